Context: an optimization exercise on an open-source flow, tuned for small area. The choices shown serve that exercise and are no tape-out recipe.
Function was checked by simulation only, so behaviour that the tests miss may differ from the original.
Runs are listed by start time; runs that overlapped did not see each other's results, and the first one shown may already differ from the original design.
The series may have gaps, and a smaller design here may also do less where the tests do not look.
Power is estimated from default activity; no workload was simulated.

==> flow/design.v <==
module fcr_enc (
    input  wire       clk,
    input  wire       rst,
    input  wire       in_valid,
    input  wire [7:0] in_data,
    output wire       in_ready,
    output reg        err,
    output wire       out_valid,
    output reg  [7:0] out_data,
    output wire       out_last,
    input  wire       out_ready
);
    localparam [3:0] E_IDLE = 4'd0, E_START = 4'd1, E_LEN = 4'd2, E_PAY = 4'd3,
                     E_PESC = 4'd4, E_PDAT = 4'd5, E_CESC = 4'd6, E_CHK = 4'd7,
                     E_END = 4'd8;
    reg [3:0] state;
    reg [7:0] len;
    reg [7:0] left;
    reg [7:0] sum;
    reg [7:0] data;
    function needs_esc(input [7:0] b);
        needs_esc = (b == 8'h03) || (b == 8'h10);
    endfunction
    assign in_ready  = (state == E_IDLE) || (state == E_PAY);
    assign out_valid = (state == E_START) || (state == E_LEN) || (state == E_PESC) ||
                       (state == E_PDAT) || (state == E_CESC) || (state == E_CHK) ||
                       (state == E_END);
    assign out_last  = (state == E_END);
    always @(*) begin
        case (state)
            E_START: out_data = 8'h02;
            E_LEN:   out_data = len;
            E_PESC:  out_data = 8'h10;
            E_PDAT:  out_data = data;
            E_CESC:  out_data = 8'h10;
            E_CHK:   out_data = sum;
            E_END:   out_data = 8'h03;
            default: out_data = 8'h00;
        endcase
    end
    always @(posedge clk) begin
        if (rst) begin
            state <= E_IDLE;
            len   <= 8'd0;
            left  <= 8'd0;
            sum   <= 8'd0;
            data  <= 8'd0;
            err   <= 1'b0;
        end else begin
            err <= 1'b0;
            case (state)
                E_IDLE:
                    if (in_valid) begin
                        if (in_data == 8'd0) begin
                            err <= 1'b1;
                        end else begin
                            len   <= in_data;
                            left  <= in_data;
                            sum   <= in_data;
                            state <= E_START;
                        end
                    end
                E_START:
                    if (out_ready) state <= E_LEN;
                E_LEN:
                    if (out_ready) state <= E_PAY;
                E_PAY:
                    if (in_valid) begin
                        data  <= in_data;
                        sum   <= sum + in_data;
                        left  <= left - 8'd1;
                        state <= needs_esc(in_data) ? E_PESC : E_PDAT;
                    end
                E_PESC:
                    if (out_ready) state <= E_PDAT;
                E_PDAT:
                    if (out_ready) begin
                        if (left == 8'd0)
                            state <= needs_esc(sum) ? E_CESC : E_CHK;
                        else
                            state <= E_PAY;
                    end
                E_CESC:
                    if (out_ready) state <= E_CHK;
                E_CHK:
                    if (out_ready) state <= E_END;
                E_END:
                    if (out_ready) state <= E_IDLE;
                default:
                    state <= E_IDLE;
            endcase
        end
    end
endmodule
module fcr_rx_chan (
    input  wire        clk,
    input  wire        rst,
    input  wire        rd_start,
    input  wire [15:0] rd_natt,
    input  wire [15:0] rd_explen,
    input  wire        rx_valid,
    input  wire [7:0]  rx_data,
    input  wire        rx_empty,
    output wire        rx_ready,
    output reg         pl_valid,
    output reg  [7:0]  pl_data,
    output reg         pl_clear,
    output wire        done,
    output wire        rc_frame,
    output wire [1:0]  dstat,
    output wire [9:0]  dlen,
    output wire [9:0]  raw_cnt,
    output wire        f_lenerr,
    output wire        f_ovf,
    output wire        f_resync,
    output wire [7:0]  d_len,
    output wire [7:0]  d_chk
);
    localparam [1:0] ST_IDLE = 2'd0, ST_ACTIVE = 2'd1, ST_DONE = 2'd2;
    localparam [9:0] BUF_CAP = 10'd515;
    localparam [7:0] START_MARKER = 8'h02;
    localparam [7:0] END_MARKER   = 8'h03;
    localparam [7:0] ESCAPE       = 8'h10;
    localparam [1:0] DS_OK = 2'd0, DS_SHORT = 2'd1, DS_CHK = 2'd2, DS_MALF = 2'd3;
    reg [1:0]  st;
    reg        rc_r;         
    reg [9:0]  cnt;          
    reg        esc;          
    reg        started;      
    reg [15:0] att;          
    reg [15:0] explen;
    reg        fh, fo, fr;
    reg [9:0]  n;            
    reg [7:0]  sum;          
    reg [7:0]  prev1;        
    reg [7:0]  prev2;        
    reg [7:0]  lenb;         
    assign rx_ready = (st == ST_ACTIVE);
    assign done     = (st == ST_DONE);
    wire take_byte  = rx_ready && rx_valid;
    wire take_empty = rx_ready && !rx_valid && rx_empty;
    wire is_resync = (rx_data == START_MARKER) && (cnt != 10'd0) && !started;
    wire is_ovf    = (cnt == BUF_CAP);
    wire [9:0] k   = is_ovf ? 10'd0 : cnt;
    wire [9:0] nk  = is_ovf ? 10'd0 : n;
    wire       ek  = is_ovf ? 1'b0 : esc;
    wire       started_k = (k == 10'd0) ? (rx_data == START_MARKER) : started;
    wire cls_len     = (k == 10'd1) && started;
    wire cls_start   = (k == 10'd0) && (rx_data == START_MARKER);
    wire cls_literal = !cls_len && !cls_start && ek;
    wire cls_esc     = !cls_len && !cls_start && !ek && (rx_data == ESCAPE);
    wire cls_end     = !cls_len && !cls_start && !ek && (rx_data != ESCAPE) && (rx_data == END_MARKER);
    always @(posedge clk) begin
        if (rst) begin
            st       <= ST_IDLE;
            rc_r     <= 1'b0;
            cnt      <= 10'd0;
            esc      <= 1'b0;
            started  <= 1'b0;
            att      <= 16'd0;
            explen     <= 16'd0;
            fh       <= 1'b0;
            fo       <= 1'b0;
            fr       <= 1'b0;
            n        <= 10'd0;
            sum      <= 8'd0;
            prev1    <= 8'd0;
            prev2    <= 8'd0;
            lenb     <= 8'd0;
            pl_valid <= 1'b0;
            pl_data  <= 8'd0;
            pl_clear <= 1'b0;
        end else begin
            pl_valid <= 1'b0;
            pl_clear <= 1'b0;
            if (rd_start && !rx_ready) begin
                cnt     <= 10'd0;
                esc     <= 1'b0;
                started <= 1'b0;
                fh      <= 1'b0;
                fo      <= 1'b0;
                fr      <= 1'b0;
                n       <= 10'd0;
                sum     <= 8'd0;
                prev1   <= 8'd0;
                prev2   <= 8'd0;
                lenb    <= 8'd0;
                att     <= rd_natt;
                explen    <= rd_explen;
                pl_clear <= 1'b1;
                if (rd_natt == 16'd0) begin
                    st   <= ST_DONE;
                    rc_r <= 1'b0;
                end else begin
                    st   <= ST_ACTIVE;
                    rc_r <= 1'b0;
                end
            end else if (take_byte) begin
                if (is_resync) begin
                    cnt     <= 10'd1;
                    esc     <= 1'b0;
                    started <= 1'b1;
                    fr      <= 1'b1;
                    n       <= 10'd1;
                    sum     <= 8'd0;
                    prev1   <= START_MARKER;
                    prev2   <= 8'd0;
                end else begin
                    if (is_ovf) begin
                        fo       <= 1'b1;
                        pl_clear <= 1'b1;
                    end
                    cnt     <= k + 10'd1;
                    started <= started_k;
                    if (cls_esc)
                        esc <= 1'b1;
                    else if (cls_literal)
                        esc <= 1'b0;
                    else
                        esc <= ek;
                    if (!cls_esc) begin
                        n     <= nk + 10'd1;
                        prev1 <= rx_data;
                        prev2 <= prev1;
                        if (nk != 10'd0)
                            sum <= sum + rx_data;
                        else
                            sum <= 8'd0;
                        if (nk == 10'd1)
                            lenb <= rx_data;
                        if (started_k && nk >= 10'd4) begin
                            pl_valid <= 1'b1;
                            pl_data  <= prev2;
                        end
                    end else begin
                        n <= nk;
                    end
                    if (cls_end) begin
                        st   <= ST_DONE;
                        rc_r <= 1'b1;
                        fh   <= ({6'd0, k + 10'd1} != explen);
                    end
                end
            end else if (take_empty) begin
                att <= att - 16'd1;
                if (att == 16'd1) begin
                    st   <= ST_DONE;
                    rc_r <= 1'b0;
                end
            end
        end
    end
    wire [7:0] chk_calc = sum - prev1 - prev2;
    reg  [1:0] ds;
    always @(*) begin
        if (n < 10'd5)
            ds = DS_SHORT;
        else if (!started)
            ds = DS_MALF;
        else if (!rc_r)
            ds = DS_MALF;
        else if (chk_calc != prev2)
            ds = DS_CHK;
        else
            ds = DS_OK;
    end
    wire ok = (ds == DS_OK);
    assign rc_frame = rc_r;
    assign dstat    = ds;
    assign dlen     = ok ? n : 10'd0;
    assign raw_cnt  = cnt;
    assign f_lenerr   = fh;
    assign f_ovf    = fo;
    assign f_resync = fr;
    assign d_len    = ok ? lenb : 8'd0;
    assign d_chk    = ok ? prev2 : 8'd0;
endmodule
module fcr_top (
    input  wire        clk,
    input  wire        rst,
    input  wire        enc_valid,
    input  wire [7:0]  enc_data,
    output wire        enc_ready,
    output wire        enc_err,
    output wire        wire_valid,
    output wire [7:0]  wire_data,
    output wire        wire_last,
    input  wire        wire_ready,
    input  wire [15:0] rd_natt,
    input  wire [15:0] rd_explen,
    input  wire [3:0]  rd_start,
    input  wire [3:0]  rx_valid,
    input  wire [31:0] rx_data,
    input  wire [3:0]  rx_empty,
    output wire [3:0]  rx_ready,
    output wire [3:0]  pl_valid,
    output wire [31:0] pl_data,
    output wire [3:0]  pl_clear,
    output wire [3:0]  rx_done,
    output wire [3:0]  rc_frame,
    output wire [7:0]  dstat,
    output wire [39:0] dlen,
    output wire [39:0] raw_cnt,
    output wire [3:0]  f_lenerr,
    output wire [3:0]  f_ovf,
    output wire [3:0]  f_resync,
    output wire [31:0] d_len,
    output wire [31:0] d_chk
);
    localparam N_CH = 4;
    fcr_enc u_enc (
        .clk       (clk),
        .rst       (rst),
        .in_valid  (enc_valid),
        .in_data   (enc_data),
        .in_ready  (enc_ready),
        .err       (enc_err),
        .out_valid (wire_valid),
        .out_data  (wire_data),
        .out_last  (wire_last),
        .out_ready (wire_ready)
    );
    genvar c;
    generate
        for (c = 0; c < N_CH; c = c + 1) begin : g_ch
            fcr_rx_chan u_ch (
                .clk      (clk),
                .rst      (rst),
                .rd_start (rd_start[c]),
                .rd_natt  (rd_natt),
                .rd_explen  (rd_explen),
                .rx_valid (rx_valid[c]),
                .rx_data  (rx_data[8*c +: 8]),
                .rx_empty (rx_empty[c]),
                .rx_ready (rx_ready[c]),
                .pl_valid (pl_valid[c]),
                .pl_data  (pl_data[8*c +: 8]),
                .pl_clear (pl_clear[c]),
                .done     (rx_done[c]),
                .rc_frame (rc_frame[c]),
                .dstat    (dstat[2*c +: 2]),
                .dlen     (dlen[10*c +: 10]),
                .raw_cnt  (raw_cnt[10*c +: 10]),
                .f_lenerr   (f_lenerr[c]),
                .f_ovf    (f_ovf[c]),
                .f_resync (f_resync[c]),
                .d_len    (d_len[8*c +: 8]),
                .d_chk    (d_chk[8*c +: 8])
            );
        end
    endgenerate
endmodule
==> flow/run.sh <==
#!/bin/bash
# synth_recipe.tcl (not shown) runs the flow's synth.tcl, then flattens the netlist and writes it again
# the make line also repeats each setting of config.mk as NAME=value (left out here)
make -C /OpenROAD-flow-scripts/flow DESIGN_CONFIG=/design/flow/config.mk WORK_HOME=/design/flow/orfs CLKGATE_MAP_FILE= SYNTH_SCRIPT=/design/flow/synth_recipe.tcl finish
==> flow/config.mk <==
export PLATFORM = sky130hd
export DESIGN_NAME = fcr_top
export DESIGN_NICKNAME = fcr_top
export VERILOG_FILES = /design/flow/design.v
export SDC_FILE = /design/flow/constraint.sdc
export NUM_CORES = 4
export LEC_CHECK = 0
export CAP_MARGIN = 20
export CORE_MARGIN = 2
export CORE_UTILIZATION = 40
export PLACE_DENSITY = 0.6
export SLEW_MARGIN = 20
==> flow/constraint.sdc <==
create_clock -name core_clock -period 7.0 [get_ports {clk}]
set_input_delay 1.4000 -clock core_clock [delete_from_list [all_inputs] [get_ports {clk}]]
set_output_delay 1.4000 -clock core_clock [all_outputs]
set_load 0.01 [all_outputs]
==> results.rst, run 1 <==
.. list-table::
   :header-rows: 1

   * - Metric
     - Value
   * - Status
     - finished clean
   * - Post-route fraction of the period consumed by the critical path
     - 0.933
   * - Beginning of the worst register-to-register path
     - g_ch[1].u_ch.cnt[5]$_SDFFE_PP0P_
   * - Hold crit path type
     - flop to flop
   * - Number of nets with antenna violations after detailed routing
     - 0
   * - Portion of synthesized cell area occupied by the leading cell type
     - 0.346
   * - Slew at the pin closest to its max-slew limit
     - 1050 ps
   * - Total detailed-routing wirelength
     - 78.5 mm
   * - Pre-Repair DR Iteration Count
     - 6
   * - Worst hold-check slack
     - 444 ps
   * - Count of warnings emitted by yosys
     - 2
   * - CP Depth
     - 15
   * - Peak ir drop on the vdd network
     - 170 uV
   * - Post-cts sizing count
     - 0
   * - Final layout net count
     - 3,675
   * - Worst hold path stage count
     - 2
   * - Worst path bufs/invs
     - 4
   * - CTS buffer count
     - between 50 and 60
   * - Post-synth EDFFs
     - 0
   * - DP Cell Count
     - 4,250
   * - Area inside the core boundary
     - 0.0640 mm^2
   * - Final hold vios
     - 0
   * - Fraction of layout instances using a drive strength above 1
     - 0.0404
   * - Global-route wire length before repair
     - 123 mm
   * - Most common cell after layout, fill and taps aside
     - dfxtp_1
   * - Dominant cell type by area after synthesis
     - dfxtp_1
   * - Die Footprint
     - 0.0664 mm^2
   * - Maximum fanout encountered on the critical timing path
     - 23
   * - Initial detailed-routing violation count
     - approximately 1,500
   * - Sequential cell area
     - around 0.009 mm^2
   * - R2r worst-path depth
     - 11
   * - HPWL after detailed placement
     - 55.0 mm
   * - Setup Buffers After CTS
     - 0
   * - Largest family of logic cells by synthesized area
     - simple AND/OR/NAND/NOR gates
   * - Leak Pwr
     - between 10 and 15 nW
   * - Worst Setup Start Kind
     - flop
   * - Endpoint of the worst-slack reg-to-reg timing path
     - g_ch[1].u_ch.prev1[4]$_SDFFE_PP0P_
   * - Count of non-filler cells in the finished layout
     - ~4,300
   * - Number of antenna violations at the first check in global routing
     - 18
   * - Average size of a mapped cell
     - slightly below 8 um^2
   * - Clock sink count
     - around 450
   * - Fillers
     - 6,380
   * - Clock tree buffer depth
     - 3
   * - Average via count per standard cell
     - 5.45
   * - Clock latency at the later pin of the worst-skew pair
     - 600 ps
   * - Cell count after synthesis
     - roughly 3,300
   * - Most instantiated flip-flop cell in the synthesis netlist
     - dfxtp_1
   * - Routed length per instance
     - 18.0 um
   * - Stage delay of the slowest cell on the critical path
     - 580 ps
   * - CTS H-Tree Depth
     - 2
   * - Crit Path Class
     - flop to output port
   * - Commonest cells after routing, fill and taps aside
     - dfxtp_1 (445), nand2_1 (400), nor2_1 (355)
   * - Overflow after GRT
     - 0
   * - Total track usage
     - 0.229
   * - Post-synthesis compound-gate area fraction
     - 0.178
   * - Detailed-route DRC error count
     - 0
   * - Number of max-cap violations
     - 0
   * - Cell-by-cell trace of the critical path
     - inv_1 > fa_1 > inv_1 > ha_1 > or2_2 > fa_1 > xnor2_1 > nand3_1 > a2111oi_0 > o211ai_1 > nor4_1 > nor2b_1 > buf_4 > and2_1 > clkdlybuf4s50_1
   * - Xor-xnor portion of the synthesized cell area
     - 0.0619
   * - Critical path data arrival time
     - 5130 ps
   * - Area share of and/or/nand/nor cells after synthesis
     - 0.255
   * - IO buf count
     - 315
   * - Minimum period implied by the final worst setup slack
     - 6530 ps
   * - Clock Tree Root
     - clkbuf_16
   * - Area of the multi-input gates
     - 0.0155 mm^2
   * - Startpoint of the lowest-slack hold path
     - g_ch[0].u_ch.lenb[4]$_SDFFE_PP0P_
   * - Flop and latch count out of synthesis
     - 445
   * - Number of placement rows
     - 93
   * - Setup crit end kind
     - output port
   * - Initial Util
     - 0.402
   * - Post-Synthesis Cell Area
     - 0.0257 mm^2
   * - Worst reg2reg setup slack
     - between 2000 and 2500 ps
   * - Number of endpoints failing setup at the final stage
     - 0
   * - Fraction of synthesized area in multiplexers
     - 0.0274
   * - RSZ-0062 raised after global routing
     - no
   * - Yosys cell types
     - 80
   * - I/O Pins
     - 316
   * - Routability-driven placement congestion ratio
     - between 0.8 and 0.9
   * - Post-Syn Nets
     - between 3,000 and 4,000
   * - Die Ht
     - 258 um
   * - Largest net degree at the start of global routing
     - 74
   * - CTS tree
     - done
   * - Vias
     - 23,700
   * - Peak Freq
     - 153 MHz
   * - End of the critical path
     - d_len[13]
   * - Asr flop ratio synth
     - 0
   * - Final count of pins violating max slew
     - 0
   * - Vias in the first global route
     - 21,800
   * - Clk slew on worst S/H paths
     - ~60 ps
   * - Skew final
     - 10.6 ps
   * - Adder-cell share of the synthesized area
     - 0.0767
   * - Width of the chip
     - approximately 260 um
   * - Crit path max-delay family
     - adder cells
   * - Power per standard cell area
     - between 200 and 250 mW/mm^2
   * - Critical path launch point
     - g_ch[1].u_ch.prev2[0]$_SDFFE_PP0P_
   * - Required arrival time at the worst endpoint
     - 5600 ps
   * - Worst-case headroom to the max-slew limit
     - 0.296
   * - Hold bufs inserted after CTS
     - 0
   * - Slowest stage cell, crit path
     - fa_1
   * - Synth top area cells
     - dfxtp_1 (35%), nand2_1 (5.8%), nor2_1 (5.2%)
   * - Area added between synthesis and finish
     - 20.4%
   * - Sequential area share after synthesis
     - 0.346
   * - Accumulated negative setup slack
     - 0 ps
layout make-up:
class | instances | area share
Antenna cell | 6 | 0.000484
Clock buffer | 79 | 0.0498
Clock inverter | 13 | 0.00392
Inverter | 128 | 0.0155
Multi-Input combinational cell | 2478 | 0.499
Sequential cell | 445 | 0.287
Tap cell | 855 | 0.0345
Timing Repair Buffer | 344 | 0.109
flip-flops by register name (all words and copies together) (netlist names), 32 cells and up:
name	flops
g_ch.u_ch.lenb	32
g_ch.u_ch.cnt	40
g_ch.u_ch.prev1	32
g_ch.u_ch.explen	64
g_ch.u_ch.pl_data	32
g_ch.u_ch.att	64
g_ch.u_ch.sum	32
g_ch.u_ch.prev2	32
g_ch.u_ch.n	40
cells in the mapped netlist (6+ instances only):
cell / instances
o21ai_0: 129
nand2b_1: 21
a41oi_1: 7
fa_1: 33
nor4_1: 44
buf_4: 32
nand3b_1: 16
o211ai_1: 21
and3_1: 30
buf_2: 6
a21o_1: 16
o21a_1: 12
and2_1: 122
a21oi_1: 262
o21ai_1: 10
o22ai_1: 6
clkbuf_1: 167
nor3b_1: 12
o31ai_1: 25
or2_2: 6
nand4_1: 21
nand2_1: 400
xor2_1: 57
nand4b_1: 11
mux2i_1: 67
a311oi_1: 20
nand3_1: 109
a22oi_1: 76
nor3_1: 115
a211oi_1: 60
or4_1: 26
a31oi_1: 21
dfxtp_1: 445
nor2_1: 355
or3_1: 32
o41ai_1: 11
xnor2_1: 112
nor2b_1: 20
inv_1: 128
ha_1: 105
worst min path at each step:
stage | to | slack [ps]
3_5_place_dp | g_ch[0].u_ch.lenb[3]$_SDFFE_PP0P_ | 440
4_1_cts | g_ch[0].u_ch.lenb[3]$_SDFFE_PP0P_ | 450
6_report | g_ch[0].u_ch.lenb[4]$_SDFFE_PP0P_ | 440
2_1_floorplan | g_ch[0].u_ch.lenb[0]$_SDFFE_PP0P_ | 420
5_1_grt | g_ch[0].u_ch.lenb[4]$_SDFFE_PP0P_ | 470
3_3_place_gp | g_ch[0].u_ch.lenb[4]$_SDFFE_PP0P_ | 430
worst register-to-register path, stage by stage (launching register included):
cell and delay [ps]:
dfxtp_1 380, nor4_1 760, nand2_1 290, o21ai_0 430, ha_1 250, inv_1 40, or4_1 500, a221o_1 420
and3_4 270, nor2_1 800, a22oi_1 220, nor2_1 140
metrics by stage:
stage	area, um^2	power [mW]	utilization	setup WS [ps]
global placement	29300	3.92	0.458	1020
CTS	31000	6.66	0.484	330
global route	31000	6.90	0.484	27.9
detailed placement	29300	3.93	0.458	1010
floorplan	25700	3.58	-	1840
finish	31000	6.58	0.484	472
kinds of logic after synthesis:
kind of cell               count (synthesis)
xor gates and xnor gates                 174
and+or+nand+nor                         1367
adders and majority gates                138
DFF                                      445
AOI/OAI and AO/OA                        730
muxes                                     69
buffers and inverters                    336
power breakdown:
group | internal (mW) | switching, mW | total (mW)
combinational | 0.437 | 0.658 | 1.10
sequential | 2.66 | 0.127 | 2.78
clock | 1.58 | 1.12 | 2.70
per-layer routing:
metal  up-vias  wire [um]  track usage
li1      11800          -            -
met1     11100      37300        0.319
met2       536      34500        0.354
met4        28       1990       0.0666
met3       145       4570       0.0496
met5         -        169            0
==> run 2, diff against run 1 <==
==> flow/design.v (replaced) <==
module fcr_enc (
    input  wire       clk,
    input  wire       rst,
    input  wire       in_valid,
    input  wire [7:0] in_data,
    output wire       in_ready,
    output reg        err,
    output wire       out_valid,
    output reg  [7:0] out_data,
    output wire       out_last,
    input  wire       out_ready
);
    localparam [3:0] E_IDLE = 4'd0, E_START = 4'd1, E_LEN = 4'd2, E_PAY = 4'd3,
                     E_PESC = 4'd4, E_PDAT = 4'd5, E_CESC = 4'd6, E_CHK = 4'd7,
                     E_END = 4'd8;
    reg [3:0] state;
    reg [7:0] left;
    reg [7:0] sum;           
    reg [7:0] data;
    function needs_esc(input [7:0] b);
        needs_esc = (b == 8'h03) || (b == 8'h10);
    endfunction
    assign in_ready  = (state == E_IDLE) || (state == E_PAY);
    assign out_valid = !in_ready;
    assign out_last  = (state == E_END);
    always @(*) begin
        case (state)
            E_START: out_data = 8'h02;
            E_PESC:  out_data = 8'h10;
            E_PDAT:  out_data = data;
            E_CESC:  out_data = 8'h10;
            E_END:   out_data = 8'h03;
            default: out_data = sum;
        endcase
    end
    always @(posedge clk) begin
        if (rst) begin
            state <= E_IDLE;
            err   <= 1'b0;
        end else begin
            err <= 1'b0;
            case (state)
                E_IDLE:
                    if (in_valid) begin
                        if (in_data == 8'd0)
                            err <= 1'b1;
                        else
                            state <= E_START;
                    end
                E_START:
                    if (out_ready) state <= E_LEN;
                E_LEN:
                    if (out_ready) state <= E_PAY;
                E_PAY:
                    if (in_valid) state <= needs_esc(in_data) ? E_PESC : E_PDAT;
                E_PESC:
                    if (out_ready) state <= E_PDAT;
                E_PDAT:
                    if (out_ready) begin
                        if (left == 8'd0)
                            state <= needs_esc(sum) ? E_CESC : E_CHK;
                        else
                            state <= E_PAY;
                    end
                E_CESC:
                    if (out_ready) state <= E_CHK;
                E_CHK:
                    if (out_ready) state <= E_END;
                E_END:
                    if (out_ready) state <= E_IDLE;
                default:
                    state <= E_IDLE;
            endcase
        end
    end
    always @(posedge clk) begin
        if (state == E_IDLE) begin
            left <= in_data;
            sum  <= in_data;
        end else if (state == E_PAY && in_valid) begin
            data <= in_data;
            sum  <= sum + in_data;
            left <= left - 8'd1;
        end
    end
endmodule
module fcr_rx_chan (
    input  wire        clk,
    input  wire        rst,
    input  wire        rd_start,
    input  wire [15:0] rd_natt,
    input  wire [15:0] rd_explen,
    input  wire        rx_valid,
    input  wire [7:0]  rx_data,
    input  wire        rx_empty,
    output wire        rx_ready,
    output reg         pl_valid,
    output wire [7:0]  pl_data,
    output reg         pl_clear,
    output wire        done,
    output wire        rc_frame,
    output wire [1:0]  dstat,
    output wire [9:0]  dlen,
    output wire [9:0]  raw_cnt,
    output wire        f_lenerr,
    output wire        f_ovf,
    output wire        f_resync,
    output wire [7:0]  d_len,
    output wire [7:0]  d_chk
);
    localparam [7:0] START_MARKER = 8'h02;
    localparam [7:0] END_MARKER   = 8'h03;
    localparam [7:0] ESCAPE       = 8'h10;
    reg [1:0]  st;
    reg [9:0]  cnt;          
    reg        esc;          
    reg        started;      
    reg [15:0] att;          
    reg [9:0]  explen;       
    reg        explen_hi;    
    reg        fo, fr;
    reg [9:0]  n;            
    reg [7:0]  sum;          
    reg [7:0]  p1, p2, p3;   
    reg [7:0]  lenb;         
    wire active = (st == 2'b01);
    assign rx_ready = active;
    assign done     = st[1];
    wire start      = rd_start && !active;
    wire take_byte  = active && rx_valid;
    wire take_empty = active && !rx_valid && rx_empty;
    wire b_start = (rx_data == START_MARKER);
    wire b_end   = (rx_data == END_MARKER);
    wire b_esc   = (rx_data == ESCAPE);
    wire is_resync = b_start && (cnt != 10'd0) && !started;
    wire is_ovf    = (cnt == 10'd515);
    wire restart   = is_resync || is_ovf;
    wire k0        = restart || (cnt == 10'd0);
    wire [9:0] nk  = restart ? 10'd0 : n;
    wire started_k = k0 ? b_start : started;
    wire cls_len   = !k0 && (cnt == 10'd1) && started;
    wire cls_start = k0 && b_start;
    wire plain     = !cls_len && !cls_start && !(esc && !restart);
    wire cls_esc   = plain && b_esc;
    wire cls_end   = plain && b_end;
    wire append    = !cls_esc;
    always @(posedge clk) begin
        if (rst) begin
            st       <= 2'b00;
            pl_valid <= 1'b0;
            pl_clear <= 1'b0;
        end else begin
            pl_valid <= take_byte && append && started_k && (nk >= 10'd4);
            pl_clear <= start || (take_byte && is_ovf && !is_resync);
            if (start)
                st <= (rd_natt == 16'd0) ? 2'b10 : 2'b01;
            else if (take_byte && cls_end)
                st <= 2'b11;
            else if (take_empty && att == 16'd1)
                st <= 2'b10;
        end
    end
    always @(posedge clk) begin
        if (start) begin
            cnt       <= 10'd0;
            esc       <= 1'b0;
            fo        <= 1'b0;
            fr        <= 1'b0;
            n         <= 10'd0;
            att       <= rd_natt;
            explen    <= rd_explen[9:0];
            explen_hi <= |rd_explen[15:10];
        end else if (take_byte) begin
            if (is_resync) fr <= 1'b1;
            else if (is_ovf) fo <= 1'b1;
            cnt     <= k0 ? 10'd1 : cnt + 10'd1;
            started <= started_k;
            esc     <= cls_esc;
            if (append) begin
                n  <= nk + 10'd1;
                p1 <= rx_data;
                p2 <= p1;
                p3 <= p2;
                sum <= (nk < 10'd3) ? 8'd0 : sum + p2;
                if (nk == 10'd1)
                    lenb <= rx_data;
            end else begin
                n <= nk;
            end
        end else if (take_empty) begin
            att <= att - 16'd1;
        end
    end
    wire short = (n < 10'd5);
    wire ok    = !short && started && st[0] && (sum == p2);
    assign pl_data  = p3;
    assign rc_frame = st[0];
    assign dstat    = short ? 2'd1 : (!started || !st[0]) ? 2'd3 : (sum != p2) ? 2'd2 : 2'd0;
    assign dlen     = ok ? n : 10'd0;
    assign raw_cnt  = cnt;
    assign f_lenerr = st[0] && (explen_hi || (cnt != explen));
    assign f_ovf    = fo;
    assign f_resync = fr;
    assign d_len    = ok ? lenb : 8'd0;
    assign d_chk    = ok ? p2 : 8'd0;
endmodule
module fcr_top (
    input  wire        clk,
    input  wire        rst,
    input  wire        enc_valid,
    input  wire [7:0]  enc_data,
    output wire        enc_ready,
    output wire        enc_err,
    output wire        wire_valid,
    output wire [7:0]  wire_data,
    output wire        wire_last,
    input  wire        wire_ready,
    input  wire [15:0] rd_natt,
    input  wire [15:0] rd_explen,
    input  wire [3:0]  rd_start,
    input  wire [3:0]  rx_valid,
    input  wire [31:0] rx_data,
    input  wire [3:0]  rx_empty,
    output wire [3:0]  rx_ready,
    output wire [3:0]  pl_valid,
    output wire [31:0] pl_data,
    output wire [3:0]  pl_clear,
    output wire [3:0]  rx_done,
    output wire [3:0]  rc_frame,
    output wire [7:0]  dstat,
    output wire [39:0] dlen,
    output wire [39:0] raw_cnt,
    output wire [3:0]  f_lenerr,
    output wire [3:0]  f_ovf,
    output wire [3:0]  f_resync,
    output wire [31:0] d_len,
    output wire [31:0] d_chk
);
    localparam N_CH = 4;
    fcr_enc u_enc (
        .clk       (clk),
        .rst       (rst),
        .in_valid  (enc_valid),
        .in_data   (enc_data),
        .in_ready  (enc_ready),
        .err       (enc_err),
        .out_valid (wire_valid),
        .out_data  (wire_data),
        .out_last  (wire_last),
        .out_ready (wire_ready)
    );
    genvar c;
    generate
        for (c = 0; c < N_CH; c = c + 1) begin : g_ch
            fcr_rx_chan u_ch (
                .clk      (clk),
                .rst      (rst),
                .rd_start (rd_start[c]),
                .rd_natt  (rd_natt),
                .rd_explen  (rd_explen),
                .rx_valid (rx_valid[c]),
                .rx_data  (rx_data[8*c +: 8]),
                .rx_empty (rx_empty[c]),
                .rx_ready (rx_ready[c]),
                .pl_valid (pl_valid[c]),
                .pl_data  (pl_data[8*c +: 8]),
                .pl_clear (pl_clear[c]),
                .done     (rx_done[c]),
                .rc_frame (rc_frame[c]),
                .dstat    (dstat[2*c +: 2]),
                .dlen     (dlen[10*c +: 10]),
                .raw_cnt  (raw_cnt[10*c +: 10]),
                .f_lenerr   (f_lenerr[c]),
                .f_ovf    (f_ovf[c]),
                .f_resync (f_resync[c]),
                .d_len    (d_len[8*c +: 8]),
                .d_chk    (d_chk[8*c +: 8])
            );
        end
    endgenerate
endmodule
==> run 2 against run 1 <==
  * Clock power fell by 12%
  * Count of clock-buffer cells in the layout fell by 18
  * Global-route usage fell by 2.5 points
  * Cell area fell by 17%
  * Critical endpoint is now d_chk[11]
  * Still clean
  * Fmax rose by 34%
  * Utilization rose by 2.0 points
  * First-iteration DRC count fell by 32%
==> results.rst, run 2 <==
.. list-table::
   :header-rows: 1

   * - Metric
     - Value
   * - Status
     - finished clean (unchanged)
   * - Cell count after synthesis
     - 1,958 (was 3,259)
   * - Area of the multi-input gates
     - 0.00879 mm^2 (was 0.0155 mm^2)
   * - Worst Setup Start Kind
     - flop (unchanged)
   * - CTS H-Tree Depth
     - 2 (unchanged)
   * - Slew at the pin closest to its max-slew limit
     - 913 ps (was 1050 ps)
   * - Global-route wire length before repair
     - 86.0 mm (was 123 mm)
   * - Overall power consumption
     - 6.32 mW (was 6.58 mW)
   * - Hold crit path type
     - flop to flop (unchanged)
   * - I/O Pins
     - 316 (unchanged)
   * - Register name with the most flops
     - g_ch.u_ch.att
   * - CTS tree
     - done (unchanged)
   * - Vias in the first global route
     - 15,300 (was 21,800)
   * - Crit Path Class
     - flop to output port (unchanged)
   * - Antenna diode count
     - 0 (was 6)
   * - Cell-by-cell trace of the critical path
     - ha_1 > nor4_1 > nand3_1 > nor3_1 > buf_4 > and2_1 > clkdlybuf4s50_1 (was inv_1 > fa_1 > inv_1 > ha_1 > or2_2 > fa_1 > xnor2_1 > nand3_1 > a2111oi_0 > o211ai_1 > nor4_1 > nor2b_1 > buf_4 > and2_1 > clkdlybuf4s50_1)
   * - Fraction of layout instances using a drive strength above 1
     - 0.0483 (was 0.0404)
   * - Die Ht
     - 231 um (was 258 um)
   * - Most instantiated flip-flop cell in the synthesis netlist
     - edfxtp_1 (was dfxtp_1)
   * - Yosys cell types
     - 78 (was 80)
   * - Commonest cells after routing, fill and taps aside
     - clkdlybuf4s50_1 (314), edfxtp_1 (296), nand2_1 (178) (was dfxtp_1 (445), nand2_1 (400), nor2_1 (355))
   * - Crit path max-delay family
     - simple AND/OR/NAND/NOR gates (was adder cells)
   * - Setup crit end kind
     - output port (unchanged)
   * - Average via count per standard cell
     - 5.32 (was 5.45)
   * - Total track usage
     - 0.203 (was 0.229)
   * - Count of warnings emitted by yosys
     - 2 (unchanged)
   * - Clock tree buffer depth
     - 3 (unchanged)
   * - Post-cts sizing count
     - 0 (unchanged)
   * - Worst slack after detailed placement
     - 2130 ps (was 1010 ps)
   * - Post-Synthesis Cell Area
     - 0.0207 mm^2 (was 0.0257 mm^2)
   * - Critical path data arrival time
     - 3470 ps (was 5130 ps)
   * - Width of the chip
     - 231 um (was 258 um)
   * - HPWL after detailed placement
     - 40.1 mm (was 55.0 mm)
   * - Maximum fanout encountered on the critical timing path
     - 15 (was 23)
   * - Stage delay of the slowest cell on the critical path
     - 610 ps (was 580 ps)
   * - Final layout net count
     - 2,400 (was 3,675)
   * - Detailed-route DRC error count
     - 0 (unchanged)
   * - CTS buffer count
     - 46 (was 52)
   * - Clock sink count
     - 409 (was 445)
   * - Peak ir drop on the vdd network
     - 205 uV (was 170 uV)
   * - Clk slew on worst S/H paths
     - 60 ps (about the same)
   * - Worst-case headroom to the max-slew limit
     - 0.387 (was 0.296)
   * - Number of nets with antenna violations after detailed routing
     - 0 (unchanged)
   * - Slack of the critical path
     - 2130 ps (was 472 ps)
   * - Most common cell in the netlist
     - edfxtp_1 (was dfxtp_1)
   * - Average size of a mapped cell
     - 10.6 um^2 (was 7.90 um^2)
   * - Clock Tree Root
     - clkbuf_16 (unchanged)
   * - IO buf count
     - 315 (unchanged)
   * - Peak Freq
     - 205 MHz (was 153 MHz)
   * - Number of antenna violations at the first check in global routing
     - 1 (was 18)
   * - Die Footprint
     - 0.0536 mm^2 (was 0.0664 mm^2)
   * - Number of placement rows
     - 83 (was 93)
   * - Area inside the core boundary
     - 0.0512 mm^2 (was 0.0640 mm^2)
   * - Sequential area share after synthesis
     - 0.539 (was 0.346)
   * - Total detailed-routing wirelength
     - 55.1 mm (was 78.5 mm)
   * - Accumulated negative setup slack
     - 0 ps (unchanged)
   * - Synth top area cells
     - edfxtp_1 (43%), dfxtp_1 (11%), ha_1 (4.1%) (was dfxtp_1 (35%), nand2_1 (5.8%), nor2_1 (5.2%))
   * - Final count of pins violating max slew
     - 0 (unchanged)
   * - Area added between synthesis and finish
     - 24.7% (was 20.4%)
   * - Routability-driven placement congestion ratio
     - 0.863 (was 0.868)
   * - Post-Syn Nets
     - 2,119 (was 3,485)
   * - Largest net degree at the start of global routing
     - 51 (was 74)
   * - Slowest stage cell, crit path
     - nor3_1 (was fa_1)
   * - Portion of synthesized cell area occupied by the leading cell type
     - 0.430 (was 0.346)
   * - Most frequent cells after synthesis
     - edfxtp_1 (296), nand2_1 (178), nor2_1 (168), dfxtp_1 (113), and2_1 (109) (was dfxtp_1 (445), nand2_1 (400), nor2_1 (355), a21oi_1 (262), clkbuf_1 (167))
   * - Routed length per instance
     - 18.6 um (was 18.0 um)
   * - Sequential cell area
     - 0.0112 mm^2 (was 0.00891 mm^2)
   * - Post-route fraction of the period consumed by the critical path
     - 0.696 (was 0.933)
   * - Hold bufs inserted after CTS
     - 0 (unchanged)
   * - Worst path bufs/invs
     - 2 (was 4)
   * - Dominant cell type by area after synthesis
     - edfxtp_1 (was dfxtp_1)
   * - Flop and latch count out of synthesis
     - 409 (was 445)
   * - Leak Pwr
     - 9.16 nW (was 11.2 nW)
   * - Number of max-cap violations
     - 0 (unchanged)
   * - Clock latency at the later pin of the worst-skew pair
     - 590 ps (was 600 ps)
   * - Vias
     - 15,700 (was 23,700)
   * - Initial Util
     - 0.404 (was 0.402)
   * - Most common cell after layout, fill and taps aside
     - clkdlybuf4s50_1 (was dfxtp_1)
   * - Asr flop ratio synth
     - 0 (unchanged)
   * - Required arrival time at the worst endpoint
     - 5600 ps (about the same)
   * - Overflow after GRT
     - 0 (unchanged)
   * - RSZ-0062 raised after global routing
     - no (unchanged)
   * - Minimum period implied by the final worst setup slack
     - 4870 ps (was 6530 ps)
   * - Post-synth EDFFs
     - 296 (was 0)
   * - Skew final
     - 15.7 ps (was 10.6 ps)
   * - Number of endpoints failing setup at the final stage
     - 0 (unchanged)
   * - Flip-flop count of the largest register after layout
     - 64
   * - Fillers
     - 4,594 (was 6,380)
   * - Power per standard cell area
     - 245 mW/mm^2 (was 212 mW/mm^2)
   * - Setup Buffers After CTS
     - 0 (unchanged)
   * - Initial detailed-routing violation count
     - 986 (was 1,458)
   * - Pre-Repair DR Iteration Count
     - 5 (was 6)
   * - Final hold vios
     - 0 (unchanged)
==> run 2: cell types whose count changed in the layout (fill, tap and decap cells not counted), sizes merged, moves of 53 or more <==
| cell | before | now |
|---|---|---|
| dfxtp | 445 | 113 |
| nand2 | 400 | 178 |
| edfxtp | 0 | 296 |
| a22oi | 76 | 10 |
| nor2 | 355 | 168 |
| a211oi | 60 | 6 |
| a21oi | 262 | 66 |
| nand3 | 109 | 56 |
| mux2i | 67 | 11 |
==> run 2: layout make-up <==
cell class | instances | area share
clock inverter | 25 | 0.00853
inverter | 78 | 0.0113
clock buffer | 61 | 0.0484
tap | 680 | 0.0330
multi-input combinational | 1375 | 0.341
timing repair buffer | 329 | 0.126
sequential | 409 | 0.432
==> run 2: through the flow <==
stage	util	hold WS (ps)	cells	area, um^2
global route	0.504	395	2957	25800
detailed placement	0.475	405	2871	24300
floorplan	-	400	1958	20700
global placement	0.475	400	2871	24300
finish	0.504	404	2957	25800
CTS	0.504	409	2957	25800
==> run 2: per-layer routing <==
| layer | global-route usage | up-vias | wire length (um) |
|---|---|---|---|
| met5 | 0 | - | 0 |
| met4 | 0.0593 | 0 | 1140 |
| met3 | 0.0279 | 66 | 2810 |
| met2 | 0.334 | 410 | 26200 |
| met1 | 0.280 | 7616 | 24900 |
| li1 | - | 7639 | - |
==> run 2: final timing paths <==
kind         cells after the start                        endpoint  slack (ps)                        startpoint
min                              0    g_ch[0].u_ch.p2[6]$_DFFE_PP_         400      g_ch[0].u_ch.p1[6]$_DFFE_PP_
min reg2reg                      0    g_ch[0].u_ch.p2[6]$_DFFE_PP_         400      g_ch[0].u_ch.p1[6]$_DFFE_PP_
max                              7                       d_chk[11]        2130      g_ch[1].u_ch.p2[2]$_DFFE_PP_
max reg2reg                      8  g_ch[0].u_ch.lenb[4]$_DFFE_PP_        3680  g_ch[0].u_ch.cnt[6]$_SDFFE_PP0P_
==> run 2: logic make-up after synthesis <==
logic type | after synthesis | share of synthesized area
mux | 11 | 0.00532
compound gates | 312 | 0.0976
flops | 409 | 0.539
buf+inv | 174 | 0.0377
simple gates | 815 | 0.205
fa+ha+maj | 73 | 0.0460
xor+xnor | 164 | 0.0694
==> run 2: where the power goes <==
part           switching [mW]  leakage, nW  internal [mW]
registers               0.160         3.69           2.82
logic                   0.547         4.75          0.419
clock network           0.998        0.714           1.37
==> run 3, diff against run 2 <==
--- a/flow/design.v
+++ b/flow/design.v
@@ -73,15 +73,12 @@
             endcase
         end
     end
-    always @(posedge clk) begin
-        if (state == E_IDLE) begin
-            left <= in_data;
-            sum  <= in_data;
-        end else if (state == E_PAY && in_valid) begin
+    wire take_pay = (state == E_PAY) && in_valid;
+    always @(posedge clk) begin
+        left <= (state == E_IDLE) ? in_data : left - {7'd0, take_pay};
+        sum  <= (state == E_IDLE) ? in_data : sum + (take_pay ? in_data : 8'd0);
+        if (take_pay)
             data <= in_data;
-            sum  <= sum + in_data;
-            left <= left - 8'd1;
-        end
     end
 endmodule
 module fcr_rx_chan (
@@ -133,24 +130,28 @@
     wire b_end   = (rx_data == END_MARKER);
     wire b_esc   = (rx_data == ESCAPE);
     wire is_resync = b_start && (cnt != 10'd0) && !started;
-    wire is_ovf    = (cnt == 10'd515);
+    wire is_ovf    = cnt[9] && cnt[1] && cnt[0];
     wire restart   = is_resync || is_ovf;
     wire k0        = restart || (cnt == 10'd0);
-    wire [9:0] nk  = restart ? 10'd0 : n;
     wire started_k = k0 ? b_start : started;
     wire cls_len   = !k0 && (cnt == 10'd1) && started;
     wire cls_start = k0 && b_start;
     wire plain     = !cls_len && !cls_start && !(esc && !restart);
     wire cls_esc   = plain && b_esc;
     wire cls_end   = plain && b_end;
-    wire append    = !cls_esc;
+    wire app       = take_byte && !cls_esc;        
+    wire tr        = take_byte && restart;         
+    wire [9:0] nk  = restart ? 10'd0 : n;
+    wire [9:0]  cnt_inc = cnt + {9'd0, take_byte};
+    wire [9:0]  n_inc   = n + {9'd0, app};
+    wire [15:0] att_dec = att - {15'd0, take_empty};
     always @(posedge clk) begin
         if (rst) begin
             st       <= 2'b00;
             pl_valid <= 1'b0;
             pl_clear <= 1'b0;
         end else begin
-            pl_valid <= take_byte && append && started_k && (nk >= 10'd4);
+            pl_valid <= app && started_k && (nk >= 10'd4);
             pl_clear <= start || (take_byte && is_ovf && !is_resync);
             if (start)
                 st <= (rd_natt == 16'd0) ? 2'b10 : 2'b01;
@@ -161,34 +162,28 @@
         end
     end
     always @(posedge clk) begin
+        cnt <= start ? 10'd0 : tr ? 10'd1 : cnt_inc;
+        n   <= start ? 10'd0 : tr ? {9'd0, app} : n_inc;
+        att <= start ? rd_natt : att_dec;
+        fo  <= !start && (fo || (take_byte && is_ovf && !is_resync));
+        fr  <= !start && (fr || (take_byte && is_resync));
+        p3  <= p2;
+        sum <= (app && nk < 10'd3) ? 8'd0 : sum + (app ? p2 : 8'd0);
+    end
+    always @(posedge clk) begin
         if (start) begin
-            cnt       <= 10'd0;
             esc       <= 1'b0;
-            fo        <= 1'b0;
-            fr        <= 1'b0;
-            n         <= 10'd0;
-            att       <= rd_natt;
             explen    <= rd_explen[9:0];
             explen_hi <= |rd_explen[15:10];
         end else if (take_byte) begin
-            if (is_resync) fr <= 1'b1;
-            else if (is_ovf) fo <= 1'b1;
-            cnt     <= k0 ? 10'd1 : cnt + 10'd1;
             started <= started_k;
             esc     <= cls_esc;
-            if (append) begin
-                n  <= nk + 10'd1;
+            if (!cls_esc) begin
                 p1 <= rx_data;
                 p2 <= p1;
-                p3 <= p2;
-                sum <= (nk < 10'd3) ? 8'd0 : sum + p2;
                 if (nk == 10'd1)
                     lenb <= rx_data;
-            end else begin
-                n <= nk;
             end
-        end else if (take_empty) begin
-            att <= att - 16'd1;
         end
     end
     wire short = (n < 10'd5);
--- a/flow/config.mk
+++ b/flow/config.mk
@@ -7,6 +7,7 @@
 export LEC_CHECK = 0
 export CAP_MARGIN = 20
 export CORE_MARGIN = 2
-export CORE_UTILIZATION = 40
-export PLACE_DENSITY = 0.6
+export CORE_UTILIZATION = 70
+export CTS_BUF_LIST = sky130_fd_sc_hd__clkbuf_4
+export PLACE_DENSITY = 0.8
 export SLEW_MARGIN = 20
==> run 3 against run 2 <==
  * First-iteration DRC count increased by 36%
  * Global-route usage increased by 13 points
  * Synthesized cell count decreased by 1.9%
  * Combinational power increased by 21%
  * Largest cell class unchanged
==> results.rst, run 3 <==
.. list-table::
   :header-rows: 1

   * - Metric
     - Value
   * - Post-synth EDFFs
     - 152 (was 296)
   * - Accumulated negative setup slack
     - 0 ps (unchanged)
   * - HPWL after detailed placement
     - 33.8 mm (was 40.1 mm)
   * - Layout Utilization
     - 0.877 (was 0.504)
   * - Die Footprint
     - 0.0284 mm^2 (was 0.0536 mm^2)
   * - Clk slew on worst S/H paths
     - 70 ps (was 60 ps)
   * - Die Ht
     - 169 um (was 231 um)
   * - Initial Util
     - 0.708 (was 0.404)
   * - Asr flop ratio synth
     - 0 (unchanged)
   * - Clock sink count
     - 409 (unchanged)
   * - Most common cell in the netlist
     - dfxtp_1 (was edfxtp_1)
   * - Area inside the core boundary
     - 0.0268 mm^2 (was 0.0512 mm^2)
   * - I/O Pins
     - 316 (unchanged)
   * - Worst Setup Start Kind
     - flop (unchanged)
   * - Dominant cell type by area after synthesis
     - dfxtp_1 (was edfxtp_1)
   * - Post-Syn Nets
     - 2,074 (was 2,119)
   * - Number of placement rows
     - 60 (was 83)
   * - Clock Tree Root
     - clkbuf_4 (was clkbuf_16)
   * - Placement Cell Area
     - 0.0222 mm^2 (was 0.0243 mm^2)
   * - Number of nets with antenna violations after detailed routing
     - 0 (unchanged)
   * - Worst hold-check slack
     - 394 ps (was 404 ps)
   * - Count of non-filler cells in the finished layout
     - 2,691 (was 2,957)
   * - Number of endpoints failing setup at the final stage
     - 0 (unchanged)
   * - Hold bufs inserted after CTS
     - 0 (unchanged)
   * - Average via count per standard cell
     - 5.81 (was 5.32)
   * - Routed length per instance
     - 18.2 um (was 18.6 um)
   * - Number of max-cap violations
     - 0 (unchanged)
   * - Power per standard cell area
     - 262 mW/mm^2 (was 245 mW/mm^2)
   * - Leak Pwr
     - 9.00 nW (was 9.16 nW)
   * - Status
     - finished clean (unchanged)
   * - Setup Buffers After CTS
     - 0 (unchanged)
   * - Portion of synthesized cell area occupied by the leading cell type
     - 0.271 (was 0.430)
   * - Sequential area share after synthesis
     - 0.512 (was 0.539)
   * - Clock tree buffer depth
     - 3 (unchanged)
   * - Fin area
     - 0.0235 mm^2 (was 0.0258 mm^2)
   * - IO buf count
     - 315 (unchanged)
   * - Area added between synthesis and finish
     - 23.9% (was 24.7%)
   * - Flop and latch count out of synthesis
     - 409 (unchanged)
   * - Register name with the most flops
     - g_ch.u_ch.att (unchanged)
   * - Count of warnings emitted by yosys
     - 2 (unchanged)
   * - Global-route wire length before repair
     - 75.7 mm (was 86.0 mm)
   * - Largest net degree at the start of global routing
     - 44 (was 51)
   * - Worst-case headroom to the max-slew limit
     - 0.320 (was 0.387)
   * - Post-cts sizing count
     - 0 (unchanged)
   * - Flip-flop count of the largest register after layout
     - 64 (unchanged)
   * - Most instantiated flip-flop cell in the synthesis netlist
     - dfxtp_1 (was edfxtp_1)
   * - Pre-Repair DR Iteration Count
     - 5 (unchanged)
   * - Commonest cells after routing, fill and taps aside
     - clkdlybuf4s50_1 (314), dfxtp_1 (257), nor2_1 (220) (was clkdlybuf4s50_1 (314), edfxtp_1 (296), nand2_1 (178))
   * - Width of the chip
     - 169 um (was 231 um)
   * - Skew final
     - 39.9 ps (was 15.7 ps)
   * - Routability-driven placement congestion ratio
     - 0.908 (was 0.863)
   * - Fillers
     - 1,392 (was 4,594)
   * - Fraction of layout instances using a drive strength above 1
     - 0.0891 (was 0.0483)
   * - Cell count after synthesis
     - 1,920 (was 1,958)
   * - Synth top area cells
     - dfxtp_1 (27%), edfxtp_1 (24%), xnor2_1 (5.3%) (was edfxtp_1 (43%), dfxtp_1 (11%), ha_1 (4.1%))
   * - Final layout net count
     - 2,417 (was 2,400)
   * - Total track usage
     - 0.332 (was 0.203)
   * - Crit Path Class
     - flop to output port (unchanged)
   * - Post-route fraction of the period consumed by the critical path
     - 0.768 (was 0.696)
   * - Setup crit end kind
     - output port (unchanged)
   * - Yosys cell types
     - 74 (was 78)
   * - Vias
     - 15,600 (was 15,700)
   * - Vias in the first global route
     - 15,300 (about the same)
   * - Final count of pins violating max slew
     - 0 (unchanged)
   * - Number of antenna violations at the first check in global routing
     - 5 (was 1)
   * - Slew at the pin closest to its max-slew limit
     - 1020 ps (was 913 ps)
   * - Maximum fanout encountered on the critical timing path
     - 19 (was 15)
   * - Minimum period implied by the final worst setup slack
     - 5380 ps (was 4870 ps)
   * - Peak ir drop on the vdd network
     - 337 uV (was 205 uV)
   * - Critical path data arrival time
     - 3980 ps (was 3470 ps)
   * - Overflow after GRT
     - 0 (unchanged)
   * - RSZ-0062 raised after global routing
     - no (unchanged)
   * - Average size of a mapped cell
     - 9.88 um^2 (was 10.6 um^2)
   * - Most common cell after layout, fill and taps aside
     - clkdlybuf4s50_1 (unchanged)
   * - Clock latency at the later pin of the worst-skew pair
     - 730 ps (was 590 ps)
   * - CTS buffer count
     - 99 (was 46)
   * - Detailed-route DRC error count
     - 0 (unchanged)
   * - DP Cell Count
     - 2,503 (was 2,871)
   * - Final hold vios
     - 0 (unchanged)
   * - Peak Freq
     - 186 MHz (was 205 MHz)
   * - Most frequent cells after synthesis
     - dfxtp_1 (257), nor2_1 (220), edfxtp_1 (152), nand2_1 (146), and2_1 (136) (was edfxtp_1 (296), nand2_1 (178), nor2_1 (168), dfxtp_1 (113), and2_1 (109))
   * - CTS tree
     - done (unchanged)
   * - Hold crit path type
     - flop to flop (unchanged)
   * - Post-Synthesis Cell Area
     - 0.0190 mm^2 (was 0.0207 mm^2)
   * - CTS H-Tree Depth
     - 3 (was 2)
   * - Area of the multi-input gates
     - 0.00856 mm^2 (was 0.00879 mm^2)
   * - Total detailed-routing wirelength
     - 48.9 mm (was 55.1 mm)
   * - Initial detailed-routing violation count
     - 1,345 (was 986)
   * - Sequential cell area
     - 0.00971 mm^2 (was 0.0112 mm^2)
   * - Required arrival time at the worst endpoint
     - 5600 ps (about the same)
run 3: changes by cell type after synthesis, moves of 13 or more:
cell / before / now
a21oi_1: 63 / 47
and2_1: 109 / 136
clkbuf_1: 56 / 43
dfxtp_1: 113 / 257
edfxtp_1: 296 / 152
nand2_1: 178 / 146
nand3_1: 56 / 80
nand4_1: 39 / 18
nor2_1: 168 / 220
o21ai_0: 83 / 101
o21ai_1: 29 / 1
xnor2_1: 75 / 115
run 3: critical path, cell delays in order (launching register included):
cell and delay, ps:
edfxtp_1 450, xor2_1 180, nor4_1 290, nand4_1 160, nor4_2 530, nor2b_1 810, and2_1 240, clkdlybuf4s50_1 570
run 3: layout make-up:
type,instances,area share
inverter,71,0.0113
timing repair buffer,325,0.137
clock buffer,156,0.0498
multi-input combinational,1357,0.364
tap,341,0.0182
clock inverter,28,0.00575
sequential,409,0.413
antenna,4,0.000426
run 3: power breakdown:
part | total [mW] | switching [mW] | internal [mW]
Sequential | 2.98 | 0.248 | 2.73
Combinational | 1.17 | 0.614 | 0.557
Clock | 2.00 | 0.956 | 1.05
Total | 6.16 | 1.82 | 4.34
run 3: path summary, 6_finish.rpt:
| check | depth (start not counted) | endpoint | from | slack (ps) |
|---|---|---|---|---|
| hold reg to reg | 0 | g_ch[1].u_ch.p2[1]$_DFFE_PP_ | g_ch[1].u_ch.p1[1]$_DFFE_PP_ | 390 |
| hold / removal | 0 | g_ch[1].u_ch.p2[1]$_DFFE_PP_ | g_ch[1].u_ch.p1[1]$_DFFE_PP_ | 390 |
| setup / recovery | 7 | d_len[21] | g_ch[2].u_ch.p2[5]$_DFFE_PP_ | 1620 |
| setup reg to reg | 18 | g_ch[3].u_ch.sum[6]$_SDFF_PP0_ | g_ch[3].u_ch.st[0]$_SDFFE_PP0P_ | 2840 |
run 3: layer usage:
| layer | routed length, um | up-vias | GRT usage | part of all wire |
|---|---|---|---|---|
| met5 | 0 | - | 0 | 0 |
| li1 | - | 7403 | - | - |
| met3 | 3220 | 138 | 0.0484 | 0.066 |
| met2 | 24300 | 690 | 0.572 | 0.50 |
| met1 | 19600 | 7414 | 0.419 | 0.40 |
| met4 | 1810 | 0 | 0.149 | 0.037 |
run 3: through the flow:
step	power, mW	worst slack (ps)
after floorplan	3.76	2120
after global routing	6.45	1220
after global placement	4.11	1660
after CTS	6.16	1490
after detailed placement	4.18	1460
final	6.16	1620
run 3: logic make-up (layout without fill, tap and decap cells):
kind of cell | after synthesis | count (layout) | synth area share
AND/OR/NAND/NOR | 845 | 845 | 0.231
flip-flops | 409 | 409 | 0.512
AO/OA/AOI/OAI | 235 | 235 | 0.0766
XOR/XNOR | 209 | 209 | 0.0965
buffers and inverters | 154 | 580 | 0.0377
adder cells (fa/ha/maj) | 66 | 66 | 0.0455
multiplexers | 2 | 2 | 0.00106
other | 0 | 4 | 0
==> run 4, diff against run 3 <==
==> flow/flow/run.sh (new file) <==
#!/bin/bash
# Standard ORFS layout with smaller port buffers and no CTS dummy loads.
set -euo pipefail
cd "$(dirname "$0")/.."
export BUFFER_PORTS_ARGS="-buffer_cell sky130_fd_sc_hd__buf_1"
export CTS_ARGS="-sink_clustering_enable -repair_clock_nets -dont_use_dummy_load -buf_list sky130_fd_sc_hd__clkbuf_4"
bash standard.sh > standard_make.log 2>&1
cp -r orfs/logs flow_logs 2>/dev/null || true
==> flow/standard.sh (new file) <==
#!/bin/bash
# synth_recipe.tcl (not shown) runs the flow's synth.tcl, then flattens the netlist and writes it again
# the make line also repeats each setting of config.mk as NAME=value (left out here)
make -C /OpenROAD-flow-scripts/flow DESIGN_CONFIG=/design/flow/config.mk WORK_HOME=/design/flow/orfs CLKGATE_MAP_FILE= SYNTH_SCRIPT=/design/flow/synth_recipe.tcl "${@:-finish}"
--- a/flow/config.mk
+++ b/flow/config.mk
@@ -8,6 +8,5 @@
 export CAP_MARGIN = 20
 export CORE_MARGIN = 2
 export CORE_UTILIZATION = 70
-export CTS_BUF_LIST = sky130_fd_sc_hd__clkbuf_4
 export PLACE_DENSITY = 0.8
 export SLEW_MARGIN = 20
removed: flow/run.sh
==> run 4 against run 3 <==
  * Largest cell class unchanged
  * Highest routed layer unchanged
  * Fmax grew 5.9%
  * Via count shrank 4.6%
  * Clock power shrank 28%
  * Clock skew grew 46 ps
  * Hold slack lost 17 ps
  * First-iteration DRC count shrank 19%
  * Cell area shrank 11%
  * Combinational power shrank about 10%
  * Synthesized cell count is the same
  * Sequential power is essentially flat
  * Global-route usage shrank 3.0 points
==> results.rst, run 4 <==
.. list-table::
   :header-rows: 1

   * - Metric
     - Value
   * - Initial Util
     - 0.708 (unchanged)
   * - Final count of pins violating max slew
     - 0 (unchanged)
   * - Status
     - finished clean (unchanged)
   * - Routability-driven placement congestion ratio
     - 0.926 (was 0.908)
   * - Post-synthesis compound-gate area fraction
     - 0.0766 (unchanged)
   * - Clock Tree Root
     - clkbuf_4 (unchanged)
   * - Synth top area cells
     - dfxtp_1 (27%), edfxtp_1 (24%), xnor2_1 (5.3%) (unchanged)
   * - Die Footprint
     - 0.0284 mm^2 (unchanged)
   * - Hold bufs inserted after CTS
     - 0 (unchanged)
   * - Total track usage
     - 0.302 (was 0.332)
   * - Width of the chip
     - 169 um (unchanged)
   * - Clock tree buffer depth
     - 3 (unchanged)
   * - Register name with the most flops
     - g_ch.u_ch.att (unchanged)
   * - Asr flop ratio synth
     - 0 (unchanged)
   * - Minimum period implied by the final worst setup slack
     - 5070 ps (was 5380 ps)
   * - HPWL after detailed placement
     - 32.0 mm (was 33.8 mm)
   * - Global-route wire length before repair
     - 69.2 mm (was 75.7 mm)
   * - Detailed-route DRC error count
     - 0 (unchanged)
   * - Fraction of synthesized area in multiplexers
     - 0.00106 (unchanged)
   * - Fraction of layout instances using a drive strength above 1
     - 0.0654 (was 0.0891)
   * - Portion of synthesized cell area occupied by the leading cell type
     - 0.271 (unchanged)
   * - CTS buffer count
     - 100 (was 99)
   * - Commonest cells after routing, fill and taps aside
     - buf_1 (315), dfxtp_1 (257), nor2_1 (220) (was clkdlybuf4s50_1 (314), dfxtp_1 (257), nor2_1 (220))
   * - Average via count per standard cell
     - 5.73 (was 5.81)
   * - Crit path max-delay family
     - simple AND/OR/NAND/NOR gates (unchanged)
   * - Overall power consumption
     - 5.48 mW (was 6.16 mW)
   * - Post-cts sizing count
     - 0 (unchanged)
   * - Routed length per instance
     - 16.8 um (was 18.2 um)
   * - Skew final
     - 86.0 ps (was 39.9 ps)
   * - Peak Freq
     - 197 MHz (was 186 MHz)
   * - Clock latency at the later pin of the worst-skew pair
     - 730 ps (about the same)
   * - Post-Synthesis Cell Area
     - 0.0190 mm^2 (unchanged)
   * - Clk slew on worst S/H paths
     - 70 ps (about the same)
   * - CTS tree
     - done (unchanged)
   * - Number of max-cap violations
     - 0 (unchanged)
   * - Most instantiated flip-flop cell in the synthesis netlist
     - dfxtp_1 (unchanged)
   * - Number of endpoints failing setup at the final stage
     - 0 (unchanged)
   * - IO buf count
     - 315 (unchanged)
   * - Vias in the first global route
     - 14,400 (was 15,300)
   * - Largest family of logic cells by synthesized area
     - simple AND/OR/NAND/NOR gates (unchanged)
   * - Internal power
     - 3.84 mW (was 4.34 mW)
   * - Peak ir drop on the vdd network
     - 210 uV (was 337 uV)
   * - Maximum fanout encountered on the critical timing path
     - 19 (unchanged)
   * - Share of total power in sequential cells
     - 0.543 (was 0.484)
   * - Setup crit end kind
     - output port (unchanged)
   * - Area share of and/or/nand/nor cells after synthesis
     - 0.231 (unchanged)
   * - Crit Path Class
     - flop to output port (unchanged)
   * - Required arrival time at the worst endpoint
     - 5600 ps (about the same)
   * - Leak Pwr
     - 7.91 nW (was 9.00 nW)
   * - Slowest stage cell, crit path
     - nor2b_1 (unchanged)
   * - I/O Pins
     - 316 (unchanged)
   * - Vias
     - 14,900 (was 15,600)
   * - Overflow after GRT
     - 0 (unchanged)
   * - Yosys cell types
     - 74 (unchanged)
   * - RSZ-0062 raised after global routing
     - no (unchanged)
   * - Post-synth EDFFs
     - 152 (unchanged)
   * - Worst path bufs/invs
     - 1 (unchanged)
   * - NetSw
     - 1.65 mW (was 1.82 mW)
   * - Sequential area share after synthesis
     - 0.512 (unchanged)
   * - Die Ht
     - 169 um (unchanged)
   * - Worst Setup Start Kind
     - flop (unchanged)
   * - Flop and latch count out of synthesis
     - 409 (unchanged)
   * - Adder-cell share of the synthesized area
     - 0.0455 (unchanged)
   * - Largest net degree at the start of global routing
     - 44 (unchanged)
   * - Post-route fraction of the period consumed by the critical path
     - 0.725 (was 0.768)
   * - Number of antenna violations at the first check in global routing
     - 2 (was 5)
   * - Worst-case headroom to the max-slew limit
     - 0.334 (was 0.320)
   * - Xor-xnor portion of the synthesized cell area
     - 0.0965 (unchanged)
   * - Most frequent cells after synthesis
     - dfxtp_1 (257), nor2_1 (220), edfxtp_1 (152), nand2_1 (146), and2_1 (136) (unchanged)
   * - Final layout net count
     - 2,419 (was 2,417)
   * - Dominant cell type by area after synthesis
     - dfxtp_1 (unchanged)
   * - Pre-Repair DR Iteration Count
     - 5 (unchanged)
   * - Proportion of total power due to net switching
     - 0.300 (was 0.295)
   * - Accumulated negative setup slack
     - 0 ps (unchanged)
   * - Stage delay of the slowest cell on the critical path
     - 820 ps (was 810 ps)
   * - Power per standard cell area
     - 261 mW/mm^2 (was 262 mW/mm^2)
   * - Number of nets with antenna violations after detailed routing
     - 0 (unchanged)
   * - Most common cell after layout, fill and taps aside
     - buf_1 (was clkdlybuf4s50_1)
   * - Clock group share of total power
     - 0.265 (was 0.325)
   * - Hold crit path type
     - flop to flop (unchanged)
   * - Part of the total power dissipated in combinational logic
     - 0.192 (was 0.190)
   * - Cell count after synthesis
     - 1,920 (unchanged)
   * - Slew at the pin closest to its max-slew limit
     - 997 ps (was 1020 ps)
   * - Post-Syn Nets
     - 2,074 (unchanged)
   * - Cell-by-cell trace of the critical path
     - xor2_1 > nor4_1 > nand4_1 > nor4_2 > nor2b_1 > and2_1 > buf_1 (was xor2_1 > nor4_1 > nand4_1 > nor4_2 > nor2b_1 > and2_1 > clkdlybuf4s50_1)
   * - Final hold vios
     - 0 (unchanged)
   * - Clock sink count
     - 409 (unchanged)
   * - Critical path data arrival time
     - 3670 ps (was 3980 ps)
   * - Total detailed-routing wirelength
     - 43.8 mm (was 48.9 mm)
   * - Most common cell in the netlist
     - dfxtp_1 (unchanged)
   * - Area inside the core boundary
     - 0.0268 mm^2 (unchanged)
   * - Number of placement rows
     - 60 (unchanged)
   * - CTS H-Tree Depth
     - 3 (unchanged)
   * - Count of warnings emitted by yosys
     - 2 (unchanged)
   * - Flip-flop count of the largest register after layout
     - 64 (unchanged)
   * - Setup Buffers After CTS
     - 0 (unchanged)
   * - Average size of a mapped cell
     - 9.88 um^2 (unchanged)
   * - Area added between synthesis and finish
     - 10.6% (was 23.9%)
   * - Initial detailed-routing violation count
     - 1,084 (was 1,345)
run 4: metal layers:
| layer | routed length [um] | track usage |
|---|---|---|
| met2 | 21000 | 0.502 |
| met4 | 1240 | 0.127 |
| met3 | 2480 | 0.0489 |
| met1 | 19100 | 0.398 |
| met5 | 0 | 0 |
run 4: final cells by class:
class                   instances  area, um^2
well taps                     341         427
flip-flops and latches        409        9710
fillers                      1954        5820
diodes                          2        5.00
clock buffers                 100         751
inverters                      71         267
multi-input cells            1357        8560
repair buffers                326        1260
run 4: cell families (layout without fill, tap and decap cells):
family                   count (synthesis)  in the layout
flip-flops                             409            409
AO/OA/AOI/OAI                          235            235
XOR/XNOR                               209            209
adder cells (fa/ha/maj)                 66             66
buffers and inverters                  154            497
multiplexers                             2              2
other                                    0              2
AND/OR/NAND/NOR                        845            845
run 4: path summary, 6_finish.rpt:
kind | from | cells past startpoint | slack [ps] | endpoint
max reg2reg | g_ch[3].u_ch.cnt[5]$_SDFF_PP0_ | 15 | 2980 | g_ch[3].u_ch.sum[6]$_SDFF_PP0_
min reg2reg | g_ch[0].u_ch.p1[0]$_DFFE_PP_ | 0 | 380 | g_ch[0].u_ch.p2[0]$_DFFE_PP_
min | g_ch[0].u_ch.p1[0]$_DFFE_PP_ | 0 | 380 | g_ch[0].u_ch.p2[0]$_DFFE_PP_
max | g_ch[2].u_ch.p2[3]$_DFFE_PP_ | 7 | 1930 | d_len[16]
run 4: power by group through the flow:
stage / clock (mW) / combinational (mW) / sequential (mW)
floorplan: 0 / 0.812 / 2.95
global placement: 0 / 1.00 / 3.01
detailed placement: 0 / 1.04 / 3.02
CTS: 1.48 / 1.05 / 2.97
global route: 1.59 / 1.18 / 3.01
finish: 1.45 / 1.05 / 2.98
run 4: stage by stage:
step | setup slack, ps | hold slack (ps) | utilization | cells | instance area, um^2
floorplan | 2120 | 395 | - | 1920 | 19000
global placement | 2010 | 401 | 0.755 | 2504 | 20200
detailed placement | 1850 | 405 | 0.755 | 2504 | 20200
CTS | 1910 | 375 | 0.783 | 2604 | 21000
global route | 1590 | 381 | 0.783 | 2606 | 21000
finish | 1930 | 377 | 0.783 | 2606 | 21000
==> run 5, diff against run 4 <==
==> flow/flow/run.sh (replaced) <==
#!/bin/bash
# Standard ORFS layout with smaller port buffers, a sparser clock tree with
# no dummy loads, and power recovery (downsizing of non-critical gates).
set -euo pipefail
cd "$(dirname "$0")/.."
export BUFFER_PORTS_ARGS="-buffer_cell sky130_fd_sc_hd__buf_1"
export CTS_ARGS="-sink_clustering_enable -repair_clock_nets -dont_use_dummy_load -buf_list sky130_fd_sc_hd__clkbuf_4 -sink_clustering_size 10 -sink_clustering_max_diameter 40"
export RECOVER_POWER=100
bash standard.sh > standard_make.log 2>&1
cp -r orfs/logs flow_logs 2>/dev/null || true
==> run 5 against run 4 <==
  * Now fails the layout checks on capacitance limit, slew limit
  * Hold slack improved by 9.8 ps
  * Non-clock buffer count did not move
  * Fmax fell by 6.6%
  * First-iteration DRC count fell by 11%
  * Clock skew fell by 21 ps
  * Wire length fell by 1.7%
  * Sequential power barely moved
  * Cell area fell by 2.3%
  * Die area did not move
  * Synthesized cell count did not move
  * Register-to-register slack got worse by 80 ps
  * Highest routed layer unchanged
==> results.rst, run 5 <==
.. list-table::
   :header-rows: 1

   * - Metric
     - Value
   * - Status
     - failed layout checks (was finished clean)
   * - Failing Checks
     - capacitance limit, slew limit
   * - RSZ-0062 raised after global routing
     - no (unchanged)
   * - Routability-driven placement congestion ratio
     - 0.926 (unchanged)
   * - Most common cell after layout, fill and taps aside
     - buf_1 (unchanged)
   * - Asr flop ratio synth
     - 0 (unchanged)
   * - Post-synth EDFFs
     - 152 (unchanged)
   * - Flop and latch count out of synthesis
     - 409 (unchanged)
   * - Die Ht
     - 169 um (unchanged)
   * - Maximum fanout encountered on the critical timing path
     - 19 (unchanged)
   * - Hold crit path type
     - flop to flop (unchanged)
   * - Fraction of layout instances using a drive strength above 1
     - 0.0330 (was 0.0654)
   * - Number of endpoints failing setup at the final stage
     - 0 (unchanged)
   * - Endpoint of the worst-slack reg-to-reg timing path
     - g_ch[3].u_ch.sum[6]$_SDFF_PP0_ (unchanged)
   * - Number of antenna violations at the first check in global routing
     - 2 (unchanged)
   * - Power per standard cell area
     - 247 mW/mm^2 (was 261 mW/mm^2)
   * - Hold bufs inserted after CTS
     - 0 (unchanged)
   * - Yosys cell types
     - 74 (unchanged)
   * - Accumulated negative setup slack
     - 0 ps (unchanged)
   * - Peak ir drop on the vdd network
     - 196 uV (was 210 uV)
   * - Final layout net count
     - 2,371 (was 2,419)
   * - Total track usage
     - 0.298 (was 0.302)
   * - Portion of synthesized cell area occupied by the leading cell type
     - 0.271 (unchanged)
   * - CTS H-Tree Depth
     - 2 (was 3)
   * - Skew final
     - 64.6 ps (was 86.0 ps)
   * - Count of warnings emitted by yosys
     - 2 (unchanged)
   * - Largest family of logic cells by synthesized area
     - simple AND/OR/NAND/NOR gates (unchanged)
   * - Detailed-route DRC error count
     - 0 (unchanged)
   * - Vias
     - 14,700 (was 14,900)
   * - CTS buffer count
     - 52 (was 100)
   * - Layout Utilization
     - 0.765 (was 0.783)
   * - HPWL after detailed placement
     - 32.0 mm (unchanged)
   * - Initial Util
     - 0.708 (unchanged)
   * - IO buf count
     - 315 (unchanged)
   * - Terminating pin of the worst hold path
     - g_ch[0].u_ch.p2[1]$_DFFE_PP_ (was g_ch[0].u_ch.p2[0]$_DFFE_PP_)
   * - Clk slew on worst S/H paths
     - 100 ps (was 70 ps)
   * - Post-cts sizing count
     - 0 (unchanged)
   * - Register name with the most flops
     - g_ch.u_ch.att (unchanged)
   * - Xor-xnor portion of the synthesized cell area
     - 0.0965 (unchanged)
   * - Minimum period implied by the final worst setup slack
     - 5430 ps (was 5070 ps)
   * - Clock latency at the later pin of the worst-skew pair
     - 720 ps (was 730 ps)
   * - Total detailed-routing wirelength
     - 43.0 mm (was 43.8 mm)
   * - Adder-cell share of the synthesized area
     - 0.0455 (unchanged)
   * - Pre-Repair DR Iteration Count
     - 5 (unchanged)
   * - Number of nets with antenna violations after detailed routing
     - 0 (unchanged)
   * - CTS tree
     - done (unchanged)
   * - Initial detailed-routing violation count
     - 963 (was 1,084)
   * - Worst hold path stage count
     - 0 (unchanged)
   * - Clock tree buffer depth
     - 3 (unchanged)
   * - Worst Setup Start Kind
     - flop (unchanged)
   * - I/O Pins
     - 316 (unchanged)
   * - Setup crit end kind
     - output port (unchanged)
   * - Beginning of the worst register-to-register path
     - g_ch[3].u_ch.st[0]$_SDFFE_PP0P_ (was g_ch[3].u_ch.cnt[5]$_SDFF_PP0_)
   * - Startpoint of the lowest-slack hold path
     - g_ch[0].u_ch.p1[1]$_DFFE_PP_ (was g_ch[0].u_ch.p1[0]$_DFFE_PP_)
   * - Global-route wire length before repair
     - 68.5 mm (was 69.2 mm)
   * - Worst hold-check slack
     - 387 ps (was 377 ps)
   * - Number of max-cap violations
     - 2 (was 0)
   * - Dominant cell type by area after synthesis
     - dfxtp_1 (unchanged)
   * - Fraction of synthesized area in multiplexers
     - 0.00106 (unchanged)
   * - Final hold vios
     - 0 (unchanged)
   * - R2r worst-path depth
     - 18 (was 15)
   * - Worst-case headroom to the max-slew limit
     - -0.175 (was 0.334)
   * - Post-Syn Nets
     - 2,074 (unchanged)
   * - Peak Freq
     - 184 MHz (was 197 MHz)
   * - Sequential area share after synthesis
     - 0.512 (unchanged)
   * - Most frequent cells after synthesis
     - dfxtp_1 (257), nor2_1 (220), edfxtp_1 (152), nand2_1 (146), and2_1 (136) (unchanged)
   * - Overflow after GRT
     - 0 (unchanged)
   * - Area inside the core boundary
     - 0.0268 mm^2 (unchanged)
   * - Area added between synthesis and finish
     - 8.03% (was 10.6%)
   * - Setup Buffers After CTS
     - 0 (unchanged)
   * - Required arrival time at the worst endpoint
     - 5600 ps (about the same)
   * - Average size of a mapped cell
     - 9.88 um^2 (unchanged)
   * - Synth top area cells
     - dfxtp_1 (27%), edfxtp_1 (24%), xnor2_1 (5.3%) (unchanged)
   * - Commonest cells after routing, fill and taps aside
     - buf_1 (298), dfxtp_1 (257), nor2_1 (220) (was buf_1 (315), dfxtp_1 (257), nor2_1 (220))
   * - Vias in the first global route
     - 13,900 (was 14,400)
   * - Final count of pins violating max slew
     - 53 (was 0)
   * - Critical path data arrival time
     - 4030 ps (was 3670 ps)
   * - Clock sink count
     - 409 (unchanged)
   * - Most instantiated flip-flop cell in the synthesis netlist
     - dfxtp_1 (unchanged)
   * - Leak Pwr
     - 7.53 nW (was 7.91 nW)
   * - Cell count after synthesis
     - 1,920 (unchanged)
   * - Clock Tree Root
     - clkbuf_4 (unchanged)
   * - Post-route fraction of the period consumed by the critical path
     - 0.776 (was 0.725)
   * - Width of the chip
     - 169 um (unchanged)
   * - Crit Path Class
     - flop to output port (unchanged)
   * - Flip-flop count of the largest register after layout
     - 64 (unchanged)
   * - Post-Synthesis Cell Area
     - 0.0190 mm^2 (unchanged)
   * - Slew at the pin closest to its max-slew limit
     - 1760 ps (was 997 ps)
   * - Number of placement rows
     - 60 (unchanged)
   * - Routed length per instance
     - 16.8 um (about the same)
   * - Most common cell in the netlist
     - dfxtp_1 (unchanged)
   * - Area share of and/or/nand/nor cells after synthesis
     - 0.231 (unchanged)
   * - Average via count per standard cell
     - 5.76 (was 5.73)
   * - Worst reg2reg setup slack
     - 2900 ps (was 2980 ps)
   * - Largest net degree at the start of global routing
     - 44 (unchanged)
   * - Post-synthesis compound-gate area fraction
     - 0.0766 (unchanged)
   * - Die Footprint
     - 0.0284 mm^2 (unchanged)
run 5: how the worst max path moves through the flow:
stage / startpoint / end / slack (ps) / depth (start not counted)
after floorplan: rx_data[2] / g_ch[0].u_ch.sum[6]$_SDFF_PP0_ / 2120 / 14
after global placement: rx_data[26] / g_ch[3].u_ch.sum[7]$_SDFF_PP0_ / 2010 / 15
after detailed placement: rx_data[26] / g_ch[3].u_ch.sum[6]$_SDFF_PP0_ / 1850 / 16
after CTS: g_ch[2].u_ch.p2[3]$_DFFE_PP_ / d_len[20] / 1950 / 7
after global routing: g_ch[2].u_ch.p2[3]$_DFFE_PP_ / d_len[17] / 1140 / 7
final: g_ch[2].u_ch.p2[3]$_DFFE_PP_ / d_len[20] / 1570 / 7
run 5: through the flow:
stage | setup slack, ps | cell area [um^2] | power (mW) | std cells
CTS | 1950 | 20600 | 5.10 | 2556
global placement | 2010 | 20200 | 4.01 | 2504
floorplan | 2120 | 19000 | 3.76 | 1920
detailed placement | 1850 | 20200 | 4.07 | 2504
finish | 1570 | 20500 | 5.06 | 2558
global route | 1140 | 20500 | 5.35 | 2558
run 5: kinds of logic after synthesis:
family,Yosys count
flops,409
xor+xnor,209
compound gates,235
fa+ha+maj,66
buf+inv,154
simple gates,845
mux,2
run 5: cell type report:
class | count | area, um^2
Antenna cell | 2 | 5.00
Clock buffer | 52 | 390
Sequential cell | 409 | 9710
Tap cell | 341 | 427
Inverter | 71 | 267
Timing Repair Buffer | 326 | 1230
Multi-Input combinational cell | 1357 | 8470
Fill cell | 2021 | 6310
run 5: routing by layer:
| layer | wire, um | track usage | up-vias | part of all wire |
|---|---|---|---|---|
| met5 | 0 | 0 | - | 0 |
| met4 | 1080 | 0.0926 | 0 | 0.025 |
| met2 | 20600 | 0.502 | 470 | 0.48 |
| met3 | 2630 | 0.0397 | 76 | 0.061 |
| li1 | - | - | 7218 | - |
| met1 | 18700 | 0.405 | 6967 | 0.44 |
run 5: report_power, final:
part	switching [mW]	internal, mW	leakage (nW)
combinational	0.593	0.441	3.77
clock	0.717	0.341	0.239
sequential	0.238	2.73	3.52
run 5: critical path, cell delays in order, from the launching register on:
cell	delay (ps)
edfxtp_1	460
xor2_1	190
nor4_1	320
nand4_1	130
nor4_1	920
nor2b_1	880
and2_0	260
buf_1	160
==> run 6, diff against run 5 <==
==> flow/flow/run.sh (replaced) <==
#!/bin/bash
# Standard ORFS layout, with: the standard flow's synthesis but an area-oriented ABC script,
# smaller port buffers, a sparser clock tree with no dummy loads.
set -euo pipefail
cd "$(dirname "$0")/.."
W=$(pwd)
export FLOW_SYNTH_TCL=$W/synth_recipe.tcl
export MY_ABC_SCRIPT=$W/flow/area.abc
sed "s#SYNTH_SCRIPT=[^ ]*synth_recipe.tcl#SYNTH_SCRIPT=$W/flow/my_synth.tcl#" standard.sh > my_standard.sh
grep -q "SYNTH_SCRIPT=$W/flow/my_synth.tcl" my_standard.sh
export BUFFER_PORTS_ARGS="-buffer_cell sky130_fd_sc_hd__buf_1"
export CTS_ARGS="-sink_clustering_enable -repair_clock_nets -dont_use_dummy_load -buf_list sky130_fd_sc_hd__clkbuf_4 -sink_clustering_size 10 -sink_clustering_max_diameter 40"
bash my_standard.sh > standard_make.log 2>&1
cp -r orfs/logs flow_logs 2>/dev/null || true
==> flow/flow/area.abc (new file) <==
&get -n
&st
&syn2
&dch -f
&nf -R 1000 -p
&st
&syn2
&dch -f
&nf -R 1000 -p
&st
&syn2
&dch -f
&nf -R 1000 -p
&put
==> flow/flow/my_synth.tcl (new file) <==
# The standard synthesis (synth_recipe.tcl), with ABC's technology mapping
# run from an area-oriented script (flow/area.abc) instead of ORFS's speed script.
proc abc {args} {
  set i [lsearch -exact $args -script]
  if {$i >= 0} { lset args [expr {$i + 1}] $::env(MY_ABC_SCRIPT) }
  yosys abc {*}$args
}
source $::env(FLOW_SYNTH_TCL)
==> run 6 against run 5 <==
  * The run now finishes clean
  * Combinational power fell by 6%
  * Flip-flop and latch count did not move
  * Die area fell by 4.4%
  * Worst setup slack improved by 690 ps
  * Sequential share of layout area rose by 1.1 points
==> results.rst, run 6 <==
.. list-table::
   :header-rows: 1

   * - Metric
     - Value
   * - RSZ-0062 raised after global routing
     - no (unchanged)
   * - Vias in the first global route
     - 13,700 (was 13,900)
   * - Total track usage
     - 0.312 (was 0.298)
   * - Post-route fraction of the period consumed by the critical path
     - 0.677 (was 0.776)
   * - Post-synth EDFFs
     - 152 (unchanged)
   * - Number of endpoints failing setup at the final stage
     - 0 (unchanged)
   * - Worst Setup Start Kind
     - input port (was flop)
   * - Initial detailed-routing violation count
     - 1,224 (was 963)
   * - Initial Util
     - 0.715 (was 0.708)
   * - Final layout net count
     - 2,306 (was 2,371)
   * - Most common cell after layout, fill and taps aside
     - buf_1 (unchanged)
   * - Area of the multi-input gates
     - 0.00786 mm^2 (was 0.00847 mm^2)
   * - Clock sink count
     - 409 (unchanged)
   * - Accumulated negative setup slack
     - 0 ps (unchanged)
   * - Register name with the most flops
     - g_ch.u_ch.att (unchanged)
   * - Startpoint of the lowest-slack hold path
     - g_ch[3].u_ch.p2[5]$_DFFE_PP_ (was g_ch[0].u_ch.p1[1]$_DFFE_PP_)
   * - Die Footprint
     - 0.0272 mm^2 (was 0.0284 mm^2)
   * - Critical path data arrival time
     - 5360 ps (was 4030 ps)
   * - Hold crit path type
     - flop to flop (unchanged)
   * - Routability-driven placement congestion ratio
     - 0.894 (was 0.926)
   * - Required arrival time at the worst endpoint
     - 7620 ps (was 5600 ps)
   * - Number of placement rows
     - 58 (was 60)
   * - Power per standard cell area
     - 249 mW/mm^2 (was 247 mW/mm^2)
   * - Post-cts sizing count
     - 0 (unchanged)
   * - Count of warnings emitted by yosys
     - 2 (unchanged)
   * - Clk slew on worst S/H paths
     - 100 ps (about the same)
   * - Clock Tree Root
     - clkbuf_4 (unchanged)
   * - Total detailed-routing wirelength
     - 43.7 mm (was 43.0 mm)
   * - Fraction of layout instances using a drive strength above 1
     - 0.0367 (was 0.0330)
   * - Post-Synthesis Cell Area
     - 0.0181 mm^2 (was 0.0190 mm^2)
   * - Largest net degree at the start of global routing
     - 38 (was 44)
   * - Dominant cell type by area after synthesis
     - dfxtp_1 (unchanged)
   * - Average via count per standard cell
     - 5.88 (was 5.76)
   * - I/O Pins
     - 316 (unchanged)
   * - Final hold vios
     - 0 (unchanged)
   * - Clock latency at the later pin of the worst-skew pair
     - 720 ps (about the same)
   * - Area inside the core boundary
     - 0.0253 mm^2 (was 0.0268 mm^2)
   * - Flop and latch count out of synthesis
     - 409 (unchanged)
   * - Final count of pins violating max slew
     - 0 (was 53)
   * - Detailed-route DRC error count
     - 0 (unchanged)
   * - Asr flop ratio synth
     - 0 (unchanged)
   * - Vias
     - 14,600 (was 14,700)
   * - CTS H-Tree Depth
     - 2 (unchanged)
   * - Overflow after GRT
     - 0 (unchanged)
   * - Critical path launch point
     - rx_data[5] (was g_ch[2].u_ch.p2[3]$_DFFE_PP_)
   * - Number of nets with antenna violations after detailed routing
     - 0 (unchanged)
   * - Peak Freq
     - 211 MHz (was 184 MHz)
   * - Die Ht
     - 165 um (was 169 um)
   * - Area added between synthesis and finish
     - 10.7% (was 8.03%)
   * - Sequential cell area
     - 0.00971 mm^2 (unchanged)
   * - Cell count after synthesis
     - 1,796 (was 1,920)
   * - Worst-case headroom to the max-slew limit
     - 0.295 (was -0.175)
   * - Portion of synthesized cell area occupied by the leading cell type
     - 0.284 (was 0.271)
   * - Peak ir drop on the vdd network
     - 223 uV (was 196 uV)
   * - Most frequent cells after synthesis
     - dfxtp_1 (257), nor2_1 (214), edfxtp_1 (152), nand2_1 (134), and3_1 (103) (was dfxtp_1 (257), nor2_1 (220), edfxtp_1 (152), nand2_1 (146), and2_1 (136))
   * - Skew final
     - 57.8 ps (was 64.6 ps)
   * - Setup crit end kind
     - flop (was output port)
   * - HPWL after detailed placement
     - 32.2 mm (was 32.0 mm)
   * - Status
     - finished clean (was failed layout checks)
   * - Hold bufs inserted after CTS
     - 0 (unchanged)
   * - Overall power consumption
     - 4.98 mW (was 5.06 mW)
   * - Number of antenna violations at the first check in global routing
     - 2 (unchanged)
   * - Synth top area cells
     - dfxtp_1 (28%), edfxtp_1 (25%), xnor2_1 (4.8%) (was dfxtp_1 (27%), edfxtp_1 (24%), xnor2_1 (5.3%))
   * - Average size of a mapped cell
     - 10.1 um^2 (was 9.88 um^2)
   * - Beginning of the worst register-to-register path
     - g_ch[0].u_ch.cnt[2]$_SDFF_PP0_ (was g_ch[3].u_ch.st[0]$_SDFFE_PP0P_)
   * - Most common cell in the netlist
     - dfxtp_1 (unchanged)
   * - Crit Path Class
     - input port to flop (was flop to output port)
   * - Clock tree buffer depth
     - 3 (unchanged)
   * - Most instantiated flip-flop cell in the synthesis netlist
     - dfxtp_1 (unchanged)
   * - Global-route wire length before repair
     - 67.7 mm (was 68.5 mm)
   * - Commonest cells after routing, fill and taps aside
     - buf_1 (315), dfxtp_1 (257), nor2_1 (212) (was buf_1 (298), dfxtp_1 (257), nor2_1 (220))
   * - Sequential area share after synthesis
     - 0.536 (was 0.512)
   * - Slew at the pin closest to its max-slew limit
     - 1050 ps (was 1760 ps)
   * - Flip-flop count of the largest register after layout
     - 64 (unchanged)
   * - Minimum period implied by the final worst setup slack
     - 4740 ps (was 5430 ps)
   * - CTS tree
     - done (unchanged)
   * - Maximum fanout encountered on the critical timing path
     - 17 (was 19)
   * - Fillers
     - 1,795 (was 2,021)
   * - IO buf count
     - 315 (unchanged)
   * - Width of the chip
     - 165 um (was 169 um)
   * - Setup Buffers After CTS
     - 0 (unchanged)
   * - Leak Pwr
     - 7.64 nW (was 7.53 nW)
   * - CTS buffer count
     - 51 (was 52)
   * - Post-Syn Nets
     - 1,950 (was 2,074)
   * - Number of max-cap violations
     - 0 (was 2)
   * - Pre-Repair DR Iteration Count
     - 5 (unchanged)
   * - Routed length per instance
     - 17.6 um (was 16.8 um)
   * - Yosys cell types
     - 53 (was 74)
run 6: report_power, final:
| group | switching, mW | leakage, nW | total (mW) | internal, mW |
|---|---|---|---|---|
| logic | 0.562 | 3.88 | 0.964 | 0.403 |
| registers | 0.234 | 3.52 | 2.96 | 2.73 |
| clock network | 0.721 | 0.235 | 1.06 | 0.334 |
| total | 1.52 | 7.64 | 4.98 | 3.47 |
run 6: per-layer routing:
layer	vias to the layer above	GRT usage	share of wire
met5	-	0	0.00030
met4	2	0.109	0.032
met3	116	0.0462	0.076
met2	592	0.514	0.47
met1	6840	0.425	0.42
li1	7041	-	-
run 6: worst paths after layout:
kind / slack, ps / depth (start not counted) / to
worst max register to register: 2720 / 18 / g_ch[0].u_ch.sum[7]$_SDFF_PP0_
worst min-delay path: 390 / 0 / g_ch[3].u_ch.p3[5]$_DFF_P_
worst min register to register: 390 / 0 / g_ch[3].u_ch.p3[5]$_DFF_P_
worst max-delay path: 2260 / 19 / g_ch[0].u_ch.sum[7]$_SDFF_PP0_
run 6: worst max-delay path, stage by stage:
cell      delay [ps]
buf_1            100
nor3_1           340
and3b_1          240
nand2_1           70
nor3_1           320
nor2b_1          140
a22oi_1          330
a21oi_2          240
buf_4            260
and2_0           180
ha_1             320
a21oi_1          260
o21bai_1         110
a21oi_1          270
o21bai_1          90
a21oi_1          190
xnor2_1          170
a21oi_1           60
a311oi_1         250
run 6: through the flow:
stage	util	instance area (um^2)	instances	hold WS (ps)	worst slack, ps
global route	0.792	20000	2481	405	1900
global placement	0.776	19700	2429	359	1910
floorplan	-	18100	1796	356	1740
detailed placement	0.776	19700	2429	370	1580
CTS	0.791	20000	2480	394	2330
finish	0.792	20000	2481	391	2260
run 6: logic make-up after synthesis:
logic type / after synthesis / share of synthesized area
xor+xnor: 170 / 0.0822
buf+inv: 124 / 0.0323
flops: 409 / 0.536
mux: 1 / 0.000622
fa+ha+maj: 66 / 0.0477
compound gates: 259 / 0.0871
simple gates: 767 / 0.214
run 6: cell type report:
class	instances	area share
flip-flops and latches	409	0.484
multi-input cells	1263	0.392
repair buffers	335	0.0665
well taps	330	0.0206
clock buffers	51	0.0191
inverters	92	0.0172
diodes	1	0.000125
==> run 7, diff against run 6 <==
--- a/flow/flow/run.sh
+++ b/flow/flow/run.sh
@@ -1,11 +1,13 @@
 #!/bin/bash
-# Standard ORFS layout, with: the standard flow's synthesis but an area-oriented ABC script,
+# Standard ORFS layout, with: the standard flow's synthesis but an area-oriented ABC script
+# and ripple-carry adders (flow/lcu_ripple.v) in place of Kogge-Stone,
 # smaller port buffers, a sparser clock tree with no dummy loads.
 set -euo pipefail
 cd "$(dirname "$0")/.."
 W=$(pwd)
 export FLOW_SYNTH_TCL=$W/synth_recipe.tcl
 export MY_ABC_SCRIPT=$W/flow/area.abc
+export SYNTH_OPERATIONS_ARGS="-extra-map $W/flow/lcu_ripple.v"
 sed "s#SYNTH_SCRIPT=[^ ]*synth_recipe.tcl#SYNTH_SCRIPT=$W/flow/my_synth.tcl#" standard.sh > my_standard.sh
 grep -q "SYNTH_SCRIPT=$W/flow/my_synth.tcl" my_standard.sh
 export BUFFER_PORTS_ARGS="-buffer_cell sky130_fd_sc_hd__buf_1"
==> flow/flow/area.abc (replaced) <==
strash
&get -n
&st
&syn2
&dch -f
&nf -R 1000 -p
&put
mfs2
&get -n
&st
&syn2
&dch -f
&nf -R 1000 -p
&put
mfs2
&get -n
&st
&dch -f
&nf -R 1000 -p
&put
==> flow/flow/lcu_ripple.v (new file) <==
(* techmap_celltype = "$lcu" *)
module _80_lcu_ripple (P, G, CI, CO);
	parameter WIDTH = 2;

	(* force_downto *)
	input [WIDTH-1:0] P, G;
	input CI;

	(* force_downto *)
	output [WIDTH-1:0] CO;

	integer i;
	(* force_downto *)
	reg [WIDTH-1:0] co;
	reg c;

	wire [1023:0] _TECHMAP_DO_ = "proc; opt -fast";

	always @* begin
		c = CI;
		for (i = 0; i < WIDTH; i = i + 1) begin
			c = G[i] | (P[i] & c);
			co[i] = c;
		end
	end

	assign CO = co;
endmodule
==> run 7 against run 6 <==
  * Combinational power down 18%
  * First-iteration DRC count is 38% lower
  * Utilization is 0.72 points lower
  * Cell count is 8.2% lower
  * Still clean
  * Synthesized area shrank 2.3%
  * Hold slack got worse by 9.4 ps
  * Die area decreased by 2.3%
  * Critical path type unchanged
  * Critical path depth grew 2
==> results.rst, run 7 <==
.. list-table::
   :header-rows: 1

   * - Metric
     - Value
   * - Stage delay of the slowest cell on the critical path
     - 430 ps (was 340 ps)
   * - Fraction of synthesized area in multiplexers
     - 0.00127 (was 0.000622)
   * - Detailed-route DRC error count
     - 0 (unchanged)
   * - Slack of the critical path
     - 932 ps (was 2260 ps)
   * - Flop and latch count out of synthesis
     - 409 (unchanged)
   * - Minimum period implied by the final worst setup slack
     - 6070 ps (was 4740 ps)
   * - R2r worst-path depth
     - 17 (was 18)
   * - Die Ht
     - 163 um (was 165 um)
   * - Most numerous cell on the critical path
     - fa_1 (was a21oi_1)
   * - Initial detailed-routing violation count
     - 761 (was 1,224)
   * - Average via count per standard cell
     - 5.67 (was 5.88)
   * - Post-synthesis compound-gate area fraction
     - 0.0640 (was 0.0871)
   * - Vias in the first global route
     - 12,500 (was 13,700)
   * - Terminating pin of the worst hold path
     - g_ch[1].u_ch.p3[4]$_DFF_P_ (was g_ch[3].u_ch.p3[5]$_DFF_P_)
   * - Number of nets with antenna violations after detailed routing
     - 0 (unchanged)
   * - Clk slew on worst S/H paths
     - 100 ps (about the same)
   * - Required arrival time at the worst endpoint
     - 7600 ps (was 7620 ps)
   * - Commonest cells after routing, fill and taps aside
     - buf_1 (315), dfxtp_1 (257), edfxtp_1 (152) (was buf_1 (315), dfxtp_1 (257), nor2_1 (212))
   * - Vias
     - 12,900 (was 14,600)
   * - Overflow after GRT
     - 0 (unchanged)
   * - Worst path bufs/invs
     - 2 (unchanged)
   * - Flip-flop count of the largest register after layout
     - 64 (unchanged)
   * - Asr flop ratio synth
     - 0 (unchanged)
   * - Total track usage
     - 0.298 (was 0.312)
   * - CTS H-Tree Depth
     - 2 (unchanged)
   * - Final layout net count
     - 2,207 (was 2,306)
   * - RSZ-0062 raised after global routing
     - no (unchanged)
   * - Portion of synthesized cell area occupied by the leading cell type
     - 0.291 (was 0.284)
   * - Sequential area share after synthesis
     - 0.549 (was 0.536)
   * - Clock Tree Root
     - clkbuf_4 (unchanged)
   * - Initial Util
     - 0.709 (was 0.715)
   * - Total detailed-routing wirelength
     - 39.6 mm (was 43.7 mm)
   * - Setup Buffers After CTS
     - 0 (unchanged)
   * - DP Cell Count
     - 2,223 (was 2,429)
   * - Post-cts sizing count
     - 0 (unchanged)
   * - Count of non-filler cells in the finished layout
     - 2,277 (was 2,481)
   * - Routed length per instance
     - 17.4 um (was 17.6 um)
   * - Cell-by-cell trace of the critical path
     - buf_1 > nor3_1 > and3b_1 > nand2_1 > nor3_1 > nor2b_1 > a32oi_1 > nand2_1 > nand2_1 > clkinv_1 > and2_0 > ha_1 > fa_1 > fa_1 > fa_1 > fa_1 > fa_1 > fa_1 > xor2_1 > a21oi_1 > a311oi_1 (was buf_1 > nor3_1 > and3b_1 > nand2_1 > nor3_1 > nor2b_1 > a22oi_1 > a21oi_2 > buf_4 > and2_0 > ha_1 > a21oi_1 > o21bai_1 > a21oi_1 > o21bai_1 > a21oi_1 > xnor2_1 > a21oi_1 > a311oi_1)
   * - Beginning of the worst register-to-register path
     - g_ch[3].u_ch.cnt[0]$_SDFF_PP0_ (was g_ch[0].u_ch.cnt[2]$_SDFF_PP0_)
   * - Clock latency at the later pin of the worst-skew pair
     - 690 ps (was 720 ps)
   * - Final hold vios
     - 0 (unchanged)
   * - Most instantiated flip-flop cell in the synthesis netlist
     - dfxtp_1 (unchanged)
   * - Hold crit path type
     - flop to flop (unchanged)
   * - Most common cell after layout, fill and taps aside
     - buf_1 (unchanged)
   * - Accumulated negative setup slack
     - 0 ps (unchanged)
   * - Routability-driven placement congestion ratio
     - 0.926 (was 0.894)
   * - Leak Pwr
     - 8.12 nW (was 7.64 nW)
   * - Peak Freq
     - 165 MHz (was 211 MHz)
   * - Count of warnings emitted by yosys
     - 2 (unchanged)
   * - Register name with the most flops
     - g_ch.u_ch.att (unchanged)
   * - Number of antenna violations at the first check in global routing
     - 2 (unchanged)
   * - Pre-Repair DR Iteration Count
     - 5 (unchanged)
   * - Width of the chip
     - 163 um (was 165 um)
   * - Most common cell in the netlist
     - dfxtp_1 (unchanged)
   * - CTS tree
     - done (unchanged)
   * - Xor-xnor portion of the synthesized cell area
     - 0.0317 (was 0.0822)
   * - Worst Setup Start Kind
     - input port (unchanged)
   * - Adder-cell share of the synthesized area
     - 0.136 (was 0.0477)
   * - HPWL after detailed placement
     - 30.0 mm (was 32.2 mm)
   * - Endpoint of the worst-slack reg-to-reg timing path
     - g_ch[3].u_ch.sum[7]$_SDFF_PP0_ (was g_ch[0].u_ch.sum[7]$_SDFF_PP0_)
   * - IO buf count
     - 315 (unchanged)
   * - Post-synth EDFFs
     - 152 (unchanged)
   * - Startpoint of the lowest-slack hold path
     - g_ch[1].u_ch.p2[4]$_DFFE_PP_ (was g_ch[3].u_ch.p2[5]$_DFFE_PP_)
   * - Hold bufs inserted after CTS
     - 0 (unchanged)
   * - Skew final
     - 47.9 ps (was 57.8 ps)
   * - Crit Path Class
     - input port to flop (unchanged)
   * - Status
     - finished clean (unchanged)
   * - Overall power consumption
     - 4.77 mW (was 4.98 mW)
   * - Post-Synthesis Cell Area
     - 0.0177 mm^2 (was 0.0181 mm^2)
   * - Most frequent cells after synthesis
     - dfxtp_1 (257), edfxtp_1 (152), ha_1 (144), nor2_1 (139), clkinv_1 (117) (was dfxtp_1 (257), nor2_1 (214), edfxtp_1 (152), nand2_1 (134), and3_1 (103))
   * - Post-route fraction of the period consumed by the critical path
     - 0.867 (was 0.677)
   * - Clock sink count
     - 409 (unchanged)
   * - Final count of pins violating max slew
     - 0 (unchanged)
   * - Maximum fanout encountered on the critical timing path
     - 9 (was 17)
   * - Worst-case headroom to the max-slew limit
     - 0.407 (was 0.295)
   * - Number of placement rows
     - 58 (unchanged)
   * - Setup crit end kind
     - flop (unchanged)
   * - CTS buffer count
     - 50 (was 51)
   * - Worst hold-check slack
     - 382 ps (was 391 ps)
   * - Number of endpoints failing setup at the final stage
     - 0 (unchanged)
   * - Slowest stage cell, crit path
     - fa_1 (was nor3_1)
   * - Largest family of logic cells by synthesized area
     - simple AND/OR/NAND/NOR gates (unchanged)
   * - Global-route wire length before repair
     - 62.5 mm (was 67.7 mm)
   * - Clock tree buffer depth
     - 3 (unchanged)
   * - Yosys cell types
     - 49 (was 53)
   * - Worst reg2reg setup slack
     - 1460 ps (was 2720 ps)
   * - Dominant cell type by area after synthesis
     - dfxtp_1 (unchanged)
   * - Average size of a mapped cell
     - 11.1 um^2 (was 10.1 um^2)
   * - Worst slack after detailed placement
     - 218 ps (was 1580 ps)
   * - Power per standard cell area
     - 244 mW/mm^2 (was 249 mW/mm^2)
   * - Slew at the pin closest to its max-slew limit
     - 888 ps (was 1050 ps)
   * - Peak ir drop on the vdd network
     - 207 uV (was 223 uV)
   * - Fraction of layout instances using a drive strength above 1
     - 0.0365 (was 0.0367)
   * - Die Footprint
     - 0.0266 mm^2 (was 0.0272 mm^2)
   * - Area share of and/or/nand/nor cells after synthesis
     - 0.180 (was 0.214)
   * - Synth top area cells
     - dfxtp_1 (29%), edfxtp_1 (26%), ha_1 (10%) (was dfxtp_1 (28%), edfxtp_1 (25%), xnor2_1 (4.8%))
   * - Number of max-cap violations
     - 0 (unchanged)
   * - Worst hold path stage count
     - 0 (unchanged)
   * - I/O Pins
     - 316 (unchanged)
   * - Crit path max-delay family
     - adder cells (was compound AO/OA/AOI/OAI gates)
   * - Area inside the core boundary
     - 0.0250 mm^2 (was 0.0253 mm^2)
   * - Area added between synthesis and finish
     - 10.7% (about the same)
   * - Cell count after synthesis
     - 1,594 (was 1,796)
   * - Largest net degree at the start of global routing
     - 53 (was 38)
   * - Post-Syn Nets
     - 1,856 (was 1,950)
   * - Critical path data arrival time
     - 6670 ps (was 5360 ps)
==> run 7: final cells by class <==
class                           count  area, um^2
Sequential cell                   409        9710
Multi-Input combinational cell   1036        7330
Fill cell                        1739        5380
Timing Repair Buffer              331        1300
Inverter                          117         439
Tap cell                          330         413
Clock buffer                       50         375
Antenna cell                        4        10.0
==> run 7: layer usage <==
layer / up-vias / GRT usage / share of wire
li1: 6243 / - / -
met1: 6102 / 0.393 / 0.42
met2: 475 / 0.497 / 0.48
met3: 100 / 0.0461 / 0.069
met4: 0 / 0.121 / 0.040
met5: - / 0 / 0
==> run 7: through the flow <==
stage                util  cell area (um^2)
floorplan               -             17700
global placement    0.769             19200
detailed placement  0.769             19200
CTS                 0.784             19600
global route        0.784             19600
finish              0.784             19600
==> run 7: worst max-delay path by stage <==
stage	startpoint	end	slack (ps)	cells after the start
6_report	rx_data[23]	g_ch[2].u_ch.sum[7]$_SDFF_PP0_	930	21
5_1_grt	rx_data[23]	g_ch[2].u_ch.sum[7]$_SDFF_PP0_	470	21
4_1_cts	rx_data[23]	g_ch[2].u_ch.sum[7]$_SDFF_PP0_	950	21
3_5_place_dp	rx_data[23]	g_ch[2].u_ch.sum[7]$_SDFF_PP0_	220	21
3_3_place_gp	rx_data[23]	g_ch[2].u_ch.sum[7]$_SDFF_PP0_	410	21
2_1_floorplan	rx_data[23]	g_ch[2].u_ch.sum[7]$_SDFF_PP0_	800	20
==> run 7: worst register-to-register path: cells and delay by family (launching register included) <==
family	cells	cell delay (ps)
adders and majority gates	7	2760
and+or+nand+nor	4	960
AOI/OAI and AO/OA	4	680
DFF	1	520
buffers and inverters	1	270
xor gates and xnor gates	1	200
==> run 7: logic make-up after synthesis <==
group,Yosys count
xor gates and xnor gates,64
and+or+nand+nor,609
DFF,409
adders and majority gates,174
muxes,2
AOI/OAI and AO/OA,187
buffers and inverters,149
==> run 7: power breakdown <==
part | switching, mW | internal (mW) | total [mW]
Combinational | 0.467 | 0.323 | 0.790
Clock | 0.703 | 0.329 | 1.03
Sequential | 0.220 | 2.73 | 2.95
Total | 1.39 | 3.38 | 4.77
==> run 8, diff against run 7 <==
--- a/flow/config.mk
+++ b/flow/config.mk
@@ -7,6 +7,6 @@
 export LEC_CHECK = 0
 export CAP_MARGIN = 20
 export CORE_MARGIN = 2
-export CORE_UTILIZATION = 70
-export PLACE_DENSITY = 0.8
+export CORE_UTILIZATION = 77
+export PLACE_DENSITY = 0.86
 export SLEW_MARGIN = 20
==> run 8 against run 7 <==
  * Critical path depth did not move
  * First-iteration DRC count up 19%
  * Fmax down 3.7%
  * Wire length up 2.6%
  * Non-clock buffer count rose by 1
  * Count of clock-buffer cells in the layout shrank 1
  * Worst setup slack worse by 230 ps
  * Register-to-register slack worse by 210 ps
  * Combinational power rose by 1%
  * Flip-flop and latch count unchanged
  * Critical path type unchanged
  * Critical endpoint unchanged
  * Highest routed layer is now met5
==> results.rst, run 8 <==
.. list-table::
   :header-rows: 1

   * - Metric
     - Value
   * - Fraction of layout instances using a drive strength above 1
     - 0.0365 (unchanged)
   * - Accumulated negative setup slack
     - 0 ps (unchanged)
   * - I/O Pins
     - 316 (unchanged)
   * - Routed length per instance
     - 18.2 um (was 17.4 um)
   * - Flip-flop count of the largest register after layout
     - 64 (unchanged)
   * - Yosys cell types
     - 49 (unchanged)
   * - Total detailed-routing wirelength
     - 40.6 mm (was 39.6 mm)
   * - Worst slack after detailed placement
     - 43.4 ps (was 218 ps)
   * - Flop and latch count out of synthesis
     - 409 (unchanged)
   * - Vias
     - 13,100 (was 12,900)
   * - Hold bufs inserted after CTS
     - 0 (unchanged)
   * - Overflow after GRT
     - 0 (unchanged)
   * - Number of endpoints failing setup at the final stage
     - 0 (unchanged)
   * - Setup Buffers After CTS
     - 0 (unchanged)
   * - HPWL after detailed placement
     - 30.4 mm (was 30.0 mm)
   * - Power per standard cell area
     - 245 mW/mm^2 (was 244 mW/mm^2)
   * - Commonest cells after routing, fill and taps aside
     - buf_1 (315), dfxtp_1 (257), edfxtp_1 (152) (unchanged)
   * - Status
     - finished clean (unchanged)
   * - Most frequent cells after synthesis
     - dfxtp_1 (257), edfxtp_1 (152), ha_1 (144), nor2_1 (139), clkinv_1 (117) (unchanged)
   * - Fin area
     - 0.0195 mm^2 (was 0.0196 mm^2)
   * - RSZ-0062 raised after global routing
     - no (unchanged)
   * - Peak Freq
     - 159 MHz (was 165 MHz)
   * - Synth top area cells
     - dfxtp_1 (29%), edfxtp_1 (26%), ha_1 (10%) (unchanged)
   * - Clock latency at the later pin of the worst-skew pair
     - 700 ps (was 690 ps)
   * - Clk slew on worst S/H paths
     - 110 ps (was 100 ps)
   * - Largest net degree at the start of global routing
     - 53 (unchanged)
   * - Post-Syn Nets
     - 1,856 (unchanged)
   * - Area added between synthesis and finish
     - 10.3% (was 10.7%)
   * - Maximum fanout encountered on the critical timing path
     - 9 (unchanged)
   * - Post-cts sizing count
     - 0 (unchanged)
   * - Area inside the core boundary
     - 0.0226 mm^2 (was 0.0250 mm^2)
   * - Post-Synthesis Cell Area
     - 0.0177 mm^2 (unchanged)
   * - Clock tree buffer depth
     - 3 (unchanged)
   * - Number of nets with antenna violations after detailed routing
     - 0 (unchanged)
   * - Final hold vios
     - 0 (unchanged)
   * - Count of warnings emitted by yosys
     - 2 (unchanged)
   * - Average size of a mapped cell
     - 11.1 um^2 (unchanged)
   * - Skew final
     - 57.3 ps (was 47.9 ps)
   * - Initial Util
     - 0.784 (was 0.709)
   * - Most instantiated flip-flop cell in the synthesis netlist
     - dfxtp_1 (unchanged)
   * - Global-route wire length before repair
     - 64.1 mm (was 62.5 mm)
   * - Final count of pins violating max slew
     - 0 (unchanged)
   * - Minimum period implied by the final worst setup slack
     - 6300 ps (was 6070 ps)
   * - Peak ir drop on the vdd network
     - 184 uV (was 207 uV)
   * - Worst hold-check slack
     - 381 ps (was 382 ps)
   * - Number of placement rows
     - 55 (was 58)
   * - Worst Setup Start Kind
     - input port (unchanged)
   * - Sequential area share after synthesis
     - 0.549 (unchanged)
   * - IO buf count
     - 315 (unchanged)
   * - Required arrival time at the worst endpoint
     - 7610 ps (was 7600 ps)
   * - Pre-Repair DR Iteration Count
     - 5 (unchanged)
   * - Vias in the first global route
     - 12,800 (was 12,500)
   * - Asr flop ratio synth
     - 0 (unchanged)
   * - Most common cell in the netlist
     - dfxtp_1 (unchanged)
   * - Initial detailed-routing violation count
     - 907 (was 761)
   * - Overall power consumption
     - 4.78 mW (was 4.77 mW)
   * - CTS buffer count
     - 49 (was 50)
   * - Post-route fraction of the period consumed by the critical path
     - 0.900 (was 0.867)
   * - Routability-driven placement congestion ratio
     - 0.918 (was 0.926)
   * - Post-synth EDFFs
     - 152 (unchanged)
   * - Detailed-route DRC error count
     - 0 (unchanged)
   * - Number of max-cap violations
     - 0 (unchanged)
   * - CTS H-Tree Depth
     - 2 (unchanged)
   * - Portion of synthesized cell area occupied by the leading cell type
     - 0.291 (unchanged)
   * - Leak Pwr
     - 8.12 nW (about the same)
   * - Slack of the critical path
     - 701 ps (was 932 ps)
   * - Clock Tree Root
     - clkbuf_4 (unchanged)
   * - Register name with the most flops
     - g_ch.u_ch.att (unchanged)
   * - Setup crit end kind
     - flop (unchanged)
   * - Cell count after synthesis
     - 1,594 (unchanged)
   * - Die Ht
     - 156 um (was 163 um)
   * - Die Footprint
     - 0.0242 mm^2 (was 0.0266 mm^2)
   * - Width of the chip
     - 156 um (was 163 um)
   * - Hold crit path type
     - flop to flop (unchanged)
   * - Crit Path Class
     - input port to flop (unchanged)
   * - Average via count per standard cell
     - 5.88 (was 5.67)
   * - Clock sink count
     - 409 (unchanged)
   * - Placement Cell Area
     - 0.0191 mm^2 (was 0.0192 mm^2)
   * - Slew at the pin closest to its max-slew limit
     - 900 ps (was 888 ps)
   * - Critical path data arrival time
     - 6900 ps (was 6670 ps)
   * - Dominant cell type by area after synthesis
     - dfxtp_1 (unchanged)
   * - Most common cell after layout, fill and taps aside
     - buf_1 (unchanged)
   * - Final layout net count
     - 2,207 (unchanged)
   * - Total track usage
     - 0.336 (was 0.298)
   * - CTS tree
     - done (unchanged)
   * - Number of antenna violations at the first check in global routing
     - 3 (was 2)
   * - Worst-case headroom to the max-slew limit
     - 0.399 (was 0.407)
run 8: final cells by class:
type                       instances  area (um^2)
multi-input combinational       1036         7330
clock buffer                      49          368
tap                              285          357
fill                            1269         3050
sequential                       409         9710
timing repair buffer             332         1310
inverter                         117          439
antenna                            3         7.51
run 8: per-layer routing:
metal | vias up | track usage | share of wire
met5 | - | 0 | 0.00052
met4 | 4 | 0.153 | 0.048
met3 | 144 | 0.0642 | 0.075
met2 | 544 | 0.572 | 0.49
met1 | 6198 | 0.421 | 0.38
li1 | 6223 | - | -
run 8: cell families (layout without fill, tap and decap cells):
kind of cell    count (synthesis)  after routing  share of synthesized area
xor+xnor                       64             64                     0.0317
compound gates                187            187                     0.0640
simple gates                  609            609                      0.180
fa+ha+maj                     174            174                      0.136
other cells                     0              3                          0
mux                             2              2                    0.00127
buf+inv                       149            498                     0.0384
flops                         409            409                      0.549
run 8: per-stage QoR:
step	std cells	util
global route	2230	0.865
finish	2231	0.865
floorplan	1594	-
detailed placement	2179	0.848
global placement	2179	0.848
CTS	2228	0.864
run 8: worst max-delay path, stage by stage:
cell	delay, ps
buf_1	100
nor3_1	240
and3b_1	210
nand2_1	80
nor3_1	310
nor2b_1	160
a32oi_1	270
nand2_1	100
nand2_1	220
clkinv_1	280
and2_0	260
ha_1	220
fa_1	420
fa_1	420
fa_1	430
fa_1	420
fa_1	440
fa_1	430
xor2_1	190
a21oi_1	60
a311oi_1	240
run 8: final timing paths:
check / startpoint / to / slack, ps / cells after the start
setup / recovery: rx_data[23] / g_ch[2].u_ch.sum[7]$_SDFF_PP0_ / 700 / 21
hold / removal: g_ch[1].u_ch.p2[7]$_DFFE_PP_ / g_ch[1].u_ch.p3[7]$_DFF_P_ / 380 / 0
setup reg to reg: g_ch[2].u_ch.cnt[9]$_SDFF_PP0_ / g_ch[2].u_ch.sum[7]$_SDFF_PP0_ / 1250 / 20
hold reg to reg: g_ch[1].u_ch.p2[7]$_DFFE_PP_ / g_ch[1].u_ch.p3[7]$_DFF_P_ / 380 / 0
run 8: report_power, final:
group	switching [mW]	total (mW)	leakage, nW	internal (mW)
Clock	0.711	1.03	0.225	0.322
Sequential	0.217	2.95	3.52	2.73
Combinational	0.473	0.800	4.37	0.327
==> run 9, diff against run 8 <==
--- a/flow/flow/run.sh
+++ b/flow/flow/run.sh
@@ -1,6 +1,7 @@
 #!/bin/bash
 # Standard ORFS layout, with: the standard flow's synthesis but an area-oriented ABC script
-# and ripple-carry adders (flow/lcu_ripple.v) in place of Kogge-Stone,
+# (with deep resynthesis), ripple-carry adders (flow/lcu_ripple.v) in place of
+# Kogge-Stone and no full/half-adder cell extraction (left to ABC),
 # smaller port buffers, a sparser clock tree with no dummy loads.
 set -euo pipefail
 cd "$(dirname "$0")/.."
@@ -8,6 +9,7 @@
 export FLOW_SYNTH_TCL=$W/synth_recipe.tcl
 export MY_ABC_SCRIPT=$W/flow/area.abc
 export SYNTH_OPERATIONS_ARGS="-extra-map $W/flow/lcu_ripple.v"
+export ADDER_MAP_FILE=
 sed "s#SYNTH_SCRIPT=[^ ]*synth_recipe.tcl#SYNTH_SCRIPT=$W/flow/my_synth.tcl#" standard.sh > my_standard.sh
 grep -q "SYNTH_SCRIPT=$W/flow/my_synth.tcl" my_standard.sh
 export BUFFER_PORTS_ARGS="-buffer_cell sky130_fd_sc_hd__buf_1"
==> flow/flow/area.abc (replaced) <==
strash
&get -n
&st
&deepsyn -T 120
&dch -f
&nf -R 1000 -p
&put
mfs2
&get -n
&st
&dch -f
&nf -R 1000 -p
&put
--- a/flow/config.mk
+++ b/flow/config.mk
@@ -7,6 +7,6 @@
 export LEC_CHECK = 0
 export CAP_MARGIN = 20
 export CORE_MARGIN = 2
-export CORE_UTILIZATION = 77
-export PLACE_DENSITY = 0.86
+export CORE_UTILIZATION = 70
+export PLACE_DENSITY = 0.8
 export SLEW_MARGIN = 20
==> run 9 against run 8 <==
  * Cell area down 4.1%
  * Critical path depth down 15
  * Register-to-register slack better by 1700 ps
  * Largest power group unchanged
  * Cell count up 3.7%
  * Clock skew up 13 ps
  * Power down 9.1%
==> results.rst, run 9 <==
.. list-table::
   :header-rows: 1

   * - Metric
     - Value
   * - Status
     - finished clean (unchanged)
   * - Beginning of the worst register-to-register path
     - g_ch[0].u_ch.st[0]$_SDFFE_PP0P_ (was g_ch[2].u_ch.cnt[9]$_SDFF_PP0_)
   * - Width of the chip
     - 159 um (was 156 um)
   * - Adder-cell share of the synthesized area
     - 0.00297 (was 0.136)
   * - Accumulated negative setup slack
     - 0 ps (unchanged)
   * - Pre-Repair DR Iteration Count
     - 5 (unchanged)
   * - IO buf count
     - 315 (unchanged)
   * - Synth top area cells
     - dfxtp_1 (31%), edfxtp_1 (27%), and3_1 (4.0%) (was dfxtp_1 (29%), edfxtp_1 (26%), ha_1 (10%))
   * - Count of warnings emitted by yosys
     - 2 (unchanged)
   * - Largest family of logic cells by synthesized area
     - simple AND/OR/NAND/NOR gates (unchanged)
   * - Most common cell after layout, fill and taps aside
     - buf_1 (unchanged)
   * - Sequential area share after synthesis
     - 0.577 (was 0.549)
   * - Total detailed-routing wirelength
     - 41.4 mm (was 40.6 mm)
   * - Number of placement rows
     - 56 (was 55)
   * - Initial Util
     - 0.715 (was 0.784)
   * - Number of max-cap violations
     - 0 (unchanged)
   * - I/O Pins
     - 316 (unchanged)
   * - Number of nets with antenna violations after detailed routing
     - 0 (unchanged)
   * - Asr flop ratio synth
     - 0 (unchanged)
   * - Cell count after synthesis
     - 1,647 (was 1,594)
   * - Most frequent cells after synthesis
     - dfxtp_1 (257), nor2_1 (161), edfxtp_1 (152), nand2_1 (118), a21oi_1 (109) (was dfxtp_1 (257), edfxtp_1 (152), ha_1 (144), nor2_1 (139), clkinv_1 (117))
   * - Setup Buffers After CTS
     - 0 (unchanged)
   * - Yosys cell types
     - 58 (was 49)
   * - Total track usage
     - 0.311 (was 0.336)
   * - Minimum period implied by the final worst setup slack
     - 4560 ps (was 6300 ps)
   * - Post-route fraction of the period consumed by the critical path
     - 0.651 (was 0.900)
   * - RSZ-0062 raised after global routing
     - no (unchanged)
   * - Maximum fanout encountered on the critical timing path
     - 14 (was 9)
   * - Commonest cells after routing, fill and taps aside
     - buf_1 (315), dfxtp_1 (257), nor2_1 (161) (was buf_1 (315), dfxtp_1 (257), edfxtp_1 (152))
   * - CTS tree
     - done (unchanged)
   * - Most instantiated flip-flop cell in the synthesis netlist
     - dfxtp_1 (unchanged)
   * - Largest net degree at the start of global routing
     - 28 (was 53)
   * - Average size of a mapped cell
     - 10.2 um^2 (was 11.1 um^2)
   * - Peak Freq
     - 219 MHz (was 159 MHz)
   * - R2r worst-path depth
     - 13 (was 20)
   * - Register name with the most flops
     - g_ch.u_ch.att (unchanged)
   * - Xor-xnor portion of the synthesized cell area
     - 0.0432 (was 0.0317)
   * - HPWL after detailed placement
     - 29.6 mm (was 30.4 mm)
   * - Fraction of synthesized area in multiplexers
     - 0.00654 (was 0.00127)
   * - Post-Syn Nets
     - 1,735 (was 1,856)
   * - Post-synth EDFFs
     - 152 (unchanged)
   * - Area share of and/or/nand/nor cells after synthesis
     - 0.213 (was 0.180)
   * - Overflow after GRT
     - 0 (unchanged)
   * - Hold bufs inserted after CTS
     - 0 (unchanged)
   * - Terminating pin of the worst hold path
     - g_ch[0].u_ch.p2[2]$_DFFE_PP_ (was g_ch[1].u_ch.p3[7]$_DFF_P_)
   * - Number of endpoints failing setup at the final stage
     - 0 (unchanged)
   * - Post-synthesis compound-gate area fraction
     - 0.130 (was 0.0640)
   * - Portion of synthesized cell area occupied by the leading cell type
     - 0.306 (was 0.291)
   * - Worst-case headroom to the max-slew limit
     - 0.208 (was 0.399)
   * - Worst hold-check slack
     - 417 ps (was 381 ps)
   * - Startpoint of the lowest-slack hold path
     - g_ch[0].u_ch.p1[2]$_DFFE_PP_ (was g_ch[1].u_ch.p2[7]$_DFFE_PP_)
   * - Clock latency at the later pin of the worst-skew pair
     - 710 ps (was 700 ps)
   * - Initial detailed-routing violation count
     - 1,163 (was 907)
   * - Clock tree buffer depth
     - 3 (unchanged)
   * - Routability-driven placement congestion ratio
     - 0.917 (was 0.918)
   * - Power per standard cell area
     - 232 mW/mm^2 (was 245 mW/mm^2)
   * - Critical path data arrival time
     - 3160 ps (was 6900 ps)
   * - Area inside the core boundary
     - 0.0235 mm^2 (was 0.0226 mm^2)
   * - Routed length per instance
     - 17.9 um (was 18.2 um)
   * - Final layout net count
     - 2,083 (was 2,207)
   * - Fraction of layout instances using a drive strength above 1
     - 0.0371 (was 0.0365)
   * - Number of antenna violations at the first check in global routing
     - 1 (was 3)
   * - Vias
     - 14,200 (was 13,100)
   * - Peak ir drop on the vdd network
     - 202 uV (was 184 uV)
   * - Slew at the pin closest to its max-slew limit
     - 1190 ps (was 900 ps)
   * - Final hold vios
     - 0 (unchanged)
   * - Detailed-route DRC error count
     - 0 (unchanged)
   * - CTS buffer count
     - 50 (was 49)
   * - Hold crit path type
     - flop to flop (unchanged)
   * - Flop and latch count out of synthesis
     - 409 (unchanged)
   * - CTS H-Tree Depth
     - 2 (unchanged)
   * - Clock Tree Root
     - clkbuf_4 (unchanged)
   * - Post-cts sizing count
     - 0 (unchanged)
   * - Clk slew on worst S/H paths
     - 110 ps (about the same)
   * - Area added between synthesis and finish
     - 11.1% (was 10.3%)
   * - Final count of pins violating max slew
     - 0 (unchanged)
   * - Skew final
     - 70.4 ps (was 57.3 ps)
   * - Global-route wire length before repair
     - 65.2 mm (was 64.1 mm)
   * - Flip-flop count of the largest register after layout
     - 64 (unchanged)
   * - Vias in the first global route
     - 13,200 (was 12,800)
   * - Die Footprint
     - 0.0253 mm^2 (was 0.0242 mm^2)
   * - Fillers
     - 1,595 (was 1,269)
   * - Leak Pwr
     - 6.85 nW (was 8.12 nW)
   * - Worst reg2reg setup slack
     - 2940 ps (was 1250 ps)
   * - Required arrival time at the worst endpoint
     - 5600 ps (was 7610 ps)
   * - Worst Setup Start Kind
     - flop (was input port)
   * - Crit Path Class
     - flop to output port (was input port to flop)
   * - Area of the multi-input gates
     - 0.00671 mm^2 (was 0.00733 mm^2)
   * - Dominant cell type by area after synthesis
     - dfxtp_1 (unchanged)
   * - Post-Synthesis Cell Area
     - 0.0168 mm^2 (was 0.0177 mm^2)
   * - Endpoint of the worst-slack reg-to-reg timing path
     - g_ch[0].u_ch.att[15]$_DFF_P_ (was g_ch[2].u_ch.sum[7]$_SDFF_PP0_)
   * - Most common cell in the netlist
     - dfxtp_1 (unchanged)
   * - Average via count per standard cell
     - 6.12 (was 5.88)
   * - Clock sink count
     - 409 (unchanged)
   * - Sequential cell area
     - 0.00971 mm^2 (unchanged)
   * - Setup crit end kind
     - output port (was flop)
   * - Die Ht
     - 159 um (was 156 um)
   * - Worst hold path stage count
     - 0 (unchanged)
run 9: layout make-up:
class / count / area share
Clock buffer: 50 / 0.0201
Tap cell: 319 / 0.0213
Inverter: 62 / 0.0124
Timing Repair Buffer: 328 / 0.0684
Antenna cell: 1 / 0.000134
Multi-Input combinational cell: 1144 / 0.359
Sequential cell: 409 / 0.519
run 9: worst max-delay path by stage:
stage	endpoint	start	cells past startpoint	slack, ps
after detailed placement	g_ch[3].u_ch.lenb[6]$_DFFE_PP_	rx_data[27]	10	1630
final	d_len[29]	g_ch[3].u_ch.p2[7]$_DFFE_PP_	6	2440
after floorplan	g_ch[3].u_ch.lenb[0]$_DFFE_PP_	rd_start[3]	5	1890
after global placement	g_ch[2].u_ch.lenb[6]$_DFFE_PP_	rx_data[21]	10	1780
after CTS	g_ch[3].u_ch.lenb[6]$_DFFE_PP_	rx_data[27]	10	2320
after global routing	d_len[29]	g_ch[3].u_ch.p2[7]$_DFFE_PP_	6	2210
run 9: layer usage:
layer	vias up	track usage	wire length [um]
met3	120	0.0412	3190
met5	-	0	0
met2	621	0.507	19600
met4	0	0.121	1500
met1	6683	0.429	17200
li1	6738	-	-
run 9: cells by family (layout without fill, tap and decap cells):
group	count (synthesis)	in the layout
and+or+nand+nor	702	702
DFF	409	409
AOI/OAI and AO/OA	343	343
buffers and inverters	94	440
xor gates and xnor gates	83	83
muxes	11	11
adders and majority gates	5	5
other	0	1
run 9: critical path: stages, from the launching register on:
cell,delay (ps)
edfxtp_1,430
xor2_1,200
or3_1,390
nor4_2,750
buf_4,320
and3_1,190
buf_1,200
run 9: report_power, final:
| group | total, mW | leakage [nW] | internal [mW] | switching (mW) |
|---|---|---|---|---|
| registers | 2.78 | 3.51 | 2.63 | 0.145 |
| clock network | 1.05 | 0.230 | 0.328 | 0.721 |
| logic | 0.517 | 3.11 | 0.194 | 0.323 |
| total | 4.34 | 6.85 | 3.15 | 1.19 |
run 9: through the flow:
stage / power, mW / worst slack (ps) / area [um^2] / util / cells
finish: 4.34 / 2440 / 18700 / 0.795 / 2313
detailed placement: 3.33 / 1630 / 18300 / 0.778 / 2262
global placement: 3.31 / 1780 / 18300 / 0.778 / 2262
CTS: 4.34 / 2320 / 18700 / 0.794 / 2312
floorplan: 3.14 / 1890 / 16800 / - / 1647
global route: 4.52 / 2210 / 18700 / 0.795 / 2313
==> run 10, diff against run 9 <==
==> flow/flow/area.abc (replaced) <==
strash
&get -n
&st
&deepsyn -T 120
&dch -f
&nf -R 1000 -p -a
&put
mfs3 -a
&get -n
&st
&dch -f
&nf -R 1000 -p -a
&put
==> flow/config.mk (replaced) <==
export PLATFORM = sky130hd
export DESIGN_NAME = fcr_top
export DESIGN_NICKNAME = fcr_top
export VERILOG_FILES = /design/flow/design.v
export SDC_FILE = /design/flow/constraint.sdc
export NUM_CORES = 4
export LEC_CHECK = 0
export CAP_MARGIN = 0
export CORE_MARGIN = 2
export CORE_UTILIZATION = 75
export PLACE_DENSITY = 0.85
export SLEW_MARGIN = 0
==> run 10 against run 9 <==
  * Still clean
  * Wire length up 0.39%
  * Flip-flop and latch count unchanged
  * Global-route usage up 2.9 points
  * Sequential share of layout area up 0.27 points
  * Worst setup slack worse by 280 ps
  * Cell count down 1.5%
  * Combinational power down 2%
  * Critical path type is now input port to flop
==> results.rst, run 10 <==
.. list-table::
   :header-rows: 1

   * - Metric
     - Value
   * - Clock latency at the later pin of the worst-skew pair
     - 720 ps (was 710 ps)
   * - Most frequent cells after synthesis
     - dfxtp_1 (257), nor2_1 (175), edfxtp_1 (152), nand2_1 (111), and3_1 (105) (was dfxtp_1 (257), nor2_1 (161), edfxtp_1 (152), nand2_1 (118), a21oi_1 (109))
   * - Power per standard cell area
     - 232 mW/mm^2 (about the same)
   * - Proportion of total power due to net switching
     - 0.269 (was 0.274)
   * - Post-route fraction of the period consumed by the critical path
     - 0.691 (was 0.651)
   * - Crit Path Class
     - input port to flop (was flop to output port)
   * - Number of antenna violations at the first check in global routing
     - 2 (was 1)
   * - Part of the total power dissipated in combinational logic
     - 0.118 (was 0.119)
   * - Fin area
     - 0.0186 mm^2 (was 0.0187 mm^2)
   * - CTS H-Tree Depth
     - 2 (unchanged)
   * - Vias
     - 14,300 (was 14,200)
   * - Die Ht
     - 154 um (was 159 um)
   * - I/O Pins
     - 316 (unchanged)
   * - Synth top area cells
     - dfxtp_1 (31%), edfxtp_1 (27%), and3_1 (3.9%) (was dfxtp_1 (31%), edfxtp_1 (27%), and3_1 (4.0%))
   * - Number of max-cap violations
     - 0 (unchanged)
   * - Internal power
     - 3.15 mW (about the same)
   * - Cell count after synthesis
     - 1,650 (was 1,647)
   * - Skew final
     - 58.9 ps (was 70.4 ps)
   * - Accumulated negative setup slack
     - 0 ps (unchanged)
   * - Clock group share of total power
     - 0.239 (was 0.242)
   * - Most common cell after layout, fill and taps aside
     - buf_1 (unchanged)
   * - Peak ir drop on the vdd network
     - 191 uV (was 202 uV)
   * - Hold crit path type
     - flop to flop (unchanged)
   * - Post-cts sizing count
     - 0 (unchanged)
   * - Minimum period implied by the final worst setup slack
     - 4840 ps (was 4560 ps)
   * - Area added between synthesis and finish
     - 10.7% (was 11.1%)
   * - Final hold vios
     - 0 (unchanged)
   * - Setup crit end kind
     - flop (was output port)
   * - Peak Freq
     - 207 MHz (was 219 MHz)
   * - Overall power consumption
     - 4.31 mW (was 4.34 mW)
   * - Worst reg2reg setup slack
     - 2180 ps (was 2940 ps)
   * - Fraction of layout instances using a drive strength above 1
     - 0.0341 (was 0.0371)
   * - Pre-Repair DR Iteration Count
     - 7 (was 5)
   * - Die Footprint
     - 0.0236 mm^2 (was 0.0253 mm^2)
   * - Post-Syn Nets
     - 1,738 (was 1,735)
   * - Total track usage
     - 0.341 (was 0.311)
   * - Routability-driven placement congestion ratio
     - 0.876 (was 0.917)
   * - Yosys cell types
     - 57 (was 58)
   * - Routed length per instance
     - 18.2 um (was 17.9 um)
   * - Width of the chip
     - 154 um (was 159 um)
   * - CTS buffer count
     - 50 (unchanged)
   * - Global-route wire length before repair
     - 65.9 mm (was 65.2 mm)
   * - Required arrival time at the worst endpoint
     - 7310 ps (was 5600 ps)
   * - Clock sink count
     - 409 (unchanged)
   * - Total detailed-routing wirelength
     - 41.6 mm (was 41.4 mm)
   * - Average size of a mapped cell
     - 10.2 um^2 (about the same)
   * - RSZ-0062 raised after global routing
     - no (unchanged)
   * - Setup Buffers After CTS
     - 0 (unchanged)
   * - Maximum fanout encountered on the critical timing path
     - 20 (was 14)
   * - Initial Util
     - 0.768 (was 0.715)
   * - Critical path data arrival time
     - 5150 ps (was 3160 ps)
   * - Worst hold-check slack
     - 410 ps (was 417 ps)
   * - Register name with the most flops
     - g_ch.u_ch.att (unchanged)
   * - Worst slack after detailed placement
     - 1550 ps (was 1630 ps)
   * - Vias in the first global route
     - 13,400 (was 13,200)
   * - Slew at the pin closest to its max-slew limit
     - 1240 ps (was 1190 ps)
   * - Status
     - finished clean (unchanged)
   * - Worst-case headroom to the max-slew limit
     - 0.171 (was 0.208)
   * - Largest net degree at the start of global routing
     - 28 (unchanged)
   * - Share of total power in sequential cells
     - 0.643 (was 0.639)
   * - Worst Setup Start Kind
     - input port (was flop)
   * - Most instantiated flip-flop cell in the synthesis netlist
     - dfxtp_1 (unchanged)
   * - Post-synth EDFFs
     - 152 (unchanged)
   * - Count of non-filler cells in the finished layout
     - 2,279 (was 2,313)
   * - Final layout net count
     - 2,087 (was 2,083)
   * - Number of placement rows
     - 54 (was 56)
   * - Commonest cells after routing, fill and taps aside
     - buf_1 (315), dfxtp_1 (257), nor2_1 (175) (was buf_1 (315), dfxtp_1 (257), nor2_1 (161))
   * - DP Cell Count
     - 2,227 (was 2,262)
   * - Clk slew on worst S/H paths
     - 100 ps (was 110 ps)
   * - Layout Utilization
     - 0.850 (was 0.795)
   * - Hold bufs inserted after CTS
     - 0 (unchanged)
   * - Slack of the critical path
     - 2160 ps (was 2440 ps)
   * - Final count of pins violating max slew
     - 0 (unchanged)
   * - Flip-flop count of the largest register after layout
     - 64 (unchanged)
   * - Sequential area share after synthesis
     - 0.578 (was 0.577)
   * - Detailed-route DRC error count
     - 0 (unchanged)
   * - IO buf count
     - 315 (unchanged)
   * - Clock Tree Root
     - clkbuf_4 (unchanged)
   * - Overflow after GRT
     - 0 (unchanged)
   * - NetSw
     - 1.16 mW (was 1.19 mW)
   * - Flop and latch count out of synthesis
     - 409 (unchanged)
   * - Initial detailed-routing violation count
     - 1,141 (was 1,163)
   * - Area inside the core boundary
     - 0.0219 mm^2 (was 0.0235 mm^2)
   * - Number of nets with antenna violations after detailed routing
     - 0 (unchanged)
   * - Number of endpoints failing setup at the final stage
     - 0 (unchanged)
   * - Post-Synthesis Cell Area
     - 0.0168 mm^2 (about the same)
   * - Leak Pwr
     - 6.79 nW (was 6.85 nW)
   * - Clock tree buffer depth
     - 3 (unchanged)
   * - Placement Cell Area
     - 0.0182 mm^2 (was 0.0183 mm^2)
   * - Average via count per standard cell
     - 6.27 (was 6.12)
   * - Most common cell in the netlist
     - dfxtp_1 (unchanged)
   * - Asr flop ratio synth
     - 0 (unchanged)
   * - Portion of synthesized cell area occupied by the leading cell type
     - 0.306 (about the same)
   * - HPWL after detailed placement
     - 30.1 mm (was 29.6 mm)
   * - Dominant cell type by area after synthesis
     - dfxtp_1 (unchanged)
   * - CTS tree
     - done (unchanged)
   * - Count of warnings emitted by yosys
     - 2 (unchanged)
run 10: critical path: stages:
cell,delay [ps]
buf_1,100
or3_1,390
nor3_1,230
a41o_1,500
clkinv_1,640
and3_1,500
nand2_1,100
nand2_1,220
nor3b_1,1060
run 10: cell type report:
type	instances	area [um^2]
antenna	2	5.00
clock buffer	50	375
fill	1331	3280
inverter	57	214
multi-input combinational	1152	6670
sequential	409	9710
tap	280	350
timing repair buffer	329	1290
run 10: logic make-up after synthesis:
family          after synthesis  synth area share
simple gates                701             0.213
flops                       409             0.578
compound gates              365             0.137
buf+inv                      89            0.0270
xor+xnor                     79            0.0412
mux                           6           0.00357
fa+ha+maj                     1          0.000595
run 10: final timing paths:
path / from / end / cells past startpoint
min: g_ch[0].u_ch.p1[3]$_DFFE_PP_ / g_ch[0].u_ch.p2[3]$_DFFE_PP_ / 0
max reg2reg: g_ch[0].u_ch.st[0]$_SDFFE_PP0P_ / g_ch[0].u_ch.lenb[3]$_DFFE_PP_ / 7
max: rx_data[3] / g_ch[0].u_ch.lenb[3]$_DFFE_PP_ / 9
min reg2reg: g_ch[0].u_ch.p1[3]$_DFFE_PP_ / g_ch[0].u_ch.p2[3]$_DFFE_PP_ / 0
run 10: metal layers:
| metal | vias to the layer above | share of wire | global-route usage |
|---|---|---|---|
| li1 | 6750 | - | - |
| met1 | 6615 | 0.38 | 0.452 |
| met2 | 802 | 0.48 | 0.571 |
| met3 | 121 | 0.093 | 0.0420 |
| met4 | 0 | 0.038 | 0.148 |
| met5 | - | 0 | 0 |
run 10: power by group through the flow:
stage	Sequential, mW	Clock, mW	Combinational (mW)
floorplan	2.78	0	0.346
global placement	2.81	0	0.478
detailed placement	2.82	0	0.498
CTS	2.77	1.04	0.501
global route	2.79	1.13	0.560
finish	2.77	1.03	0.508
==> run 11, diff against run 10 <==
--- a/flow/design.v
+++ b/flow/design.v
@@ -120,9 +120,10 @@
     reg [7:0]  sum;          
     reg [7:0]  p1, p2, p3;   
     reg [7:0]  lenb;         
-    wire active = (st == 2'b01);
+    wire att_zero = (att == 16'd0);
+    wire active = (st == 2'b01) && !att_zero;
     assign rx_ready = active;
-    assign done     = st[1];
+    assign done     = st[1] || (st[0] && att_zero);
     wire start      = rd_start && !active;
     wire take_byte  = active && rx_valid;
     wire take_empty = active && !rx_valid && rx_empty;
@@ -154,11 +155,9 @@
             pl_valid <= app && started_k && (nk >= 10'd4);
             pl_clear <= start || (take_byte && is_ovf && !is_resync);
             if (start)
-                st <= (rd_natt == 16'd0) ? 2'b10 : 2'b01;
+                st <= 2'b01;
             else if (take_byte && cls_end)
                 st <= 2'b11;
-            else if (take_empty && att == 16'd1)
-                st <= 2'b10;
         end
     end
     always @(posedge clk) begin
@@ -187,13 +186,13 @@
         end
     end
     wire short = (n < 10'd5);
-    wire ok    = !short && started && st[0] && (sum == p2);
+    wire ok    = !short && started && st[1] && (sum == p2);
     assign pl_data  = p3;
-    assign rc_frame = st[0];
-    assign dstat    = short ? 2'd1 : (!started || !st[0]) ? 2'd3 : (sum != p2) ? 2'd2 : 2'd0;
+    assign rc_frame = st[1];
+    assign dstat    = short ? 2'd1 : (!started || !st[1]) ? 2'd3 : (sum != p2) ? 2'd2 : 2'd0;
     assign dlen     = ok ? n : 10'd0;
     assign raw_cnt  = cnt;
-    assign f_lenerr = st[0] && (explen_hi || (cnt != explen));
+    assign f_lenerr = st[1] && (explen_hi || (cnt != explen));
     assign f_ovf    = fo;
     assign f_resync = fr;
     assign d_len    = ok ? lenb : 8'd0;
==> flow/config.mk (replaced) <==
export PLATFORM = sky130hd
export DESIGN_NAME = fcr_top
export DESIGN_NICKNAME = fcr_top
export VERILOG_FILES = /design/flow/design.v
export SDC_FILE = /design/flow/constraint.sdc
export NUM_CORES = 4
export LEC_CHECK = 0
export CAP_MARGIN = 20
export CORE_MARGIN = 2
export CORE_UTILIZATION = 70
export PLACE_DENSITY = 0.8
export SLEW_MARGIN = 20
==> run 11 against run 10 <==
  * Still clean on timing, DRC and antenna
  * Critical path depth is 4 higher
  * Clock skew increased by 15 ps
  * Flip-flop and latch count did not move
  * Worst setup slack better by 160 ps
  * Cell count increased by 1.7%
  * Count of clock-buffer cells in the layout did not move
  * Register-to-register slack better by 140 ps
  * Sequential power is essentially flat
  * Cell area down 0.48%
  * Synthesized cell count is essentially flat
  * Largest cell class unchanged
  * Largest power group unchanged
==> results.rst, run 11 <==
.. list-table::
   :header-rows: 1

   * - Metric
     - Value
   * - Die Footprint
     - 0.0250 mm^2 (was 0.0236 mm^2)
   * - Portion of synthesized cell area occupied by the leading cell type
     - 0.309 (was 0.306)
   * - Critical path launch point
     - g_ch[1].u_ch.att[13]$_DFF_P_ (was rx_data[3])
   * - Status
     - finished clean (unchanged)
   * - M2 GR Usage
     - 0.500 (was 0.571)
   * - Overflow after GRT
     - 0 (unchanged)
   * - Placement Cell Area
     - 0.0181 mm^2 (was 0.0182 mm^2)
   * - CTS H-Tree Depth
     - 2 (unchanged)
   * - Clock latency at the later pin of the worst-skew pair
     - 720 ps (about the same)
   * - CP Depth
     - 13 (was 9)
   * - Asr flop ratio synth
     - 0 (unchanged)
   * - DP Cell Count
     - 2,265 (was 2,227)
   * - Worst hold-check slack
     - 417 ps (was 410 ps)
   * - Met1 Use GR
     - 0.419 (was 0.452)
   * - Peak ir drop on the vdd network
     - 182 uV (was 191 uV)
   * - I/O Pins
     - 316 (unchanged)
   * - Post-Syn Nets
     - 1,739 (was 1,738)
   * - Detailed-route DRC error count
     - 0 (unchanged)
   * - Largest net degree at the start of global routing
     - 32 (was 28)
   * - HPWL after detailed placement
     - 28.7 mm (was 30.1 mm)
   * - Flip-flop count of the largest register after layout
     - 64 (unchanged)
   * - Internal power
     - 3.14 mW (was 3.15 mW)
   * - Count of warnings emitted by yosys
     - 2 (unchanged)
   * - Count of non-filler cells in the finished layout
     - 2,317 (was 2,279)
   * - Slack of the critical path
     - 2320 ps (was 2160 ps)
   * - Die Ht
     - 158 um (was 154 um)
   * - Power per standard cell area
     - 232 mW/mm^2 (about the same)
   * - Minimum period implied by the final worst setup slack
     - 4680 ps (was 4840 ps)
   * - Crit Path Class
     - flop to flop (was input port to flop)
   * - Final hold vios
     - 0 (unchanged)
   * - Total track usage
     - 0.307 (was 0.341)
   * - Number of nets with antenna violations after detailed routing
     - 0 (unchanged)
   * - Post-synth EDFFs
     - 152 (unchanged)
   * - Initial detailed-routing violation count
     - 1,161 (was 1,141)
   * - Routability-driven placement congestion ratio
     - 0.905 (was 0.876)
   * - Initial Util
     - 0.712 (was 0.768)
   * - Clock Tree Root
     - clkbuf_4 (unchanged)
   * - Worst reg2reg setup slack
     - 2320 ps (was 2180 ps)
   * - Vias in the first global route
     - 12,200 (was 13,400)
   * - Crit path max-delay family
     - simple AND/OR/NAND/NOR gates (unchanged)
   * - Layout Utilization
     - 0.792 (was 0.850)
   * - Clock group share of total power
     - 0.244 (was 0.239)
   * - Yosys cell types
     - 56 (was 57)
   * - Flop and latch count out of synthesis
     - 409 (unchanged)
   * - Leak Pwr
     - 6.93 nW (was 6.79 nW)
   * - Global-route wire length before repair
     - 61.1 mm (was 65.9 mm)
   * - Worst-case headroom to the max-slew limit
     - 0.307 (was 0.171)
   * - RSZ-0062 raised after global routing
     - no (unchanged)
   * - Most common cell in the netlist
     - dfxtp_1 (unchanged)
   * - Commonest cells after routing, fill and taps aside
     - buf_1 (315), dfxtp_1 (257), nor2_1 (188) (was buf_1 (315), dfxtp_1 (257), nor2_1 (175))
   * - Vias
     - 13,600 (was 14,300)
   * - Number of antenna violations at the first check in global routing
     - 2 (unchanged)
   * - Critical path data arrival time
     - 5000 ps (was 5150 ps)
   * - Peak Freq
     - 214 MHz (was 207 MHz)
   * - Cell count after synthesis
     - 1,651 (was 1,650)
   * - Clock sink count
     - 409 (unchanged)
   * - Synth top area cells
     - dfxtp_1 (31%), edfxtp_1 (27%), nor2_1 (4.2%) (was dfxtp_1 (31%), edfxtp_1 (27%), and3_1 (3.9%))
   * - Accumulated negative setup slack
     - 0 ps (unchanged)
   * - Average size of a mapped cell
     - 10.1 um^2 (was 10.2 um^2)
   * - Number of max-cap violations
     - 0 (unchanged)
   * - Fin area
     - 0.0185 mm^2 (was 0.0186 mm^2)
   * - Final layout net count
     - 2,086 (was 2,087)
   * - Post-Synthesis Cell Area
     - 0.0167 mm^2 (was 0.0168 mm^2)
   * - CTS buffer count
     - 50 (unchanged)
   * - Clk slew on worst S/H paths
     - 100 ps (about the same)
   * - CTS tree
     - done (unchanged)
   * - Number of placement rows
     - 56 (was 54)
   * - Most instantiated flip-flop cell in the synthesis netlist
     - dfxtp_1 (unchanged)
   * - Slowest stage cell, crit path
     - clkinv_1 (was nor3b_1)
   * - Most frequent cells after synthesis
     - dfxtp_1 (257), nor2_1 (188), edfxtp_1 (152), nand2_1 (141), a21oi_1 (109) (was dfxtp_1 (257), nor2_1 (175), edfxtp_1 (152), nand2_1 (111), and3_1 (105))
   * - Sequential area share after synthesis
     - 0.583 (was 0.578)
   * - Register name with the most flops
     - g_ch.u_ch.att (unchanged)
   * - Width of the chip
     - 158 um (was 154 um)
   * - End of the critical path
     - g_ch[1].u_ch.lenb[3]$_DFFE_PP_ (was g_ch[0].u_ch.lenb[3]$_DFFE_PP_)
   * - Share of total power in sequential cells
     - 0.643 (about the same)
   * - Setup Buffers After CTS
     - 0 (unchanged)
   * - Part of the total power dissipated in combinational logic
     - 0.114 (was 0.118)
   * - Endpoint of the worst-slack reg-to-reg timing path
     - g_ch[1].u_ch.lenb[3]$_DFFE_PP_ (was g_ch[0].u_ch.lenb[3]$_DFFE_PP_)
   * - Number of endpoints failing setup at the final stage
     - 0 (unchanged)
   * - Proportion of total power due to net switching
     - 0.268 (was 0.269)
   * - Pre-Repair DR Iteration Count
     - 8 (was 7)
   * - Hold crit path type
     - flop to flop (unchanged)
   * - Routed length per instance
     - 17.1 um (was 18.2 um)
   * - Stage delay of the slowest cell on the critical path
     - 650 ps (was 1060 ps)
   * - Beginning of the worst register-to-register path
     - g_ch[1].u_ch.att[13]$_DFF_P_ (was g_ch[0].u_ch.st[0]$_SDFFE_PP0P_)
   * - Worst slack after detailed placement
     - 1620 ps (was 1550 ps)
   * - Worst Setup Start Kind
     - flop (was input port)
   * - Fraction of layout instances using a drive strength above 1
     - 0.0366 (was 0.0341)
   * - Post-route fraction of the period consumed by the critical path
     - 0.669 (was 0.691)
   * - NetSw
     - 1.15 mW (was 1.16 mW)
   * - Most Used Layer, Global Route
     - met2 (unchanged)
   * - Total detailed-routing wirelength
     - 39.5 mm (was 41.6 mm)
   * - Met3 usage
     - 0.0523 (was 0.0420)
   * - Maximum fanout encountered on the critical timing path
     - 21 (was 20)
   * - Average via count per standard cell
     - 5.87 (was 6.27)
   * - Overall power consumption
     - 4.29 mW (was 4.31 mW)
   * - R2r worst-path depth
     - 13 (was 7)
   * - Most common cell after layout, fill and taps aside
     - buf_1 (unchanged)
   * - Skew final
     - 74.3 ps (was 58.9 ps)
   * - IO buf count
     - 315 (unchanged)
   * - Hold bufs inserted after CTS
     - 0 (unchanged)
   * - Clock tree buffer depth
     - 3 (unchanged)
   * - Dominant cell type by area after synthesis
     - dfxtp_1 (unchanged)
   * - Slew at the pin closest to its max-slew limit
     - 1040 ps (was 1240 ps)
   * - Worst path bufs/invs
     - 3 (was 2)
   * - Final count of pins violating max slew
     - 0 (unchanged)
   * - Post-cts sizing count
     - 0 (unchanged)
   * - Cell-by-cell trace of the critical path
     - or4_1 > nor4_1 > a31o_1 > nand2b_1 > clkinv_1 > nand2_1 > clkinv_1 > nand2_1 > clkinv_1 > and3_1 > nand3_1 > nand2_1 > nor3_2 (was buf_1 > or3_1 > nor3_1 > a41o_1 > clkinv_1 > and3_1 > nand2_1 > nand2_1 > nor3b_1)
   * - Setup crit end kind
     - flop (unchanged)
   * - Required arrival time at the worst endpoint
     - 7320 ps (was 7310 ps)
   * - Area added between synthesis and finish
     - 11.2% (was 10.7%)
   * - Area inside the core boundary
     - 0.0234 mm^2 (was 0.0219 mm^2)
[run 11: changes by cell type after synthesis, sizes merged, moves of 7 or more]
cell	delta
a22o	+16
nand2	+30
nor2	+13
nand2b	-8
nand3b	-9
o22ai	-15
a211oi	-8
nor3	+11
a21oi	+7
nand3	+12
nor4	-12
[run 11: how the worst min path moves through the flow]
stage	start	endpoint	slack (ps)	cells after the start
after floorplan	g_ch[1].u_ch.p2[0]$_DFFE_PP_	g_ch[1].u_ch.p3[0]$_DFF_P_	380	0
final	g_ch[2].u_ch.p1[5]$_DFFE_PP_	g_ch[2].u_ch.p2[5]$_DFFE_PP_	420	0
after global placement	g_ch[1].u_ch.p2[0]$_DFFE_PP_	g_ch[1].u_ch.p3[0]$_DFF_P_	400	0
after detailed placement	g_ch[1].u_ch.p1[0]$_DFFE_PP_	g_ch[1].u_ch.p2[0]$_DFFE_PP_	400	0
after CTS	g_ch[2].u_ch.p1[5]$_DFFE_PP_	g_ch[2].u_ch.p2[5]$_DFFE_PP_	420	0
after global routing	g_ch[0].u_ch.p1[1]$_DFFE_PP_	g_ch[0].u_ch.p2[1]$_DFFE_PP_	430	0
[run 11: power groups by stage]
stage | clock [mW] | sequential, mW | combinational [mW]
after detailed placement | 0 | 2.81 | 0.483
after global placement | 0 | 2.80 | 0.461
after floorplan | 0 | 2.78 | 0.329
after global routing | 1.15 | 2.78 | 0.546
final | 1.05 | 2.76 | 0.489
after CTS | 1.06 | 2.75 | 0.485
[run 11: layer usage]
metal	part of all wire	wire length, um
met3	0.079	3140
met1	0.41	16400
met2	0.48	18800
met5	0	0
met4	0.030	1180
[run 11: cell families (layout without fill, tap and decap cells)]
family	after synthesis	count (layout)	share of synthesized area
simple gates	725	725	0.214
flops	409	409	0.583
compound gates	341	341	0.127
buf+inv	83	428	0.0259
xor+xnor	80	80	0.0421
mux	7	7	0.00421
fa+ha+maj	6	6	0.00361
other cells	0	2	0
[run 11: area by class of cell]
type	instances	area (um^2)
Sequential cell	409	9710
Multi-Input combinational cell	1159	6570
Fill cell	1673	4880
Timing Repair Buffer	327	1270
Tap cell	319	399
Clock buffer	50	375
Inverter	51	191
Antenna cell	2	5.00
==> run 12, diff against run 11 <==
==> flow/config.mk (replaced) <==
export PLATFORM = sky130hd
export DESIGN_NAME = fcr_top
export DESIGN_NICKNAME = fcr_top
export VERILOG_FILES = /design/flow/design.v
export SDC_FILE = /design/flow/constraint.sdc
export NUM_CORES = 4
export LEC_CHECK = 0
export CAP_MARGIN = 0
export CORE_MARGIN = 2
export CORE_UTILIZATION = 75
export PLACE_DENSITY = 0.85
export SLEW_MARGIN = 0
==> run 12 against run 11 <==
  * Via count increased by 3.4%
  * Cell area decreased by 0.49%
  * Largest power group unchanged
  * Non-clock buffer count unchanged
  * Clock skew decreased by 27 ps
  * Critical path type unchanged
  * Still clean on timing, DRC and antenna
==> results.rst, run 12 <==
.. list-table::
   :header-rows: 1

   * - Metric
     - Value
   * - RSZ-0062 raised after global routing
     - no (unchanged)
   * - Routability-driven placement congestion ratio
     - 0.872 (was 0.905)
   * - Setup Buffers After CTS
     - 0 (unchanged)
   * - Most common cell in the netlist
     - dfxtp_1 (unchanged)
   * - Post-synth EDFFs
     - 152 (unchanged)
   * - Worst Setup Start Kind
     - flop (unchanged)
   * - Initial detailed-routing violation count
     - 1,180 (was 1,161)
   * - Total track usage
     - 0.331 (was 0.307)
   * - Share of total power in sequential cells
     - 0.645 (was 0.643)
   * - Most frequent cells after synthesis
     - dfxtp_1 (257), nor2_1 (188), edfxtp_1 (152), nand2_1 (141), a21oi_1 (109) (unchanged)
   * - Required arrival time at the worst endpoint
     - 7320 ps (about the same)
   * - Setup crit end kind
     - flop (unchanged)
   * - IO buf count
     - 315 (unchanged)
   * - Initial Util
     - 0.763 (was 0.712)
   * - Met1 Use GR
     - 0.447 (was 0.419)
   * - NetSw
     - 1.14 mW (was 1.15 mW)
   * - Peak Freq
     - 195 MHz (was 214 MHz)
   * - Portion of synthesized cell area occupied by the leading cell type
     - 0.309 (unchanged)
   * - CTS tree
     - done (unchanged)
   * - Largest net degree at the start of global routing
     - 31 (was 32)
   * - Hold crit path type
     - flop to flop (unchanged)
   * - Vias in the first global route
     - 13,000 (was 12,200)
   * - Number of endpoints failing setup at the final stage
     - 0 (unchanged)
   * - Final hold vios
     - 0 (unchanged)
   * - Total detailed-routing wirelength
     - 40.4 mm (was 39.5 mm)
   * - Most Used Layer, Global Route
     - met2 (unchanged)
   * - Slack of the critical path
     - 1870 ps (was 2320 ps)
   * - Clk slew on worst S/H paths
     - 110 ps (was 100 ps)
   * - Dominant cell type by area after synthesis
     - dfxtp_1 (unchanged)
   * - I/O Pins
     - 316 (unchanged)
   * - Die Ht
     - 153 um (was 158 um)
   * - Area added between synthesis and finish
     - 10.7% (was 11.2%)
   * - Routed length per instance
     - 17.8 um (was 17.1 um)
   * - Fillers
     - 1,295 (was 1,673)
   * - Clock tree buffer depth
     - 3 (unchanged)
   * - Cell count after synthesis
     - 1,651 (unchanged)
   * - Width of the chip
     - 153 um (was 158 um)
   * - HPWL after detailed placement
     - 29.1 mm (was 28.7 mm)
   * - Power per standard cell area
     - 232 mW/mm^2 (about the same)
   * - M2 GR Usage
     - 0.555 (was 0.500)
   * - Post-Syn Nets
     - 1,739 (unchanged)
   * - Skew final
     - 47.4 ps (was 74.3 ps)
   * - Worst slack after detailed placement
     - 1600 ps (was 1620 ps)
   * - Sequential area share after synthesis
     - 0.583 (unchanged)
   * - Worst reg2reg setup slack
     - 1870 ps (was 2320 ps)
   * - Vias
     - 14,100 (was 13,600)
   * - Critical path data arrival time
     - 5450 ps (was 5000 ps)
   * - Met3 usage
     - 0.0456 (was 0.0523)
   * - Number of nets with antenna violations after detailed routing
     - 0 (unchanged)
   * - Fraction of layout instances using a drive strength above 1
     - 0.0326 (was 0.0366)
   * - Slew at the pin closest to its max-slew limit
     - 1240 ps (was 1040 ps)
   * - Number of placement rows
     - 54 (was 56)
   * - Register name with the most flops
     - g_ch.u_ch.att (unchanged)
   * - Commonest cells after routing, fill and taps aside
     - buf_1 (315), dfxtp_1 (257), nor2_1 (188) (unchanged)
   * - Post-Synthesis Cell Area
     - 0.0167 mm^2 (unchanged)
   * - CTS H-Tree Depth
     - 2 (unchanged)
   * - Count of warnings emitted by yosys
     - 2 (unchanged)
   * - Clock sink count
     - 409 (unchanged)
   * - Synth top area cells
     - dfxtp_1 (31%), edfxtp_1 (27%), nor2_1 (4.2%) (unchanged)
   * - Post-route fraction of the period consumed by the critical path
     - 0.733 (was 0.669)
   * - Number of antenna violations at the first check in global routing
     - 2 (unchanged)
   * - Number of max-cap violations
     - 0 (unchanged)
   * - Peak ir drop on the vdd network
     - 197 uV (was 182 uV)
   * - Final layout net count
     - 2,085 (was 2,086)
   * - Most common cell after layout, fill and taps aside
     - buf_1 (unchanged)
   * - Flop and latch count out of synthesis
     - 409 (unchanged)
   * - Part of the total power dissipated in combinational logic
     - 0.114 (about the same)
   * - Crit Path Class
     - flop to flop (unchanged)
   * - Asr flop ratio synth
     - 0 (unchanged)
   * - Global-route wire length before repair
     - 63.4 mm (was 61.1 mm)
   * - Leak Pwr
     - 6.92 nW (was 6.93 nW)
   * - Status
     - finished clean (unchanged)
   * - Post-cts sizing count
     - 0 (unchanged)
   * - Area inside the core boundary
     - 0.0218 mm^2 (was 0.0234 mm^2)
   * - Accumulated negative setup slack
     - 0 ps (unchanged)
   * - Minimum period implied by the final worst setup slack
     - 5130 ps (was 4680 ps)
   * - Clock Tree Root
     - clkbuf_4 (unchanged)
   * - Proportion of total power due to net switching
     - 0.267 (was 0.268)
   * - Layout Utilization
     - 0.845 (was 0.792)
   * - Overflow after GRT
     - 0 (unchanged)
   * - Final count of pins violating max slew
     - 0 (unchanged)
   * - Average via count per standard cell
     - 6.18 (was 5.87)
   * - Clock group share of total power
     - 0.240 (was 0.244)
   * - Yosys cell types
     - 56 (unchanged)
   * - Die Footprint
     - 0.0234 mm^2 (was 0.0250 mm^2)
   * - Hold bufs inserted after CTS
     - 0 (unchanged)
   * - Average size of a mapped cell
     - 10.1 um^2 (unchanged)
   * - Maximum fanout encountered on the critical timing path
     - 21 (unchanged)
   * - Flip-flop count of the largest register after layout
     - 64 (unchanged)
   * - Worst-case headroom to the max-slew limit
     - 0.170 (was 0.307)
   * - CTS buffer count
     - 49 (was 50)
   * - Clock latency at the later pin of the worst-skew pair
     - 710 ps (was 720 ps)
   * - Internal power
     - 3.14 mW (about the same)
   * - Most instantiated flip-flop cell in the synthesis netlist
     - dfxtp_1 (unchanged)
   * - Detailed-route DRC error count
     - 0 (unchanged)
   * - Pre-Repair DR Iteration Count
     - 7 (was 8)
run 12: cell families after synthesis:
| family | after synthesis | synth area share |
|---|---|---|
| muxes | 7 | 0.00421 |
| and+or+nand+nor | 725 | 0.214 |
| xor gates and xnor gates | 80 | 0.0421 |
| buffers and inverters | 83 | 0.0259 |
| adders and majority gates | 6 | 0.00361 |
| AOI/OAI and AO/OA | 341 | 0.127 |
| DFF | 409 | 0.583 |
run 12: worst max-delay path, cell delays in order, from the launching register on:
cell and delay [ps]:
dfxtp_1 330, or4_1 530, nor4_1 210, a31o_1 190, nand2b_1 160, clkinv_1 90
nand2_1 170, clkinv_1 250, nand2_1 360, clkinv_1 680, and3_1 530, nand3_1 110
nand2_1 220, nor3_1 900
run 12: cell type report:
cell class | count | area [um^2] | share of cell area
Antenna cell | 2 | 5.00 | 0.000271
Clock buffer | 49 | 368 | 0.0200
Inverter | 51 | 191 | 0.0104
Multi-Input combinational cell | 1159 | 6540 | 0.355
Sequential cell | 409 | 9710 | 0.527
Tap cell | 280 | 350 | 0.0190
Timing Repair Buffer | 327 | 1270 | 0.0690
run 12: power by group through the flow:
stage / combinational, mW / clock [mW] / sequential (mW)
finish: 0.489 / 1.03 / 2.76
global route: 0.542 / 1.12 / 2.78
CTS: 0.484 / 1.04 / 2.76
detailed placement: 0.481 / 0 / 2.81
global placement: 0.459 / 0 / 2.80
floorplan: 0.329 / 0 / 2.78
run 12: path summary, 6_finish.rpt:
| check | to | from | cells after the start |
|---|---|---|---|
| hold / removal | g_ch[0].u_ch.p2[1]$_DFFE_PP_ | g_ch[0].u_ch.p1[1]$_DFFE_PP_ | 0 |
| setup / recovery | g_ch[1].u_ch.lenb[3]$_DFFE_PP_ | g_ch[1].u_ch.att[8]$_DFF_P_ | 13 |
| setup reg to reg | g_ch[1].u_ch.lenb[3]$_DFFE_PP_ | g_ch[1].u_ch.att[8]$_DFF_P_ | 13 |
| hold reg to reg | g_ch[0].u_ch.p2[1]$_DFFE_PP_ | g_ch[0].u_ch.p1[1]$_DFFE_PP_ | 0 |
run 12: layer usage:
metal | up-vias | share of wire
met5 | - | 0
met2 | 665 | 0.48
li1 | 6695 | -
met1 | 6587 | 0.40
met4 | 0 | 0.034
met3 | 128 | 0.084
run 12: stage by stage:
stage | instances | hold WS (ps) | cell area (um^2) | total power, mW
after global placement | 2226 | 401 | 18100 | 3.26
after floorplan | 1651 | 377 | 16700 | 3.11
after global routing | 2277 | 395 | 18400 | 4.45
after detailed placement | 2226 | 405 | 18100 | 3.29
after CTS | 2275 | 385 | 18400 | 4.28
final | 2277 | 392 | 18400 | 4.28
==> run 13, diff against run 12 <==
--- a/flow/design.v
+++ b/flow/design.v
@@ -114,7 +114,6 @@
     reg        started;      
     reg [15:0] att;          
     reg [9:0]  explen;       
-    reg        explen_hi;    
     reg        fo, fr;
     reg [9:0]  n;            
     reg [7:0]  sum;          
@@ -137,7 +136,7 @@
     wire started_k = k0 ? b_start : started;
     wire cls_len   = !k0 && (cnt == 10'd1) && started;
     wire cls_start = k0 && b_start;
-    wire plain     = !cls_len && !cls_start && !(esc && !restart);
+    wire plain     = !cls_len && !cls_start && !(esc && !k0);
     wire cls_esc   = plain && b_esc;
     wire cls_end   = plain && b_end;
     wire app       = take_byte && !cls_esc;        
@@ -171,9 +170,7 @@
     end
     always @(posedge clk) begin
         if (start) begin
-            esc       <= 1'b0;
-            explen    <= rd_explen[9:0];
-            explen_hi <= |rd_explen[15:10];
+            explen    <= {rd_explen[9:8] | {2{|rd_explen[15:10]}}, rd_explen[7:0]};
         end else if (take_byte) begin
             started <= started_k;
             esc     <= cls_esc;
@@ -192,7 +189,7 @@
     assign dstat    = short ? 2'd1 : (!started || !st[1]) ? 2'd3 : (sum != p2) ? 2'd2 : 2'd0;
     assign dlen     = ok ? n : 10'd0;
     assign raw_cnt  = cnt;
-    assign f_lenerr = st[1] && (explen_hi || (cnt != explen));
+    assign f_lenerr = st[1] && (cnt != explen);
     assign f_ovf    = fo;
     assign f_resync = fr;
     assign d_len    = ok ? lenb : 8'd0;
==> run 13 against run 12 <==
  * Utilization down 0.32 points
  * Fmax increased by 0.94%
  * Wire length shrank 0.58%
  * Clock skew grew 18 ps
  * Power is 1.3% lower
  * Global-route usage increased by 0.17 points
  * Cell count fell by 0.57%
  * Sequential share of layout area fell by 0.074 points
==> results.rst, run 13 <==
.. list-table::
   :header-rows: 1

   * - Metric
     - Value
   * - Worst reg2reg setup slack
     - 1920 ps (was 1870 ps)
   * - Final layout net count
     - 2,073 (was 2,085)
   * - Clock latency at the later pin of the worst-skew pair
     - 710 ps (about the same)
   * - Fraction of layout instances using a drive strength above 1
     - 0.0308 (was 0.0326)
   * - Status
     - finished clean (unchanged)
   * - Total track usage
     - 0.333 (was 0.331)
   * - Die Footprint
     - 0.0233 mm^2 (was 0.0234 mm^2)
   * - Most instantiated flip-flop cell in the synthesis netlist
     - dfxtp_1 (unchanged)
   * - Overflow after GRT
     - 0 (unchanged)
   * - Register name with the most flops
     - g_ch.u_ch.att (unchanged)
   * - Area inside the core boundary
     - 0.0218 mm^2 (about the same)
   * - Placement Cell Area
     - 0.0179 mm^2 (was 0.0181 mm^2)
   * - Layout Utilization
     - 0.842 (was 0.845)
   * - Synth top area cells
     - dfxtp_1 (31%), edfxtp_1 (28%), and3_1 (4.3%) (was dfxtp_1 (31%), edfxtp_1 (27%), nor2_1 (4.2%))
   * - Post-route fraction of the period consumed by the critical path
     - 0.726 (was 0.733)
   * - Minimum period implied by the final worst setup slack
     - 5080 ps (was 5130 ps)
   * - Maximum fanout encountered on the critical timing path
     - 19 (was 21)
   * - Detailed-route DRC error count
     - 0 (unchanged)
   * - Number of nets with antenna violations after detailed routing
     - 0 (unchanged)
   * - RSZ-0062 raised after global routing
     - no (unchanged)
   * - Average via count per standard cell
     - 6.15 (was 6.18)
   * - Post-synth EDFFs
     - 152 (unchanged)
   * - CTS tree
     - done (unchanged)
   * - Largest net degree at the start of global routing
     - 28 (was 31)
   * - Startpoint of the lowest-slack hold path
     - g_ch[0].u_ch.p1[0]$_DFFE_PP_ (was g_ch[0].u_ch.p1[1]$_DFFE_PP_)
   * - Overall power consumption
     - 4.22 mW (was 4.28 mW)
   * - Slack of the critical path
     - 1920 ps (was 1870 ps)
   * - Post-cts sizing count
     - 0 (unchanged)
   * - Worst hold-check slack
     - 406 ps (was 392 ps)
   * - Asr flop ratio synth
     - 0 (unchanged)
   * - Terminating pin of the worst hold path
     - g_ch[0].u_ch.p2[0]$_DFFE_PP_ (was g_ch[0].u_ch.p2[1]$_DFFE_PP_)
   * - Area added between synthesis and finish
     - 10.6% (was 10.7%)
   * - Crit Path Class
     - flop to flop (unchanged)
   * - Yosys cell types
     - 54 (was 56)
   * - Total detailed-routing wirelength
     - 40.2 mm (was 40.4 mm)
   * - Number of placement rows
     - 54 (unchanged)
   * - R2r worst-path depth
     - 13 (unchanged)
   * - Count of warnings emitted by yosys
     - 2 (unchanged)
   * - Global-route wire length before repair
     - 63.6 mm (was 63.4 mm)
   * - I/O Pins
     - 316 (unchanged)
   * - Hold bufs inserted after CTS
     - 0 (unchanged)
   * - Setup Buffers After CTS
     - 0 (unchanged)
   * - Leak Pwr
     - 6.87 nW (was 6.92 nW)
   * - Endpoint of the worst-slack reg-to-reg timing path
     - g_ch[3].u_ch.lenb[6]$_DFFE_PP_ (was g_ch[1].u_ch.lenb[3]$_DFFE_PP_)
   * - Clock Tree Root
     - clkbuf_4 (unchanged)
   * - IO buf count
     - 315 (unchanged)
   * - Slew at the pin closest to its max-slew limit
     - 1270 ps (was 1240 ps)
   * - Clock tree buffer depth
     - 3 (unchanged)
   * - Number of max-cap violations
     - 0 (unchanged)
   * - Die Ht
     - 153 um (about the same)
   * - Flop and latch count out of synthesis
     - 405 (was 409)
   * - Fin area
     - 0.0183 mm^2 (was 0.0184 mm^2)
   * - Count of non-filler cells in the finished layout
     - 2,264 (was 2,277)
   * - Beginning of the worst register-to-register path
     - g_ch[3].u_ch.att[0]$_DFF_P_ (was g_ch[1].u_ch.att[8]$_DFF_P_)
   * - Final hold vios
     - 0 (unchanged)
   * - Peak Freq
     - 197 MHz (was 195 MHz)
   * - Post-Syn Nets
     - 1,731 (was 1,739)
   * - Width of the chip
     - 153 um (about the same)
   * - Commonest cells after routing, fill and taps aside
     - buf_1 (315), dfxtp_1 (253), nor2_1 (171) (was buf_1 (315), dfxtp_1 (257), nor2_1 (188))
   * - Flip-flop count of the largest register after layout
     - 64 (unchanged)
   * - Cell count after synthesis
     - 1,643 (was 1,651)
   * - Accumulated negative setup slack
     - 0 ps (unchanged)
   * - Worst slack after detailed placement
     - 1340 ps (was 1600 ps)
   * - Initial Util
     - 0.761 (was 0.763)
   * - Routed length per instance
     - 17.8 um (about the same)
   * - HPWL after detailed placement
     - 29.3 mm (was 29.1 mm)
   * - Vias in the first global route
     - 13,000 (about the same)
   * - Worst hold path stage count
     - 0 (unchanged)
   * - Skew final
     - 65.2 ps (was 47.4 ps)
   * - Hold crit path type
     - flop to flop (unchanged)
   * - DP Cell Count
     - 2,215 (was 2,226)
   * - CTS H-Tree Depth
     - 2 (unchanged)
   * - Worst-case headroom to the max-slew limit
     - 0.146 (was 0.170)
   * - Peak ir drop on the vdd network
     - 198 uV (was 197 uV)
   * - Most common cell in the netlist
     - dfxtp_1 (unchanged)
   * - Critical path data arrival time
     - 5410 ps (was 5450 ps)
   * - Number of antenna violations at the first check in global routing
     - 1 (was 2)
   * - Required arrival time at the worst endpoint
     - 7330 ps (was 7320 ps)
   * - Vias
     - 13,900 (was 14,100)
   * - Clock sink count
     - 405 (was 409)
   * - Worst Setup Start Kind
     - flop (unchanged)
   * - Routability-driven placement congestion ratio
     - 0.868 (was 0.872)
   * - Portion of synthesized cell area occupied by the leading cell type
     - 0.306 (was 0.309)
   * - Pre-Repair DR Iteration Count
     - 6 (was 7)
   * - Post-Synthesis Cell Area
     - 0.0166 mm^2 (was 0.0167 mm^2)
   * - Final count of pins violating max slew
     - 0 (unchanged)
   * - Clk slew on worst S/H paths
     - 100 ps (was 110 ps)
   * - CTS buffer count
     - 48 (was 49)
   * - Setup crit end kind
     - flop (unchanged)
   * - Sequential area share after synthesis
     - 0.582 (was 0.583)
   * - Power per standard cell area
     - 231 mW/mm^2 (was 232 mW/mm^2)
   * - Number of endpoints failing setup at the final stage
     - 0 (unchanged)
   * - Fillers
     - 1,346 (was 1,295)
   * - Average size of a mapped cell
     - 10.1 um^2 (about the same)
   * - Initial detailed-routing violation count
     - 1,164 (was 1,180)
   * - Dominant cell type by area after synthesis
     - dfxtp_1 (unchanged)
   * - Most frequent cells after synthesis
     - dfxtp_1 (253), nor2_1 (171), edfxtp_1 (152), nand2_1 (142), a21oi_1 (122) (was dfxtp_1 (257), nor2_1 (188), edfxtp_1 (152), nand2_1 (141), a21oi_1 (109))
   * - Most common cell after layout, fill and taps aside
     - buf_1 (unchanged)
==> run 13: final cells by class <==
cell class | count | area (um^2) | share of cell area
sequential | 405 | 9630 | 0.526
multi-input combinational | 1148 | 6500 | 0.355
timing repair buffer | 324 | 1250 | 0.0683
clock buffer | 48 | 360 | 0.0197
tap | 280 | 350 | 0.0191
inverter | 58 | 218 | 0.0119
antenna | 1 | 2.50 | 0.000137
==> run 13: power by group <==
part	internal [mW]	switching [mW]	total, mW
Clock	0.316	0.701	1.02
Combinational	0.183	0.299	0.482
Sequential	2.60	0.128	2.72
==> run 13: layer usage <==
metal	vias up	routed length (um)	GRT usage
met2	688	19500	0.560
met1	6503	15900	0.440
met5	-	0	0
li1	6610	-	-
met4	0	1390	0.134
met3	114	3380	0.0478
==> run 13: cells by family (layout without fill, tap and decap cells) <==
| family | after synthesis | after routing | share of synthesized area |
|---|---|---|---|
| buf+inv | 90 | 430 | 0.0277 |
| fa+ha+maj | 12 | 12 | 0.00726 |
| xor+xnor | 85 | 85 | 0.0450 |
| flops | 405 | 405 | 0.582 |
| mux | 3 | 3 | 0.00189 |
| simple gates | 713 | 713 | 0.215 |
| compound gates | 335 | 335 | 0.122 |
| other cells | 0 | 1 | 0 |
==> run 13: worst max path at each step <==
stage / from / to / slack [ps] / cells after the start
after floorplan: rx_empty[3] / g_ch[3].u_ch.att[14]$_DFF_P_ / 2440 / 12
after global routing: g_ch[2].u_ch.att[3]$_DFF_P_ / g_ch[2].u_ch.lenb[4]$_DFFE_PP_ / 1450 / 13
after detailed placement: rx_data[31] / g_ch[3].u_ch.lenb[7]$_DFFE_PP_ / 1340 / 11
after global placement: rx_data[29] / g_ch[3].u_ch.lenb[7]$_DFFE_PP_ / 1630 / 11
after CTS: g_ch[2].u_ch.att[3]$_DFF_P_ / g_ch[2].u_ch.lenb[4]$_DFFE_PP_ / 1930 / 13
final: g_ch[3].u_ch.att[0]$_DFF_P_ / g_ch[3].u_ch.lenb[6]$_DFFE_PP_ / 1920 / 13
==> run 13: worst max-delay path: stages, from the launching register on <==
cell      delay, ps
dfxtp_1         340
nor4_1          370
nand3_1         120
o21bai_1        260
nand2b_1        240
clkinv_1        110
nand2_1         200
clkinv_1        230
nand2b_1        390
clkinv_1        680
and3_1          510
nor2_1          120
nor2_1          150
nor3_1          970
==> run 14, diff against run 13 <==
--- a/flow/config.mk
+++ b/flow/config.mk
@@ -7,6 +7,6 @@
 export LEC_CHECK = 0
 export CAP_MARGIN = 0
 export CORE_MARGIN = 2
-export CORE_UTILIZATION = 75
-export PLACE_DENSITY = 0.85
+export CORE_UTILIZATION = 78
+export PLACE_DENSITY = 0.88
 export SLEW_MARGIN = 0
==> run 14 against run 13 <==
  * Power up 0.57%
  * Sequential share of layout area hardly changed
  * Synthesized area unchanged
  * Register-to-register slack worse by 390 ps
  * Synthesized cell count unchanged
  * Count of clock-buffer cells in the layout up 1
  * Non-clock buffer count did not move
  * Wire length rose by 3.4%
  * Worst setup slack got worse by 390 ps
  * Clock skew grew 8.7 ps
  * Global-route usage grew 2.9 points
  * First-iteration DRC count is 0.60% higher
  * Highest routed layer unchanged
==> results.rst, run 14 <==
.. list-table::
   :header-rows: 1

   * - Metric
     - Value
   * - Sequential area share after synthesis
     - 0.582 (unchanged)
   * - Worst slack after detailed placement
     - 1340 ps (about the same)
   * - Clock latency at the later pin of the worst-skew pair
     - 710 ps (about the same)
   * - Die Ht
     - 150 um (was 153 um)
   * - Clock sink count
     - 405 (unchanged)
   * - Minimum period implied by the final worst setup slack
     - 5470 ps (was 5080 ps)
   * - Largest net degree at the start of global routing
     - 28 (unchanged)
   * - Slack of the critical path
     - 1530 ps (was 1920 ps)
   * - Required arrival time at the worst endpoint
     - 7260 ps (was 7330 ps)
   * - Width of the chip
     - 150 um (was 153 um)
   * - Yosys cell types
     - 54 (unchanged)
   * - Post-synth EDFFs
     - 152 (unchanged)
   * - Proportion of total power due to net switching
     - 0.270 (was 0.267)
   * - Clk slew on worst S/H paths
     - 110 ps (was 100 ps)
   * - Internal power
     - 3.10 mW (was 3.09 mW)
   * - Total detailed-routing wirelength
     - 41.6 mm (was 40.2 mm)
   * - Setup crit end kind
     - flop (unchanged)
   * - Most instantiated flip-flop cell in the synthesis netlist
     - dfxtp_1 (unchanged)
   * - Register name with the most flops
     - g_ch.u_ch.att (unchanged)
   * - Number of endpoints failing setup at the final stage
     - 0 (unchanged)
   * - Die Footprint
     - 0.0224 mm^2 (was 0.0233 mm^2)
   * - Routed length per instance
     - 18.4 um (was 17.8 um)
   * - Number of max-cap violations
     - 0 (unchanged)
   * - Startpoint of the lowest-slack hold path
     - g_ch[1].u_ch.p1[1]$_DFFE_PP_ (was g_ch[0].u_ch.p1[0]$_DFFE_PP_)
   * - Global-route wire length before repair
     - 64.7 mm (was 63.6 mm)
   * - Worst Setup Start Kind
     - flop (unchanged)
   * - Most common cell after layout, fill and taps aside
     - buf_1 (unchanged)
   * - Skew final
     - 73.9 ps (was 65.2 ps)
   * - Post-Synthesis Cell Area
     - 0.0166 mm^2 (unchanged)
   * - Post-cts sizing count
     - 0 (unchanged)
   * - Worst-case headroom to the max-slew limit
     - 0.0999 (was 0.146)
   * - Part of the total power dissipated in combinational logic
     - 0.114 (about the same)
   * - Slew at the pin closest to its max-slew limit
     - 1340 ps (was 1270 ps)
   * - Final count of pins violating max slew
     - 0 (unchanged)
   * - Most frequent cells after synthesis
     - dfxtp_1 (253), nor2_1 (171), edfxtp_1 (152), nand2_1 (142), a21oi_1 (122) (unchanged)
   * - Final layout net count
     - 2,074 (was 2,073)
   * - Most common cell in the netlist
     - dfxtp_1 (unchanged)
   * - Clock Tree Root
     - clkbuf_4 (unchanged)
   * - Pre-Repair DR Iteration Count
     - 6 (unchanged)
   * - Asr flop ratio synth
     - 0 (unchanged)
   * - IO buf count
     - 315 (unchanged)
   * - Dominant cell type by area after synthesis
     - dfxtp_1 (unchanged)
   * - Initial detailed-routing violation count
     - 1,171 (was 1,164)
   * - Hold bufs inserted after CTS
     - 0 (unchanged)
   * - Power per standard cell area
     - 232 mW/mm^2 (was 231 mW/mm^2)
   * - HPWL after detailed placement
     - 29.7 mm (was 29.3 mm)
   * - Hold crit path type
     - flop to flop (unchanged)
   * - Vias
     - 14,100 (was 13,900)
   * - Peak ir drop on the vdd network
     - 177 uV (was 198 uV)
   * - Beginning of the worst register-to-register path
     - g_ch[3].u_ch.att[0]$_DFF_P_ (unchanged)
   * - CTS H-Tree Depth
     - 2 (unchanged)
   * - CTS buffer count
     - 49 (was 48)
   * - Flip-flop count of the largest register after layout
     - 64 (unchanged)
   * - Leak Pwr
     - 6.87 nW (about the same)
   * - Area added between synthesis and finish
     - 10.6% (about the same)
   * - Setup Buffers After CTS
     - 0 (unchanged)
   * - Overflow after GRT
     - 0 (unchanged)
   * - NetSw
     - 1.15 mW (was 1.13 mW)
   * - Average via count per standard cell
     - 6.25 (was 6.15)
   * - Portion of synthesized cell area occupied by the leading cell type
     - 0.306 (unchanged)
   * - CTS tree
     - done (unchanged)
   * - Vias in the first global route
     - 13,200 (was 13,000)
   * - RSZ-0062 raised after global routing
     - no (unchanged)
   * - Peak Freq
     - 183 MHz (was 197 MHz)
   * - Number of nets with antenna violations after detailed routing
     - 0 (unchanged)
   * - Detailed-route DRC error count
     - 0 (unchanged)
   * - Fraction of layout instances using a drive strength above 1
     - 0.0313 (was 0.0308)
   * - Accumulated negative setup slack
     - 0 ps (unchanged)
   * - Initial Util
     - 0.790 (was 0.761)
   * - Maximum fanout encountered on the critical timing path
     - 19 (unchanged)
   * - Routability-driven placement congestion ratio
     - 0.903 (was 0.868)
   * - Critical path data arrival time
     - 5730 ps (was 5410 ps)
   * - Flop and latch count out of synthesis
     - 405 (unchanged)
   * - Clock tree buffer depth
     - 3 (unchanged)
   * - I/O Pins
     - 316 (unchanged)
   * - Overall power consumption
     - 4.25 mW (was 4.22 mW)
   * - Cell count after synthesis
     - 1,643 (unchanged)
   * - Crit Path Class
     - flop to flop (unchanged)
   * - Post-route fraction of the period consumed by the critical path
     - 0.781 (was 0.726)
   * - Commonest cells after routing, fill and taps aside
     - buf_1 (315), dfxtp_1 (253), nor2_1 (171) (unchanged)
   * - Total track usage
     - 0.362 (was 0.333)
   * - Share of total power in sequential cells
     - 0.642 (was 0.645)
   * - Number of antenna violations at the first check in global routing
     - 1 (unchanged)
   * - Post-Syn Nets
     - 1,731 (unchanged)
   * - Clock group share of total power
     - 0.243 (was 0.241)
   * - Count of warnings emitted by yosys
     - 2 (unchanged)
   * - Final hold vios
     - 0 (unchanged)
   * - Area inside the core boundary
     - 0.0210 mm^2 (was 0.0218 mm^2)
   * - DP Cell Count
     - 2,210 (was 2,215)
   * - Count of non-filler cells in the finished layout
     - 2,260 (was 2,264)
   * - Status
     - finished clean (unchanged)
   * - Critical path launch point
     - g_ch[3].u_ch.att[0]$_DFF_P_ (unchanged)
   * - Average size of a mapped cell
     - 10.1 um^2 (unchanged)
   * - Number of placement rows
     - 53 (was 54)
   * - Synth top area cells
     - dfxtp_1 (31%), edfxtp_1 (28%), and3_1 (4.3%) (unchanged)
run 14: cell counts after synthesis:
No cell type changed its count.
run 14: path summary, 6_finish.rpt:
path         slack, ps                              to  cells after the start
min reg2reg        390    g_ch[1].u_ch.p2[1]$_DFFE_PP_                      0
max reg2reg       1530  g_ch[3].u_ch.lenb[1]$_DFFE_PP_                     13
min                390    g_ch[1].u_ch.p2[1]$_DFFE_PP_                      0
max               1530  g_ch[3].u_ch.lenb[1]$_DFFE_PP_                     13
run 14: per-layer routing:
metal | wire, um | vias to the layer above | GRT usage
met3 | 3820 | 157 | 0.0540
met5 | 0 | - | 0
li1 | - | 6621 | -
met4 | 1660 | 0 | 0.143
met2 | 20300 | 761 | 0.609
met1 | 15800 | 6584 | 0.477
run 14: cell type report:
cell class | instances | area, um^2
diodes | 1 | 2.50
clock buffers | 49 | 368
fillers | 1129 | 2650
inverters | 58 | 218
multi-input cells | 1148 | 6490
flip-flops and latches | 405 | 9630
well taps | 275 | 344
repair buffers | 324 | 1250
run 14: power by group through the flow:
| stage | Combinational, mW | Clock, mW | Sequential (mW) |
|---|---|---|---|
| floorplan | 0.325 | 0 | 2.74 |
| global placement | 0.448 | 0 | 2.76 |
| detailed placement | 0.473 | 0 | 2.77 |
| CTS | 0.480 | 1.03 | 2.72 |
| global route | 0.538 | 1.12 | 2.75 |
| finish | 0.486 | 1.03 | 2.73 |
run 14: critical path, stage by stage, from the launching register on:
cell and delay [ps]:
dfxtp_1 330, nor4_1 370, nand3_1 130, o21bai_1 300, nand2b_1 260, clkinv_1 140, nand2_1 230, clkinv_1 240
nand2b_1 410, clkinv_1 670, and3_1 500, nor2_1 160, nor2_1 180, nor3_1 1100
run 14: cell families (layout without fill, tap and decap cells):
group	after synthesis	after routing	synth area share
AND/OR/NAND/NOR	713	713	0.215
XOR/XNOR	85	85	0.0450
multiplexers	3	3	0.00189
adder cells (fa/ha/maj)	12	12	0.00726
flip-flops	405	405	0.582
other	0	1	0
AO/OA/AOI/OAI	335	335	0.122
buffers and inverters	90	431	0.0277
run 14: stage by stage:
step | hold WS (ps) | area (um^2) | util
2_1_floorplan | 381 | 16600 | -
3_3_place_gp | 401 | 17900 | 0.856
3_5_place_dp | 405 | 17900 | 0.856
4_1_cts | 397 | 18300 | 0.873
5_1_grt | 392 | 18300 | 0.873
6_report | 389 | 18300 | 0.873
==> run 15, diff against run 14 <==
--- a/flow/design.v
+++ b/flow/design.v
@@ -10,10 +10,9 @@
     output wire       out_last,
     input  wire       out_ready
 );
-    localparam [3:0] E_IDLE = 4'd0, E_START = 4'd1, E_LEN = 4'd2, E_PAY = 4'd3,
-                     E_PESC = 4'd4, E_PDAT = 4'd5, E_CESC = 4'd6, E_CHK = 4'd7,
-                     E_END = 4'd8;
-    reg [3:0] state;
+    localparam [2:0] E_IDLE = 3'd0, E_START = 3'd1, E_SUM = 3'd2, E_PAY = 3'd3,
+                     E_PESC = 3'd4, E_PDAT = 3'd5, E_CESC = 3'd6, E_END = 3'd7;
+    reg [2:0] state;
     reg [7:0] left;
     reg [7:0] sum;           
     reg [7:0] data;
@@ -33,6 +32,7 @@
             default: out_data = sum;
         endcase
     end
+    wire last = (left == 8'd0);
     always @(posedge clk) begin
         if (rst) begin
             state <= E_IDLE;
@@ -48,28 +48,24 @@
                             state <= E_START;
                     end
                 E_START:
-                    if (out_ready) state <= E_LEN;
-                E_LEN:
-                    if (out_ready) state <= E_PAY;
+                    if (out_ready) state <= E_SUM;
+                E_SUM:
+                    if (out_ready) state <= last ? E_END : E_PAY;
                 E_PAY:
                     if (in_valid) state <= needs_esc(in_data) ? E_PESC : E_PDAT;
                 E_PESC:
                     if (out_ready) state <= E_PDAT;
                 E_PDAT:
                     if (out_ready) begin
-                        if (left == 8'd0)
-                            state <= needs_esc(sum) ? E_CESC : E_CHK;
+                        if (last)
+                            state <= needs_esc(sum) ? E_CESC : E_SUM;
                         else
                             state <= E_PAY;
                     end
                 E_CESC:
-                    if (out_ready) state <= E_CHK;
-                E_CHK:
-                    if (out_ready) state <= E_END;
-                E_END:
+                    if (out_ready) state <= E_SUM;
+                default:   
                     if (out_ready) state <= E_IDLE;
-                default:
-                    state <= E_IDLE;
             endcase
         end
     end
--- a/flow/config.mk
+++ b/flow/config.mk
@@ -7,6 +7,6 @@
 export LEC_CHECK = 0
 export CAP_MARGIN = 0
 export CORE_MARGIN = 2
-export CORE_UTILIZATION = 78
-export PLACE_DENSITY = 0.88
+export CORE_UTILIZATION = 75
+export PLACE_DENSITY = 0.85
 export SLEW_MARGIN = 0
==> run 15 against run 14 <==
  * First-iteration DRC count down 2.9%
  * Flip-flop and latch count fell by 1
  * Clock power about the same
  * Cell count increased by 0.31%
  * Die area rose by 3.9%
  * Fmax increased by 0.89%
==> results.rst, run 15 <==
.. list-table::
   :header-rows: 1

   * - Metric
     - Value
   * - Status
     - finished clean (unchanged)
   * - Slew at the pin closest to its max-slew limit
     - 1100 ps (was 1340 ps)
   * - Vias in the first global route
     - 12,700 (was 13,200)
   * - Post-cts sizing count
     - 0 (unchanged)
   * - Worst Setup Start Kind
     - input port (was flop)
   * - Clock group share of total power
     - 0.244 (was 0.243)
   * - Final hold vios
     - 0 (unchanged)
   * - Routability-driven placement congestion ratio
     - 0.859 (was 0.903)
   * - I/O Pins
     - 316 (unchanged)
   * - Synth top area cells
     - dfxtp_1 (30%), edfxtp_1 (28%), and3_1 (4.3%) (was dfxtp_1 (31%), edfxtp_1 (28%), and3_1 (4.3%))
   * - Fin area
     - 0.0183 mm^2 (about the same)
   * - Clock latency at the later pin of the worst-skew pair
     - 690 ps (was 710 ps)
   * - Post-route fraction of the period consumed by the critical path
     - 0.774 (was 0.781)
   * - Most frequent cells after synthesis
     - dfxtp_1 (252), nor2_1 (176), edfxtp_1 (152), nand2_1 (143), and3_1 (113) (was dfxtp_1 (253), nor2_1 (171), edfxtp_1 (152), nand2_1 (142), a21oi_1 (122))
   * - CTS buffer count
     - 50 (was 49)
   * - Peak Freq
     - 184 MHz (was 183 MHz)
   * - Area inside the core boundary
     - 0.0218 mm^2 (was 0.0210 mm^2)
   * - Most common cell in the netlist
     - dfxtp_1 (unchanged)
   * - Width of the chip
     - 153 um (was 150 um)
   * - Leak Pwr
     - 6.79 nW (was 6.87 nW)
   * - Worst reg2reg setup slack
     - 1860 ps (was 1530 ps)
   * - IO buf count
     - 315 (unchanged)
   * - Total detailed-routing wirelength
     - 39.8 mm (was 41.6 mm)
   * - Setup crit end kind
     - flop (unchanged)
   * - NetSw
     - 1.11 mW (was 1.15 mW)
   * - Number of nets with antenna violations after detailed routing
     - 0 (unchanged)
   * - Vias
     - 13,900 (was 14,100)
   * - Asr flop ratio synth
     - 0 (unchanged)
   * - Share of total power in sequential cells
     - 0.647 (was 0.642)
   * - Internal power
     - 3.09 mW (was 3.10 mW)
   * - Clock Tree Root
     - clkbuf_4 (unchanged)
   * - Minimum period implied by the final worst setup slack
     - 5420 ps (was 5470 ps)
   * - Post-Syn Nets
     - 1,730 (was 1,731)
   * - Count of non-filler cells in the finished layout
     - 2,267 (was 2,260)
   * - Die Ht
     - 153 um (was 150 um)
   * - Average via count per standard cell
     - 6.15 (was 6.25)
   * - Number of endpoints failing setup at the final stage
     - 0 (unchanged)
   * - Fraction of layout instances using a drive strength above 1
     - 0.0332 (was 0.0313)
   * - RSZ-0062 raised after global routing
     - no (unchanged)
   * - Yosys cell types
     - 58 (was 54)
   * - Initial detailed-routing violation count
     - 1,137 (was 1,171)
   * - CTS tree
     - done (unchanged)
   * - Number of antenna violations at the first check in global routing
     - 1 (unchanged)
   * - Count of warnings emitted by yosys
     - 2 (unchanged)
   * - Most instantiated flip-flop cell in the synthesis netlist
     - dfxtp_1 (unchanged)
   * - Post-Synthesis Cell Area
     - 0.0166 mm^2 (about the same)
   * - CTS H-Tree Depth
     - 2 (unchanged)
   * - Area added between synthesis and finish
     - 10.8% (was 10.6%)
   * - Average size of a mapped cell
     - 10.1 um^2 (about the same)
   * - Maximum fanout encountered on the critical timing path
     - 19 (unchanged)
   * - Worst slack after detailed placement
     - 916 ps (was 1340 ps)
   * - Register name with the most flops
     - g_ch.u_ch.att (unchanged)
   * - Setup Buffers After CTS
     - 0 (unchanged)
   * - Hold bufs inserted after CTS
     - 0 (unchanged)
   * - Proportion of total power due to net switching
     - 0.264 (was 0.270)
   * - Overflow after GRT
     - 0 (unchanged)
   * - Placement Cell Area
     - 0.0180 mm^2 (was 0.0179 mm^2)
   * - Global-route wire length before repair
     - 62.4 mm (was 64.7 mm)
   * - Largest net degree at the start of global routing
     - 34 (was 28)
   * - Flop and latch count out of synthesis
     - 404 (was 405)
   * - Commonest cells after routing, fill and taps aside
     - buf_1 (315), dfxtp_1 (252), nor2_1 (176) (was buf_1 (315), dfxtp_1 (253), nor2_1 (171))
   * - Number of placement rows
     - 54 (was 53)
   * - Sequential area share after synthesis
     - 0.580 (was 0.582)
   * - Pre-Repair DR Iteration Count
     - 7 (was 6)
   * - Detailed-route DRC error count
     - 0 (unchanged)
   * - Final layout net count
     - 2,076 (was 2,074)
   * - Total track usage
     - 0.326 (was 0.362)
   * - HPWL after detailed placement
     - 28.6 mm (was 29.7 mm)
   * - Peak ir drop on the vdd network
     - 179 uV (was 177 uV)
   * - Die Footprint
     - 0.0233 mm^2 (was 0.0224 mm^2)
   * - DP Cell Count
     - 2,216 (was 2,210)
   * - Routed length per instance
     - 17.5 um (was 18.4 um)
   * - Clock sink count
     - 404 (was 405)
   * - Dominant cell type by area after synthesis
     - dfxtp_1 (unchanged)
   * - Worst-case headroom to the max-slew limit
     - 0.261 (was 0.0999)
   * - Post-synth EDFFs
     - 152 (unchanged)
   * - Clk slew on worst S/H paths
     - 100 ps (was 110 ps)
   * - Initial Util
     - 0.761 (was 0.790)
   * - Final count of pins violating max slew
     - 0 (unchanged)
   * - Required arrival time at the worst endpoint
     - 7570 ps (was 7260 ps)
   * - Clock tree buffer depth
     - 3 (unchanged)
   * - Accumulated negative setup slack
     - 0 ps (unchanged)
   * - Most common cell after layout, fill and taps aside
     - buf_1 (unchanged)
   * - Cell count after synthesis
     - 1,642 (was 1,643)
   * - Power per standard cell area
     - 229 mW/mm^2 (was 232 mW/mm^2)
   * - Hold crit path type
     - flop to flop (unchanged)
   * - Skew final
     - 47.5 ps (was 73.9 ps)
   * - Worst hold-check slack
     - 419 ps (was 389 ps)
   * - Flip-flop count of the largest register after layout
     - 64 (unchanged)
   * - Part of the total power dissipated in combinational logic
     - 0.108 (was 0.114)
   * - Portion of synthesized cell area occupied by the leading cell type
     - 0.305 (was 0.306)
   * - Number of max-cap violations
     - 0 (unchanged)
   * - Critical path data arrival time
     - 5990 ps (was 5730 ps)
   * - Crit Path Class
     - input port to flop (was flop to flop)
   * - Slack of the critical path
     - 1580 ps (was 1530 ps)
==> run 15: final timing paths <==
| check | cells past startpoint | endpoint | from |
|---|---|---|---|
| setup / recovery | 18 | g_ch[0].u_ch.n[9]$_SDFF_PP0_ | rx_data[5] |
| hold / removal | 0 | g_ch[3].u_ch.p3[6]$_DFF_P_ | g_ch[3].u_ch.p2[6]$_DFFE_PP_ |
| setup reg to reg | 11 | g_ch[3].u_ch.lenb[5]$_DFFE_PP_ | g_ch[3].u_ch.att[3]$_DFF_P_ |
| hold reg to reg | 0 | g_ch[3].u_ch.p3[6]$_DFF_P_ | g_ch[3].u_ch.p2[6]$_DFFE_PP_ |
==> run 15: kinds of logic after synthesis <==
| family | after synthesis | share of synthesized area |
|---|---|---|
| AO/OA/AOI/OAI | 334 | 0.123 |
| XOR/XNOR | 80 | 0.0423 |
| adder cells (fa/ha/maj) | 6 | 0.00363 |
| buffers and inverters | 86 | 0.0267 |
| flip-flops | 404 | 0.580 |
| multiplexers | 4 | 0.00249 |
| AND/OR/NAND/NOR | 728 | 0.221 |
==> run 15: area by class of cell <==
type	count	area, um^2
Sequential cell	404	9610
Multi-Input combinational cell	1152	6540
Fill cell	1307	3410
Timing Repair Buffer	326	1260
Clock buffer	50	375
Tap cell	280	350
Inverter	54	203
Antenna cell	1	2.50
==> run 15: critical path: stages <==
cell and delay (ps):
buf_1 110, nor3_1 190, nand2_1 110, nor2_1 140, nand3_1 140, or3_1 400
and2_0 220, nor3b_1 170, nor4b_1 350, nand2b_1 460, clkinv_1 660, and3_1 490
and3_1 250, and3_1 230, and2_0 230, and3_1 240, xnor2_1 150, nor2_1 50
==> run 15: power by group through the flow <==
| stage | Sequential (mW) | Combinational [mW] | Clock [mW] |
|---|---|---|---|
| after floorplan | 2.73 | 0.305 | 0 |
| after detailed placement | 2.77 | 0.448 | 0 |
| after CTS | 2.71 | 0.450 | 1.04 |
| after global routing | 2.74 | 0.505 | 1.13 |
| after global placement | 2.76 | 0.426 | 0 |
| final | 2.72 | 0.455 | 1.03 |
==> run 15: through the flow <==
stage / total power [mW] / util
2_1_floorplan: 3.04 / -
3_3_place_gp: 3.18 / 0.826
3_5_place_dp: 3.21 / 0.826
4_1_cts: 4.20 / 0.843
5_1_grt: 4.37 / 0.843
6_report: 4.20 / 0.843
==> run 15: metal layers <==
layer  up-vias  global-route usage  wire length [um]
met4         0               0.144              1820
met1      6455               0.439             15700
met5         -                   0                 0
li1       6639                   -                 -
met3       124              0.0509              3580
met2       715               0.532             18700

[port drivers added, routing unchanged]
How much do the figures lean on ideal ports? The routed layouts below were timed once more, with nothing changed but the port constraints.
Step 1, drivers: a clkbuf_16 drives clk and a buf_2 each remaining input, both assumed.
Step 2 also shifts input and output timing later by t, the mid clock arrival at the registers, as if the neighbouring blocks saw the same clock.
a / b / c = ideal / step 1 / step 2; a / b = the first two.
run | t (ns) | slack for setup (ns) | worst slew at a driven data input, ns
run 1 | 0.661 | 0.472 / 0.408 / 1.068 | 0.11
run 2 | 0.637 | 2.125 / 2.067 / 2.290 | 0.06
run 3 | 0.756 | 1.624 / 1.577 / 1.349 | 0.09
run 4 | 0.738 | 1.926 / 1.879 / 1.831 | 0.10
run 5 | 0.734 | 1.570 / 1.522 / 1.598 | 0.09
run 6 | 0.736 | 2.262 / 2.286 / 1.550 | 0.08
run 7 | 0.716 | 0.932 / 0.958 / 0.242 | 0.08
run 8 | 0.715 | 0.701 / 0.725 / 0.010 | 0.09
run 9 | 0.720 | 2.440 / 2.397 / 1.934 | 0.05
run 10 | 0.732 | 2.161 / 2.176 / 1.454 | 0.07
run 11 | 0.730 | 2.319 / 2.319 / 1.977 | 0.08
run 12 | 0.734 | 1.869 / 1.869 / 1.562 | 0.08
run 13 | 0.723 | 1.916 / 1.916 / 1.292 | 0.06
run 14 | 0.713 | 1.531 / 1.531 / 1.045 | 0.06
run 15 | 0.711 | 1.579 / 1.590 / 0.879 | 0.07
The setup slack of run 6, which loses most, moves by +0.024 ns with the drivers and by -0.712 ns with both steps.
